Background: an optimization exercise with open tools, aiming at small area, a short achievable clock period and few clock cycles per item. Do not read the settings as production practice.
The RTL was checked by simulation tests, not by an equivalence proof against the original design.
The runs stand in the order in which they began. Some may have run side by side, so a run need not build on the results above it, and the first need not be the original design.
The series may have gaps, and a smaller design here may also do less where the tests do not look.
No activity file was given, so power comes from the tool's default toggle rates.

File: flow/run.sh
#!/bin/bash
# synth_recipe.tcl (not shown) runs the flow's synth.tcl, then flattens the netlist and writes it again
# the make line also repeats each setting of config.mk as NAME=value (left out here)
make -C /OpenROAD-flow-scripts/flow DESIGN_CONFIG=/design/flow/config.mk WORK_HOME=/design/flow/orfs CLKGATE_MAP_FILE= SYNTH_SCRIPT=/design/flow/synth_recipe.tcl finish
File: flow/config.mk
export PLATFORM = sky130hd
export DESIGN_NAME = biquad_cascade
export DESIGN_NICKNAME = biquad_cascade
export VERILOG_FILES = /design/flow/design.v
export SDC_FILE = /design/flow/constraint.sdc
export NUM_CORES = 4
export LEC_CHECK = 0
export CAP_MARGIN = 20
export CORE_MARGIN = 2
export CORE_UTILIZATION = 40
export SLEW_MARGIN = 20
File: flow/constraint.sdc
create_clock -name core_clock -period 16.0 [get_ports {clk}]
set_input_delay 3.2000 -clock core_clock [delete_from_list [all_inputs] [get_ports {clk}]]
set_output_delay 3.2000 -clock core_clock [all_outputs]
set_load 0.01 [all_outputs]
File: flow/design.v
module biquad_cascade (
    input  wire               clk,
    input  wire               rst,         
    input  wire               coef_we,
    input  wire signed [15:0] coef_b0,
    input  wire signed [15:0] coef_b1,
    input  wire signed [15:0] coef_b2,
    input  wire signed [15:0] coef_a1,
    input  wire signed [15:0] coef_a2,
    input  wire        [2:0]  coef_nst,    
    input  wire               in_valid,
    output wire               in_ready,
    input  wire signed [15:0] in_data,
    output reg                out_valid,
    output reg  signed [15:0] out_data
);
    reg signed [15:0] b0, b1, b2, a1, a2;
    reg        [2:0]  nst;
    reg signed [15:0] x1 [0:3];
    reg signed [15:0] x2 [0:3];
    reg signed [15:0] y1 [0:3];
    reg signed [15:0] y2 [0:3];
    reg               busy;
    reg        [1:0]  k;       
    reg signed [15:0] cur;     
    assign in_ready = !busy;
    wire signed [31:0] p0 = b0 * cur;
    wire signed [31:0] p1 = b1 * x1[k];
    wire signed [31:0] p2 = b2 * x2[k];
    wire signed [31:0] p3 = a1 * y1[k];
    wire signed [31:0] p4 = a2 * y2[k];
    wire signed [34:0] acc = {{3{p0[31]}}, p0} + {{3{p1[31]}}, p1} + {{3{p2[31]}}, p2}
                           - {{3{p3[31]}}, p3} - {{3{p4[31]}}, p4};
    wire signed [34:0] rnd = acc + 35'sd8192;
    wire signed [20:0] shf = rnd[34:14];
    reg signed [15:0] y;
    always @(*) begin
        if (shf > 21'sd32767)
            y = 16'sh7fff;
        else if (shf < -21'sd32768)
            y = 16'sh8000;
        else
            y = shf[15:0];
    end
    integer i;
    always @(posedge clk) begin
        if (rst) begin
            b0 <= 16'sd0; b1 <= 16'sd0; b2 <= 16'sd0; a1 <= 16'sd0; a2 <= 16'sd0;
            nst <= 3'd0;
            for (i = 0; i < 4; i = i + 1) begin
                x1[i] <= 16'sd0; x2[i] <= 16'sd0; y1[i] <= 16'sd0; y2[i] <= 16'sd0;
            end
            busy      <= 1'b0;
            k         <= 2'd0;
            cur       <= 16'sd0;
            out_valid <= 1'b0;
            out_data  <= 16'sd0;
        end else begin
            out_valid <= 1'b0;
            if (!busy) begin
                if (coef_we) begin
                    b0 <= coef_b0; b1 <= coef_b1; b2 <= coef_b2;
                    a1 <= coef_a1; a2 <= coef_a2;
                    nst <= (coef_nst > 3'd4) ? 3'd4 : coef_nst;
                    for (i = 0; i < 4; i = i + 1) begin
                        x1[i] <= 16'sd0; x2[i] <= 16'sd0; y1[i] <= 16'sd0; y2[i] <= 16'sd0;
                    end
                end else if (in_valid) begin
                    if (nst == 3'd0) begin
                        out_data  <= in_data;
                        out_valid <= 1'b1;
                    end else begin
                        cur  <= in_data;
                        k    <= 2'd0;
                        busy <= 1'b1;
                    end
                end
            end else begin
                x2[k] <= x1[k];
                x1[k] <= cur;
                y2[k] <= y1[k];
                y1[k] <= y;
                cur   <= y;
                if ({1'b0, k} == nst - 3'd1) begin
                    out_data  <= y;
                    out_valid <= 1'b1;
                    busy      <= 1'b0;
                end else begin
                    k <= k + 2'd1;
                end
            end
        end
    end
endmodule
==> reports/metrics.yaml, run 1 <==
wirelength_um: 186000
grt_max_degree: 121
path_max_fanout: 18
h-tree-depth: 2
cp_common_cell: "fa_1"
status: "no timing/DRC/antenna violations"
synth.distinct_cells: 70
max_freq_ghz: 0.0648
worstPathArrival_ps: 15750
cts_root_buffer: "clkbuf_16"
skew_ps: 31.5
start_util_pct: 40.3
yosysWarnings: 1
die_area_mm2: 0.170
postLayoutSetupSlackWorst_ps: 573
clock-sinks: 377
critPathKind: "reg2reg"
nFillCells: 16000
place_area_mm2: 0.0697
routed.top_layer: "met5"
cts_tree: "done"
wl_met2_um: 86300
post-route-period-util_pct: 96.4
fp.dieH_um: 412
post-route-util_pct: 43.3
met1_length_um: 80900
critPathLaunchType: "register"
max-cap-violations: 0
hp-class: "reg2reg"
grt_pass1_wl_um: 293000
mostFrequentLayoutCells: "inv_1 (1591), fa_1 (1589), nand2_1 (955)"
final_area_mm2: 0.0716
rows: 149
worst_slew_pin_slew_ps: 1230
drt_first_iter_violations: 3494
gp_congestion: 0.912
syn_nets: 8591
met3_length_um: 14400
worstRegToRegCells: 49
drive_gt1_share_pct: 4.23
syn_area_mm2: 0.0666
clk_pin_slew_ps: 60
synthTopCellsByArea: "fa_1 (48%), edfxtp_1 (12%), inv_1 (9.0%)"
r2r-end: "y1[2][9]$_SDFFCE_PN0P_"
grt_pass1_vias: 49100
place_ws_ps: 240
cp.required_ps: 16330
slowest_stage: "mux4_1"
synth-edff-count: 256
ant_nets: 0
synth_top_flop_cell: "edfxtp_1"
grt_overflow_total: 0
dr.pass1.iters: 5
hold_ws_ps: 456
viasPerCell: 5.12
reg2reg_slack_ps: 570
antenna_found_initial: 7
die_w_um: 412
yosysSeqAreaShare_pct: 15.2
hold_viol: 0
ys_ff_latch: 377
syn_inst: 6552
maxSlewViolCount: 0
port_buffers: 120
layout.nets: 8512
crit_path_max_incr_delay_ps: 750
cts_inserted_buffers: 41
crit_path_end: "y1[2][9]$_SDFFCE_PN0P_"
yosysTopAreaCell: "fa_1"
syn_to_final_growth_pct: 7.46
routedWlPerCell_um: 21.4
synth_top_area_share_pct: 47.8
dp_hpwl_um: 153000
end_kind: "register"
final-setup-viol-count: 0
syn_avg_cell_area_um2: 10.2
final_common_cell: "inv_1"
async_reset_ff_share_pct: 0
core_area_mm2: 0.165
io_pins: 121
grt_util_all_layers_pct: 22.6
relSlewSlack_pct: 18.1
via_count: 44500
cts_buffer_depth: 3
whs_path_depth: 2
clkLatencyLatePin_ps: 610
fin_crit_ps: 15430
drc: 0
==> final cells by class <==
class                      instances  area [um^2]  share of cell area [%]
inverter                        1592         5980                    8.35
timing repair buffer             218         1990                    2.78
antenna                            4         10.0                  0.0140
tap                             2189         2740                    3.83
sequential                       377        10100                    14.1
clock buffer                      58         1220                    1.70
multi-input combinational       4243        49400                    69.0
clock inverter                    17          144                   0.201
==> routing by layer <==
layer	up-vias	global-route usage [%]
met2	1603	36.5
li1	19100	-
met1	23500	32.3
met5	-	0
met3	270	3.55
met4	2	4.90
==> logic make-up after synthesis <==
group	after synthesis	share of synthesized area, %
buf+inv	1934	11.0
compound gates	309	3.08
fa+ha+maj	1936	54.3
other cells	1	0.00563
xor+xnor	87	1.16
flops	377	15.2
simple gates	1841	13.2
mux	67	2.16
==> worst min-delay path by stage <==
stage / start / endpoint / slack [ps]
global route: b0[6]$_SDFFE_PP0P_ / b0[6]$_SDFFE_PP0P_ / 470
detailed placement: b0[6]$_SDFFE_PP0P_ / b0[6]$_SDFFE_PP0P_ / 450
floorplan: nst[1]$_SDFFE_PP0P_ / nst[1]$_SDFFE_PP0P_ / 430
finish: b0[6]$_SDFFE_PP0P_ / b0[6]$_SDFFE_PP0P_ / 460
CTS: b0[6]$_SDFFE_PP0P_ / b0[6]$_SDFFE_PP0P_ / 460
global placement: nst[1]$_SDFFE_PP0P_ / nst[1]$_SDFFE_PP0P_ / 440
==> critical path, delay by kind of cell (launching register included) <==
| family | cells | cell delay (ps) |
|---|---|---|
| compound gates | 13 | 3230 |
| xor+xnor | 1 | 300 |
| fa+ha+maj | 18 | 8560 |
| buf+inv | 10 | 810 |
| flops | 1 | 530 |
| mux | 1 | 750 |
| simple gates | 6 | 960 |
==> repair_timing <==
item                       4_1_cts  5_1_grt
setup endpoints to repair        0       90
gates resized for setup          0       10
setup buffers                    0       37
hold buffers                     0        0
==> flip-flops by register name (all words and copies together), names as in the netlist, named ones only <==
signal     flops
y2            64
out_data      16
a2            16
nst            3
b0            16
a1            16
y1            64
x1            64
b1            16
b2            16
k              2
busy           1
cur           16
out_valid      1
x2            64
==> Yosys cell counts (4+ instances only) <==
cell type / n
clkbuf_1: 306
and2_1: 440
nand3_1: 20
nor2_1: 148
a22oi_1: 15
dfxtp_1: 121
nand2_1: 960
and3_1: 191
fa_1: 1589
o22ai_1: 15
a21oi_2: 4
inv_1: 1592
o21bai_1: 5
clkbuf_2: 5
nor3_1: 6
xor2_1: 29
o21ai_1: 14
edfxtp_1: 256
o21ai_0: 24
nand4_1: 7
mux4_2: 61
nor2b_1: 8
a21o_1: 29
buf_1: 24
a211oi_1: 6
xnor2_1: 57
and4_1: 7
o211ai_1: 8
a21oi_4: 8
ha_1: 347
a21oi_1: 128
o21a_1: 10
nand2b_1: 41
a21boi_0: 4
o21ai_2: 4
a31oi_1: 12
==> through the flow <==
step / cells / setup TNS [ps]
after floorplan: 6552 / 0
after global placement: 8580 / 0
after detailed placement: 8580 / 0
after CTS: 8655 / 0
after global routing: 8694 / -35.7
final: 8698 / 0
Testbench counts, summed over its fixed seeds: cycles 22,720, samples 6,144.
Power of run 1 is not shown: default switching activity piles up to over one toggle a cycle in this logic, so the estimate is an artifact.
==> run 2: too many edits to list; what changed since run 1 <==
flow/design.v: 94 -> 4719 lines; modules unchanged: 0
  biquad_cascade: edited, 94 -> 4719 lines, shown in part
==> module biquad_cascade, changes in run 2, first 44 of 4772 lines <==
@@ -15,78 +15,4703 @@
     output reg  signed [15:0] out_data
 );
-    reg signed [15:0] b0, b1, b2, a1, a2;
-    reg        [2:0]  nst;
-    reg signed [15:0] x1 [0:3];
-    reg signed [15:0] x2 [0:3];
-    reg signed [15:0] y1 [0:3];
-    reg signed [15:0] y2 [0:3];
-    reg               busy;
-    reg        [1:0]  k;       
-    reg signed [15:0] cur;     
-    assign in_ready = !busy;
-    wire signed [31:0] p0 = b0 * cur;
-    wire signed [31:0] p1 = b1 * x1[k];
-    wire signed [31:0] p2 = b2 * x2[k];
-    wire signed [31:0] p3 = a1 * y1[k];
-    wire signed [31:0] p4 = a2 * y2[k];
-    wire signed [34:0] acc = {{3{p0[31]}}, p0} + {{3{p1[31]}}, p1} + {{3{p2[31]}}, p2}
-                           - {{3{p3[31]}}, p3} - {{3{p4[31]}}, p4};
-    wire signed [34:0] rnd = acc + 35'sd8192;
-    wire signed [20:0] shf = rnd[34:14];
-    reg signed [15:0] y;
+    reg [15:0] b0, b1, b2, a1, a2;
+    reg [2:0]  nst;
+    reg [15:0] h00, h01, h02;
+    reg [15:0] h10, h11, h12;
+    reg [15:0] h20, h21, h22;
+    reg [15:0] h30, h31, h32;
+    reg [15:0] h40, h41;
+    reg [3:0]  pend;       
+    reg [1:0]  slot;
+    reg [3:0]  isel;       
+    reg [3:0]  bsel;       
+    reg        blast;      
+    reg        rdy;
+    assign in_ready = rdy;
+    wire [15:0] opx0 = ({16{isel[0]}} & h00) | ({16{isel[1]}} & h10) |
+                       ({16{isel[2]}} & h20) | ({16{isel[3]}} & h30);
+    wire [15:0] opx1 = ({16{isel[0]}} & h01) | ({16{isel[1]}} & h11) |
+                       ({16{isel[2]}} & h21) | ({16{isel[3]}} & h31);
+    wire [15:0] opx2 = ({16{isel[0]}} & h02) | ({16{isel[1]}} & h12) |
+                       ({16{isel[2]}} & h22) | ({16{isel[3]}} & h32);
+    wire [15:0] opy1 = ({16{isel[0]}} & h10) | ({16{isel[1]}} & h20) |
==> reports/metrics.yaml, run 2 <==
status: "no timing/DRC/antenna violations"
cts_tree: "done"
r2r-end: "csr[26]$_DFF_P_"
synth_top_flop_cell: "dfxtp_1"
viasPerCell: 6.42  # +25%
synth-edff-count: 80  # -69%
ant_nets: 0  # unchanged
syn_nets: 8815  # +2.6%
syn_inst: 7976  # +22%
path_max_fanout: 57  # +39
cp.required_ps: 16600  # +270 ps
crit_path_max_incr_delay_ps: 910  # +160 ps
grt_pass1_vias: 52800  # +7.5%
synthTopCellsByArea: "fa_1 (22%), dfxtp_1 (11%), nand2_1 (8.5%)"
synth.distinct_cells: 69  # -1.4%
port_buffers: 120  # unchanged
wirelength_um: 285000  # +53%
maxSlewViolCount: 0  # unchanged
grt_util_all_layers_pct: 36.7  # +14 points
min_from: "h01[3]$_SDFFE_PP0P_"
leakagePower_nw: 24.1
hold_buffers: 0  # unchanged
cts_root_buffer: "clkbuf_16"
end_kind: "register"
whs_path_depth: 2  # unchanged
clkLatencyLatePin_ps: 760  # +150 ps
slowest_stage: "a22oi_1"
critical_path_buf_inv_count: 6  # -4
critPathLaunchType: "register"
max_freq_ghz: 0.126  # +94%
mostFrequentLayoutCells: "nand2_1 (1323), a21oi_1 (775), o21ai_0 (764)"
syn_area_mm2: 0.0586  # -12%
worstPathCellList: "buf_4, a22oi_1, nand2_1, maj3_1, o221ai_1, fa_1, fa_1, fa_1, inv_1, fa_1, inv_1, fa_1, inv_1, fa_1, inv_1, fa_1, inv_1, fa_1"
grt_pass1_wl_um: 399000  # +36%
async_reset_ff_share_pct: 0  # unchanged
wl_met2_um: 121000  # +40%
clock-sinks: 408  # +8.2%
regToRegStartpoint: "isel[3]$_SDFF_PP0_"
cts_inserted_buffers: 53  # +29%
die_w_um: 387  # -6.2%
h-tree-depth: 2  # unchanged
cp_common_cell: "fa_1"
relSlewSlack_pct: 12.7  # -5.5 points
antenna_found_initial: 12  # +5
dr.pass1.iters: 8  # +3
synth.most_common_cell: "nand2_1"
worstRegToRegCells: 18  # -63%
largest_reg_flops: 68
yosysSeqAreaShare_pct: 15.3  # +0.13 points
layout.nets: 8237  # -3.2%
yosysTopAreaCell: "fa_1"
start_util_pct: 40.2  # -0.076 points
worstPathArrival_ps: 8530  # -7220 ps
cts_buffer_depth: 3  # unchanged
hold_viol: 0  # unchanged
hold_ws_ps: 425  # -30.2 ps
core_area_mm2: 0.146  # -12%
hp-class: "reg2reg"
clk_pin_slew_ps: 70  # about the same
yosysWarnings: 1  # unchanged
fp.dieH_um: 387  # -6.2%
grt_overflow_total: 0  # unchanged
max-cap-violations: 0  # unchanged
routed.top_layer: "met5"
ctsResizeCount: 0  # unchanged
cts_setup_buffers: 0  # unchanged
post-route-period-util_pct: 49.6  # -47 points
tns_ps: 0  # unchanged
reg2reg_slack_ps: 8070  # +7490 ps
drt_first_iter_violations: 10200  # +190%
irDropWorstVdd_v: 0.000398
die_area_mm2: 0.150  # -12%
gp_congestion: 1.06  # +16%
met3_length_um: 32200  # +120%
io_pins: 121  # unchanged
netlist_top_cells_count: "nand2_1 (1324), clkbuf_1 (825), a21oi_1 (775), o21ai_0 (765), fa_1 (656)"
syn_to_final_growth_pct: 5.77
power_density_mw_per_mm2: 234
final_common_cell: "nand2_1"
routedWlPerCell_um: 30.5  # +42%
crit_family: "adder cells"
drc: 0  # unchanged
drive_gt1_share_pct: 4.24  # +0.0075 points
dp_hpwl_um: 217000  # +42%
skew_ps: 94.1  # +62.6 ps
grt_setup_unrepaired: "false"
ys_ff_latch: 408  # +8.2%
fin_crit_ps: 7930  # -7490 ps
nFillCells: 14800  # -7.5%
synth_top_area_share_pct: 22.4  # -25 points
hold_end: "h02[3]$_SDFFE_PP0P_"
met1_length_um: 111000  # +38%
top_register: "csr"
critPathKind: "reg2reg"
worst_slew_pin_slew_ps: 1300  # +74.1 ps
grt_max_degree: 108  # -11%
syn_avg_cell_area_um2: 7.34  # -28%
final-setup-viol-count: 0  # unchanged
via_count: 60100  # +35%
rows: 140  # -6.0%
## run 2: cell count changes after synthesis, sizes merged, moves of 271 or more
cell / change
a21oi: +643
a22oi: +378
and2: -344
clkbuf: +514
fa: -933
inv: -1042
maj3: +271
nand2: +364
nor2: +465
o21ai: +724
## run 2: metrics by stage
stage	std cells	utilization, %	worst slack (ps)	power (W)	area (um^2)
3_3_place_gp	9260	41.3	8160	0.0129	60100
6_report	9357	42.6	8070	0.0145	62000
5_1_grt	9355	42.6	8060	0.0157	61900
4_1_cts	9355	42.5	8210	0.0144	61900
2_1_floorplan	7976	-	9240	0.00895	58600
3_5_place_dp	9260	41.3	8170	0.0130	60100
## run 2: worst max-delay path by stage
stage	from	endpoint	slack, ps	cells after the start
after floorplan	isel[0]$_SDFF_PP0_	csr[26]$_DFF_P_	9240	25
after global placement	isel[3]$_SDFF_PP0_	csr[26]$_DFF_P_	8160	18
after detailed placement	isel[3]$_SDFF_PP0_	csr[26]$_DFF_P_	8170	18
after CTS	isel[3]$_SDFF_PP0_	csr[26]$_DFF_P_	8210	18
after global routing	isel[3]$_SDFF_PP0_	csr[26]$_DFF_P_	8060	18
final	isel[3]$_SDFF_PP0_	csr[26]$_DFF_P_	8070	18
## run 2: per-layer routing
layer / up-vias / global-route usage, %
met2: 3877 / 54.1
met1: 29400 / 50.3
met3: 595 / 6.88
li1: 26200 / -
met4: 12 / 21.2
met5: - / 0
## run 2: logic make-up after synthesis
family                     after synthesis  synth area share (%)
xor gates and xnor gates               107                  1.60
AOI/OAI and AO/OA                     2626                  27.3
buffers and inverters                 1471                  9.44
adders and majority gates             1007                  28.8
muxes                                  132                  2.27
DFF                                    408                  15.3
and+or+nand+nor                       2225                  15.4
## run 2: final cells by class
cell class                 instances  area, um^2  share of cell area, %
timing repair buffer             286        2450                   3.95
antenna                            2        5.00                0.00808
clock buffer                      72        1550                   2.50
inverter                         552        2080                   3.36
clock inverter                    23         318                  0.513
tap                             1917        2400                   3.87
sequential                       408        8980                   14.5
multi-input combinational       6097       44200                   71.3
## run 2: report_power, final
| group | switching (W) | internal, W | total [W] |
|---|---|---|---|
| clock network | 0.000573 | 0.000765 | 0.00134 |
| logic | 0.00710 | 0.00447 | 0.0116 |
| registers | 0.0000783 | 0.00150 | 0.00158 |
| total | 0.00775 | 0.00674 | 0.0145 |
## run 2: tightest hold or removal path, delay by kind of cell, from the launching register on
family / cells / cell delay, ps
DFF: 1 / 330
AOI/OAI and AO/OA: 1 / 60
and+or+nand+nor: 1 / 60
Testbench counts for the RTL of run 2, summed over its fixed seeds: cycles 18,236, samples 6,144.
==> run 3: changes to the inputs <==
--- a/flow/design.v
+++ b/flow/design.v
@@ -28,4 +28,5 @@
     reg        blast;      
     reg        rdy;
+    reg        clr;        
     assign in_ready = rdy;
     wire [15:0] opx0 = ({16{isel[0]}} & h00) | ({16{isel[1]}} & h10) |
@@ -4565,72 +4566,72 @@
     assign s2109 = c1916 ^ c1918 ^ c2042;
     assign c2110 = (c1916 & c1918) | (c1916 & c2042) | (c1918 & c2042);
-    assign s2111 = s1739 ^ s1521;
-    assign c2112 = s1739 & s1521;
-    assign s2113 = s1923 ^ c2046 ^ s2047;
-    assign c2114 = (s1923 & c2046) | (s1923 & s2047) | (c2046 & s2047);
-    assign s2115 = c1924 ^ s2049 ^ c2048;
-    assign c2116 = (c1924 & s2049) | (c1924 & c2048) | (s2049 & c2048);
-    assign s2117 = s2051 ^ s1931 ^ c2050;
-    assign c2118 = (s2051 & s1931) | (s2051 & c2050) | (s1931 & c2050);
-    assign s2119 = c1932 ^ c2052 ^ s2053;
-    assign c2120 = (c1932 & c2052) | (c1932 & s2053) | (c2052 & s2053);
-    assign s2121 = s2055 ^ s1939 ^ c2054;
-    assign c2122 = (s2055 & s1939) | (s2055 & c2054) | (s1939 & c2054);
-    assign s2123 = c1940 ^ c2056 ^ s2057;
-    assign c2124 = (c1940 & c2056) | (c1940 & s2057) | (c2056 & s2057);
-    assign s2125 = s2059 ^ s1947 ^ c2058;
-    assign c2126 = (s2059 & s1947) | (s2059 & c2058) | (s1947 & c2058);
-    assign s2127 = c1948 ^ c2060 ^ s2061;
-    assign c2128 = (c1948 & c2060) | (c1948 & s2061) | (c2060 & s2061);
-    assign s2129 = c1952 ^ s2063 ^ c2062;
-    assign c2130 = (c1952 & s2063) | (c1952 & c2062) | (s2063 & c2062);
-    assign s2131 = c1956 ^ s2065 ^ c2064;
-    assign c2132 = (c1956 & s2065) | (c1956 & c2064) | (s2065 & c2064);
-    assign s2133 = c1960 ^ s2067 ^ c2066;
-    assign c2134 = (c1960 & s2067) | (c1960 & c2066) | (s2067 & c2066);
-    assign s2135 = s2069 ^ s1967 ^ c2068;
-    assign c2136 = (s2069 & s1967) | (s2069 & c2068) | (s1967 & c2068);
-    assign s2137 = c1968 ^ c2070 ^ s2071;
-    assign c2138 = (c1968 & c2070) | (c1968 & s2071) | (c2070 & s2071);
-    assign s2139 = c1972 ^ s2073 ^ c2072;
-    assign c2140 = (c1972 & s2073) | (c1972 & c2072) | (s2073 & c2072);
-    assign s2141 = c1976 ^ s2075 ^ c2074;
-    assign c2142 = (c1976 & s2075) | (c1976 & c2074) | (s2075 & c2074);
-    assign s2143 = c1980 ^ s2077 ^ c2076;
-    assign c2144 = (c1980 & s2077) | (c1980 & c2076) | (s2077 & c2076);
-    assign s2145 = c1984 ^ s2079 ^ c2078;
-    assign c2146 = (c1984 & s2079) | (c1984 & c2078) | (s2079 & c2078);
-    assign s2147 = c1988 ^ s2081 ^ c2080;
-    assign c2148 = (c1988 & s2081) | (c1988 & c2080) | (s2081 & c2080);
-    assign s2149 = c1992 ^ s2083 ^ c2082;
-    assign c2150 = (c1992 & s2083) | (c1992 & c2082) | (s2083 & c2082);
-    assign s2151 = c1996 ^ s2085 ^ c2084;
-    assign c2152 = (c1996 & s2085) | (c1996 & c2084) | (s2085 & c2084);
-    assign s2153 = c2000 ^ s2087 ^ c2086;
-    assign c2154 = (c2000 & s2087) | (c2000 & c2086) | (s2087 & c2086);
-    assign s2155 = c2004 ^ s2089 ^ c2088;
-    assign c2156 = (c2004 & s2089) | (c2004 & c2088) | (s2089 & c2088);
-    assign s2157 = c2008 ^ s2091 ^ c2090;
-    assign c2158 = (c2008 & s2091) | (c2008 & c2090) | (s2091 & c2090);
-    assign s2159 = c2012 ^ s2093 ^ c2092;
-    assign c2160 = (c2012 & s2093) | (c2012 & c2092) | (s2093 & c2092);
-    assign s2161 = c2016 ^ s2095 ^ c2094;
-    assign c2162 = (c2016 & s2095) | (c2016 & c2094) | (s2095 & c2094);
-    assign s2163 = s2097 ^ c2020 ^ c2096;
-    assign c2164 = (s2097 & c2020) | (s2097 & c2096) | (c2020 & c2096);
-    assign s2165 = c2024 ^ s2099 ^ c2098;
-    assign c2166 = (c2024 & s2099) | (c2024 & c2098) | (s2099 & c2098);
-    assign s2167 = c2028 ^ s2101 ^ c2100;
-    assign c2168 = (c2028 & s2101) | (c2028 & c2100) | (s2101 & c2100);
-    assign s2169 = s2103 ^ c2032 ^ c2102;
-    assign c2170 = (s2103 & c2032) | (s2103 & c2102) | (c2032 & c2102);
-    assign s2171 = c2036 ^ s2105 ^ c2104;
-    assign c2172 = (c2036 & s2105) | (c2036 & c2104) | (s2105 & c2104);
-    assign s2173 = s2107 ^ c2040 ^ c2106;
-    assign c2174 = (s2107 & c2040) | (s2107 & c2106) | (c2040 & c2106);
-    assign s2175 = s2109 ^ c2044 ^ c2108;
-    assign c2176 = (s2109 & c2044) | (s2109 & c2108) | (c2044 & c2108);
-    reg [68-1:0] csr;
-    wire [33:0] acc = {csr[66], csr[64], csr[62], csr[60], csr[58], csr[56], csr[54], csr[52], csr[50], csr[48], csr[46], csr[44], csr[42], csr[40], csr[38], csr[36], csr[34], csr[32], csr[30], csr[28], csr[26], csr[24], csr[22], csr[20], csr[18], csr[16], csr[14], csr[12], csr[10], csr[8], csr[6], csr[4], csr[2], csr[0]} + {csr[67], csr[65], csr[63], csr[61], csr[59], csr[57], csr[55], csr[53], csr[51], csr[49], csr[47], csr[45], csr[43], csr[41], csr[39], csr[37], csr[35], csr[33], csr[31], csr[29], csr[27], csr[25], csr[23], csr[21], csr[19], csr[17], csr[15], csr[13], csr[11], csr[9], csr[7], csr[5], csr[3], csr[1]};
+    reg [100-1:0] csr;
+    assign s2111 = csr[0] ^ csr[1];
+    assign c2112 = csr[0] & csr[1];
+    assign s2113 = csr[3] ^ csr[4] ^ csr[5];
+    assign c2114 = (csr[3] & csr[4]) | (csr[3] & csr[5]) | (csr[4] & csr[5]);
+    assign s2115 = csr[6] ^ csr[7] ^ csr[8];
+    assign c2116 = (csr[6] & csr[7]) | (csr[6] & csr[8]) | (csr[7] & csr[8]);
+    assign s2117 = csr[9] ^ csr[10] ^ csr[11];
+    assign c2118 = (csr[9] & csr[10]) | (csr[9] & csr[11]) | (csr[10] & csr[11]);
+    assign s2119 = csr[12] ^ csr[13] ^ csr[14];
+    assign c2120 = (csr[12] & csr[13]) | (csr[12] & csr[14]) | (csr[13] & csr[14]);
+    assign s2121 = csr[15] ^ csr[16] ^ csr[17];
+    assign c2122 = (csr[15] & csr[16]) | (csr[15] & csr[17]) | (csr[16] & csr[17]);
+    assign s2123 = csr[18] ^ csr[19] ^ csr[20];
+    assign c2124 = (csr[18] & csr[19]) | (csr[18] & csr[20]) | (csr[19] & csr[20]);
+    assign s2125 = csr[21] ^ csr[22] ^ csr[23];
+    assign c2126 = (csr[21] & csr[22]) | (csr[21] & csr[23]) | (csr[22] & csr[23]);
+    assign s2127 = csr[24] ^ csr[25] ^ csr[26];
+    assign c2128 = (csr[24] & csr[25]) | (csr[24] & csr[26]) | (csr[25] & csr[26]);
+    assign s2129 = csr[27] ^ csr[28] ^ csr[29];
+    assign c2130 = (csr[27] & csr[28]) | (csr[27] & csr[29]) | (csr[28] & csr[29]);
+    assign s2131 = csr[30] ^ csr[31] ^ csr[32];
+    assign c2132 = (csr[30] & csr[31]) | (csr[30] & csr[32]) | (csr[31] & csr[32]);
+    assign s2133 = csr[33] ^ csr[34] ^ csr[35];
+    assign c2134 = (csr[33] & csr[34]) | (csr[33] & csr[35]) | (csr[34] & csr[35]);
+    assign s2135 = csr[36] ^ csr[37] ^ csr[38];
+    assign c2136 = (csr[36] & csr[37]) | (csr[36] & csr[38]) | (csr[37] & csr[38]);
+    assign s2137 = csr[39] ^ csr[40] ^ csr[41];
+    assign c2138 = (csr[39] & csr[40]) | (csr[39] & csr[41]) | (csr[40] & csr[41]);
+    assign s2139 = csr[42] ^ csr[43] ^ csr[44];
+    assign c2140 = (csr[42] & csr[43]) | (csr[42] & csr[44]) | (csr[43] & csr[44]);
+    assign s2141 = csr[45] ^ csr[46] ^ csr[47];
+    assign c2142 = (csr[45] & csr[46]) | (csr[45] & csr[47]) | (csr[46] & csr[47]);
+    assign s2143 = csr[48] ^ csr[49] ^ csr[50];
+    assign c2144 = (csr[48] & csr[49]) | (csr[48] & csr[50]) | (csr[49] & csr[50]);
+    assign s2145 = csr[51] ^ csr[52] ^ csr[53];
+    assign c2146 = (csr[51] & csr[52]) | (csr[51] & csr[53]) | (csr[52] & csr[53]);
+    assign s2147 = csr[54] ^ csr[55] ^ csr[56];
+    assign c2148 = (csr[54] & csr[55]) | (csr[54] & csr[56]) | (csr[55] & csr[56]);
+    assign s2149 = csr[57] ^ csr[58] ^ csr[59];
+    assign c2150 = (csr[57] & csr[58]) | (csr[57] & csr[59]) | (csr[58] & csr[59]);
+    assign s2151 = csr[60] ^ csr[61] ^ csr[62];
+    assign c2152 = (csr[60] & csr[61]) | (csr[60] & csr[62]) | (csr[61] & csr[62]);
+    assign s2153 = csr[63] ^ csr[64] ^ csr[65];
+    assign c2154 = (csr[63] & csr[64]) | (csr[63] & csr[65]) | (csr[64] & csr[65]);
+    assign s2155 = csr[66] ^ csr[67] ^ csr[68];
+    assign c2156 = (csr[66] & csr[67]) | (csr[66] & csr[68]) | (csr[67] & csr[68]);
+    assign s2157 = csr[69] ^ csr[70] ^ csr[71];
+    assign c2158 = (csr[69] & csr[70]) | (csr[69] & csr[71]) | (csr[70] & csr[71]);
+    assign s2159 = csr[72] ^ csr[73] ^ csr[74];
+    assign c2160 = (csr[72] & csr[73]) | (csr[72] & csr[74]) | (csr[73] & csr[74]);
+    assign s2161 = csr[75] ^ csr[76] ^ csr[77];
+    assign c2162 = (csr[75] & csr[76]) | (csr[75] & csr[77]) | (csr[76] & csr[77]);
+    assign s2163 = csr[78] ^ csr[79] ^ csr[80];
+    assign c2164 = (csr[78] & csr[79]) | (csr[78] & csr[80]) | (csr[79] & csr[80]);
+    assign s2165 = csr[81] ^ csr[82] ^ csr[83];
+    assign c2166 = (csr[81] & csr[82]) | (csr[81] & csr[83]) | (csr[82] & csr[83]);
+    assign s2167 = csr[84] ^ csr[85] ^ csr[86];
+    assign c2168 = (csr[84] & csr[85]) | (csr[84] & csr[86]) | (csr[85] & csr[86]);
+    assign s2169 = csr[87] ^ csr[88] ^ csr[89];
+    assign c2170 = (csr[87] & csr[88]) | (csr[87] & csr[89]) | (csr[88] & csr[89]);
+    assign s2171 = csr[90] ^ csr[91] ^ csr[92];
+    assign c2172 = (csr[90] & csr[91]) | (csr[90] & csr[92]) | (csr[91] & csr[92]);
+    assign s2173 = csr[93] ^ csr[94] ^ csr[95];
+    assign c2174 = (csr[93] & csr[94]) | (csr[93] & csr[95]) | (csr[94] & csr[95]);
+    assign s2175 = csr[96] ^ csr[97] ^ csr[98];
+    assign c2176 = (csr[96] & csr[97]) | (csr[96] & csr[98]) | (csr[97] & csr[98]);
+    wire [33:0] acc = {csr[99], s2175, s2173, s2171, s2169, s2167, s2165, s2163, s2161, s2159, s2157, s2155, s2153, s2151, s2149, s2147, s2145, s2143, s2141, s2139, s2137, s2135, s2133, s2131, s2129, s2127, s2125, s2123, s2121, s2119, s2117, s2115, s2113, s2111} + {c2176, c2174, c2172, c2170, c2168, c2166, c2164, c2162, c2160, c2158, c2156, c2154, c2152, c2150, c2148, c2146, c2144, c2142, c2140, c2138, c2136, c2134, c2132, c2130, c2128, c2126, c2124, c2122, c2120, c2118, c2116, c2114, c2112, csr[2]};
     wire        ovf = ~((&acc[33:29]) | ~(|acc[33:29]));
     wire [15:0] y   = ovf ? {acc[33], {15{~acc[33]}}} : acc[29:14];
@@ -4663,4 +4664,5 @@
             rdy       <= 1'b1;
             out_valid <= 1'b0;
+            clr       <= 1'b0;
         end else if (coef_we) begin
             nst       <= (coef_nst > 3'd4) ? 3'd4 : coef_nst;
@@ -4672,5 +4674,7 @@
             rdy       <= 1'b1;
             out_valid <= 1'b0;
+            clr       <= 1'b1;
         end else begin
+            clr       <= 1'b0;
             pend      <= pend_n;
             slot      <= slot_n;
@@ -4683,5 +4687,5 @@
     end
     always @(posedge clk) begin
-        csr      <= {c2176, c2110, c2174, s2175, c2172, s2173, c2170, s2171, c2168, s2169, c2166, s2167, c2164, s2165, c2162, s2163, c2160, s2161, c2158, s2159, c2156, s2157, c2154, s2155, c2152, s2153, c2150, s2151, c2148, s2149, c2146, s2147, c2144, s2145, c2142, s2143, c2140, s2141, c2138, s2139, c2136, s2137, c2134, s2135, c2132, s2133, c2130, s2131, c2128, s2129, c2126, s2127, c2124, s2125, c2122, s2123, c2120, s2121, c2118, s2119, c2116, s2117, c2114, s2115, c2112, s2113, s2045, s2111};
+        csr      <= {c2110, c2108, c2044, s2109, c2106, c2040, s2107, c2104, c2036, s2105, c2102, c2032, s2103, c2100, c2028, s2101, c2098, c2024, s2099, c2096, c2020, s2097, c2094, c2016, s2095, c2092, c2012, s2093, c2090, c2008, s2091, c2088, c2004, s2089, c2086, c2000, s2087, c2084, c1996, s2085, c2082, c1992, s2083, c2080, c1988, s2081, c2078, c1984, s2079, c2076, c1980, s2077, c2074, c1976, s2075, c2072, c1972, s2073, c2070, c1968, s2071, c2068, s1967, s2069, c2066, c1960, s2067, c2064, c1956, s2065, c2062, c1952, s2063, c2060, c1948, s2061, c2058, s1947, s2059, c2056, c1940, s2057, c2054, s1939, s2055, c2052, c1932, s2053, c2050, s1931, s2051, c2048, c1924, s2049, c2046, s1923, s2047, s1521, s1739, s2045};
         out_data <= nst0 ? in_data : y;
     end
@@ -4693,6 +4697,10 @@
     end
     always @(posedge clk) begin
-        if (!rst && coef_we) begin
-            h00 <= 16'd0; h01 <= 16'd0; h02 <= 16'd0;
+        if (rdy)
+            h00 <= in_data;
+    end
+    always @(posedge clk) begin
+        if (clr) begin
+            h01 <= 16'd0; h02 <= 16'd0;
             h10 <= 16'd0; h11 <= 16'd0; h12 <= 16'd0;
             h20 <= 16'd0; h21 <= 16'd0; h22 <= 16'd0;
@@ -4700,6 +4708,6 @@
             h40 <= 16'd0; h41 <= 16'd0;
         end else begin
-            if (acc_in) begin
-                h00 <= in_data; h01 <= h00; h02 <= h01;
+            if (isel[0]) begin
+                h01 <= h00; h02 <= h01;
             end
             if (bsel[0]) begin
==> flow/flow/run.sh (new file) <==
#!/bin/bash
set -euo pipefail
MARGIN=$(cat flow/margin.txt)
bash standard.sh SETUP_SLACK_MARGIN=$MARGIN finish > flow_standard.log 2>&1
==> flow/flow/margin.txt (new file) <==
10.5
==> flow/standard.sh (new file) <==
#!/bin/bash
# synth_recipe.tcl (not shown) runs the flow's synth.tcl, then flattens the netlist and writes it again
# the make line also repeats each setting of config.mk as NAME=value (left out here)
make -C /OpenROAD-flow-scripts/flow DESIGN_CONFIG=/design/flow/config.mk WORK_HOME=/design/flow/orfs CLKGATE_MAP_FILE= SYNTH_SCRIPT=/design/flow/synth_recipe.tcl "${@:-finish}"
removed: flow/run.sh
==> reports/metrics.yaml, run 3 <==
yosysWarnings: 1  # unchanged
irDropWorstVdd_v: 0.000362  # -9.1%
grt_overflow_total: 0  # unchanged
mostFrequentLayoutCells: "nand2_1 (1285), o21ai_0 (695), a21oi_1 (668)"
rows: 143  # +2.1%
grt_pass1_vias: 57000  # +7.9%
syn_area_mm2: 0.0609  # +4.0%
met3_length_um: 42400  # +32%
ys_ff_latch: 441  # +8.1%
port_buffers: 120  # unchanged
start_util_pct: 40.2  # -0.040 points
hold_end: "h02[13]$_SDFFE_PP0P_"
seq_power_share_pct: 11.7  # +0.8 points
end_kind: "register"
drc: 0  # unchanged
gp_congestion: 1.03  # -2.6%
postLayoutSetupSlackWorst_ps: 10040  # +1980 ps
min_from: "h02[13]$_SDFFE_PP0P_"
dp_hpwl_um: 218000  # +0.38%
core_area_mm2: 0.152  # +4.1%
r2r-end: "csr[48]$_DFF_P_"
max-cap-violations: 0  # unchanged
antenna_found_initial: 16  # +4
post-route-period-util_pct: 37.2  # -12 points
syn_avg_cell_area_um2: 7.39  # +0.61%
via_count: 64900  # +8.0%
power_switching_w: 0.00749  # -3.4%
die_w_um: 394  # +2.0%
reg2reg_slack_ps: 10040  # +1980 ps
ant_nets: 0  # unchanged
dr.pass1.iters: 7  # -1
critPathLaunchType: "register"
cts_buffer_depth: 3  # unchanged
worstRegToRegCells: 19  # +1
synth_top_area_share_pct: 21.6  # -0.86 points
synthTopCellsByArea: "fa_1 (22%), dfxtp_1 (11%), nand2_1 (8.4%)"
whs_path_depth: 2  # unchanged
synth.most_common_cell: "nand2_1"
drive_gt1_share_pct: 16.7  # +13 points
grt_max_degree: 94  # -13%
maxSlewViolCount: 0  # unchanged
drt_first_iter_violations: 10900  # +6.6%
worstPathArrival_ps: 6580  # -1950 ps
synth-edff-count: 96  # +20%
regToRegStartpoint: "isel[2]$_SDFF_PP0_"
routedWlPerCell_um: 30.8  # +1.0%
cts_tree: "done"
place_ws_ps: 8890  # +719 ps
viasPerCell: 6.40  # -0.40%
switching_share_pct: 54.6  # +1.1 points
routed.top_layer: "met5"
tns_ps: 0  # unchanged
clk_pin_slew_ps: 60  # about the same
hp-class: "reg2reg"
fin_crit_ps: 5960  # -1980 ps
yosysSeqAreaShare_pct: 16.1  # +0.76 points
wirelength_um: 312000  # +9.5%
comb_power_share_pct: 78.0  # -1.9 points
grt_util_all_layers_pct: 38.1  # +1.3 points
synth.distinct_cells: 71  # +2.9%
final-setup-viol-count: 0  # unchanged
power.internal_w: 0.00623  # -7.6%
cts_root_buffer: "clkbuf_16"
grt_pass1_wl_um: 429000  # +7.5%
cts_inserted_buffers: 56  # +5.7%
io_pins: 121  # unchanged
status: "no timing/DRC/antenna violations"
netlist_top_cells_count: "nand2_1 (1361), clkbuf_1 (831), o21ai_0 (718), a21oi_1 (714), nor2_1 (675)"
relSlewSlack_pct: 14.5  # +1.9 points
layout.nets: 8901  # +8.1%
clkLatencyLatePin_ps: 770  # about the same
syn_nets: 9084  # +3.1%
power_density_mw_per_mm2: 191  # -18%
wl_met2_um: 124000  # +2.7%
skew_ps: 108  # +13.5 ps
p_clk_share_pct: 10.3  # +1.1 points
top_register: "csr"
die_area_mm2: 0.155  # +4.0%
worst_slew_pin_slew_ps: 1280  # -18.6 ps
h-tree-depth: 2  # unchanged
p_total_w: 0.0137  # -5.3%
leakagePower_nw: 28.1  # +16%
path_max_fanout: 20  # -65%
max_freq_ghz: 0.168  # +33%
syn_inst: 8245  # +3.4%
hold_viol: 0  # unchanged
cp.required_ps: 16620  # +20 ps
final_common_cell: "nand2_1"
async_reset_ff_share_pct: 0  # unchanged
synth_top_flop_cell: "dfxtp_1"
critPathKind: "reg2reg"
grt_setup_unrepaired: "true"
clock-sinks: 441  # +8.1%
syn_to_final_growth_pct: 17.9
largest_reg_flops: 100  # +47%
fp.dieH_um: 394  # +2.0%
met1_length_um: 113000  # +1.5%
hold_buffers: 0  # unchanged
yosysTopAreaCell: "fa_1"
run 3: cell count changes in the layout (fill, tap and decap cells not counted), moves of 76 or more:
cell	delta
fa_1	-106
fa_2	+106
a21oi_1	-107
a22oi_2	+110
maj3_1	+89
buf_4	+223
and2_1	-76
a22oi_1	-223
run 3: kinds of logic after synthesis:
logic type | count (synthesis) | synth area share [%]
XOR/XNOR | 106 | 1.52
adder cells (fa/ha/maj) | 1109 | 29.3
buffers and inverters | 1576 | 9.74
multiplexers | 133 | 2.20
flip-flops | 441 | 16.1
AO/OA/AOI/OAI | 2485 | 25.1
AND/OR/NAND/NOR | 2395 | 16.0
run 3: what timing repair did:
| item | 4_1_cts | 5_1_grt |
|---|---|---|
| gates cloned | 39 | 19 |
| endpoints found under the setup margin | 74 | 53 |
| setup buffers | 210 | 144 |
| gates resized for setup | 598 | 380 |
| pin swaps | 140 | 221 |
run 3: cell type report:
cell class	instances	area (um^2)
Fill cell	14900	79700
Multi-Input combinational cell	6263	48400
Sequential cell	441	9830
Timing Repair Buffer	657	6540
Tap cell	2030	2540
Inverter	641	2430
Clock buffer	73	1630
Clock inverter	33	402
Antenna cell	7	17.5
Timing Repair inverter	2	12.5
run 3: stage by stage:
| stage | util [%] | hold slack [ps] | cells | cell area, um^2 |
|---|---|---|---|---|
| 2_1_floorplan | - | 438 | 8245 | 61500 |
| 3_3_place_gp | 41.3 | 454 | 9620 | 62600 |
| 3_5_place_dp | 41.3 | 456 | 9621 | 62600 |
| 4_1_cts | 45.5 | 466 | 9976 | 68900 |
| 5_1_grt | 47.4 | 486 | 10100 | 71800 |
| 6_report | 47.4 | 469 | 10100 | 71800 |
run 3: how the worst max path moves through the flow:
stage,start,end,slack (ps),cells after the start
detailed placement,isel[1]$_SDFF_PP0_,csr[48]$_DFF_P_,8890,17
global route,isel[1]$_SDFF_PP0_,csr[48]$_DFF_P_,9940,20
finish,isel[2]$_SDFF_PP0_,csr[48]$_DFF_P_,10040,19
floorplan,isel[3]$_SDFF_PP0_,csr[39]$_DFF_P_,10490,21
CTS,isel[0]$_SDFF_PP0_,csr[39]$_DFF_P_,10110,21
global placement,isel[1]$_SDFF_PP0_,csr[63]$_DFF_P_,8830,18
run 3: critical path, cell delays in order (launching register included):
cell and delay [ps]:
dfxtp_4 410, buf_16 190, nand2_1 340, and3_4 440, buf_6 150, nor2_1 50
nand2_1 90, o21ai_0 80, nand2_1 120, o221ai_2 140, fa_2 560, fa_1 520
inv_1 50, fa_1 520, inv_2 50, fa_1 550, fa_1 440, fa_1 540
inv_2 40, fa_2 510
run 3: power groups by stage:
stage | logic, W | registers, W | clock network (W)
after detailed placement | 0.0102 | 0.00163 | 0
after floorplan | 0.00647 | 0.00162 | 0
after global routing | 0.0118 | 0.00162 | 0.00147
after global placement | 0.00998 | 0.00163 | 0
after CTS | 0.0103 | 0.00161 | 0.00143
final | 0.0107 | 0.00161 | 0.00141
run 3: layer usage:
metal	vias to the layer above	track usage, %
met2	4790	54.0
met3	1125	11.1
li1	27900	-
met1	31100	48.7
met4	14	28.6
met5	-	0
Testbench counts for the RTL of run 3, summed over its fixed seeds: cycles 18,236, samples 6,144.
==> run 4: changes to the inputs <==
==> flow/run.sh (new file) <==
#!/bin/bash
# synth_recipe.tcl (not shown) runs the flow's synth.tcl, then flattens the netlist and writes it again
# the make line also repeats each setting of config.mk as NAME=value (left out here)
make -C /OpenROAD-flow-scripts/flow DESIGN_CONFIG=/design/flow/config.mk WORK_HOME=/design/flow/orfs CLKGATE_MAP_FILE= SYNTH_SCRIPT=/design/flow/synth_recipe.tcl finish
--- a/flow/config.mk
+++ b/flow/config.mk
@@ -6,4 +6,5 @@
 export NUM_CORES = 4
 export LEC_CHECK = 0
+export ABC_AREA = 1
 export CAP_MARGIN = 20
 export CORE_MARGIN = 2
removed: flow/flow/run.sh
removed: flow/flow/margin.txt
removed: flow/standard.sh
==> reports/metrics.yaml, run 4 <==
die_w_um: 345  # -12%
clock-sinks: 441  # unchanged
fin_crit_ps: 7060  # +1100 ps
cts_setup_buffers: 0  # -100%
status: "no timing/DRC/antenna violations"
ys_ff_latch: 441  # unchanged
slowest_stage: "clkinv_1"
dp_hpwl_um: 150000  # -31%
synth_simple_gate_area_share_pct: 8.42  # -7.6 points
cts_inserted_buffers: 54  # -3.6%
cts_buffer_depth: 3  # unchanged
power_density_mw_per_mm2: 211  # +10%
antenna_found_initial: 1  # -15
cts_tree: "done"
drc: 0  # unchanged
synth.distinct_cells: 52  # -27%
hold_buffers: 0  # unchanged
relSlewSlack_pct: 21.8  # +7.3 points
grt_util_all_layers_pct: 32.0  # -6.1 points
post-route-period-util_pct: 44.1  # +6.9 points
top_usage_layer: "met2"
via_count: 39900  # -39%
wirelength_um: 193000  # -38%
dr.pass1.iters: 7  # unchanged
synth-edff-count: 96  # unchanged
worstPathArrival_ps: 7600  # +1020 ps
syn_inst: 5362  # -35%
async_reset_ff_share_pct: 0  # unchanged
max-cap-violations: 0  # unchanged
end_kind: "register"
drt_first_iter_violations: 4968  # -54%
clk_pin_slew_ps: 60  # about the same
clkLatencyLatePin_ps: 700  # -70 ps
start_util_pct: 40.2  # about the same
synthTopCellsByArea: "fa_1 (28%), dfxtp_1 (15%), xor2_1 (12%)"
worst_slew_pin_slew_ps: 1170  # -111 ps
port_buffers: 120  # unchanged
synth_comb_area_leader: "adder cells"
die_area_mm2: 0.119  # -23%
final-setup-viol-count: 0  # unchanged
synth.most_common_cell: "inv_1"
grt_pass1_vias: 40100  # -30%
h-tree-depth: 2  # unchanged
grt_util_met3_pct: 7.32  # -3.8 points
worstPathCellList: "clkinv_1, buf_4, o2111ai_1, inv_1, o22ai_1, xor2_1, fa_1, inv_1, fa_1, fa_1, inv_1, fa_1, inv_1, fa_1, inv_1, fa_1, inv_1, fa_1"
io_pins: 121  # unchanged
syn_area_mm2: 0.0466  # -24%
hold_ws_ps: 461  # -8.24 ps
path_max_fanout: 22  # +10%
routedWlPerCell_um: 28.1  # -8.7%
irDropWorstVdd_v: 0.000240  # -34%
layout.nets: 6138  # -31%
netlist_top_cells_count: "inv_1 (1002), fa_1 (656), xor2_1 (649), o22ai_1 (629), nand2_1 (546)"
synth_fa_ha_area_share_pct: 30.3  # +1.0 points
top_register: "csr"
yosysWarnings: 1  # unchanged
syn_nets: 6201  # -32%
grt_use_met1_pct: 38.5  # -10 points
leakagePower_nw: 22.9  # -18%
grtUsageMet2_pct: 49.4  # -4.5 points
yosysTopAreaCell: "fa_1"
syn_avg_cell_area_um2: 8.69  # +18%
hold_viol: 0  # unchanged
grt_pass1_wl_um: 278000  # -35%
drive_gt1_share_pct: 5.41  # -11 points
cp_common_cell: "fa_1"
skew_ps: 44.1  # -63.5 ps
rows: 125  # -13%
grt_setup_unrepaired: "false"
fp.dieH_um: 345  # -12%
synth_top_flop_cell: "dfxtp_1"
hp-class: "reg2reg"
antenna_cells: 0  # -7
cp.required_ps: 16540  # -80 ps
ctsResizeCount: 0  # -100%
synth_top_area_share_pct: 28.2  # +6.6 points
cts_root_buffer: "clkbuf_16"
yosysSeqAreaShare_pct: 21.0  # +4.9 points
viasPerCell: 5.80  # -9.3%
maxSlewViolCount: 0  # unchanged
grt_max_degree: 116  # +23%
largest_reg_flops: 100  # unchanged
critPathKind: "reg2reg"
crit_path_max_incr_delay_ps: 620  # +60 ps
synthMuxAreaShare_pct: 0.0457  # -2.1 points
syn_to_final_growth_pct: 9.36
core_area_mm2: 0.116  # -24%
max_freq_ghz: 0.142  # -16%
grt_overflow_total: 0  # unchanged
ant_nets: 0  # unchanged
critPathLaunchType: "register"
final_common_cell: "inv_1"
yosys.area_share.xor_xnor_pct: 12.7  # +11 points
synth_compound_area_share_pct: 15.9  # -9.2 points
tns_ps: 0  # unchanged
gp_congestion: 1.02  # -0.58%
mostFrequentLayoutCells: "inv_1 (1002), fa_1 (656), xor2_1 (649)"
==> run 4: changes by cell type in the layout (fill, tap and decap cells not counted), sizes merged, moves of 80 or more <==
cell    before   now
nor2       675   312
and2        81     1
nand2     1365   560
o21ai      718   131
o22ai      267   629
a21oi      725   167
maj3       373     0
mux2i      128     1
buf        524   104
o221ai     236     0
inv        642  1024
a22oi      280     2
xor2        32   649
==> run 4: power by group <==
| part | total, W | switching, W | internal, W |
|---|---|---|---|
| sequential | 0.00158 | 0.000132 | 0.00145 |
| clock | 0.00127 | 0.000555 | 0.000715 |
| combinational | 0.00788 | 0.00523 | 0.00265 |
| total | 0.0107 | 0.00592 | 0.00482 |
==> run 4: worst paths after layout <==
kind	from	end	slack, ps	cells past startpoint
worst min-delay path	h12[8]$_SDFFE_PP0P_	h12[8]$_SDFFE_PP0P_	460	2
worst max register to register	isel[2]$_SDFF_PP0_	csr[45]$_DFF_P_	8940	18
worst min register to register	h12[8]$_SDFFE_PP0P_	h12[8]$_SDFFE_PP0P_	460	2
worst max-delay path	isel[2]$_SDFF_PP0_	csr[45]$_DFF_P_	8940	18
==> run 4: stage by stage <==
step                      cell area [um^2]  utilization, %  cells  setup slack [ps]  power [W]
after floorplan                      46600               -   5362              8770    0.00666
after global placement               49100            42.4   6765              9150    0.00924
after detailed placement             49100            42.4   6765              9130    0.00936
after CTS                            50900            43.9   6866              9080     0.0107
after global routing                 50900            44.0   6868              8710     0.0117
final                                50900            44.0   6868              8940     0.0107
==> run 4: per-layer routing <==
metal,wire (um),vias to the layer above
li1,-,17100
met2,84600,2491
met4,18900,2
met5,13,-
met3,19800,687
met1,69500,19600
==> run 4: final cells by class <==
| cell class | instances | area (um^2) |
|---|---|---|
| fill | 11500 | 64900 |
| multi-input combinational | 3534 | 31500 |
| sequential | 441 | 9810 |
| inverter | 1044 | 3920 |
| timing repair buffer | 224 | 1990 |
| tap | 1524 | 1910 |
| clock buffer | 82 | 1610 |
| clock inverter | 19 | 200 |
==> run 4: kinds of logic (layout without fill, tap and decap cells) <==
logic type	after synthesis	in the layout
and+or+nand+nor	977	977
buffers and inverters	1387	1369
xor gates and xnor gates	674	674
muxes	2	2
DFF	441	441
AOI/OAI and AO/OA	1145	1145
adders and majority gates	736	736
==> run 4: critical path, delay by kind of cell (launching register included) <==
family                   cells  cell delay, ps
AO/OA/AOI/OAI                2             720
XOR/XNOR                     1             120
adder cells (fa/ha/maj)      7            3560
buffers and inverters        8            1850
flip-flops                   1             600
==> run 5: changes to the inputs <==
--- a/flow/design.v
+++ b/flow/design.v
@@ -880,8 +880,8 @@
     wire pp719;
     wire pp720;
-    wire s721;
-    wire c722;
-    wire s723;
-    wire c724;
+    wire n_s721;
+    wire n_c722;
+    wire n_s723;
+    wire n_c724;
     wire s725;
     wire c726;
@@ -3176,8 +3176,8 @@
     assign pp719 = ((a2_one7 & opy2[15]) | (a2_two7 & opy2[15])) ^ a2_neg7n;
     assign pp720 = ~(((a2_one7 & opy2[15]) | (a2_two7 & opy2[15])) ^ a2_neg7n);
-    assign s721 = pp15 ^ pp31 ^ pp47;
-    assign c722 = (pp15 & pp31) | (pp15 & pp47) | (pp31 & pp47);
-    assign s723 = pp63 ^ pp79;
-    assign c724 = pp63 & pp79;
+    assign n_s721 = b0_neg7 ^ b1_neg7 ^ b2_neg7;
+    assign n_c722 = (b0_neg7 & b1_neg7) | (b0_neg7 & b2_neg7) | (b1_neg7 & b2_neg7);
+    assign n_s723 = a1_neg7n ^ a2_neg7n;
+    assign n_c724 = a1_neg7n & a2_neg7n;
     assign s725 = pp9 ^ pp25 ^ pp41;
     assign c726 = (pp9 & pp25) | (pp9 & pp41) | (pp25 & pp41);
@@ -3228,26 +3228,26 @@
     assign s771 = pp398 ^ pp446 ^ pp462;
     assign c772 = (pp398 & pp446) | (pp398 & pp462) | (pp446 & pp462);
-    assign s773 = pp95 ^ pp111 ^ pp127;
-    assign c774 = (pp95 & pp111) | (pp95 & pp127) | (pp111 & pp127);
-    assign s775 = b0_neg7 ^ pp159 ^ pp175;
-    assign c776 = (b0_neg7 & pp159) | (b0_neg7 & pp175) | (pp159 & pp175);
-    assign s777 = pp191 ^ pp207 ^ pp223;
-    assign c778 = (pp191 & pp207) | (pp191 & pp223) | (pp207 & pp223);
-    assign s779 = pp239 ^ pp255 ^ pp271;
-    assign c780 = (pp239 & pp255) | (pp239 & pp271) | (pp255 & pp271);
-    assign s781 = b1_neg7 ^ pp303 ^ pp319;
-    assign c782 = (b1_neg7 & pp303) | (b1_neg7 & pp319) | (pp303 & pp319);
-    assign s783 = pp335 ^ pp351 ^ pp367;
-    assign c784 = (pp335 & pp351) | (pp335 & pp367) | (pp351 & pp367);
-    assign s785 = pp383 ^ pp399 ^ pp415;
-    assign c786 = (pp383 & pp399) | (pp383 & pp415) | (pp399 & pp415);
-    assign s787 = b2_neg7 ^ pp447 ^ pp463;
-    assign c788 = (b2_neg7 & pp447) | (b2_neg7 & pp463) | (pp447 & pp463);
-    assign s789 = pp479 ^ pp495 ^ pp511;
-    assign c790 = (pp479 & pp495) | (pp479 & pp511) | (pp495 & pp511);
-    assign s791 = pp527 ^ pp543 ^ pp559;
-    assign c792 = (pp527 & pp543) | (pp527 & pp559) | (pp543 & pp559);
-    assign s793 = a1_neg7n ^ pp591 ^ pp607;
-    assign c794 = (a1_neg7n & pp591) | (a1_neg7n & pp607) | (pp591 & pp607);
+    assign s773 = pp15 ^ pp31 ^ pp47;
+    assign c774 = (pp15 & pp31) | (pp15 & pp47) | (pp31 & pp47);
+    assign s775 = pp63 ^ pp79 ^ pp95;
+    assign c776 = (pp63 & pp79) | (pp63 & pp95) | (pp79 & pp95);
+    assign s777 = pp111 ^ pp127 ^ pp159;
+    assign c778 = (pp111 & pp127) | (pp111 & pp159) | (pp127 & pp159);
+    assign s779 = pp175 ^ pp191 ^ pp207;
+    assign c780 = (pp175 & pp191) | (pp175 & pp207) | (pp191 & pp207);
+    assign s781 = pp223 ^ pp239 ^ pp255;
+    assign c782 = (pp223 & pp239) | (pp223 & pp255) | (pp239 & pp255);
+    assign s783 = pp271 ^ pp303 ^ pp319;
+    assign c784 = (pp271 & pp303) | (pp271 & pp319) | (pp303 & pp319);
+    assign s785 = pp335 ^ pp351 ^ pp367;
+    assign c786 = (pp335 & pp351) | (pp335 & pp367) | (pp351 & pp367);
+    assign s787 = pp383 ^ pp399 ^ pp415;
+    assign c788 = (pp383 & pp399) | (pp383 & pp415) | (pp399 & pp415);
+    assign s789 = pp447 ^ pp463 ^ pp479;
+    assign c790 = (pp447 & pp463) | (pp447 & pp479) | (pp463 & pp479);
+    assign s791 = pp495 ^ pp511 ^ pp527;
+    assign c792 = (pp495 & pp511) | (pp495 & pp527) | (pp511 & pp527);
+    assign s793 = pp543 ^ pp559 ^ pp591;
+    assign c794 = (pp543 & pp559) | (pp543 & pp591) | (pp559 & pp591);
     assign s795 = pp16 ^ pp32 ^ pp48;
     assign c796 = (pp16 & pp32) | (pp16 & pp48) | (pp32 & pp48);
@@ -3502,34 +3502,34 @@
     assign s1045 = c750 ^ c752 ^ c754;
     assign c1046 = (c750 & c752) | (c750 & c754) | (c752 & c754);
-    assign s1047 = pp623 ^ pp639 ^ pp655;
-    assign c1048 = (pp623 & pp639) | (pp623 & pp655) | (pp639 & pp655);
-    assign s1049 = pp671 ^ pp687 ^ pp703;
-    assign c1050 = (pp671 & pp687) | (pp671 & pp703) | (pp687 & pp703);
-    assign s1051 = a2_neg7n ^ s773 ^ s775;
-    assign c1052 = (a2_neg7n & s773) | (a2_neg7n & s775) | (s773 & s775);
-    assign s1053 = s777 ^ s779 ^ s781;
-    assign c1054 = (s777 & s779) | (s777 & s781) | (s779 & s781);
-    assign s1055 = s783 ^ s785 ^ s787;
-    assign c1056 = (s783 & s785) | (s783 & s787) | (s785 & s787);
-    assign s1057 = s789 ^ s791 ^ s793;
-    assign c1058 = (s789 & s791) | (s789 & s793) | (s791 & s793);
-    assign s1059 = s721 ^ s723 ^ c758;
-    assign c1060 = (s721 & s723) | (s721 & c758) | (s723 & c758);
+    assign s1047 = pp607 ^ pp623 ^ pp639;
+    assign c1048 = (pp607 & pp623) | (pp607 & pp639) | (pp623 & pp639);
+    assign s1049 = pp655 ^ pp671 ^ pp687;
+    assign c1050 = (pp655 & pp671) | (pp655 & pp687) | (pp671 & pp687);
+    assign s1051 = pp703 ^ n_s721 ^ n_s723;
+    assign c1052 = (pp703 & n_s721) | (pp703 & n_s723) | (n_s721 & n_s723);
+    assign s1053 = s773 ^ s775 ^ s777;
+    assign c1054 = (s773 & s775) | (s773 & s777) | (s775 & s777);
+    assign s1055 = s779 ^ s781 ^ s783;
+    assign c1056 = (s779 & s781) | (s779 & s783) | (s781 & s783);
+    assign s1057 = s785 ^ s787 ^ s789;
+    assign c1058 = (s785 & s787) | (s785 & s789) | (s787 & s789);
+    assign s1059 = s791 ^ s793 ^ c758;
+    assign c1060 = (s791 & s793) | (s791 & c758) | (s793 & c758);
     assign s1061 = c760 ^ c762 ^ c764;
     assign c1062 = (c760 & c762) | (c760 & c764) | (c762 & c764);
     assign s1063 = c766 ^ c768 ^ c770;
     assign c1064 = (c766 & c768) | (c766 & c770) | (c768 & c770);
-    assign s1065 = pp688 ^ pp704 ^ s795;
-    assign c1066 = (pp688 & pp704) | (pp688 & s795) | (pp704 & s795);
-    assign s1067 = s797 ^ s799 ^ s801;
-    assign c1068 = (s797 & s799) | (s797 & s801) | (s799 & s801);
-    assign s1069 = s803 ^ s805 ^ s807;
-    assign c1070 = (s803 & s805) | (s803 & s807) | (s805 & s807);
-    assign s1071 = s809 ^ s811 ^ s813;
-    assign c1072 = (s809 & s811) | (s809 & s813) | (s811 & s813);
-    assign s1073 = s815 ^ s817 ^ s819;
-    assign c1074 = (s815 & s817) | (s815 & s819) | (s817 & s819);
-    assign s1075 = c722 ^ c724 ^ c774;
-    assign c1076 = (c722 & c724) | (c722 & c774) | (c724 & c774);
+    assign s1065 = pp688 ^ pp704 ^ n_c722;
+    assign c1066 = (pp688 & pp704) | (pp688 & n_c722) | (pp704 & n_c722);
+    assign s1067 = n_c724 ^ s795 ^ s797;
+    assign c1068 = (n_c724 & s795) | (n_c724 & s797) | (s795 & s797);
+    assign s1069 = s799 ^ s801 ^ s803;
+    assign c1070 = (s799 & s801) | (s799 & s803) | (s801 & s803);
+    assign s1071 = s805 ^ s807 ^ s809;
+    assign c1072 = (s805 & s807) | (s805 & s809) | (s807 & s809);
+    assign s1073 = s811 ^ s813 ^ s815;
+    assign c1074 = (s811 & s813) | (s811 & s815) | (s813 & s815);
+    assign s1075 = s817 ^ s819 ^ c774;
+    assign c1076 = (s817 & s819) | (s817 & c774) | (s819 & c774);
     assign s1077 = c776 ^ c778 ^ c780;
     assign c1078 = (c776 & c778) | (c776 & c780) | (c778 & c780);
@@ -3808,10 +3808,10 @@
     assign s1351 = c1022 ^ c1024 ^ c1026;
     assign c1352 = (c1022 & c1024) | (c1022 & c1026) | (c1024 & c1026);
-    assign s1353 = s1047 ^ s1049 ^ c772;
-    assign c1354 = (s1047 & s1049) | (s1047 & c772) | (s1049 & c772);
-    assign s1355 = c1030 ^ c1032 ^ c1034;
-    assign c1356 = (c1030 & c1032) | (c1030 & c1034) | (c1032 & c1034);
-    assign s1357 = c1036 ^ s1051 ^ s1053;
-    assign c1358 = (c1036 & s1051) | (c1036 & s1053) | (s1051 & s1053);
+    assign s1353 = s1047 ^ s1049 ^ s1051;
+    assign c1354 = (s1047 & s1049) | (s1047 & s1051) | (s1049 & s1051);
+    assign s1355 = c772 ^ c1030 ^ c1032;
+    assign c1356 = (c772 & c1030) | (c772 & c1032) | (c1030 & c1032);
+    assign s1357 = c1034 ^ c1036 ^ s1053;
+    assign c1358 = (c1034 & c1036) | (c1034 & s1053) | (c1036 & s1053);
     assign s1359 = s1055 ^ s1057 ^ s1059;
     assign c1360 = (s1055 & s1057) | (s1055 & s1059) | (s1057 & s1059);
@@ -3820,24 +3820,24 @@
     assign s1363 = c1040 ^ c1042 ^ c1044;
     assign c1364 = (c1040 & c1042) | (c1040 & c1044) | (c1042 & c1044);
-    assign s1365 = c794 ^ c1048 ^ c1050;
-    assign c1366 = (c794 & c1048) | (c794 & c1050) | (c1048 & c1050);
-    assign s1367 = s1065 ^ s1067 ^ s1069;
-    assign c1368 = (s1065 & s1067) | (s1065 & s1069) | (s1067 & s1069);
-    assign s1369 = s1071 ^ s1073 ^ s1075;
-    assign c1370 = (s1071 & s1073) | (s1071 & s1075) | (s1073 & s1075);
-    assign s1371 = s1077 ^ s1079 ^ s1081;
-    assign c1372 = (s1077 & s1079) | (s1077 & s1081) | (s1079 & s1081);
-    assign s1373 = c1052 ^ c1054 ^ c1056;
-    assign c1374 = (c1052 & c1054) | (c1052 & c1056) | (c1054 & c1056);
+    assign s1365 = s1065 ^ c794 ^ c1048;
+    assign c1366 = (s1065 & c794) | (s1065 & c1048) | (c794 & c1048);
+    assign s1367 = c1050 ^ c1052 ^ s1067;
+    assign c1368 = (c1050 & c1052) | (c1050 & s1067) | (c1052 & s1067);
+    assign s1369 = s1069 ^ s1071 ^ s1073;
+    assign c1370 = (s1069 & s1071) | (s1069 & s1073) | (s1071 & s1073);
+    assign s1371 = s1075 ^ s1077 ^ s1079;
+    assign c1372 = (s1075 & s1077) | (s1075 & s1079) | (s1077 & s1079);
+    assign s1373 = s1081 ^ c1054 ^ c1056;
+    assign c1374 = (s1081 & c1054) | (s1081 & c1056) | (c1054 & c1056);
     assign s1375 = c1058 ^ c1060 ^ c1062;
     assign c1376 = (c1058 & c1060) | (c1058 & c1062) | (c1060 & c1062);
-    assign s1377 = c820 ^ s1083 ^ s1085;
-    assign c1378 = (c820 & s1083) | (c820 & s1085) | (s1083 & s1085);
-    assign s1379 = s1087 ^ s1089 ^ s1091;
-    assign c1380 = (s1087 & s1089) | (s1087 & s1091) | (s1089 & s1091);
-    assign s1381 = s1093 ^ s1095 ^ s1097;
-    assign c1382 = (s1093 & s1095) | (s1093 & s1097) | (s1095 & s1097);
-    assign s1383 = s1099 ^ c1066 ^ c1068;
-    assign c1384 = (s1099 & c1066) | (s1099 & c1068) | (c1066 & c1068);
+    assign s1377 = c820 ^ c1066 ^ s1083;
+    assign c1378 = (c820 & c1066) | (c820 & s1083) | (c1066 & s1083);
+    assign s1379 = s1085 ^ s1087 ^ s1089;
+    assign c1380 = (s1085 & s1087) | (s1085 & s1089) | (s1087 & s1089);
+    assign s1381 = s1091 ^ s1093 ^ s1095;
+    assign c1382 = (s1091 & s1093) | (s1091 & s1095) | (s1093 & s1095);
+    assign s1383 = s1097 ^ s1099 ^ c1068;
+    assign c1384 = (s1097 & s1099) | (s1097 & c1068) | (s1099 & c1068);
     assign s1385 = c1070 ^ c1072 ^ c1074;
     assign c1386 = (c1070 & c1072) | (c1070 & c1074) | (c1072 & c1074);
@@ -4500,138 +4500,138 @@
     assign s2043 = c1910 ^ c1912 ^ c1914;
     assign c2044 = (c1910 & c1912) | (c1910 & c1914) | (c1912 & c1914);
-    assign s2045 = s1919 ^ s1737;
-    assign c2046 = s1919 & s1737;
-    assign s2047 = c1740 ^ c1920 ^ s1921;
-    assign c2048 = (c1740 & c1920) | (c1740 & s1921) | (c1920 & s1921);
-    assign s2049 = s1925 ^ s1927 ^ c1922;
-    assign c2050 = (s1925 & s1927) | (s1925 & c1922) | (s1927 & c1922);
-    assign s2051 = s1929 ^ c1926 ^ c1928;
-    assign c2052 = (s1929 & c1926) | (s1929 & c1928) | (c1926 & c1928);
-    assign s2053 = c1930 ^ s1933 ^ s1935;
-    assign c2054 = (c1930 & s1933) | (c1930 & s1935) | (s1933 & s1935);
-    assign s2055 = s1937 ^ c1934 ^ c1936;
-    assign c2056 = (s1937 & c1934) | (s1937 & c1936) | (c1934 & c1936);
-    assign s2057 = s1941 ^ c1938 ^ s1943;
-    assign c2058 = (s1941 & c1938) | (s1941 & s1943) | (c1938 & s1943);
-    assign s2059 = c1942 ^ s1945 ^ c1944;
-    assign c2060 = (c1942 & s1945) | (c1942 & c1944) | (s1945 & c1944);
-    assign s2061 = s1949 ^ c1946 ^ s1951;
-    assign c2062 = (s1949 & c1946) | (s1949 & s1951) | (c1946 & s1951);
-    assign s2063 = s1953 ^ c1950 ^ s1955;
-    assign c2064 = (s1953 & c1950) | (s1953 & s1955) | (c1950 & s1955);
-    assign s2065 = c1954 ^ s1957 ^ s1959;
-    assign c2066 = (c1954 & s1957) | (c1954 & s1959) | (s1957 & s1959);
-    assign s2067 = s1961 ^ s1963 ^ c1958;
-    assign c2068 = (s1961 & s1963) | (s1961 & c1958) | (s1963 & c1958);
-    assign s2069 = s1965 ^ c1962 ^ c1964;
-    assign c2070 = (s1965 & c1962) | (s1965 & c1964) | (c1962 & c1964);
-    assign s2071 = s1969 ^ c1966 ^ s1971;
-    assign c2072 = (s1969 & c1966) | (s1969 & s1971) | (c1966 & s1971);
-    assign s2073 = s1973 ^ c1970 ^ s1975;
-    assign c2074 = (s1973 & c1970) | (s1973 & s1975) | (c1970 & s1975);
-    assign s2075 = c1974 ^ s1977 ^ s1979;
-    assign c2076 = (c1974 & s1977) | (c1974 & s1979) | (s1977 & s1979);
-    assign s2077 = s1981 ^ s1983 ^ c1978;
-    assign c2078 = (s1981 & s1983) | (s1981 & c1978) | (s1983 & c1978);
-    assign s2079 = s1985 ^ s1987 ^ c1982;
-    assign c2080 = (s1985 & s1987) | (s1985 & c1982) | (s1987 & c1982);
-    assign s2081 = s1989 ^ s1991 ^ c1986;
-    assign c2082 = (s1989 & s1991) | (s1989 & c1986) | (s1991 & c1986);
-    assign s2083 = s1993 ^ s1995 ^ c1990;
-    assign c2084 = (s1993 & s1995) | (s1993 & c1990) | (s1995 & c1990);
-    assign s2085 = s1997 ^ s1999 ^ c1994;
-    assign c2086 = (s1997 & s1999) | (s1997 & c1994) | (s1999 & c1994);
-    assign s2087 = s2001 ^ s2003 ^ c1998;
-    assign c2088 = (s2001 & s2003) | (s2001 & c1998) | (s2003 & c1998);
-    assign s2089 = s2005 ^ s2007 ^ c2002;
-    assign c2090 = (s2005 & s2007) | (s2005 & c2002) | (s2007 & c2002);
-    assign s2091 = s2009 ^ s2011 ^ c2006;
-    assign c2092 = (s2009 & s2011) | (s2009 & c2006) | (s2011 & c2006);
-    assign s2093 = s2013 ^ c2010 ^ s2015;
-    assign c2094 = (s2013 & c2010) | (s2013 & s2015) | (c2010 & s2015);
-    assign s2095 = s2017 ^ c2014 ^ s2019;
-    assign c2096 = (s2017 & c2014) | (s2017 & s2019) | (c2014 & s2019);
-    assign s2097 = s2021 ^ s2023 ^ c2018;
-    assign c2098 = (s2021 & s2023) | (s2021 & c2018) | (s2023 & c2018);
-    assign s2099 = s2025 ^ s2027 ^ c2022;
-    assign c2100 = (s2025 & s2027) | (s2025 & c2022) | (s2027 & c2022);
-    assign s2101 = s2029 ^ c2026 ^ s2031;
-    assign c2102 = (s2029 & c2026) | (s2029 & s2031) | (c2026 & s2031);
-    assign s2103 = s2033 ^ s2035 ^ c2030;
-    assign c2104 = (s2033 & s2035) | (s2033 & c2030) | (s2035 & c2030);
-    assign s2105 = s2037 ^ c2034 ^ s2039;
-    assign c2106 = (s2037 & c2034) | (s2037 & s2039) | (c2034 & s2039);
-    assign s2107 = s2041 ^ s2043 ^ c2038;
-    assign c2108 = (s2041 & s2043) | (s2041 & c2038) | (s2043 & c2038);
-    assign s2109 = c1916 ^ c1918 ^ c2042;
-    assign c2110 = (c1916 & c1918) | (c1916 & c2042) | (c1918 & c2042);
-    reg [100-1:0] csr;
-    assign s2111 = csr[0] ^ csr[1];
-    assign c2112 = csr[0] & csr[1];
-    assign s2113 = csr[3] ^ csr[4] ^ csr[5];
-    assign c2114 = (csr[3] & csr[4]) | (csr[3] & csr[5]) | (csr[4] & csr[5]);
-    assign s2115 = csr[6] ^ csr[7] ^ csr[8];
-    assign c2116 = (csr[6] & csr[7]) | (csr[6] & csr[8]) | (csr[7] & csr[8]);
-    assign s2117 = csr[9] ^ csr[10] ^ csr[11];
-    assign c2118 = (csr[9] & csr[10]) | (csr[9] & csr[11]) | (csr[10] & csr[11]);
-    assign s2119 = csr[12] ^ csr[13] ^ csr[14];
-    assign c2120 = (csr[12] & csr[13]) | (csr[12] & csr[14]) | (csr[13] & csr[14]);
-    assign s2121 = csr[15] ^ csr[16] ^ csr[17];
-    assign c2122 = (csr[15] & csr[16]) | (csr[15] & csr[17]) | (csr[16] & csr[17]);
-    assign s2123 = csr[18] ^ csr[19] ^ csr[20];
-    assign c2124 = (csr[18] & csr[19]) | (csr[18] & csr[20]) | (csr[19] & csr[20]);
-    assign s2125 = csr[21] ^ csr[22] ^ csr[23];
-    assign c2126 = (csr[21] & csr[22]) | (csr[21] & csr[23]) | (csr[22] & csr[23]);
-    assign s2127 = csr[24] ^ csr[25] ^ csr[26];
-    assign c2128 = (csr[24] & csr[25]) | (csr[24] & csr[26]) | (csr[25] & csr[26]);
-    assign s2129 = csr[27] ^ csr[28] ^ csr[29];
-    assign c2130 = (csr[27] & csr[28]) | (csr[27] & csr[29]) | (csr[28] & csr[29]);
-    assign s2131 = csr[30] ^ csr[31] ^ csr[32];
-    assign c2132 = (csr[30] & csr[31]) | (csr[30] & csr[32]) | (csr[31] & csr[32]);
-    assign s2133 = csr[33] ^ csr[34] ^ csr[35];
-    assign c2134 = (csr[33] & csr[34]) | (csr[33] & csr[35]) | (csr[34] & csr[35]);
-    assign s2135 = csr[36] ^ csr[37] ^ csr[38];
-    assign c2136 = (csr[36] & csr[37]) | (csr[36] & csr[38]) | (csr[37] & csr[38]);
-    assign s2137 = csr[39] ^ csr[40] ^ csr[41];
-    assign c2138 = (csr[39] & csr[40]) | (csr[39] & csr[41]) | (csr[40] & csr[41]);
-    assign s2139 = csr[42] ^ csr[43] ^ csr[44];
-    assign c2140 = (csr[42] & csr[43]) | (csr[42] & csr[44]) | (csr[43] & csr[44]);
-    assign s2141 = csr[45] ^ csr[46] ^ csr[47];
-    assign c2142 = (csr[45] & csr[46]) | (csr[45] & csr[47]) | (csr[46] & csr[47]);
-    assign s2143 = csr[48] ^ csr[49] ^ csr[50];
-    assign c2144 = (csr[48] & csr[49]) | (csr[48] & csr[50]) | (csr[49] & csr[50]);
-    assign s2145 = csr[51] ^ csr[52] ^ csr[53];
-    assign c2146 = (csr[51] & csr[52]) | (csr[51] & csr[53]) | (csr[52] & csr[53]);
-    assign s2147 = csr[54] ^ csr[55] ^ csr[56];
-    assign c2148 = (csr[54] & csr[55]) | (csr[54] & csr[56]) | (csr[55] & csr[56]);
-    assign s2149 = csr[57] ^ csr[58] ^ csr[59];
-    assign c2150 = (csr[57] & csr[58]) | (csr[57] & csr[59]) | (csr[58] & csr[59]);
-    assign s2151 = csr[60] ^ csr[61] ^ csr[62];
-    assign c2152 = (csr[60] & csr[61]) | (csr[60] & csr[62]) | (csr[61] & csr[62]);
-    assign s2153 = csr[63] ^ csr[64] ^ csr[65];
-    assign c2154 = (csr[63] & csr[64]) | (csr[63] & csr[65]) | (csr[64] & csr[65]);
-    assign s2155 = csr[66] ^ csr[67] ^ csr[68];
-    assign c2156 = (csr[66] & csr[67]) | (csr[66] & csr[68]) | (csr[67] & csr[68]);
-    assign s2157 = csr[69] ^ csr[70] ^ csr[71];
-    assign c2158 = (csr[69] & csr[70]) | (csr[69] & csr[71]) | (csr[70] & csr[71]);
-    assign s2159 = csr[72] ^ csr[73] ^ csr[74];
-    assign c2160 = (csr[72] & csr[73]) | (csr[72] & csr[74]) | (csr[73] & csr[74]);
-    assign s2161 = csr[75] ^ csr[76] ^ csr[77];
-    assign c2162 = (csr[75] & csr[76]) | (csr[75] & csr[77]) | (csr[76] & csr[77]);
-    assign s2163 = csr[78] ^ csr[79] ^ csr[80];
-    assign c2164 = (csr[78] & csr[79]) | (csr[78] & csr[80]) | (csr[79] & csr[80]);
-    assign s2165 = csr[81] ^ csr[82] ^ csr[83];
-    assign c2166 = (csr[81] & csr[82]) | (csr[81] & csr[83]) | (csr[82] & csr[83]);
-    assign s2167 = csr[84] ^ csr[85] ^ csr[86];
-    assign c2168 = (csr[84] & csr[85]) | (csr[84] & csr[86]) | (csr[85] & csr[86]);
-    assign s2169 = csr[87] ^ csr[88] ^ csr[89];
-    assign c2170 = (csr[87] & csr[88]) | (csr[87] & csr[89]) | (csr[88] & csr[89]);
-    assign s2171 = csr[90] ^ csr[91] ^ csr[92];
-    assign c2172 = (csr[90] & csr[91]) | (csr[90] & csr[92]) | (csr[91] & csr[92]);
-    assign s2173 = csr[93] ^ csr[94] ^ csr[95];
-    assign c2174 = (csr[93] & csr[94]) | (csr[93] & csr[95]) | (csr[94] & csr[95]);
-    assign s2175 = csr[96] ^ csr[97] ^ csr[98];
-    assign c2176 = (csr[96] & csr[97]) | (csr[96] & csr[98]) | (csr[97] & csr[98]);
-    wire [33:0] acc = {csr[99], s2175, s2173, s2171, s2169, s2167, s2165, s2163, s2161, s2159, s2157, s2155, s2153, s2151, s2149, s2147, s2145, s2143, s2141, s2139, s2137, s2135, s2133, s2131, s2129, s2127, s2125, s2123, s2121, s2119, s2117, s2115, s2113, s2111} + {c2176, c2174, c2172, c2170, c2168, c2166, c2164, c2162, c2160, c2158, c2156, c2154, c2152, c2150, c2148, c2146, c2144, c2142, c2140, c2138, c2136, c2134, c2132, c2130, c2128, c2126, c2124, c2122, c2120, c2118, c2116, c2114, c2112, csr[2]};
+    reg [132-1:0] csr;
+    assign s2045 = csr[0] ^ csr[1];
+    assign c2046 = csr[0] & csr[1];
+    assign s2047 = csr[4] ^ csr[5] ^ csr[6];
+    assign c2048 = (csr[4] & csr[5]) | (csr[4] & csr[6]) | (csr[5] & csr[6]);
+    assign s2049 = csr[8] ^ csr[9] ^ csr[10];
+    assign c2050 = (csr[8] & csr[9]) | (csr[8] & csr[10]) | (csr[9] & csr[10]);
+    assign s2051 = csr[12] ^ csr[13] ^ csr[14];
+    assign c2052 = (csr[12] & csr[13]) | (csr[12] & csr[14]) | (csr[13] & csr[14]);
+    assign s2053 = csr[16] ^ csr[17] ^ csr[18];
+    assign c2054 = (csr[16] & csr[17]) | (csr[16] & csr[18]) | (csr[17] & csr[18]);
+    assign s2055 = csr[20] ^ csr[21] ^ csr[22];
+    assign c2056 = (csr[20] & csr[21]) | (csr[20] & csr[22]) | (csr[21] & csr[22]);
+    assign s2057 = csr[24] ^ csr[25] ^ csr[26];
+    assign c2058 = (csr[24] & csr[25]) | (csr[24] & csr[26]) | (csr[25] & csr[26]);
+    assign s2059 = csr[28] ^ csr[29] ^ csr[30];
+    assign c2060 = (csr[28] & csr[29]) | (csr[28] & csr[30]) | (csr[29] & csr[30]);
+    assign s2061 = csr[32] ^ csr[33] ^ csr[34];
+    assign c2062 = (csr[32] & csr[33]) | (csr[32] & csr[34]) | (csr[33] & csr[34]);
+    assign s2063 = csr[36] ^ csr[37] ^ csr[38];
+    assign c2064 = (csr[36] & csr[37]) | (csr[36] & csr[38]) | (csr[37] & csr[38]);
+    assign s2065 = csr[40] ^ csr[41] ^ csr[42];
+    assign c2066 = (csr[40] & csr[41]) | (csr[40] & csr[42]) | (csr[41] & csr[42]);
+    assign s2067 = csr[44] ^ csr[45] ^ csr[46];
+    assign c2068 = (csr[44] & csr[45]) | (csr[44] & csr[46]) | (csr[45] & csr[46]);
+    assign s2069 = csr[48] ^ csr[49] ^ csr[50];
+    assign c2070 = (csr[48] & csr[49]) | (csr[48] & csr[50]) | (csr[49] & csr[50]);
+    assign s2071 = csr[52] ^ csr[53] ^ csr[54];
+    assign c2072 = (csr[52] & csr[53]) | (csr[52] & csr[54]) | (csr[53] & csr[54]);
+    assign s2073 = csr[56] ^ csr[57] ^ csr[58];
+    assign c2074 = (csr[56] & csr[57]) | (csr[56] & csr[58]) | (csr[57] & csr[58]);
+    assign s2075 = csr[60] ^ csr[61] ^ csr[62];
+    assign c2076 = (csr[60] & csr[61]) | (csr[60] & csr[62]) | (csr[61] & csr[62]);
+    assign s2077 = csr[64] ^ csr[65] ^ csr[66];
+    assign c2078 = (csr[64] & csr[65]) | (csr[64] & csr[66]) | (csr[65] & csr[66]);
+    assign s2079 = csr[68] ^ csr[69] ^ csr[70];
+    assign c2080 = (csr[68] & csr[69]) | (csr[68] & csr[70]) | (csr[69] & csr[70]);
+    assign s2081 = csr[72] ^ csr[73] ^ csr[74];
+    assign c2082 = (csr[72] & csr[73]) | (csr[72] & csr[74]) | (csr[73] & csr[74]);
+    assign s2083 = csr[76] ^ csr[77] ^ csr[78];
+    assign c2084 = (csr[76] & csr[77]) | (csr[76] & csr[78]) | (csr[77] & csr[78]);
+    assign s2085 = csr[80] ^ csr[81] ^ csr[82];
+    assign c2086 = (csr[80] & csr[81]) | (csr[80] & csr[82]) | (csr[81] & csr[82]);
+    assign s2087 = csr[84] ^ csr[85] ^ csr[86];
+    assign c2088 = (csr[84] & csr[85]) | (csr[84] & csr[86]) | (csr[85] & csr[86]);
+    assign s2089 = csr[88] ^ csr[89] ^ csr[90];
+    assign c2090 = (csr[88] & csr[89]) | (csr[88] & csr[90]) | (csr[89] & csr[90]);
+    assign s2091 = csr[92] ^ csr[93] ^ csr[94];
+    assign c2092 = (csr[92] & csr[93]) | (csr[92] & csr[94]) | (csr[93] & csr[94]);
+    assign s2093 = csr[96] ^ csr[97] ^ csr[98];
+    assign c2094 = (csr[96] & csr[97]) | (csr[96] & csr[98]) | (csr[97] & csr[98]);
+    assign s2095 = csr[100] ^ csr[101] ^ csr[102];
+    assign c2096 = (csr[100] & csr[101]) | (csr[100] & csr[102]) | (csr[101] & csr[102]);
+    assign s2097 = csr[104] ^ csr[105] ^ csr[106];
+    assign c2098 = (csr[104] & csr[105]) | (csr[104] & csr[106]) | (csr[105] & csr[106]);
+    assign s2099 = csr[108] ^ csr[109] ^ csr[110];
+    assign c2100 = (csr[108] & csr[109]) | (csr[108] & csr[110]) | (csr[109] & csr[110]);
+    assign s2101 = csr[112] ^ csr[113] ^ csr[114];
+    assign c2102 = (csr[112] & csr[113]) | (csr[112] & csr[114]) | (csr[113] & csr[114]);
+    assign s2103 = csr[116] ^ csr[117] ^ csr[118];
+    assign c2104 = (csr[116] & csr[117]) | (csr[116] & csr[118]) | (csr[117] & csr[118]);
+    assign s2105 = csr[120] ^ csr[121] ^ csr[122];
+    assign c2106 = (csr[120] & csr[121]) | (csr[120] & csr[122]) | (csr[121] & csr[122]);
+    assign s2107 = csr[124] ^ csr[125] ^ csr[126];
+    assign c2108 = (csr[124] & csr[125]) | (csr[124] & csr[126]) | (csr[125] & csr[126]);
+    assign s2109 = csr[128] ^ csr[129] ^ csr[130];
+    assign c2110 = (csr[128] & csr[129]) | (csr[128] & csr[130]) | (csr[129] & csr[130]);
+    assign s2111 = csr[2] ^ csr[3];
+    assign c2112 = csr[2] & csr[3];
+    assign s2113 = csr[7] ^ s2047 ^ c2046;
+    assign c2114 = (csr[7] & s2047) | (csr[7] & c2046) | (s2047 & c2046);
+    assign s2115 = csr[11] ^ s2049 ^ c2048;
+    assign c2116 = (csr[11] & s2049) | (csr[11] & c2048) | (s2049 & c2048);
+    assign s2117 = csr[15] ^ s2051 ^ c2050;
+    assign c2118 = (csr[15] & s2051) | (csr[15] & c2050) | (s2051 & c2050);
+    assign s2119 = csr[19] ^ s2053 ^ c2052;
+    assign c2120 = (csr[19] & s2053) | (csr[19] & c2052) | (s2053 & c2052);
+    assign s2121 = csr[23] ^ s2055 ^ c2054;
+    assign c2122 = (csr[23] & s2055) | (csr[23] & c2054) | (s2055 & c2054);
+    assign s2123 = csr[27] ^ s2057 ^ c2056;
+    assign c2124 = (csr[27] & s2057) | (csr[27] & c2056) | (s2057 & c2056);
+    assign s2125 = csr[31] ^ s2059 ^ c2058;
+    assign c2126 = (csr[31] & s2059) | (csr[31] & c2058) | (s2059 & c2058);
+    assign s2127 = csr[35] ^ s2061 ^ c2060;
+    assign c2128 = (csr[35] & s2061) | (csr[35] & c2060) | (s2061 & c2060);
+    assign s2129 = csr[39] ^ s2063 ^ c2062;
+    assign c2130 = (csr[39] & s2063) | (csr[39] & c2062) | (s2063 & c2062);
+    assign s2131 = csr[43] ^ s2065 ^ c2064;
+    assign c2132 = (csr[43] & s2065) | (csr[43] & c2064) | (s2065 & c2064);
+    assign s2133 = csr[47] ^ s2067 ^ c2066;
+    assign c2134 = (csr[47] & s2067) | (csr[47] & c2066) | (s2067 & c2066);
+    assign s2135 = csr[51] ^ s2069 ^ c2068;
+    assign c2136 = (csr[51] & s2069) | (csr[51] & c2068) | (s2069 & c2068);
+    assign s2137 = csr[55] ^ s2071 ^ c2070;
+    assign c2138 = (csr[55] & s2071) | (csr[55] & c2070) | (s2071 & c2070);
+    assign s2139 = csr[59] ^ s2073 ^ c2072;
+    assign c2140 = (csr[59] & s2073) | (csr[59] & c2072) | (s2073 & c2072);
+    assign s2141 = csr[63] ^ s2075 ^ c2074;
+    assign c2142 = (csr[63] & s2075) | (csr[63] & c2074) | (s2075 & c2074);
+    assign s2143 = csr[67] ^ s2077 ^ c2076;
+    assign c2144 = (csr[67] & s2077) | (csr[67] & c2076) | (s2077 & c2076);
+    assign s2145 = csr[71] ^ s2079 ^ c2078;
+    assign c2146 = (csr[71] & s2079) | (csr[71] & c2078) | (s2079 & c2078);
+    assign s2147 = csr[75] ^ s2081 ^ c2080;
+    assign c2148 = (csr[75] & s2081) | (csr[75] & c2080) | (s2081 & c2080);
+    assign s2149 = csr[79] ^ s2083 ^ c2082;
+    assign c2150 = (csr[79] & s2083) | (csr[79] & c2082) | (s2083 & c2082);
+    assign s2151 = csr[83] ^ s2085 ^ c2084;
+    assign c2152 = (csr[83] & s2085) | (csr[83] & c2084) | (s2085 & c2084);
+    assign s2153 = csr[87] ^ s2087 ^ c2086;
+    assign c2154 = (csr[87] & s2087) | (csr[87] & c2086) | (s2087 & c2086);
+    assign s2155 = csr[91] ^ s2089 ^ c2088;
+    assign c2156 = (csr[91] & s2089) | (csr[91] & c2088) | (s2089 & c2088);
+    assign s2157 = csr[95] ^ s2091 ^ c2090;
+    assign c2158 = (csr[95] & s2091) | (csr[95] & c2090) | (s2091 & c2090);
+    assign s2159 = csr[99] ^ s2093 ^ c2092;
+    assign c2160 = (csr[99] & s2093) | (csr[99] & c2092) | (s2093 & c2092);
+    assign s2161 = csr[103] ^ s2095 ^ c2094;
+    assign c2162 = (csr[103] & s2095) | (csr[103] & c2094) | (s2095 & c2094);
+    assign s2163 = csr[107] ^ s2097 ^ c2096;
+    assign c2164 = (csr[107] & s2097) | (csr[107] & c2096) | (s2097 & c2096);
+    assign s2165 = csr[111] ^ s2099 ^ c2098;
+    assign c2166 = (csr[111] & s2099) | (csr[111] & c2098) | (s2099 & c2098);
+    assign s2167 = csr[115] ^ s2101 ^ c2100;
+    assign c2168 = (csr[115] & s2101) | (csr[115] & c2100) | (s2101 & c2100);
+    assign s2169 = csr[119] ^ s2103 ^ c2102;
+    assign c2170 = (csr[119] & s2103) | (csr[119] & c2102) | (s2103 & c2102);
+    assign s2171 = csr[123] ^ s2105 ^ c2104;
+    assign c2172 = (csr[123] & s2105) | (csr[123] & c2104) | (s2105 & c2104);
+    assign s2173 = csr[127] ^ s2107 ^ c2106;
+    assign c2174 = (csr[127] & s2107) | (csr[127] & c2106) | (s2107 & c2106);
+    assign s2175 = csr[131] ^ s2109 ^ c2108;
+    assign c2176 = (csr[131] & s2109) | (csr[131] & c2108) | (s2109 & c2108);
+    wire [33:0] acc = {c2110, s2175, s2173, s2171, s2169, s2167, s2165, s2163, s2161, s2159, s2157, s2155, s2153, s2151, s2149, s2147, s2145, s2143, s2141, s2139, s2137, s2135, s2133, s2131, s2129, s2127, s2125, s2123, s2121, s2119, s2117, s2115, s2113, s2111} + {c2176, c2174, c2172, c2170, c2168, c2166, c2164, c2162, c2160, c2158, c2156, c2154, c2152, c2150, c2148, c2146, c2144, c2142, c2140, c2138, c2136, c2134, c2132, c2130, c2128, c2126, c2124, c2122, c2120, c2118, c2116, c2114, c2112, s2045};
     wire        ovf = ~((&acc[33:29]) | ~(|acc[33:29]));
     wire [15:0] y   = ovf ? {acc[33], {15{~acc[33]}}} : acc[29:14];
@@ -4687,5 +4687,5 @@
     end
     always @(posedge clk) begin
-        csr      <= {c2110, c2108, c2044, s2109, c2106, c2040, s2107, c2104, c2036, s2105, c2102, c2032, s2103, c2100, c2028, s2101, c2098, c2024, s2099, c2096, c2020, s2097, c2094, c2016, s2095, c2092, c2012, s2093, c2090, c2008, s2091, c2088, c2004, s2089, c2086, c2000, s2087, c2084, c1996, s2085, c2082, c1992, s2083, c2080, c1988, s2081, c2078, c1984, s2079, c2076, c1980, s2077, c2074, c1976, s2075, c2072, c1972, s2073, c2070, c1968, s2071, c2068, s1967, s2069, c2066, c1960, s2067, c2064, c1956, s2065, c2062, c1952, s2063, c2060, c1948, s2061, c2058, s1947, s2059, c2056, c1940, s2057, c2054, s1939, s2055, c2052, c1932, s2053, c2050, s1931, s2051, c2048, c1924, s2049, c2046, s1923, s2047, s1521, s1739, s2045};
+        csr      <= {c2044, c2042, c1918, c1916, c2040, c2038, s2043, s2041, c2036, c2034, s2039, s2037, c2032, c2030, s2035, s2033, c2028, c2026, s2031, s2029, c2024, c2022, s2027, s2025, c2020, c2018, s2023, s2021, c2016, c2014, s2019, s2017, c2012, c2010, s2015, s2013, c2008, c2006, s2011, s2009, c2004, c2002, s2007, s2005, c2000, c1998, s2003, s2001, c1996, c1994, s1999, s1997, c1992, c1990, s1995, s1993, c1988, c1986, s1991, s1989, c1984, c1982, s1987, s1985, c1980, c1978, s1983, s1981, c1976, c1974, s1979, s1977, c1972, c1970, s1975, s1973, c1968, c1966, s1971, s1969, c1964, c1962, s1967, s1965, c1960, c1958, s1963, s1961, c1956, c1954, s1959, s1957, c1952, c1950, s1955, s1953, c1948, c1946, s1951, s1949, c1944, c1942, s1947, s1945, c1940, c1938, s1943, s1941, c1936, c1934, s1939, s1937, c1932, c1930, s1935, s1933, c1928, c1926, s1931, s1929, c1924, c1922, s1927, s1925, c1920, c1740, s1923, s1921, s1521, s1739, s1737, s1919};
         out_data <= nst0 ? in_data : y;
     end
==> flow/flow/run.sh (new file) <==
#!/bin/bash
set -euo pipefail
MARGIN=$(cat flow/margin.txt)
bash standard.sh SETUP_SLACK_MARGIN=$MARGIN finish > flow_standard.log 2>&1
==> flow/flow/margin.txt (new file) <==
11
==> flow/standard.sh (new file) <==
#!/bin/bash
# synth_recipe.tcl (not shown) runs the flow's synth.tcl, then flattens the netlist and writes it again
# the make line also repeats each setting of config.mk as NAME=value (left out here)
make -C /OpenROAD-flow-scripts/flow DESIGN_CONFIG=/design/flow/config.mk WORK_HOME=/design/flow/orfs CLKGATE_MAP_FILE= SYNTH_SCRIPT=/design/flow/synth_recipe.tcl "${@:-finish}"
removed: flow/run.sh
==> reports/metrics.yaml, run 5 <==
start_util_pct: 40.5  # +0.26 points
synth_fa_ha_area_share_pct: 29.9  # -0.47 points
rows: 125  # unchanged
synth.most_common_cell: "inv_1"
grt_setup_unrepaired: "true"
synthTopCellsByArea: "fa_1 (28%), dfxtp_1 (16%), xor2_1 (12%)"
grt_util_all_layers_pct: 33.6  # +1.6 points
synth_compound_area_share_pct: 15.6  # -0.23 points
synth.distinct_cells: 52  # unchanged
final_area_mm2: 0.0573  # +13%
synth_comb_area_leader: "adder cells"
grt_pass1_wl_um: 294000  # +6.0%
synthMuxAreaShare_pct: 0.0451  # -0.00054 points
relSlewSlack_pct: 19.6  # -2.2 points
fp.dieH_um: 347  # +0.59%
yosysWarnings: 1  # unchanged
hold_viol: 0  # unchanged
r2r-end: "csr[80]$_DFF_P_"
drc: 0  # unchanged
cts_root_buffer: "clkbuf_16"
syn_area_mm2: 0.0471  # +1.2%
layout.nets: 6546  # +6.6%
crit_path_max_incr_delay_ps: 560  # -60 ps
wirelength_um: 205000  # +6.1%
gp_congestion: 1.02  # about the same
routedWlPerCell_um: 28.1  # about the same
postLayoutSetupSlackWorst_ps: 10690  # +1750 ps
slowest_stage: "fa_1"
regToRegStartpoint: "isel[2]$_SDFF_PP0_"
synth-edff-count: 96  # unchanged
dp.cells: 6821  # +0.83%
antenna_found_initial: 5  # +4
drive_gt1_share_pct: 16.7  # +11 points
ys_ff_latch: 473  # +7.3%
via_count: 42600  # +6.8%
critPathLaunchType: "register"
crit_path_end: "csr[80]$_DFF_P_"
syn_to_final_growth_pct: 21.6
die_area_mm2: 0.121  # +1.2%
tns_ps: 0  # unchanged
place_area_mm2: 0.0498  # +1.4%
maxSlewViolCount: 0  # unchanged
viasPerCell: 5.84  # +0.71%
synth_top_flop_cell: "dfxtp_1"
port_buffers: 120  # unchanged
hp-class: "reg2reg"
antenna_cells: 0  # unchanged
critPathKind: "reg2reg"
path_max_fanout: 6  # -73%
mostFrequentLayoutCells: "inv_1 (847), xor2_1 (622), fa_1 (597)"
status: "no timing/DRC/antenna violations"
drt_first_iter_violations: 5628  # +13%
syn_avg_cell_area_um2: 8.71  # +0.26%
worstPathArrival_ps: 5870  # -1730 ps
syn_inst: 5412  # +0.93%
h-tree-depth: 2  # unchanged
dr.pass1.iters: 6  # -1
cts_inserted_buffers: 60  # +11%
min_from: "h01[3]$_SDFFE_PP0P_"
core_area_mm2: 0.117  # +0.54%
syn_nets: 6250  # +0.79%
yosysSeqAreaShare_pct: 22.1  # +1.1 points
dp_hpwl_um: 148000  # -1.7%
reg2reg_slack_ps: 10690  # +1750 ps
yosysTopAreaCell: "fa_1"
cts_tree: "done"
worstPathCellList: "clkinvlp_4, buf_6, buf_12, buf_6, o2111ai_4, clkinvlp_4, buf_6, buf_12, o22ai_4, xor2_2, fa_1, fa_1, inv_2, fa_1, inv_2, fa_1, inv_2, fa_2, fa_2"
cts_buffer_depth: 3  # unchanged
yosys.area_share.xor_xnor_pct: 12.6  # -0.11 points
max-cap-violations: 0  # unchanged
fin_crit_ps: 5310  # -1750 ps
max_freq_ghz: 0.188  # +33%
skew_ps: 52.3  # +8.15 ps
grt_overflow_total: 0  # unchanged
ant_nets: 0  # unchanged
clock-sinks: 473  # +7.3%
worstRegToRegCells: 19  # +1
grt_max_degree: 109  # -6.0%
async_reset_ff_share_pct: 0  # unchanged
final-setup-viol-count: 0  # unchanged
netlist_top_cells_count: "inv_1 (951), fa_1 (651), xor2_1 (642), o22ai_1 (631), nand2_1 (562)"
synth_simple_gate_area_share_pct: 8.71  # +0.29 points
clk_pin_slew_ps: 60  # about the same
post-route-period-util_pct: 33.2  # -11 points
place_ws_ps: 9870  # +737 ps
grt_pass1_vias: 42800  # +6.7%
cp_common_cell: "fa_1"
worst_slew_pin_slew_ps: 1200  # +25.6 ps
cp.required_ps: 16560  # +20 ps
die_w_um: 347  # +0.59%
top_register: "csr"
io_pins: 121  # unchanged
end_kind: "register"
final_common_cell: "inv_1"
fin_cells: 7284  # +6.1%
synth_top_area_share_pct: 27.6  # -0.55 points
largest_reg_flops: 132  # +32%
cp-startpoint: "isel[2]$_SDFF_PP0_"
clkLatencyLatePin_ps: 730  # +30 ps
run 5: through the flow:
| step | util, % | hold WS (ps) |
|---|---|---|
| floorplan | - | 435 |
| global placement | 42.7 | 445 |
| detailed placement | 42.7 | 453 |
| CTS | 48.6 | 464 |
| global route | 49.2 | 482 |
| finish | 49.2 | 465 |
run 5: what timing repair did:
item,CTS,global route
gates resized for setup,362,119
setup buffers,307,22
hold buffers,0,0
gates cloned,18,1
setup endpoints to repair,85,67
pin swaps,54,75
run 5: cell families (layout without fill, tap and decap cells):
family          after synthesis  count (layout)
xor+xnor                    676             676
fa+ha+maj                   735             735
buf+inv                    1347            1695
simple gates               1033            1033
flops                       473             473
mux                           2               2
compound gates             1146            1146
run 5: worst max-delay path, delay by kind of cell (launching register included):
family                     cells  cell delay [ps]
DFF                            1              380
adders and majority gates      6             3060
xor gates and xnor gates       1              170
buffers and inverters         10             1100
AOI/OAI and AO/OA              2              410
run 5: per-layer routing:
metal	part of all wire, %	GRT usage, %	routed length, um	vias up
met3	12	9.36	24500	752
met2	42	49.2	85700	2929
li1	-	-	-	18000
met5	0.038	0	77	-
met4	9.7	26.0	19800	10
met1	36	41.9	74600	20800
run 5: worst min-delay path by stage:
stage	endpoint	slack [ps]	depth (start not counted)
finish	h01[3]$_SDFFE_PP0P_	470	2
CTS	h32[7]$_SDFFE_PP0P_	460	2
global route	h02[11]$_SDFFE_PP0P_	480	2
global placement	h32[1]$_SDFFE_PP0P_	450	2
floorplan	h12[11]$_SDFFE_PP0P_	430	2
detailed placement	h01[2]$_SDFFE_PP0P_	450	2
run 5: cell type report:
| type | instances | area, um^2 |
|---|---|---|
| Multi-Input combinational cell | 3592 | 32800 |
| Inverter | 1000 | 4030 |
| Tap cell | 1524 | 1910 |
| Timing Repair Buffer | 581 | 5850 |
| Clock inverter | 37 | 534 |
| Clock buffer | 77 | 1730 |
| Fill cell | 10800 | 59200 |
| Sequential cell | 473 | 10500 |
Testbench counts for the RTL of run 5, summed over its fixed seeds: cycles 18,236, samples 6,144.
Power of run 5 is not shown: the default activity estimate is doubtful for this run.
==> run 6: too many edits to list; what changed since run 5 <==
flow/design.v: 4727 -> 4019 lines; modules unchanged: 0
  biquad_cascade: edited, 4727 -> 4011 lines, shown in part
  fa3: new, 4 lines
  ha2: new, 4 lines
==> module biquad_cascade as of run 6, first 47 of 4011 lines <==
module biquad_cascade (
    input  wire               clk,
    input  wire               rst,         
    input  wire               coef_we,
    input  wire signed [15:0] coef_b0,
    input  wire signed [15:0] coef_b1,
    input  wire signed [15:0] coef_b2,
    input  wire signed [15:0] coef_a1,
    input  wire signed [15:0] coef_a2,
    input  wire        [2:0]  coef_nst,    
    input  wire               in_valid,
    output wire               in_ready,
    input  wire signed [15:0] in_data,
    output reg                out_valid,
    output reg  signed [15:0] out_data
);
    reg [15:0] b0, b1, b2, a1, a2;
    reg [2:0]  nst;
    reg [15:0] h00, h01, h02;
    reg [15:0] h10, h11, h12;
    reg [15:0] h20, h21, h22;
    reg [15:0] h30, h31, h32;
    reg [15:0] h40, h41;
    reg [3:0]  pend;       
    reg [1:0]  slot;
    reg [3:0]  isel;       
    reg [3:0]  bsel;       
    reg        blast;      
    reg        rdy;
    reg        clr;        
    assign in_ready = rdy;
    wire [15:0] opx0 = ({16{isel[0]}} & h00) | ({16{isel[1]}} & h10) |
                       ({16{isel[2]}} & h20) | ({16{isel[3]}} & h30);
    wire [15:0] opx1 = ({16{isel[0]}} & h01) | ({16{isel[1]}} & h11) |
                       ({16{isel[2]}} & h21) | ({16{isel[3]}} & h31);
    wire [15:0] opx2 = ({16{isel[0]}} & h02) | ({16{isel[1]}} & h12) |
                       ({16{isel[2]}} & h22) | ({16{isel[3]}} & h32);
    wire [15:0] opy1 = ({16{isel[0]}} & h10) | ({16{isel[1]}} & h20) |
                       ({16{isel[2]}} & h30) | ({16{isel[3]}} & h40);
    wire [15:0] opy2 = ({16{isel[0]}} & h11) | ({16{isel[1]}} & h21) |
                       ({16{isel[2]}} & h31) | ({16{isel[3]}} & h41);
    wire b0_one0;
    wire b0_two0;
    wire b0_neg0;
    wire pp1;
    wire pp2;
    wire pp3;
==> module fa3 as of run 6 <==
module fa3 (input wire a, input wire b, input wire c, output wire s, output wire co);
    assign s  = a ^ b ^ c;
    assign co = (a & b) | (a & c) | (b & c);
endmodule
==> module ha2 as of run 6 <==
module ha2 (input wire a, input wire b, output wire s, output wire co);
    assign s  = a ^ b;
    assign co = a & b;
endmodule
--- a/flow/config.mk
+++ b/flow/config.mk
@@ -11,2 +11,3 @@
 export CORE_UTILIZATION = 40
 export SLEW_MARGIN = 20
+export SYNTH_HIERARCHICAL = 1
==> reports/metrics.yaml, run 6 <==
status: "no timing/DRC/antenna violations"
worstPathArrival_ps: 5670  # -200 ps
slowest_stage: "fa_2"
cts_inserted_buffers: 56  # -6.7%
crit_path_max_incr_delay_ps: 640  # +80 ps
dr.pass1.iters: 6  # unchanged
fin_crit_ps: 5120  # -185 ps
syn_area_mm2: 0.0449  # -4.7%
synth_top_area_share_pct: 30.9  # +3.2 points
synth.distinct_cells: 53  # +1.9%
async_reset_ff_share_pct: 0  # unchanged
drive_gt1_share_pct: 15.5  # -1.3 points
largest_reg_flops: 132  # unchanged
clock-sinks: 473  # unchanged
end_kind: "register"
die_area_mm2: 0.115  # -4.7%
grt_setup_unrepaired: "true"
top_register: "csr"
syn_avg_cell_area_um2: 9.47  # +8.7%
grt_pass1_wl_um: 268000  # -8.7%
grt_util_all_layers_pct: 32.0  # -1.6 points
routedWlPerCell_um: 29.4  # +4.6%
yosysTopAreaCell: "fa_1"
die_w_um: 339  # -2.4%
via_count: 39400  # -7.5%
cts_buffer_depth: 3  # unchanged
hold_viol: 0  # unchanged
max_freq_ghz: 0.195  # +3.6%
place_area_mm2: 0.0476  # -4.4%
h-tree-depth: 2  # unchanged
fp.dieH_um: 339  # -2.4%
max-cap-violations: 0  # unchanged
whs_path_depth: 2  # unchanged
cts_root_buffer: "clkbuf_16"
cp.required_ps: 16550  # about the same
io_pins: 121  # unchanged
clk_pin_slew_ps: 60  # about the same
core_area_mm2: 0.111  # -4.8%
port_buffers: 120  # unchanged
tns_ps: 0  # unchanged
cts_tree: "done"
syn_inst: 4743  # -12%
rows: 122  # -2.4%
final-setup-viol-count: 0  # unchanged
cp_common_cell: "fa_1"
synth-edff-count: 96  # unchanged
clkLatencyLatePin_ps: 720  # about the same
mostFrequentLayoutCells: "fa_1 (658), xor2_1 (638), o22ai_1 (609)"
relSlewSlack_pct: 19.1  # -0.49 points
drc: 0  # unchanged
yosysWarnings: 7  # +6
antenna_found_initial: 3  # -2
hp-class: "reg2reg"
start_util_pct: 40.5  # about the same
gp_congestion: 1.04  # +1.1%
grt_max_degree: 117  # +7.3%
critPathKind: "reg2reg"
layout.nets: 5833  # -11%
worst_slew_pin_slew_ps: 1210  # +11.9 ps
grt_overflow_total: 0  # unchanged
yosysSeqAreaShare_pct: 23.2  # +1.1 points
final_common_cell: "fa_1"
grt_pass1_vias: 38600  # -9.9%
final_area_mm2: 0.0534  # -6.9%
syn_nets: 5609  # -10%
syn_to_final_growth_pct: 18.9
ys_ff_latch: 473  # unchanged
synth_top_flop_cell: "dfxtp_1"
hold_buffers: 0  # unchanged
drt_first_iter_violations: 4996  # -11%
worstRegToRegCells: 16  # -3
critPathLaunchType: "register"
worstPathCellList: "buf_12, buf_16, nand2_2, o21ai_0, nor2_1, buf_6, clkinvlp_4, buf_12, nand2_4, o221ai_4, fa_2, fa_1, fa_1, fa_2, fa_1, fa_1"
dp_hpwl_um: 139000  # -5.8%
synth.most_common_cell: "fa_1"
post-route-period-util_pct: 32.0  # -1.2 points
viasPerCell: 6.05  # +3.6%
maxSlewViolCount: 0  # unchanged
path_max_fanout: 11  # +5
netlist_top_cells_count: "fa_1 (692), xor2_1 (651), o22ai_1 (617), nand2_1 (532), inv_1 (439)"
skew_ps: 53.8  # +1.54 ps
synthTopCellsByArea: "fa_1 (31%), dfxtp_1 (17%), xor2_1 (13%)"
wirelength_um: 191000  # -6.6%
ant_nets: 0  # unchanged
==> run 6: cell count changes in the layout (fill, tap and decap cells not counted), sizes merged, moves of 41 or more <==
cell | previous run | this run
inv | 930 | 405
nor2 | 338 | 198
a211oi | 107 | 0
o21ai | 119 | 210
buf | 453 | 365
a21oi | 180 | 247
fa | 651 | 692
==> run 6: layout make-up <==
class	instances	area, um^2
Clock buffer	79	1650
Fill cell	10400	57600
Clock inverter	26	290
Antenna cell	2	5.00
Multi-Input combinational cell	3480	32300
Timing Repair Buffer	491	4850
Tap cell	1488	1860
Timing Repair inverter	1	7.51
Sequential cell	473	10500
Inverter	464	1990
==> run 6: per-module statistics from Yosys (local to each module, per instance) <==
module / copies in the design / area (um^2) / cells / flops+latches
biquad_cascade: 1 / 30800 / 4027 / 473
fa3: 691 / 20.0 / 1 / 0
ha2: 25 / 12.5 / 1 / 0
==> run 6: repair_timing <==
action / 4_1_cts / 5_1_grt
setup buffers: 166 / 90
endpoints found under the setup margin: 96 / 58
resized for setup: 188 / 168
pin swaps: 19 / 36
gates cloned: 2 / 9
==> run 6: kinds of logic (layout without fill, tap and decap cells) <==
group	count (synthesis)	in the layout	share of synthesized area, %
compound gates	1180	1180	15.9
simple gates	879	879	8.13
xor+xnor	658	658	12.8
flops	473	473	23.2
fa+ha+maj	763	763	32.8
other cells	0	2	0
buf+inv	790	1061	7.07
==> run 6: routing by layer <==
| layer | track usage, % | wire, um | share of wire, % | up-vias |
|---|---|---|---|---|
| met2 | 48.1 | 82200 | 43 | 2808 |
| met5 | 0 | 13 | 0.0068 | - |
| met1 | 39.1 | 67100 | 35 | 19500 |
| met3 | 9.85 | 24100 | 13 | 704 |
| met4 | 22.6 | 17700 | 9.2 | 2 |
| li1 | - | - | - | 16400 |
==> run 6: worst paths after layout <==
| path | slack (ps) | to | from |
|---|---|---|---|
| max | 10880 | csr[60]$_DFF_P_ | isel[0]$_SDFF_PP0_ |
| min | 450 | h32[11]$_SDFFE_PP0P_ | h32[11]$_SDFFE_PP0P_ |
| min reg2reg | 450 | h32[11]$_SDFFE_PP0P_ | h32[11]$_SDFFE_PP0P_ |
| max reg2reg | 10880 | csr[60]$_DFF_P_ | isel[0]$_SDFF_PP0_ |
==> run 6: metrics by stage <==
step,cells,hold slack [ps],utilization [%],setup WS [ps]
after floorplan,4743,429,-,11070
after global placement,6128,442,42.9,9240
after detailed placement,6128,447,42.9,9150
after CTS,6401,454,46.7,10940
after global routing,6504,478,48.1,10810
final,6504,454,48.1,10880
==> run 6: worst max-delay path, delay by kind of cell (launching register included) <==
kind,cells,cell delay [ps]
AO/OA/AOI/OAI,2,270
flip-flops,1,410
adder cells (fa/ha/maj),6,3050
AND/OR/NAND/NOR,3,420
buffers and inverters,5,810
Testbench counts for the RTL of run 6, summed over its fixed seeds: cycles 18,236, samples 6,144.
Power of run 6 is not shown: the default activity estimate is doubtful for this run.
==> run 7: changes to the inputs <==
--- a/flow/design.v
+++ b/flow/design.v
@@ -3787,135 +3787,135 @@
     assign c1916 = pp144 | pp288;
     ha2 us1917 (.a(pp432), .b(pp576), .s(s1917), .co(c1918));
-    fa3 us1919 (.a(a1_neg0n), .b(pp577), .c(a2_neg0n), .s(s1919), .co(c1920));
-    fa3 us1921 (.a(pp434), .b(pp578), .c(s1741), .s(s1921), .co(c1922));
-    ha2 us1923 (.a(c1522), .b(c1738), .s(s1923), .co(c1924));
-    fa3 us1925 (.a(s1743), .b(s1745), .c(s1523), .s(s1925), .co(c1926));
-    fa3 us1927 (.a(s1525), .b(s1245), .c(c1742), .s(s1927), .co(c1928));
-    fa3 us1929 (.a(s1747), .b(c1526), .c(c1744), .s(s1929), .co(c1930));
-    fa3 us1931 (.a(c1746), .b(s1749), .c(s1751), .s(s1931), .co(c1932));
-    fa3 us1933 (.a(c1748), .b(s1753), .c(s1755), .s(s1933), .co(c1934));
-    fa3 us1935 (.a(s1757), .b(c1750), .c(c1752), .s(s1935), .co(c1936));
-    fa3 us1937 (.a(s1759), .b(s1761), .c(c1754), .s(s1937), .co(c1938));
-    fa3 us1939 (.a(c1756), .b(c1758), .c(s1763), .s(s1939), .co(c1940));
-    fa3 us1941 (.a(s1765), .b(c1760), .c(c1762), .s(s1941), .co(c1942));
-    fa3 us1943 (.a(s1767), .b(s1769), .c(c1764), .s(s1943), .co(c1944));
-    fa3 us1945 (.a(c1766), .b(s1771), .c(s1773), .s(s1945), .co(c1946));
-    fa3 us1947 (.a(c1768), .b(c1770), .c(s1775), .s(s1947), .co(c1948));
-    fa3 us1949 (.a(s1777), .b(s1779), .c(c1772), .s(s1949), .co(c1950));
-    fa3 us1951 (.a(c1774), .b(s1781), .c(c1776), .s(s1951), .co(c1952));
-    fa3 us1953 (.a(s1783), .b(c1778), .c(c1780), .s(s1953), .co(c1954));
-    fa3 us1955 (.a(s1785), .b(s1787), .c(c1782), .s(s1955), .co(c1956));
-    fa3 us1957 (.a(c1784), .b(s1789), .c(s1791), .s(s1957), .co(c1958));
-    fa3 us1959 (.a(s1793), .b(c1786), .c(c1788), .s(s1959), .co(c1960));
-    fa3 us1961 (.a(s1795), .b(s1797), .c(s1799), .s(s1961), .co(c1962));
-    fa3 us1963 (.a(c1790), .b(c1792), .c(c1794), .s(s1963), .co(c1964));
-    fa3 us1965 (.a(s1801), .b(s1803), .c(c1796), .s(s1965), .co(c1966));
-    fa3 us1967 (.a(c1798), .b(c1800), .c(s1805), .s(s1967), .co(c1968));
-    fa3 us1969 (.a(s1807), .b(s1809), .c(c1802), .s(s1969), .co(c1970));
-    fa3 us1971 (.a(c1804), .b(s1811), .c(c1806), .s(s1971), .co(c1972));
-    fa3 us1973 (.a(s1813), .b(c1808), .c(c1810), .s(s1973), .co(c1974));
-    fa3 us1975 (.a(s1815), .b(s1817), .c(c1812), .s(s1975), .co(c1976));
-    fa3 us1977 (.a(s1819), .b(c1814), .c(s1821), .s(s1977), .co(c1978));
-    fa3 us1979 (.a(s1823), .b(c1816), .c(c1818), .s(s1979), .co(c1980));
-    fa3 us1981 (.a(c1820), .b(s1825), .c(s1827), .s(s1981), .co(c1982));
-    fa3 us1983 (.a(s1829), .b(c1822), .c(c1824), .s(s1983), .co(c1984));
-    fa3 us1985 (.a(s1831), .b(s1833), .c(s1835), .s(s1985), .co(c1986));
-    fa3 us1987 (.a(c1826), .b(c1828), .c(c1830), .s(s1987), .co(c1988));
-    fa3 us1989 (.a(s1837), .b(s1839), .c(s1841), .s(s1989), .co(c1990));
-    fa3 us1991 (.a(c1832), .b(c1834), .c(c1836), .s(s1991), .co(c1992));
-    fa3 us1993 (.a(s1843), .b(s1845), .c(s1847), .s(s1993), .co(c1994));
-    fa3 us1995 (.a(c1838), .b(c1840), .c(c1842), .s(s1995), .co(c1996));
-    fa3 us1997 (.a(s1849), .b(s1851), .c(s1853), .s(s1997), .co(c1998));
-    fa3 us1999 (.a(c1844), .b(c1846), .c(c1848), .s(s1999), .co(c2000));
-    fa3 us2001 (.a(s1855), .b(s1857), .c(s1859), .s(s2001), .co(c2002));
-    fa3 us2003 (.a(c1850), .b(c1852), .c(c1854), .s(s2003), .co(c2004));
-    fa3 us2005 (.a(s1861), .b(c1856), .c(s1863), .s(s2005), .co(c2006));
-    fa3 us2007 (.a(s1865), .b(c1858), .c(c1860), .s(s2007), .co(c2008));
-    fa3 us2009 (.a(s1867), .b(s1869), .c(c1862), .s(s2009), .co(c2010));
-    fa3 us2011 (.a(s1871), .b(c1864), .c(c1866), .s(s2011), .co(c2012));
-    fa3 us2013 (.a(s1873), .b(s1875), .c(c1868), .s(s2013), .co(c2014));
-    fa3 us2015 (.a(c1870), .b(s1877), .c(c1872), .s(s2015), .co(c2016));
-    fa3 us2017 (.a(s1879), .b(s1881), .c(s1883), .s(s2017), .co(c2018));
-    fa3 us2019 (.a(c1874), .b(c1876), .c(c1878), .s(s2019), .co(c2020));
-    fa3 us2021 (.a(s1885), .b(s1887), .c(s1889), .s(s2021), .co(c2022));
-    fa3 us2023 (.a(c1880), .b(c1882), .c(c1884), .s(s2023), .co(c2024));
-    fa3 us2025 (.a(s1891), .b(s1893), .c(c1886), .s(s2025), .co(c2026));
-    fa3 us2027 (.a(s1895), .b(c1888), .c(c1890), .s(s2027), .co(c2028));
-    fa3 us2029 (.a(s1897), .b(s1899), .c(s1901), .s(s2029), .co(c2030));
-    fa3 us2031 (.a(c1892), .b(c1894), .c(c1896), .s(s2031), .co(c2032));
-    fa3 us2033 (.a(s1903), .b(s1905), .c(c1898), .s(s2033), .co(c2034));
-    fa3 us2035 (.a(s1907), .b(c1900), .c(c1902), .s(s2035), .co(c2036));
-    fa3 us2037 (.a(s1909), .b(s1911), .c(s1913), .s(s2037), .co(c2038));
-    fa3 us2039 (.a(c1904), .b(c1906), .c(c1908), .s(s2039), .co(c2040));
-    fa3 us2041 (.a(pp720), .b(s1915), .c(s1917), .s(s2041), .co(c2042));
-    fa3 us2043 (.a(c1910), .b(c1912), .c(c1914), .s(s2043), .co(c2044));
-    reg [132-1:0] csr;
-    ha2 us2045 (.a(csr[0]), .b(csr[1]), .s(s2045), .co(c2046));
-    fa3 us2047 (.a(csr[4]), .b(csr[5]), .c(csr[6]), .s(s2047), .co(c2048));
-    fa3 us2049 (.a(csr[8]), .b(csr[9]), .c(csr[10]), .s(s2049), .co(c2050));
-    fa3 us2051 (.a(csr[12]), .b(csr[13]), .c(csr[14]), .s(s2051), .co(c2052));
-    fa3 us2053 (.a(csr[16]), .b(csr[17]), .c(csr[18]), .s(s2053), .co(c2054));
-    fa3 us2055 (.a(csr[20]), .b(csr[21]), .c(csr[22]), .s(s2055), .co(c2056));
-    fa3 us2057 (.a(csr[24]), .b(csr[25]), .c(csr[26]), .s(s2057), .co(c2058));
-    fa3 us2059 (.a(csr[28]), .b(csr[29]), .c(csr[30]), .s(s2059), .co(c2060));
-    fa3 us2061 (.a(csr[32]), .b(csr[33]), .c(csr[34]), .s(s2061), .co(c2062));
-    fa3 us2063 (.a(csr[36]), .b(csr[37]), .c(csr[38]), .s(s2063), .co(c2064));
-    fa3 us2065 (.a(csr[40]), .b(csr[41]), .c(csr[42]), .s(s2065), .co(c2066));
-    fa3 us2067 (.a(csr[44]), .b(csr[45]), .c(csr[46]), .s(s2067), .co(c2068));
-    fa3 us2069 (.a(csr[48]), .b(csr[49]), .c(csr[50]), .s(s2069), .co(c2070));
-    fa3 us2071 (.a(csr[52]), .b(csr[53]), .c(csr[54]), .s(s2071), .co(c2072));
-    fa3 us2073 (.a(csr[56]), .b(csr[57]), .c(csr[58]), .s(s2073), .co(c2074));
-    fa3 us2075 (.a(csr[60]), .b(csr[61]), .c(csr[62]), .s(s2075), .co(c2076));
-    fa3 us2077 (.a(csr[64]), .b(csr[65]), .c(csr[66]), .s(s2077), .co(c2078));
-    fa3 us2079 (.a(csr[68]), .b(csr[69]), .c(csr[70]), .s(s2079), .co(c2080));
-    fa3 us2081 (.a(csr[72]), .b(csr[73]), .c(csr[74]), .s(s2081), .co(c2082));
-    fa3 us2083 (.a(csr[76]), .b(csr[77]), .c(csr[78]), .s(s2083), .co(c2084));
-    fa3 us2085 (.a(csr[80]), .b(csr[81]), .c(csr[82]), .s(s2085), .co(c2086));
-    fa3 us2087 (.a(csr[84]), .b(csr[85]), .c(csr[86]), .s(s2087), .co(c2088));
-    fa3 us2089 (.a(csr[88]), .b(csr[89]), .c(csr[90]), .s(s2089), .co(c2090));
-    fa3 us2091 (.a(csr[92]), .b(csr[93]), .c(csr[94]), .s(s2091), .co(c2092));
-    fa3 us2093 (.a(csr[96]), .b(csr[97]), .c(csr[98]), .s(s2093), .co(c2094));
-    fa3 us2095 (.a(csr[100]), .b(csr[101]), .c(csr[102]), .s(s2095), .co(c2096));
-    fa3 us2097 (.a(csr[104]), .b(csr[105]), .c(csr[106]), .s(s2097), .co(c2098));
-    fa3 us2099 (.a(csr[108]), .b(csr[109]), .c(csr[110]), .s(s2099), .co(c2100));
-    fa3 us2101 (.a(csr[112]), .b(csr[113]), .c(csr[114]), .s(s2101), .co(c2102));
-    fa3 us2103 (.a(csr[116]), .b(csr[117]), .c(csr[118]), .s(s2103), .co(c2104));
-    fa3 us2105 (.a(csr[120]), .b(csr[121]), .c(csr[122]), .s(s2105), .co(c2106));
-    fa3 us2107 (.a(csr[124]), .b(csr[125]), .c(csr[126]), .s(s2107), .co(c2108));
-    fa3 us2109 (.a(csr[128]), .b(csr[129]), .c(csr[130]), .s(s2109), .co(c2110));
-    ha2 us2111 (.a(csr[2]), .b(csr[3]), .s(s2111), .co(c2112));
-    fa3 us2113 (.a(csr[7]), .b(s2047), .c(c2046), .s(s2113), .co(c2114));
-    fa3 us2115 (.a(csr[11]), .b(s2049), .c(c2048), .s(s2115), .co(c2116));
-    fa3 us2117 (.a(csr[15]), .b(s2051), .c(c2050), .s(s2117), .co(c2118));
-    fa3 us2119 (.a(csr[19]), .b(s2053), .c(c2052), .s(s2119), .co(c2120));
-    fa3 us2121 (.a(csr[23]), .b(s2055), .c(c2054), .s(s2121), .co(c2122));
-    fa3 us2123 (.a(csr[27]), .b(s2057), .c(c2056), .s(s2123), .co(c2124));
-    fa3 us2125 (.a(csr[31]), .b(s2059), .c(c2058), .s(s2125), .co(c2126));
-    fa3 us2127 (.a(csr[35]), .b(s2061), .c(c2060), .s(s2127), .co(c2128));
-    fa3 us2129 (.a(csr[39]), .b(s2063), .c(c2062), .s(s2129), .co(c2130));
-    fa3 us2131 (.a(csr[43]), .b(s2065), .c(c2064), .s(s2131), .co(c2132));
-    fa3 us2133 (.a(csr[47]), .b(s2067), .c(c2066), .s(s2133), .co(c2134));
-    fa3 us2135 (.a(csr[51]), .b(s2069), .c(c2068), .s(s2135), .co(c2136));
-    fa3 us2137 (.a(csr[55]), .b(s2071), .c(c2070), .s(s2137), .co(c2138));
-    fa3 us2139 (.a(csr[59]), .b(s2073), .c(c2072), .s(s2139), .co(c2140));
-    fa3 us2141 (.a(csr[63]), .b(s2075), .c(c2074), .s(s2141), .co(c2142));
-    fa3 us2143 (.a(csr[67]), .b(s2077), .c(c2076), .s(s2143), .co(c2144));
-    fa3 us2145 (.a(csr[71]), .b(s2079), .c(c2078), .s(s2145), .co(c2146));
-    fa3 us2147 (.a(csr[75]), .b(s2081), .c(c2080), .s(s2147), .co(c2148));
-    fa3 us2149 (.a(csr[79]), .b(s2083), .c(c2082), .s(s2149), .co(c2150));
-    fa3 us2151 (.a(csr[83]), .b(s2085), .c(c2084), .s(s2151), .co(c2152));
-    fa3 us2153 (.a(csr[87]), .b(s2087), .c(c2086), .s(s2153), .co(c2154));
-    fa3 us2155 (.a(csr[91]), .b(s2089), .c(c2088), .s(s2155), .co(c2156));
-    fa3 us2157 (.a(csr[95]), .b(s2091), .c(c2090), .s(s2157), .co(c2158));
-    fa3 us2159 (.a(csr[99]), .b(s2093), .c(c2092), .s(s2159), .co(c2160));
-    fa3 us2161 (.a(csr[103]), .b(s2095), .c(c2094), .s(s2161), .co(c2162));
-    fa3 us2163 (.a(csr[107]), .b(s2097), .c(c2096), .s(s2163), .co(c2164));
-    fa3 us2165 (.a(csr[111]), .b(s2099), .c(c2098), .s(s2165), .co(c2166));
-    fa3 us2167 (.a(csr[115]), .b(s2101), .c(c2100), .s(s2167), .co(c2168));
-    fa3 us2169 (.a(csr[119]), .b(s2103), .c(c2102), .s(s2169), .co(c2170));
-    fa3 us2171 (.a(csr[123]), .b(s2105), .c(c2104), .s(s2171), .co(c2172));
-    fa3 us2173 (.a(csr[127]), .b(s2107), .c(c2106), .s(s2173), .co(c2174));
-    fa3 us2175 (.a(csr[131]), .b(s2109), .c(c2108), .s(s2175), .co(c2176));
-    wire [33:0] acc = {c2110, s2175, s2173, s2171, s2169, s2167, s2165, s2163, s2161, s2159, s2157, s2155, s2153, s2151, s2149, s2147, s2145, s2143, s2141, s2139, s2137, s2135, s2133, s2131, s2129, s2127, s2125, s2123, s2121, s2119, s2117, s2115, s2113, s2111} + {c2176, c2174, c2172, c2170, c2168, c2166, c2164, c2162, c2160, c2158, c2156, c2154, c2152, c2150, c2148, c2146, c2144, c2142, c2140, c2138, c2136, c2134, c2132, c2130, c2128, c2126, c2124, c2122, c2120, c2118, c2116, c2114, c2112, s2045};
+    reg [194-1:0] csr;
+    fa3 us1919 (.a(csr[0]), .b(csr[1]), .c(csr[2]), .s(s1919), .co(c1920));
+    fa3 us1921 (.a(csr[6]), .b(csr[7]), .c(csr[8]), .s(s1921), .co(c1922));
+    ha2 us1923 (.a(csr[9]), .b(csr[10]), .s(s1923), .co(c1924));
+    fa3 us1925 (.a(csr[12]), .b(csr[13]), .c(csr[14]), .s(s1925), .co(c1926));
+    fa3 us1927 (.a(csr[15]), .b(csr[16]), .c(csr[17]), .s(s1927), .co(c1928));
+    fa3 us1929 (.a(csr[18]), .b(csr[19]), .c(csr[20]), .s(s1929), .co(c1930));
+    fa3 us1931 (.a(csr[21]), .b(csr[22]), .c(csr[23]), .s(s1931), .co(c1932));
+    fa3 us1933 (.a(csr[24]), .b(csr[25]), .c(csr[26]), .s(s1933), .co(c1934));
+    fa3 us1935 (.a(csr[27]), .b(csr[28]), .c(csr[29]), .s(s1935), .co(c1936));
+    fa3 us1937 (.a(csr[30]), .b(csr[31]), .c(csr[32]), .s(s1937), .co(c1938));
+    fa3 us1939 (.a(csr[33]), .b(csr[34]), .c(csr[35]), .s(s1939), .co(c1940));
+    fa3 us1941 (.a(csr[36]), .b(csr[37]), .c(csr[38]), .s(s1941), .co(c1942));
+    fa3 us1943 (.a(csr[39]), .b(csr[40]), .c(csr[41]), .s(s1943), .co(c1944));
+    fa3 us1945 (.a(csr[42]), .b(csr[43]), .c(csr[44]), .s(s1945), .co(c1946));
+    fa3 us1947 (.a(csr[45]), .b(csr[46]), .c(csr[47]), .s(s1947), .co(c1948));
+    fa3 us1949 (.a(csr[48]), .b(csr[49]), .c(csr[50]), .s(s1949), .co(c1950));
+    fa3 us1951 (.a(csr[51]), .b(csr[52]), .c(csr[53]), .s(s1951), .co(c1952));
+    fa3 us1953 (.a(csr[54]), .b(csr[55]), .c(csr[56]), .s(s1953), .co(c1954));
+    fa3 us1955 (.a(csr[57]), .b(csr[58]), .c(csr[59]), .s(s1955), .co(c1956));
+    fa3 us1957 (.a(csr[60]), .b(csr[61]), .c(csr[62]), .s(s1957), .co(c1958));
+    fa3 us1959 (.a(csr[63]), .b(csr[64]), .c(csr[65]), .s(s1959), .co(c1960));
+    fa3 us1961 (.a(csr[66]), .b(csr[67]), .c(csr[68]), .s(s1961), .co(c1962));
+    fa3 us1963 (.a(csr[69]), .b(csr[70]), .c(csr[71]), .s(s1963), .co(c1964));
+    fa3 us1965 (.a(csr[72]), .b(csr[73]), .c(csr[74]), .s(s1965), .co(c1966));
+    fa3 us1967 (.a(csr[75]), .b(csr[76]), .c(csr[77]), .s(s1967), .co(c1968));
+    fa3 us1969 (.a(csr[78]), .b(csr[79]), .c(csr[80]), .s(s1969), .co(c1970));
+    fa3 us1971 (.a(csr[81]), .b(csr[82]), .c(csr[83]), .s(s1971), .co(c1972));
+    fa3 us1973 (.a(csr[84]), .b(csr[85]), .c(csr[86]), .s(s1973), .co(c1974));
+    fa3 us1975 (.a(csr[87]), .b(csr[88]), .c(csr[89]), .s(s1975), .co(c1976));
+    fa3 us1977 (.a(csr[90]), .b(csr[91]), .c(csr[92]), .s(s1977), .co(c1978));
+    fa3 us1979 (.a(csr[93]), .b(csr[94]), .c(csr[95]), .s(s1979), .co(c1980));
+    fa3 us1981 (.a(csr[96]), .b(csr[97]), .c(csr[98]), .s(s1981), .co(c1982));
+    fa3 us1983 (.a(csr[99]), .b(csr[100]), .c(csr[101]), .s(s1983), .co(c1984));
+    fa3 us1985 (.a(csr[102]), .b(csr[103]), .c(csr[104]), .s(s1985), .co(c1986));
+    fa3 us1987 (.a(csr[105]), .b(csr[106]), .c(csr[107]), .s(s1987), .co(c1988));
+    fa3 us1989 (.a(csr[108]), .b(csr[109]), .c(csr[110]), .s(s1989), .co(c1990));
+    fa3 us1991 (.a(csr[111]), .b(csr[112]), .c(csr[113]), .s(s1991), .co(c1992));
+    fa3 us1993 (.a(csr[114]), .b(csr[115]), .c(csr[116]), .s(s1993), .co(c1994));
+    fa3 us1995 (.a(csr[117]), .b(csr[118]), .c(csr[119]), .s(s1995), .co(c1996));
+    fa3 us1997 (.a(csr[120]), .b(csr[121]), .c(csr[122]), .s(s1997), .co(c1998));
+    fa3 us1999 (.a(csr[123]), .b(csr[124]), .c(csr[125]), .s(s1999), .co(c2000));
+    fa3 us2001 (.a(csr[126]), .b(csr[127]), .c(csr[128]), .s(s2001), .co(c2002));
+    fa3 us2003 (.a(csr[129]), .b(csr[130]), .c(csr[131]), .s(s2003), .co(c2004));
+    fa3 us2005 (.a(csr[132]), .b(csr[133]), .c(csr[134]), .s(s2005), .co(c2006));
+    fa3 us2007 (.a(csr[135]), .b(csr[136]), .c(csr[137]), .s(s2007), .co(c2008));
+    fa3 us2009 (.a(csr[138]), .b(csr[139]), .c(csr[140]), .s(s2009), .co(c2010));
+    fa3 us2011 (.a(csr[141]), .b(csr[142]), .c(csr[143]), .s(s2011), .co(c2012));
+    fa3 us2013 (.a(csr[144]), .b(csr[145]), .c(csr[146]), .s(s2013), .co(c2014));
+    fa3 us2015 (.a(csr[147]), .b(csr[148]), .c(csr[149]), .s(s2015), .co(c2016));
+    fa3 us2017 (.a(csr[150]), .b(csr[151]), .c(csr[152]), .s(s2017), .co(c2018));
+    fa3 us2019 (.a(csr[153]), .b(csr[154]), .c(csr[155]), .s(s2019), .co(c2020));
+    fa3 us2021 (.a(csr[156]), .b(csr[157]), .c(csr[158]), .s(s2021), .co(c2022));
+    fa3 us2023 (.a(csr[159]), .b(csr[160]), .c(csr[161]), .s(s2023), .co(c2024));
+    fa3 us2025 (.a(csr[162]), .b(csr[163]), .c(csr[164]), .s(s2025), .co(c2026));
+    fa3 us2027 (.a(csr[165]), .b(csr[166]), .c(csr[167]), .s(s2027), .co(c2028));
+    fa3 us2029 (.a(csr[168]), .b(csr[169]), .c(csr[170]), .s(s2029), .co(c2030));
+    fa3 us2031 (.a(csr[171]), .b(csr[172]), .c(csr[173]), .s(s2031), .co(c2032));
+    fa3 us2033 (.a(csr[174]), .b(csr[175]), .c(csr[176]), .s(s2033), .co(c2034));
+    fa3 us2035 (.a(csr[177]), .b(csr[178]), .c(csr[179]), .s(s2035), .co(c2036));
+    fa3 us2037 (.a(csr[180]), .b(csr[181]), .c(csr[182]), .s(s2037), .co(c2038));
+    fa3 us2039 (.a(csr[183]), .b(csr[184]), .c(csr[185]), .s(s2039), .co(c2040));
+    fa3 us2041 (.a(csr[186]), .b(csr[187]), .c(csr[188]), .s(s2041), .co(c2042));
+    fa3 us2043 (.a(csr[189]), .b(csr[190]), .c(csr[191]), .s(s2043), .co(c2044));
+    ha2 us2045 (.a(csr[3]), .b(csr[4]), .s(s2045), .co(c2046));
+    fa3 us2047 (.a(csr[11]), .b(s1921), .c(s1923), .s(s2047), .co(c2048));
+    fa3 us2049 (.a(s1925), .b(s1927), .c(c1922), .s(s2049), .co(c2050));
+    fa3 us2051 (.a(s1929), .b(s1931), .c(c1926), .s(s2051), .co(c2052));
+    fa3 us2053 (.a(s1933), .b(s1935), .c(c1930), .s(s2053), .co(c2054));
+    fa3 us2055 (.a(s1937), .b(s1939), .c(c1934), .s(s2055), .co(c2056));
+    fa3 us2057 (.a(s1941), .b(s1943), .c(c1938), .s(s2057), .co(c2058));
+    fa3 us2059 (.a(s1945), .b(s1947), .c(c1942), .s(s2059), .co(c2060));
+    fa3 us2061 (.a(s1949), .b(s1951), .c(c1946), .s(s2061), .co(c2062));
+    fa3 us2063 (.a(s1953), .b(s1955), .c(c1950), .s(s2063), .co(c2064));
+    fa3 us2065 (.a(s1957), .b(s1959), .c(c1954), .s(s2065), .co(c2066));
+    fa3 us2067 (.a(s1961), .b(s1963), .c(c1958), .s(s2067), .co(c2068));
+    fa3 us2069 (.a(s1965), .b(s1967), .c(c1962), .s(s2069), .co(c2070));
+    fa3 us2071 (.a(s1969), .b(s1971), .c(c1966), .s(s2071), .co(c2072));
+    fa3 us2073 (.a(s1973), .b(s1975), .c(c1970), .s(s2073), .co(c2074));
+    fa3 us2075 (.a(s1977), .b(s1979), .c(c1974), .s(s2075), .co(c2076));
+    fa3 us2077 (.a(s1981), .b(s1983), .c(c1978), .s(s2077), .co(c2078));
+    fa3 us2079 (.a(s1985), .b(s1987), .c(c1982), .s(s2079), .co(c2080));
+    fa3 us2081 (.a(s1989), .b(s1991), .c(c1986), .s(s2081), .co(c2082));
+    fa3 us2083 (.a(s1993), .b(s1995), .c(c1990), .s(s2083), .co(c2084));
+    fa3 us2085 (.a(s1997), .b(s1999), .c(c1994), .s(s2085), .co(c2086));
+    fa3 us2087 (.a(s2001), .b(s2003), .c(c1998), .s(s2087), .co(c2088));
+    fa3 us2089 (.a(s2005), .b(s2007), .c(c2002), .s(s2089), .co(c2090));
+    fa3 us2091 (.a(s2009), .b(s2011), .c(c2006), .s(s2091), .co(c2092));
+    fa3 us2093 (.a(s2013), .b(s2015), .c(c2010), .s(s2093), .co(c2094));
+    fa3 us2095 (.a(s2017), .b(s2019), .c(c2014), .s(s2095), .co(c2096));
+    fa3 us2097 (.a(s2021), .b(s2023), .c(c2018), .s(s2097), .co(c2098));
+    fa3 us2099 (.a(s2025), .b(s2027), .c(c2022), .s(s2099), .co(c2100));
+    fa3 us2101 (.a(s2029), .b(s2031), .c(c2026), .s(s2101), .co(c2102));
+    fa3 us2103 (.a(s2033), .b(s2035), .c(c2030), .s(s2103), .co(c2104));
+    fa3 us2105 (.a(s2037), .b(s2039), .c(c2034), .s(s2105), .co(c2106));
+    fa3 us2107 (.a(s2041), .b(s2043), .c(c2038), .s(s2107), .co(c2108));
+    fa3 us2109 (.a(csr[192]), .b(csr[193]), .c(c2042), .s(s2109), .co(c2110));
+    ha2 us2111 (.a(csr[5]), .b(s2045), .s(s2111), .co(c2112));
+    fa3 us2113 (.a(c1920), .b(c2046), .c(s2047), .s(s2113), .co(c2114));
+    fa3 us2115 (.a(c1924), .b(s2049), .c(c2048), .s(s2115), .co(c2116));
+    fa3 us2117 (.a(c1928), .b(s2051), .c(c2050), .s(s2117), .co(c2118));
+    fa3 us2119 (.a(c1932), .b(s2053), .c(c2052), .s(s2119), .co(c2120));
+    fa3 us2121 (.a(c1936), .b(s2055), .c(c2054), .s(s2121), .co(c2122));
+    fa3 us2123 (.a(c1940), .b(s2057), .c(c2056), .s(s2123), .co(c2124));
+    fa3 us2125 (.a(c1944), .b(s2059), .c(c2058), .s(s2125), .co(c2126));
+    fa3 us2127 (.a(c1948), .b(s2061), .c(c2060), .s(s2127), .co(c2128));
+    fa3 us2129 (.a(c1952), .b(s2063), .c(c2062), .s(s2129), .co(c2130));
+    fa3 us2131 (.a(c1956), .b(s2065), .c(c2064), .s(s2131), .co(c2132));
+    fa3 us2133 (.a(c1960), .b(s2067), .c(c2066), .s(s2133), .co(c2134));
+    fa3 us2135 (.a(c1964), .b(s2069), .c(c2068), .s(s2135), .co(c2136));
+    fa3 us2137 (.a(c1968), .b(s2071), .c(c2070), .s(s2137), .co(c2138));
+    fa3 us2139 (.a(c1972), .b(s2073), .c(c2072), .s(s2139), .co(c2140));
+    fa3 us2141 (.a(c1976), .b(s2075), .c(c2074), .s(s2141), .co(c2142));
+    fa3 us2143 (.a(c1980), .b(s2077), .c(c2076), .s(s2143), .co(c2144));
+    fa3 us2145 (.a(c1984), .b(s2079), .c(c2078), .s(s2145), .co(c2146));
+    fa3 us2147 (.a(c1988), .b(s2081), .c(c2080), .s(s2147), .co(c2148));
+    fa3 us2149 (.a(c1992), .b(s2083), .c(c2082), .s(s2149), .co(c2150));
+    fa3 us2151 (.a(c1996), .b(s2085), .c(c2084), .s(s2151), .co(c2152));
+    fa3 us2153 (.a(c2000), .b(s2087), .c(c2086), .s(s2153), .co(c2154));
+    fa3 us2155 (.a(c2004), .b(s2089), .c(c2088), .s(s2155), .co(c2156));
+    fa3 us2157 (.a(c2008), .b(s2091), .c(c2090), .s(s2157), .co(c2158));
+    fa3 us2159 (.a(c2012), .b(s2093), .c(c2092), .s(s2159), .co(c2160));
+    fa3 us2161 (.a(c2016), .b(s2095), .c(c2094), .s(s2161), .co(c2162));
+    fa3 us2163 (.a(c2020), .b(s2097), .c(c2096), .s(s2163), .co(c2164));
+    fa3 us2165 (.a(c2024), .b(s2099), .c(c2098), .s(s2165), .co(c2166));
+    fa3 us2167 (.a(c2028), .b(s2101), .c(c2100), .s(s2167), .co(c2168));
+    fa3 us2169 (.a(c2032), .b(s2103), .c(c2102), .s(s2169), .co(c2170));
+    fa3 us2171 (.a(c2036), .b(s2105), .c(c2104), .s(s2171), .co(c2172));
+    fa3 us2173 (.a(c2040), .b(s2107), .c(c2106), .s(s2173), .co(c2174));
+    fa3 us2175 (.a(c2044), .b(s2109), .c(c2108), .s(s2175), .co(c2176));
+    wire [33:0] acc = {c2110, s2175, s2173, s2171, s2169, s2167, s2165, s2163, s2161, s2159, s2157, s2155, s2153, s2151, s2149, s2147, s2145, s2143, s2141, s2139, s2137, s2135, s2133, s2131, s2129, s2127, s2125, s2123, s2121, s2119, s2117, s2115, s2113, s2111} + {c2176, c2174, c2172, c2170, c2168, c2166, c2164, c2162, c2160, c2158, c2156, c2154, c2152, c2150, c2148, c2146, c2144, c2142, c2140, c2138, c2136, c2134, c2132, c2130, c2128, c2126, c2124, c2122, c2120, c2118, c2116, c2114, c2112, s1919};
     wire        ovf = ~((&acc[33:29]) | ~(|acc[33:29]));
     wire [15:0] y   = ovf ? {acc[33], {15{~acc[33]}}} : acc[29:14];
@@ -3971,5 +3971,5 @@
     end
     always @(posedge clk) begin
-        csr      <= {c2044, c2042, c1918, c1916, c2040, c2038, s2043, s2041, c2036, c2034, s2039, s2037, c2032, c2030, s2035, s2033, c2028, c2026, s2031, s2029, c2024, c2022, s2027, s2025, c2020, c2018, s2023, s2021, c2016, c2014, s2019, s2017, c2012, c2010, s2015, s2013, c2008, c2006, s2011, s2009, c2004, c2002, s2007, s2005, c2000, c1998, s2003, s2001, c1996, c1994, s1999, s1997, c1992, c1990, s1995, s1993, c1988, c1986, s1991, s1989, c1984, c1982, s1987, s1985, c1980, c1978, s1983, s1981, c1976, c1974, s1979, s1977, c1972, c1970, s1975, s1973, c1968, c1966, s1971, s1969, c1964, c1962, s1967, s1965, c1960, c1958, s1963, s1961, c1956, c1954, s1959, s1957, c1952, c1950, s1955, s1953, c1948, c1946, s1951, s1949, c1944, c1942, s1947, s1945, c1940, c1938, s1943, s1941, c1936, c1934, s1939, s1937, c1932, c1930, s1935, s1933, c1928, c1926, s1931, s1929, c1924, c1922, s1927, s1925, c1920, c1740, s1923, s1921, s1521, s1739, s1737, s1919};
+        csr      <= {c1918, c1916, c1914, c1912, c1910, pp720, s1917, s1915, c1908, c1906, c1904, s1913, s1911, s1909, c1902, c1900, c1898, s1907, s1905, s1903, c1896, c1894, c1892, s1901, s1899, s1897, c1890, c1888, c1886, s1895, s1893, s1891, c1884, c1882, c1880, s1889, s1887, s1885, c1878, c1876, c1874, s1883, s1881, s1879, c1872, c1870, c1868, s1877, s1875, s1873, c1866, c1864, c1862, s1871, s1869, s1867, c1860, c1858, c1856, s1865, s1863, s1861, c1854, c1852, c1850, s1859, s1857, s1855, c1848, c1846, c1844, s1853, s1851, s1849, c1842, c1840, c1838, s1847, s1845, s1843, c1836, c1834, c1832, s1841, s1839, s1837, c1830, c1828, c1826, s1835, s1833, s1831, c1824, c1822, c1820, s1829, s1827, s1825, c1818, c1816, c1814, s1823, s1821, s1819, c1812, c1810, c1808, s1817, s1815, s1813, c1806, c1804, c1802, s1811, s1809, s1807, c1800, c1798, c1796, s1805, s1803, s1801, c1794, c1792, c1790, s1799, s1797, s1795, c1788, c1786, c1784, s1793, s1791, s1789, c1782, c1780, c1778, s1787, s1785, s1783, c1776, c1774, c1772, s1781, s1779, s1777, c1770, c1768, c1766, s1775, s1773, s1771, c1764, c1762, c1760, s1769, s1767, s1765, c1758, c1756, c1754, s1763, s1761, s1759, c1752, c1750, c1748, s1757, s1755, s1753, c1746, c1744, c1526, s1751, s1749, s1747, c1742, s1245, s1525, s1523, s1745, s1743, c1740, c1738, c1522, pp578, pp434, s1741, s1521, a2_neg0n, pp577, a1_neg0n, s1739, s1737};
         out_data <= nst0 ? in_data : y;
     end
--- a/flow/config.mk
+++ b/flow/config.mk
@@ -9,5 +9,5 @@
 export CAP_MARGIN = 20
 export CORE_MARGIN = 2
-export CORE_UTILIZATION = 40
+export CORE_UTILIZATION = 55
 export SLEW_MARGIN = 20
 export SYNTH_HIERARCHICAL = 1
==> reports/metrics.yaml, run 7 <==
start_util_pct: 55.4  # +15 points
cts_tree: "done"
mostFrequentLayoutCells: "fa_1 (692), xor2_1 (646), o22ai_1 (616)"
hp-class: "reg2reg"
relSlewSlack_pct: 20.9  # +1.7 points
h-tree-depth: 2  # unchanged
maxSlewViolCount: 0  # unchanged
drt_first_iter_violations: 5241  # +4.9%
synth.most_common_cell: "fa_1"
clk_pin_slew_ps: 60  # about the same
largest_reg_flops: 194  # +47%
path_max_fanout: 16  # +5
drive_gt1_share_pct: 9.45  # -6.0 points
critical_path_buf_inv_count: 1  # -4
path_depth: 10  # -6
ant_nets: 0  # unchanged
via_count: 39000  # -1.0%
grt_pass1_wl_um: 273000  # +1.9%
port_buffers: 120  # unchanged
worstPathArrival_ps: 5480  # -190 ps
whs_path_depth: 2  # unchanged
grt_util_all_layers_pct: 44.2  # +12 points
cts_root_buffer: "clkbuf_16"
dr.pass1.iters: 8  # +2
max-cap-violations: 0  # unchanged
die_area_mm2: 0.0862  # -25%
top_register: "csr"
post-route-period-util_pct: 31.2  # -0.86 points
skew_ps: 83.9  # +30.1 ps
grt_setup_unrepaired: "true"
yosysTopAreaCell: "fa_1"
worstPathCellList: "nor2_1, nor2_1, inv_1, o22ai_1, xor2_1, fa_1, fa_1, fa_1, fa_1, fa_1"
cp.required_ps: 16490  # -60 ps
tns_ps: 0  # unchanged
ys_ff_latch: 535  # +13%
drc: 0  # unchanged
viasPerCell: 6.50  # +7.4%
gp_congestion: 1.04  # +0.59%
grt_overflow_total: 0  # unchanged
cts_buffer_depth: 3  # unchanged
syn_to_final_growth_pct: 12.1
dp_hpwl_um: 140000  # +0.72%
nFillCells: 7091  # -32%
layout.nets: 5725  # -1.9%
reg2reg_slack_ps: 11010  # +140 ps
wirelength_um: 191000  # about the same
clock-sinks: 535  # +13%
slowest_stage: "inv_1"
io_pins: 121  # unchanged
yosysSeqAreaShare_pct: 25.3  # +2.1 points
end_kind: "register"
syn_nets: 5669  # +1.1%
critPathLaunchType: "register"
synthTopCellsByArea: "fa_1 (30%), dfxtp_1 (19%), xor2_1 (12%)"
crit_family: "adder cells"
rows: 106  # -13%
grt_max_degree: 81  # -31%
die_w_um: 294  # -13%
final_common_cell: "fa_1"
critPathKind: "reg2reg"
cts_inserted_buffers: 61  # +8.9%
clkLatencyLatePin_ps: 700  # -20 ps
max_freq_ghz: 0.201  # +2.8%
hold_viol: 0  # unchanged
syn_area_mm2: 0.0461  # +2.7%
cp_common_cell: "fa_1"
hold_buffers: 0  # unchanged
grt_pass1_vias: 38500  # -0.26%
syn_inst: 4803  # +1.3%
core_area_mm2: 0.0833  # -25%
worst_slew_pin_slew_ps: 1190  # -23.0 ps
synth-edff-count: 96  # unchanged
crit_path_max_incr_delay_ps: 860  # +220 ps
async_reset_ff_share_pct: 0  # unchanged
synth_top_area_share_pct: 30.0  # -0.81 points
worstRegToRegCells: 10  # -6
fin_crit_ps: 4990  # -138 ps
routedWlPerCell_um: 31.9  # +8.6%
syn_avg_cell_area_um2: 9.60  # +1.4%
yosysWarnings: 7  # unchanged
synth_top_flop_cell: "dfxtp_1"
status: "no timing/DRC/antenna violations"
final-setup-viol-count: 0  # unchanged
synth.distinct_cells: 43  # -19%
netlist_top_cells_count: "fa_1 (692), xor2_1 (649), o22ai_1 (616), nand2_1 (580), dfxtp_1 (439)"
fp.dieH_um: 294  # -13%
antenna_found_initial: 7  # +4
run 7: worst min-delay path, stage by stage (launching register included):
cell and delay, ps:
dfxtp_1 300, inv_1 60, a211oi_1 60
run 7: per-module statistics from Yosys (local to each module, per instance):
module / copies in the design / area (um^2) / cells
biquad_cascade: 1 / 32000 / 4087
fa3: 691 / 20.0 / 1
ha2: 25 / 12.5 / 1
run 7: path summary, 6_finish.rpt:
path | endpoint | from
setup / recovery | csr[80]$_DFF_P_ | a1[1]$_DFFE_PP_
hold reg to reg | h32[4]$_SDFFE_PP0P_ | h32[4]$_SDFFE_PP0P_
setup reg to reg | csr[80]$_DFF_P_ | a1[1]$_DFFE_PP_
hold / removal | h32[4]$_SDFFE_PP0P_ | h32[4]$_SDFFE_PP0P_
run 7: kinds of logic after synthesis:
| group | count (synthesis) | synth area share, % |
|---|---|---|
| compound gates | 1075 | 15.0 |
| simple gates | 996 | 8.60 |
| buf+inv | 776 | 6.65 |
| fa+ha+maj | 763 | 32.0 |
| xor+xnor | 658 | 12.5 |
| flops | 535 | 25.3 |
run 7: what timing repair did:
action / 4_1_cts / 5_1_grt
setup buffers: 51 / 36
resized for setup: 57 / 57
endpoints found under the setup margin: 178 / 137
cloned: 0 / 2
pin swaps: 5 / 1
run 7: stage by stage:
step / setup WS (ps) / area (um^2) / hold slack [ps] / utilization (%) / instances
6_report: 11010 / 51700 / 462 / 62.0 / 5993
5_1_grt: 10980 / 51700 / 480 / 62.0 / 5990
4_1_cts: 10940 / 51100 / 462 / 61.4 / 5952
3_5_place_dp: 9870 / 48300 / 451 / 58.0 / 5787
3_3_place_gp: 9920 / 48300 / 448 / 58.0 / 5787
2_1_floorplan: 11120 / 46100 / 435 / - / 4803
run 7: layout make-up:
cell class	instances	area [um^2]	area share [%]
Antenna cell	3	7.51	0.0145
Clock buffer	90	1840	3.56
Clock inverter	24	285	0.552
Inverter	447	1780	3.45
Multi-Input combinational cell	3492	31700	61.4
Sequential cell	535	11700	22.6
Tap cell	1080	1350	2.61
Timing Repair Buffer	322	2980	5.77
run 7: layer usage:
layer  part of all wire, %  global-route usage, %  up-vias  wire, um
li1                      -                      -    16200         -
met1                    37                   56.5    19100     71100
met2                    43                   65.1     2902     81900
met3                    13                   16.7      732     25500
met4                   6.6                   23.9       12     12600
met5                 0.067                      0        -       128
Testbench counts for the RTL of run 7, summed over its fixed seeds: cycles 18,236, samples 6,144.
Power of run 7 is not shown: default switching activity piles up to over one toggle a cycle in this logic, so the estimate is an artifact.
==> run 8: changes to the inputs <==
--- a/flow/design.v
+++ b/flow/design.v
@@ -3952,5 +3952,5 @@
             nst       <= (coef_nst > 3'd4) ? 3'd4 : coef_nst;
             pend      <= 4'd0;
-            slot      <= 2'd0;
+            slot      <= (coef_nst == 3'd3) ? 2'd2 : coef_nst[2] ? 2'd3 : 2'd1;
             isel      <= 4'd0;
             bsel      <= 4'd0;
==> flow/flow/margin.txt (replaced) <==
11.4
==> reports/metrics.yaml, run 8 <==
gp_congestion: 1.08  # +3.2%
final-setup-viol-count: 0  # unchanged
grt_overflow_total: 0  # unchanged
mostFrequentLayoutCells: "fa_1 (656), xor2_1 (624), o22ai_1 (580)"
top_register: "csr"
maxSlewViolCount: 0  # unchanged
dr.pass1.iters: 9  # +1
clock-sinks: 535  # unchanged
cts_buffer_depth: 3  # unchanged
cts_root_buffer: "clkbuf_16"
clkLatencyLatePin_ps: 710  # about the same
hold_buffers: 0  # unchanged
rows: 106  # unchanged
wirelength_um: 201000  # +5.1%
end_kind: "register"
yosysSeqAreaShare_pct: 25.4  # +0.048 points
io_pins: 121  # unchanged
layout.nets: 5959  # +4.1%
port_buffers: 120  # unchanged
hold_end: "h02[2]$_SDFFE_PP0P_"
fp.dieH_um: 293  # about the same
post-route-util_pct: 66.7  # +4.7 points
reg2reg_slack_ps: 11290  # +270 ps
core_area_mm2: 0.0833  # unchanged
r2r-end: "csr[144]$_DFF_P_"
synth.distinct_cells: 44  # +2.3%
post-route-period-util_pct: 29.4  # -1.7 points
ys_ff_latch: 535  # unchanged
final_area_mm2: 0.0556  # +7.6%
ant_nets: 0  # unchanged
via_count: 40900  # +4.9%
synth_top_flop_cell: "dfxtp_1"
clk_pin_slew_ps: 60  # about the same
regToRegStartpoint: "isel[3]$_SDFF_PP0_"
cts_inserted_buffers: 60  # -1.6%
min_from: "h02[2]$_SDFFE_PP0P_"
syn_area_mm2: 0.0460  # -0.19%
max_freq_ghz: 0.212  # +5.8%
syn_avg_cell_area_um2: 9.59  # -0.15%
grt_setup_unrepaired: "true"
syn_to_final_growth_pct: 20.8
tns_ps: 0  # unchanged
h-tree-depth: 2  # unchanged
yosysWarnings: 7  # unchanged
hp-class: "reg2reg"
netlist_top_cells_count: "fa_1 (692), xor2_1 (649), o22ai_1 (618), nand2_1 (571), dfxtp_1 (439)"
status: "no timing/DRC/antenna violations"
fin_crit_ps: 4710  # -275 ps
syn_nets: 5667  # -0.035%
skew_ps: 66.6  # -17.3 ps
final_common_cell: "fa_1"
dp_hpwl_um: 139000  # -0.77%
worstRegToRegCells: 12  # +2
async_reset_ff_share_pct: 0  # unchanged
cp.required_ps: 16550  # +60 ps
die_w_um: 293  # about the same
synth.most_common_cell: "fa_1"
synth-edff-count: 96  # unchanged
grt_max_degree: 96  # +19%
drc: 0  # unchanged
grt_util_all_layers_pct: 45.4  # +1.1 points
place_area_mm2: 0.0484  # +0.20%
hold_viol: 0  # unchanged
antenna_found_initial: 8  # +1
start_util_pct: 55.3  # -0.11 points
drive_gt1_share_pct: 17.3  # +7.9 points
die_area_mm2: 0.0860  # -0.19%
yosysTopAreaCell: "fa_1"
routedWlPerCell_um: 32.3  # +1.1%
whs_path_depth: 2  # unchanged
critPathLaunchType: "register"
synthTopCellsByArea: "fa_1 (30%), dfxtp_1 (19%), xor2_1 (12%)"
critPathKind: "reg2reg"
worst_slew_pin_slew_ps: 1100  # -86.0 ps
max-cap-violations: 0  # unchanged
cts_tree: "done"
drt_first_iter_violations: 5711  # +9.0%
syn_inst: 4801  # -0.042%
viasPerCell: 6.56  # +0.93%
worstPathArrival_ps: 5260  # -220 ps
grt_pass1_vias: 39600  # +3.0%
synth_top_area_share_pct: 30.1  # +0.057 points
path_max_fanout: 9  # -7
relSlewSlack_pct: 26.7  # +5.8 points
largest_reg_flops: 194  # unchanged
grt_pass1_wl_um: 279000  # +1.9%
-- run 8: per-layer routing --
metal / GRT usage, % / share of wire [%] / vias up
li1: - / - / 16700
met1: 57.1 / 36 / 20200
met2: 66.0 / 42 / 3172
met3: 16.2 / 14 / 854
met4: 29.6 / 8.5 / 8
met5: 0.227 / 0.050 / -
-- run 8: modules after synthesis, one instance, submodules excluded --
module	area, um^2	cells	times used
fa3	20.0	1	691
biquad_cascade	31900	4085	1
ha2	12.5	1	25
-- run 8: cell type report --
type / count / area (um^2)
diodes: 3 / 7.51
clock buffers: 84 / 1770
clock inverters: 29 / 370
fillers: 6813 / 27700
inverters: 455 / 1970
multi-input cells: 3485 / 32800
flip-flops and latches: 535 / 11700
well taps: 1080 / 1350
repair buffers: 556 / 5630
-- run 8: kinds of logic (layout without fill, tap and decap cells) --
logic type / count (synthesis) / after routing / share of synthesized area (%)
xor+xnor: 658 / 658 / 12.5
buf+inv: 782 / 1124 / 6.69
flops: 535 / 535 / 25.4
simple gates: 978 / 979 / 8.57
compound gates: 1085 / 1085 / 14.8
fa+ha+maj: 763 / 763 / 32.0
other cells: 0 / 3 / 0
-- run 8: what timing repair did --
action / CTS / global route
pin swaps: 26 / 87
endpoints found under the setup margin: 279 / 164
setup buffers: 207 / 98
resized for setup: 228 / 255
cloned: 10 / 9
-- run 8: worst max path at each step --
stage                     slack (ps)          startpoint                to
after floorplan                11150             coef_we   a1[0]$_DFFE_PP_
after global routing           11280  isel[1]$_SDFF_PP0_   csr[85]$_DFF_P_
after CTS                      11330  isel[0]$_SDFF_PP0_   csr[91]$_DFF_P_
final                          11290  isel[3]$_SDFF_PP0_  csr[144]$_DFF_P_
after global placement          9970  isel[2]$_SDFF_PP0_  csr[114]$_DFF_P_
after detailed placement        9920  isel[2]$_SDFF_PP0_  csr[114]$_DFF_P_
-- run 8: critical path: stages, from the launching register on --
cell	delay, ps
dfxtp_4	440
clkinvlp_4	180
buf_12	160
o22ai_1	170
nor2_2	70
buf_6	180
clkinvlp_4	170
o21ai_0	280
xor2_1	700
fa_1	580
fa_1	530
fa_1	610
fa_1	460
-- run 8: stage by stage --
step | setup slack, ps | hold slack (ps) | cells
4_1_cts | 11330 | 463 | 6116
6_report | 11290 | 462 | 6227
5_1_grt | 11280 | 476 | 6226
2_1_floorplan | 11150 | 435 | 4801
3_3_place_gp | 9970 | 449 | 5786
3_5_place_dp | 9920 | 454 | 5786
Testbench counts for the RTL of run 8, summed over its fixed seeds: cycles 18,059, samples 6,144.
Power of run 8 is left out for the same reason.
==> run 9: changes to the inputs <==
==> flow/flow/run.sh (replaced) <==
#!/bin/bash
set -euo pipefail
MARGIN=$(cat flow/margin.txt)
bash standard.sh SETUP_SLACK_MARGIN=$MARGIN \
    "BUFFER_PORTS_ARGS=-buffer_cell sky130_fd_sc_hd__buf_2" finish > flow_standard.log 2>&1
==> flow/flow/margin.txt (replaced) <==
10.7
==> reports/metrics.yaml, run 9 <==
async_reset_ff_share_pct: 0  # unchanged
core_area_mm2: 0.0833  # unchanged
h-tree-depth: 2  # unchanged
drc: 0  # unchanged
largest_reg_flops: 194  # unchanged
worst_slew_pin_slew_ps: 1190  # +91.0 ps
hold_buffers: 0  # unchanged
max_freq_ghz: 0.192  # -9.5%
dr.pass1.iters: 7  # -2
via_count: 38100  # -6.8%
routedWlPerCell_um: 30.9  # -4.3%
regToRegStartpoint: "a1[0]$_DFFE_PP_"
crit_path_max_incr_delay_ps: 850  # +150 ps
crit_family: "adder cells"
layout.nets: 5669  # -4.9%
syn_area_mm2: 0.0460  # unchanged
antenna_found_initial: 1  # -7
hp-class: "reg2reg"
post-route-period-util_pct: 32.6  # +3.1 points
synth_comb_area_leader: "adder cells"
hold_end: "h01[12]$_SDFFE_PP0P_"
synthTopCellsByArea: "fa_1 (30%), dfxtp_1 (19%), xor2_1 (12%)"
cts_inserted_buffers: 59  # -1.7%
critical_path_buf_inv_count: 1  # -3
path_max_fanout: 17  # +8
tns_ps: 0  # unchanged
worstPathArrival_ps: 5730  # +470 ps
whs_path_depth: 2  # unchanged
syn_inst: 4801  # unchanged
status: "no timing/DRC/antenna violations"
syn_nets: 5667  # unchanged
gp_congestion: 1.01  # -5.9%
hold_viol: 0  # unchanged
cts_tree: "done"
grt_util_all_layers_pct: 42.4  # -2.9 points
yosysSeqAreaShare_pct: 25.4  # unchanged
worstPathCellList: "clkinv_1, nand2_4, o22ai_1, xor2_1, fa_1, fa_1, fa_1, fa_1, fa_1"
cp_common_cell: "fa_1"
synth_fa_ha_area_share_pct: 32.0  # unchanged
drive_gt1_share_pct: 10.1  # -7.2 points
syn_avg_cell_area_um2: 9.59  # unchanged
synth_compound_area_share_pct: 14.8  # unchanged
reg2reg_slack_ps: 10790  # -500 ps
final_area_mm2: 0.0505  # -9.2%
synth_top_flop_cell: "dfxtp_1"
rows: 106  # unchanged
grt_pass1_wl_um: 262000  # -5.9%
final_common_cell: "fa_1"
maxSlewViolCount: 0  # unchanged
yosys.area_share.xor_xnor_pct: 12.5  # unchanged
critPathKind: "reg2reg"
r2r-end: "csr[80]$_DFF_P_"
netlist_top_cells_count: "fa_1 (692), xor2_1 (649), o22ai_1 (618), nand2_1 (571), dfxtp_1 (439)"
synth.distinct_cells: 44  # unchanged
min_from: "h01[12]$_SDFFE_PP0P_"
relSlewSlack_pct: 20.1  # -6.6 points
path_depth: 9  # -3
grt_overflow_total: 0  # unchanged
port_buffers: 120  # unchanged
place_area_mm2: 0.0478  # -1.3%
cts_root_buffer: "clkbuf_16"
final-setup-viol-count: 0  # unchanged
io_pins: 121  # unchanged
top_register: "csr"
wirelength_um: 183000  # -8.8%
grt_setup_unrepaired: "true"
start_util_pct: 55.3  # unchanged
fp.dieH_um: 293  # unchanged
max-cap-violations: 0  # unchanged
clk_pin_slew_ps: 60  # about the same
synth-edff-count: 96  # unchanged
mostFrequentLayoutCells: "fa_1 (692), xor2_1 (645), o22ai_1 (618)"
yosysTopAreaCell: "fa_1"
ant_nets: 0  # unchanged
cp.required_ps: 16520  # -30 ps
grt_max_degree: 87  # -9.4%
slowest_stage: "clkinv_1"
dp_hpwl_um: 139000  # -0.39%
die_w_um: 293  # unchanged
cts_buffer_depth: 3  # unchanged
end_kind: "register"
yosysWarnings: 7  # unchanged
drt_first_iter_violations: 4861  # -15%
die_area_mm2: 0.0860  # unchanged
skew_ps: 59.6  # -7.02 ps
ys_ff_latch: 535  # unchanged
synthMuxAreaShare_pct: 0  # unchanged
viasPerCell: 6.41  # -2.3%
worstRegToRegCells: 9  # -3
clkLatencyLatePin_ps: 690  # -20 ps
grt_pass1_vias: 37900  # -4.4%
synth_simple_gate_area_share_pct: 8.57  # unchanged
syn_to_final_growth_pct: 9.69
clock-sinks: 535  # unchanged
synth.most_common_cell: "fa_1"
fin_crit_ps: 5210  # +497 ps
critPathLaunchType: "register"
synth_top_area_share_pct: 30.1  # unchanged
## run 9: timing repair
item / 4_1_cts / 5_1_grt
setup buffers: 5 / 30
endpoints found under the hold margin: 0 / 0
endpoints found under the setup margin: 178 / 138
resized for setup: 27 / 29
pin swaps: 0 / 3
## run 9: per-stage QoR
step,hold slack (ps),worst slack (ps),utilization (%),std cells
after floorplan,435,11110,-,4801
after global placement,449,9850,57.4,5786
after detailed placement,453,9870,57.4,5786
after CTS,462,10660,60.1,5903
after global routing,481,10670,60.6,5934
final,463,10790,60.6,5935
## run 9: worst max path at each step
stage / start / to / slack (ps)
2_1_floorplan: coef_we / slot[1]$_SDFF_PP0_ / 11110
3_3_place_gp: isel[2]$_SDFF_PP0_ / csr[114]$_DFF_P_ / 9850
3_5_place_dp: isel[2]$_SDFF_PP0_ / csr[114]$_DFF_P_ / 9870
4_1_cts: isel[1]$_SDFF_PP0_ / csr[108]$_DFF_P_ / 10660
5_1_grt: isel[3]$_SDFF_PP0_ / csr[91]$_DFF_P_ / 10670
6_report: a1[0]$_DFFE_PP_ / csr[80]$_DFF_P_ / 10790
## run 9: per-module statistics from Yosys, one instance, submodules excluded
module,flops+latches,cell area [um^2]
biquad_cascade,535,31900
ha2,0,12.5
fa3,0,20.0
## run 9: cell families (layout without fill, tap and decap cells)
logic type | after synthesis | after routing
xor gates and xnor gates | 658 | 658
AOI/OAI and AO/OA | 1085 | 1085
DFF | 535 | 535
other | 0 | 1
buffers and inverters | 782 | 835
adders and majority gates | 763 | 763
and+or+nand+nor | 978 | 978
## run 9: metal layers
layer	GRT usage, %	routed length (um)
met4	23.5	12200
met2	62.7	78500
met1	54.3	69400
met5	0.964	122
met3	15.2	23000
## run 9: final cells by class
| class | instances | area [um^2] |
|---|---|---|
| fill | 7316 | 32800 |
| multi-input combinational | 3484 | 31700 |
| sequential | 535 | 11700 |
| timing repair buffer | 268 | 1860 |
| inverter | 455 | 1760 |
| clock buffer | 79 | 1680 |
| tap | 1080 | 1350 |
| clock inverter | 33 | 439 |
| antenna | 1 | 2.50 |
## run 9: worst register-to-register path: stages, from the launching register on
cell	delay (ps)
edfxtp_1	410
clkinv_1	850
nand2_4	670
o22ai_1	200
xor2_1	200
fa_1	710
fa_1	500
fa_1	520
fa_1	590
fa_1	450
Power of run 9 is left out for the same reason.
==> run 10: changes to the inputs <==
==> flow/flow/margin.txt (replaced) <==
11.0
--- a/flow/config.mk
+++ b/flow/config.mk
@@ -9,5 +9,5 @@
 export CAP_MARGIN = 20
 export CORE_MARGIN = 2
-export CORE_UTILIZATION = 55
+export CORE_UTILIZATION = 65
 export SLEW_MARGIN = 20
 export SYNTH_HIERARCHICAL = 1
==> reports/metrics.yaml, run 10 <==
status: "no timing/DRC/antenna violations"
clock-sinks: 535  # unchanged
core_area_mm2: 0.0700  # -16%
synth_top_flop_cell: "dfxtp_1"
synth.distinct_cells: 44  # unchanged
hold_buffers: 0  # unchanged
relSlewSlack_pct: 18.9  # -1.1 points
fin_crit_ps: 5010  # -203 ps
slowest_stage: "fa_1"
critPathKind: "reg2reg"
regToRegStartpoint: "b2[1]$_DFFE_PP_"
ys_ff_latch: 535  # unchanged
die_w_um: 270  # -7.9%
h-tree-depth: 2  # unchanged
io_pins: 121  # unchanged
path_max_fanout: 19  # +2
routedWlPerCell_um: 30.6  # -0.70%
max_freq_ghz: 0.200  # +4.1%
maxSlewViolCount: 0  # unchanged
mostFrequentLayoutCells: "fa_1 (691), xor2_1 (647), o22ai_1 (618)"
drt_first_iter_violations: 6026  # +24%
yosysTopAreaCell: "fa_1"
worst_slew_pin_slew_ps: 1210  # +16.8 ps
grt_max_degree: 98  # +13%
die_area_mm2: 0.0730  # -15%
via_count: 39700  # +4.2%
min_from: "h01[15]$_SDFFE_PP0P_"
final-setup-viol-count: 0  # unchanged
fp.dieH_um: 270  # -7.9%
crit_family: "adder cells"
start_util_pct: 65.7  # +10 points
synthTopCellsByArea: "fa_1 (30%), dfxtp_1 (19%), xor2_1 (12%)"
reg2reg_slack_ps: 11000  # +200 ps
synth-edff-count: 96  # unchanged
grt_pass1_wl_um: 256000  # -2.2%
crit_path_max_incr_delay_ps: 540  # -310 ps
top_register: "csr"
cts_inserted_buffers: 57  # -3.4%
async_reset_ff_share_pct: 0  # unchanged
wirelength_um: 179000  # -2.2%
yosysSeqAreaShare_pct: 25.4  # unchanged
dp_hpwl_um: 132000  # -5.1%
ant_nets: 0  # unchanged
cts_tree: "done"
cp-startpoint: "b2[1]$_DFFE_PP_"
syn_inst: 4801  # unchanged
syn_nets: 5667  # unchanged
tns_ps: 0  # unchanged
grt_util_all_layers_pct: 48.3  # +5.8 points
syn_avg_cell_area_um2: 9.59  # unchanged
worstPathArrival_ps: 5520  # -210 ps
netlist_top_cells_count: "fa_1 (692), xor2_1 (649), o22ai_1 (618), nand2_1 (571), dfxtp_1 (439)"
hold_viol: 0  # unchanged
rows: 97  # -8.5%
port_buffers: 120  # unchanged
layout.nets: 5727  # +1.0%
worstPathCellList: "buf_4, nor2_1, nor2_1, inv_1, o22ai_1, xor2_1, fa_1, fa_1, fa_1, fa_1, fa_1"
cp_common_cell: "fa_1"
gp_congestion: 1.08  # +6.3%
viasPerCell: 6.78  # +5.7%
final_common_cell: "fa_1"
drive_gt1_share_pct: 11.4  # +1.3 points
post-route-period-util_pct: 31.3  # -1.3 points
synth.most_common_cell: "fa_1"
whs_path_depth: 2  # unchanged
largest_reg_flops: 194  # unchanged
clk_pin_slew_ps: 60  # about the same
max-cap-violations: 0  # unchanged
hold_end: "h01[15]$_SDFFE_PP0P_"
hold_ws_ps: 464  # +1.37 ps
syn_area_mm2: 0.0460  # unchanged
cts_root_buffer: "clkbuf_16"
hp-class: "reg2reg"
critPathLaunchType: "register"
worstRegToRegCells: 11  # +2
dr.pass1.iters: 7  # unchanged
antenna_found_initial: 2  # +1
synth_top_area_share_pct: 30.1  # unchanged
syn_to_final_growth_pct: 10.4
cp.required_ps: 16520  # about the same
yosysWarnings: 7  # unchanged
clkLatencyLatePin_ps: 660  # -30 ps
critical_path_buf_inv_count: 2  # +1
grt_pass1_vias: 38500  # +1.7%
skew_ps: 35.2  # -24.3 ps
grt_setup_unrepaired: "false"
grt_overflow_total: 0  # unchanged
cts_buffer_depth: 3  # unchanged
end_kind: "register"
drc: 0  # unchanged
r2r-end: "csr[86]$_DFF_P_"
post-route-util_pct: 72.6  # +12 points
[run 10: cell types whose count changed in the layout (fill, tap and decap cells not counted), moves of 5 or more]
| cell | previous run | this run |
|---|---|---|
| clkbuf_8 | 12 | 7 |
| buf_6 | 3 | 9 |
| clkbuf_1 | 8 | 22 |
| clkinvlp_4 | 17 | 29 |
| buf_4 | 133 | 180 |
| inv_1 | 414 | 394 |
| a221oi_2 | 44 | 37 |
| bufinv_16 | 7 | 1 |
| a221oi_4 | 2 | 9 |
| clkinv_2 | 13 | 5 |
[run 10: worst max path at each step]
stage	to	slack [ps]	cells past startpoint
finish	csr[86]$_DFF_P_	11000	11
global route	out_data[11]$_DFF_P_	10990	22
CTS	csr[114]$_DFF_P_	10980	12
detailed placement	csr[108]$_DFF_P_	10020	14
global placement	csr[114]$_DFF_P_	10120	14
floorplan	slot[1]$_SDFF_PP0_	11110	4
[run 10: what timing repair did]
item / in CTS / in global routing
resized for setup: 50 / 62
gates cloned: 1 / 2
pin swaps: 1 / 10
setup buffers: 27 / 69
setup endpoints to repair: 190 / 124
[run 10: modules after synthesis (local to each module, per instance)]
module | cell area, um^2 | times used
biquad_cascade | 31900 | 1
fa3 | 20.0 | 691
ha2 | 12.5 | 25
[run 10: area by class of cell]
| type | count | area, um^2 |
|---|---|---|
| tap | 940 | 1180 |
| sequential | 535 | 11700 |
| inverter | 455 | 1830 |
| fill | 5333 | 19200 |
| multi-input combinational | 3484 | 31800 |
| timing repair buffer | 328 | 2480 |
| clock inverter | 19 | 198 |
| antenna | 1 | 2.50 |
| clock buffer | 86 | 1610 |
[run 10: metal layers]
layer	vias to the layer above	track usage (%)	wire [um]
met1	19100	60.1	62100
met4	4	31.8	15300
met3	901	19.8	27600
met2	3406	69.2	74200
met5	-	0	27
li1	16200	-	-
[run 10: through the flow]
step / worst slack, ps / instance area, um^2 / std cells
after floorplan: 11110 / 46000 / 4801
after global placement: 10120 / 47700 / 5642
after detailed placement: 10020 / 47700 / 5642
after CTS: 10980 / 49900 / 5775
after global routing: 10990 / 50800 / 5847
final: 11000 / 50800 / 5848
[run 10: worst reg2reg max path, stage by stage (launching register included)]
cell and delay [ps]:
edfxtp_1 320, buf_4 310, nor2_1 130, nor2_1 520, inv_1 530, o22ai_1 320, xor2_1 240, fa_1 470
fa_1 440, fa_1 540, fa_1 540, fa_1 500
[run 10: kinds of logic after synthesis]
group	after synthesis	synth area share, %
AOI/OAI and AO/OA	1085	14.8
and+or+nand+nor	978	8.57
adders and majority gates	763	32.0
xor gates and xnor gates	658	12.5
DFF	535	25.4
buffers and inverters	782	6.69
Power of run 10 is left out for the same reason.
==> run 11: changes to the inputs <==
--- a/flow/config.mk
+++ b/flow/config.mk
@@ -10,4 +10,5 @@
 export CORE_MARGIN = 2
 export CORE_UTILIZATION = 65
+export CTS_BUF_LIST = sky130_fd_sc_hd__clkbuf_8
 export SLEW_MARGIN = 20
 export SYNTH_HIERARCHICAL = 1
==> reports/metrics.yaml, run 11 <==
rows: 97  # unchanged
syn_nets: 5667  # unchanged
clkLatencyLatePin_ps: 780  # +120 ps
drive_gt1_share_pct: 11.9  # +0.48 points
worstPathArrival_ps: 5660  # +140 ps
cts_buffer_depth: 3  # unchanged
ant_nets: 0  # unchanged
gp_congestion: 1.08  # unchanged
via_count: 39700  # +0.21%
dp_hpwl_um: 132000  # unchanged
drt_first_iter_violations: 6021  # -0.083%
grt_setup_unrepaired: "true"
synth_top_area_share_pct: 30.1  # unchanged
hold_viol: 0  # unchanged
relSlewSlack_pct: 15.2  # -3.7 points
grt_util_all_layers_pct: 48.4  # +0.12 points
die_area_mm2: 0.0730  # unchanged
yosysTopAreaCell: "fa_1"
fp.dieH_um: 270  # unchanged
wirelength_um: 179000  # -0.10%
async_reset_ff_share_pct: 0  # unchanged
end_kind: "register"
dr.pass1.iters: 8  # +1
postLayoutSetupSlackWorst_ps: 10940  # -54.5 ps
critPathLaunchType: "register"
drc: 0  # unchanged
worst_slew_pin_slew_ps: 1260  # +51.1 ps
syn_to_final_growth_pct: 10.2
fin_crit_ps: 5060  # +54.5 ps
clk_pin_slew_ps: 70  # about the same
grt_pass1_vias: 38600  # +0.29%
start_util_pct: 65.7  # unchanged
syn_area_mm2: 0.0460  # unchanged
hold_buffers: 0  # unchanged
synth_compound_area_share_pct: 14.8  # unchanged
die_w_um: 270  # unchanged
grt_pass1_wl_um: 257000  # +0.12%
fin_cells: 5905  # +0.97%
final_common_cell: "fa_1"
grt_overflow_total: 0  # unchanged
whs_path_depth: 2  # unchanged
core_area_mm2: 0.0700  # unchanged
yosys.area_share.xor_xnor_pct: 12.5  # unchanged
synth_comb_area_leader: "adder cells"
reg2reg_slack_ps: 10940  # -50 ps
max_freq_ghz: 0.198  # -1.1%
tns_ps: 0  # unchanged
top_register: "csr"
routedWlPerCell_um: 30.3  # -1.1%
max-cap-violations: 0  # unchanged
place_ws_ps: 10020  # unchanged
grt_max_degree: 98  # unchanged
port_buffers: 120  # unchanged
yosysSeqAreaShare_pct: 25.4  # unchanged
netlist_top_cells_count: "fa_1 (692), xor2_1 (649), o22ai_1 (618), nand2_1 (571), dfxtp_1 (439)"
nFillCells: 5389  # +1.1%
skew_ps: 81.1  # +45.8 ps
h-tree-depth: 3  # +1
largest_reg_flops: 194  # unchanged
final-setup-viol-count: 0  # unchanged
path_max_fanout: 19  # unchanged
synth.most_common_cell: "fa_1"
syn_avg_cell_area_um2: 9.59  # unchanged
post-route-period-util_pct: 31.6  # +0.34 points
layout.nets: 5752  # +0.44%
cts_root_buffer: "clkbuf_8"
ys_ff_latch: 535  # unchanged
synthTopCellsByArea: "fa_1 (30%), dfxtp_1 (19%), xor2_1 (12%)"
viasPerCell: 6.73  # -0.76%
hp-class: "reg2reg"
synth.distinct_cells: 44  # unchanged
multiInputGateArea_mm2: 0.0318  # about the same
hold_ws_ps: 449  # -15.3 ps
worstRegToRegCells: 13  # +2
synth-edff-count: 96  # unchanged
syn_inst: 4801  # unchanged
antenna_found_initial: 5  # +3
maxSlewViolCount: 0  # unchanged
critPathKind: "reg2reg"
synthMuxAreaShare_pct: 0  # unchanged
cp.required_ps: 16600  # +80 ps
dp.cells: 5642  # unchanged
cts_inserted_buffers: 88  # +54%
io_pins: 121  # unchanged
synth_fa_ha_area_share_pct: 32.0  # unchanged
synth_simple_gate_area_share_pct: 8.57  # unchanged
synth_top_flop_cell: "dfxtp_1"
yosysWarnings: 7  # unchanged
clock-sinks: 535  # unchanged
cts_tree: "done"
mostFrequentLayoutCells: "fa_1 (691), xor2_1 (648), o22ai_1 (618)"
seq_area_mm2: 0.0117  # unchanged
status: "no timing/DRC/antenna violations"
## run 11: cell counts after synthesis
No cell type changed its count.
## run 11: timing repair
item | 4_1_cts | 5_1_grt
gates resized for setup | 49 | 53
endpoints found under the hold margin | 0 | 0
setup buffers | 24 | 66
setup endpoints to repair | 190 | 131
pin swaps | 0 | 11
gates cloned | 0 | 3
## run 11: cell type report
cell class              count  share of cell area [%]
clock buffers             102                    2.77
repair buffers            322                    4.75
multi-input cells        3484                    62.7
inverters                 455                    3.58
diodes                      4                  0.0197
clock inverters            63                   0.804
well taps                 940                    2.32
flip-flops and latches    535                    23.0
## run 11: path summary, 6_finish.rpt
path | endpoint | from
setup / recovery | csr[108]$_DFF_P_ | isel[1]$_SDFF_PP0_
hold / removal | h21[8]$_SDFFE_PP0P_ | h20[8]$_SDFFE_PP0P_
setup reg to reg | csr[108]$_DFF_P_ | isel[1]$_SDFF_PP0_
hold reg to reg | h21[8]$_SDFFE_PP0P_ | h20[8]$_SDFFE_PP0P_
## run 11: critical path, stage by stage (launching register included)
cell        delay, ps
dfxtp_2           330
clkinv_2          290
buf_6             290
o22ai_1           130
nor2_2            150
buf_4             290
clkinvlp_4        340
o21ai_0           210
xor2_1            370
fa_1              510
fa_1              590
fa_1              460
fa_1              530
fa_1              410
## run 11: per-layer routing
layer  wire (um)  vias up  part of all wire, %  track usage (%)
li1            -    16300                    -                -
met1       61900    19200                   35             60.2
met2       74300     3405                   42             68.8
met3       27600      862                   15             20.0
met4       15100        4                  8.5             32.9
met5          21        -                0.012            0.132
## run 11: per-module statistics from Yosys (local to each module, per instance)
module	area (um^2)	copies in the design
biquad_cascade	31900	1
ha2	12.5	25
fa3	20.0	691
## run 11: kinds of logic (layout without fill, tap and decap cells)
family                   count (synthesis)  count (layout)
AO/OA/AOI/OAI                         1085            1085
AND/OR/NAND/NOR                        978             978
XOR/XNOR                               658             658
flip-flops                             535             535
adder cells (fa/ha/maj)                763             763
other                                    0               4
buffers and inverters                  782             942
## run 11: metrics by stage
stage,area [um^2],util (%)
after floorplan,46000,-
after global placement,47700,68.1
after detailed placement,47700,68.1
after CTS,49900,71.2
after global routing,50700,72.4
final,50700,72.5
Power of run 11 is left out for the same reason.
==> run 12: changes to the inputs <==
--- a/flow/design.v
+++ b/flow/design.v
@@ -25,4 +25,5 @@
     reg [1:0]  slot;
     reg [3:0]  isel;       
+    reg [3:0]  ssel;       
     reg [3:0]  bsel;       
     reg        blast;      
@@ -30,10 +31,10 @@
     reg        clr;        
     assign in_ready = rdy;
-    wire [15:0] opx0 = ({16{isel[0]}} & h00) | ({16{isel[1]}} & h10) |
-                       ({16{isel[2]}} & h20) | ({16{isel[3]}} & h30);
-    wire [15:0] opx1 = ({16{isel[0]}} & h01) | ({16{isel[1]}} & h11) |
-                       ({16{isel[2]}} & h21) | ({16{isel[3]}} & h31);
-    wire [15:0] opx2 = ({16{isel[0]}} & h02) | ({16{isel[1]}} & h12) |
-                       ({16{isel[2]}} & h22) | ({16{isel[3]}} & h32);
+    wire [15:0] opx0 = ({16{ssel[0]}} & h00) | ({16{ssel[1]}} & h10) |
+                       ({16{ssel[2]}} & h20) | ({16{ssel[3]}} & h30);
+    wire [15:0] opx1 = ({16{ssel[0]}} & h01) | ({16{ssel[1]}} & h11) |
+                       ({16{ssel[2]}} & h21) | ({16{ssel[3]}} & h31);
+    wire [15:0] opx2 = ({16{ssel[0]}} & h02) | ({16{ssel[1]}} & h12) |
+                       ({16{ssel[2]}} & h22) | ({16{ssel[3]}} & h32);
     wire [15:0] opy1 = ({16{isel[0]}} & h10) | ({16{isel[1]}} & h20) |
                        ({16{isel[2]}} & h30) | ({16{isel[3]}} & h40);
@@ -3944,4 +3945,5 @@
             slot      <= 2'd0;
             isel      <= 4'd0;
+            ssel      <= 4'd0;
             bsel      <= 4'd0;
             blast     <= 1'b0;
@@ -3954,4 +3956,5 @@
             slot      <= (coef_nst == 3'd3) ? 2'd2 : coef_nst[2] ? 2'd3 : 2'd1;
             isel      <= 4'd0;
+            ssel      <= 4'd0;
             bsel      <= 4'd0;
             blast     <= 1'b0;
@@ -3964,4 +3967,5 @@
             slot      <= slot_n;
             isel      <= isel_n;
+            ssel      <= sec_n;
             bsel      <= isel;
             blast     <= |(isel & lastsec);
--- a/flow/config.mk
+++ b/flow/config.mk
@@ -10,5 +10,4 @@
 export CORE_MARGIN = 2
 export CORE_UTILIZATION = 65
-export CTS_BUF_LIST = sky130_fd_sc_hd__clkbuf_8
 export SLEW_MARGIN = 20
 export SYNTH_HIERARCHICAL = 1
==> reports/metrics.yaml, run 12 <==
synth.most_common_cell: "fa_1"
cts_tree: "done"
crit_family: "adder cells"
routedWlPerCell_um: 32.4  # +6.9%
final_common_cell: "fa_1"
yosys.area_share.xor_xnor_pct: 12.7  # +0.23 points
yosysTopAreaCell: "fa_1"
max-cap-violations: 0  # unchanged
cts_root_buffer: "clkbuf_16"
hold_viol: 0  # unchanged
grt_overflow_total: 0  # unchanged
cts_inserted_buffers: 60  # -32%
syn_avg_cell_area_um2: 9.75  # +1.7%
fin_cells: 5793  # -1.9%
yosysSeqAreaShare_pct: 25.3  # about the same
syn_to_final_growth_pct: 10.1  # about the same
skew_ps: 60.6  # -20.5 ps
start_util_pct: 65.9  # +0.16 points
synth_top_area_share_pct: 29.9  # -0.23 points
wirelength_um: 188000  # +4.8%
die_w_um: 271  # +0.37%
worstPathCellList: "buf_4, inv_1, o21ai_4, o22ai_1, xor2_1, fa_1, fa_2, fa_1, fa_1, fa_1"
post-route-period-util_pct: 31.7  # +0.10 points
dp_hpwl_um: 132000  # +0.43%
cts_buffer_depth: 3  # unchanged
hp-class: "reg2reg"
place_area_mm2: 0.0478  # +0.27%
grt_max_degree: 92  # -6.1%
syn_nets: 5621  # -0.81%
ys_ff_latch: 539  # +0.75%
top_register: "csr"
seq_area_mm2: 0.0118  # +0.67%
dr.pass1.iters: 12  # +4
synth-edff-count: 96  # unchanged
max_freq_ghz: 0.197  # -0.33%
relSlewSlack_pct: 27.0  # +12 points
h-tree-depth: 2  # -1
grt_util_all_layers_pct: 50.7  # +2.3 points
nFillCells: 5240  # -2.8%
grt_pass1_vias: 40200  # +3.9%
synthMuxAreaShare_pct: 0  # unchanged
maxSlewViolCount: 0  # unchanged
mostFrequentLayoutCells: "fa_1 (691), o22ai_1 (673), xor2_1 (664)"
synth_compound_area_share_pct: 16.1  # +1.3 points
cp_common_cell: "fa_1"
via_count: 40500  # +2.0%
layout.nets: 5664  # -1.5%
largest_reg_flops: 194  # unchanged
synth_simple_gate_area_share_pct: 7.17  # -1.4 points
end_kind: "register"
viasPerCell: 6.99  # +3.9%
crit_path_max_incr_delay_ps: 870  # +280 ps
antenna_found_initial: 4  # -1
fin_crit_ps: 5080  # +16.6 ps
synth_top_flop_cell: "dfxtp_1"
clk_pin_slew_ps: 60  # about the same
tns_ps: 0  # unchanged
core_area_mm2: 0.0704  # +0.52%
rows: 97  # unchanged
worst_slew_pin_slew_ps: 1080  # -176 ps
cp.required_ps: 16520  # -80 ps
die_area_mm2: 0.0735  # +0.75%
status: "no timing/DRC/antenna violations"
synth.distinct_cells: 43  # -2.3%
port_buffers: 120  # unchanged
syn_area_mm2: 0.0464  # +0.76%
grt_setup_unrepaired: "true"
async_reset_ff_share_pct: 0  # unchanged
worstPathArrival_ps: 5590  # -70 ps
dp.cells: 5595  # -0.83%
slowest_stage: "fa_2"
fp.dieH_um: 271  # +0.37%
clock-sinks: 539  # +0.75%
final_area_mm2: 0.0511  # +0.67%
drc: 0  # unchanged
critPathKind: "reg2reg"
netlist_top_cells_count: "fa_1 (692), o22ai_1 (674), xor2_1 (666), inv_1 (446), dfxtp_1 (443)"
drt_first_iter_violations: 6632  # +10%
syn_inst: 4755  # -0.96%
critical_path_buf_inv_count: 2  # -2
gp_congestion: 1.07  # -0.58%
drive_gt1_share_pct: 12.1  # +0.25 points
synthTopCellsByArea: "fa_1 (30%), dfxtp_1 (19%), xor2_1 (13%)"
path_max_fanout: 20  # +1
critPathLaunchType: "register"
multiInputGateArea_mm2: 0.0319  # +0.11%
clkLatencyLatePin_ps: 690  # -90 ps
final-setup-viol-count: 0  # unchanged
synth_comb_area_leader: "adder cells"
io_pins: 121  # unchanged
synth_fa_ha_area_share_pct: 31.8  # -0.24 points
yosysWarnings: 7  # unchanged
grt_pass1_wl_um: 269000  # +4.8%
ant_nets: 0  # unchanged
==> run 12: area by class of cell <==
class                           count  area share [%]
Inverter                          474            3.68
Timing Repair Buffer              315            4.56
Clock buffer                       95            3.45
Antenna cell                        4          0.0196
Clock inverter                     18           0.573
Tap cell                          940            2.30
Multi-Input combinational cell   3408            62.4
Sequential cell                   539            23.0
==> run 12: worst reg2reg max path, delay by kind of cell, from the launching register on <==
kind,cells,cell delay [ps]
adders and majority gates,5,2900
AOI/OAI and AO/OA,2,860
buffers and inverters,2,650
DFF,1,320
xor gates and xnor gates,1,210
==> run 12: worst paths after layout <==
kind | start | endpoint | slack (ps) | cells past startpoint
setup / recovery | b0[11]$_DFFE_PP_ | csr[80]$_DFF_P_ | 10920 | 10
hold / removal | h02[9]$_SDFFE_PP0P_ | h02[9]$_SDFFE_PP0P_ | 470 | 2
setup reg to reg | b0[11]$_DFFE_PP_ | csr[80]$_DFF_P_ | 10920 | 10
hold reg to reg | h02[9]$_SDFFE_PP0P_ | h02[9]$_SDFFE_PP0P_ | 470 | 2
==> run 12: logic make-up (layout without fill, tap and decap cells) <==
logic type	after synthesis	after routing
compound gates	1132	1132
simple gates	838	838
buf+inv	808	902
fa+ha+maj	763	763
xor+xnor	675	675
flops	539	539
other cells	0	4
==> run 12: layer usage <==
metal	wire length (um)	GRT usage (%)	share of wire, %
met1	61700	60.6	33
met2	78700	73.0	42
met3	28200	21.6	15
met4	18900	37.9	10
met5	208	0.193	0.11
==> run 12: metrics by stage <==
stage	setup slack [ps]	util [%]	hold slack, ps
6_report	10920	72.6	470
5_1_grt	10920	72.5	493
4_1_cts	11010	71.3	466
3_5_place_dp	9680	67.9	455
3_3_place_gp	9690	67.9	452
2_1_floorplan	11000	-	434
==> run 12: per-module statistics from Yosys (local to each module, per instance) <==
module	flip-flops and latches	cell area, um^2	copies in the design	cells
biquad_cascade	539	32200	1	4039
ha2	0	12.5	25	1
fa3	0	20.0	691	1
==> run 12: timing repair <==
| item | in CTS | in global routing |
|---|---|---|
| hold buffers | 0 | 0 |
| setup buffers | 19 | 59 |
| pin swaps | 1 | 8 |
| resized for setup | 55 | 63 |
| endpoints found under the setup margin | 177 | 121 |
| gates cloned | 0 | 2 |
| endpoints found under the hold margin | 0 | 0 |
Testbench counts for the RTL of run 12, summed over its fixed seeds: cycles 18,059, samples 6,144.
Power of run 12 is left out for the same reason.
==> run 13: changes to the inputs <==
==> flow/flow/margin.txt (replaced) <==
11.1
--- a/flow/config.mk
+++ b/flow/config.mk
@@ -9,5 +9,5 @@
 export CAP_MARGIN = 20
 export CORE_MARGIN = 2
-export CORE_UTILIZATION = 65
+export CORE_UTILIZATION = 72
 export SLEW_MARGIN = 20
 export SYNTH_HIERARCHICAL = 1
==> reports/metrics.yaml, run 13 <==
core_area_mm2: 0.0641  # -8.9%
dr.pass1.iters: 10  # -2
final-setup-viol-count: 0  # unchanged
ys_ff_latch: 539  # unchanged
max-cap-violations: 0  # unchanged
syn_inst: 4755  # unchanged
start_util_pct: 72.3  # +6.5 points
critPathLaunchType: "register"
drt_first_iter_violations: 7769  # +17%
top_register: "csr"
fp.dieH_um: 258  # -4.9%
synthTopCellsByArea: "fa_1 (30%), dfxtp_1 (19%), xor2_1 (13%)"
rows: 93  # -4.1%
grt_pass1_wl_um: 276000  # +2.4%
syn_area_mm2: 0.0464  # unchanged
cp.required_ps: 16620  # +100 ps
syn_nets: 5621  # unchanged
largest_reg_flops: 194  # unchanged
die_area_mm2: 0.0665  # -9.6%
synth_top_flop_cell: "dfxtp_1"
worst_slew_pin_slew_ps: 1240  # +157 ps
synth_top_area_share_pct: 29.9  # unchanged
grt_util_all_layers_pct: 57.6  # +6.9 points
clkLatencyLatePin_ps: 690  # about the same
tns_ps: 0  # unchanged
ant_nets: 0  # unchanged
syn_to_final_growth_pct: 9.95
routedWlPerCell_um: 33.6  # +3.8%
grt_setup_unrepaired: "true"
wl_met2_um: 78100  # -0.75%
netlist_top_cells_count: "fa_1 (692), o22ai_1 (674), xor2_1 (666), inv_1 (446), dfxtp_1 (443)"
gp_congestion: 1.07  # +0.30%
syn_avg_cell_area_um2: 9.75  # unchanged
clock-sinks: 539  # unchanged
port_buffers: 120  # unchanged
post-route-period-util_pct: 32.1  # +0.33 points
io_pins: 121  # unchanged
maxSlewViolCount: 0  # unchanged
reg2reg_slack_ps: 10870  # -50 ps
yosysWarnings: 7  # unchanged
status: "no timing/DRC/antenna violations"
grt_max_degree: 108  # +17%
viasPerCell: 7.37  # +5.4%
cts_buffer_depth: 3  # unchanged
worstRegToRegCells: 15  # +5
worstPathArrival_ps: 5750  # +160 ps
hold_buffers: 0  # unchanged
mostFrequentLayoutCells: "fa_1 (689), o22ai_1 (673), xor2_1 (662)"
cts_root_buffer: "clkbuf_16"
grt_pass1_vias: 41700  # +3.9%
fin_cells: 5711  # -1.4%
end_kind: "register"
synth.most_common_cell: "fa_1"
via_count: 42100  # +3.9%
hold_viol: 0  # unchanged
synth-edff-count: 96  # unchanged
skew_ps: 72.4  # +11.8 ps
routed.top_layer: "met5"
h-tree-depth: 2  # unchanged
drive_gt1_share_pct: 12.4  # +0.29 points
dp.cells: 5522  # -1.3%
yosysTopAreaCell: "fa_1"
hp-class: "reg2reg"
met1_length_um: 59700  # -3.3%
drc: 0  # unchanged
yosysSeqAreaShare_pct: 25.3  # unchanged
fin_crit_ps: 5130  # +53.5 ps
async_reset_ff_share_pct: 0  # unchanged
nFillCells: 3976  # -24%
wirelength_um: 192000  # +2.4%
dp_hpwl_um: 132000  # -0.24%
met3_length_um: 31700  # +12%
whs_path_depth: 2  # unchanged
clk_pin_slew_ps: 70  # about the same
relSlewSlack_pct: 17.2  # -9.8 points
grt_overflow_total: 0  # unchanged
critPathKind: "reg2reg"
final_common_cell: "fa_1"
synth.distinct_cells: 43  # unchanged
layout.nets: 5662  # -0.035%
cts_inserted_buffers: 59  # -1.7%
path_max_fanout: 5  # -75%
max_freq_ghz: 0.195  # -1.0%
antenna_found_initial: 14  # +10
hold_ws_ps: 476  # +6.33 ps
die_w_um: 258  # -4.9%
cts_tree: "done"
run 13: worst paths after layout:
path	to	startpoint
max	out_data[0]$_DFF_P_	csr[42]$_DFF_P_
min	h02[6]$_SDFFE_PP0P_	h01[6]$_SDFFE_PP0P_
max reg2reg	out_data[0]$_DFF_P_	csr[42]$_DFF_P_
min reg2reg	h02[6]$_SDFFE_PP0P_	h01[6]$_SDFFE_PP0P_
run 13: cell families (layout without fill, tap and decap cells):
family | after synthesis | in the layout | synth area share (%)
flops | 539 | 539 | 25.3
other cells | 0 | 9 | 0
simple gates | 838 | 840 | 7.17
buf+inv | 808 | 898 | 6.86
compound gates | 1132 | 1132 | 16.1
fa+ha+maj | 763 | 763 | 31.8
xor+xnor | 675 | 675 | 12.7
run 13: per-module statistics from Yosys, one instance, submodules excluded:
module          copies in the design  area [um^2]  cells inside  flops+latches
biquad_cascade                     1        32200          4039            539
ha2                               25         12.5             1              0
fa3                              691         20.0             1              0
run 13: repair_timing:
item | 4_1_cts | 5_1_grt
setup buffers | 10 | 54
endpoints found under the setup margin | 188 | 120
resized for setup | 53 | 81
gates cloned | 0 | 3
pin swaps | 1 | 9
run 13: area by class of cell:
type                    count  area, um^2  share of cell area [%]
diodes                      9        22.5                  0.0442
well taps                 855        1070                    2.10
clock buffers              91        1780                    3.50
flip-flops and latches    539       11800                    23.1
clock inverters            21         307                   0.601
inverters                 474        1900                    3.73
repair buffers            312        2230                    4.38
multi-input cells        3410       31900                    62.6
run 13: critical path, stage by stage, from the launching register on:
cell     delay (ps)
dfxtp_1         320
fa_1            520
fa_1            600
fa_1            440
ha_1            420
nand2_1         130
nand2_1         360
nand2_1         170
nand2_1          70
a21oi_1         160
nand2_2         280
xor2_1          920
nand2_2         330
nand2_1         200
nand2_1          80
nand2_1          80
run 13: metrics by stage:
step,area (um^2),worst slack (ps),utilization [%]
after floorplan,46400,11030,-
final,51000,10870,79.5
after global placement,47800,9910,74.5
after global routing,51000,10920,79.5
after detailed placement,47800,9900,74.6
after CTS,50200,11100,78.3
run 13: metal layers:
metal,track usage (%),up-vias
li1,-,16100
met4,49.0,10
met3,29.7,1469
met2,80.0,4504
met5,1.71,-
met1,65.5,20000
Power of run 13 is left out for the same reason.
==> run 14: changes to the inputs <==
--- a/flow/design.v
+++ b/flow/design.v
@@ -25,5 +25,4 @@
     reg [1:0]  slot;
     reg [3:0]  isel;       
-    reg [3:0]  ssel;       
     reg [3:0]  bsel;       
     reg        blast;      
@@ -31,10 +30,10 @@
     reg        clr;        
     assign in_ready = rdy;
-    wire [15:0] opx0 = ({16{ssel[0]}} & h00) | ({16{ssel[1]}} & h10) |
-                       ({16{ssel[2]}} & h20) | ({16{ssel[3]}} & h30);
-    wire [15:0] opx1 = ({16{ssel[0]}} & h01) | ({16{ssel[1]}} & h11) |
-                       ({16{ssel[2]}} & h21) | ({16{ssel[3]}} & h31);
-    wire [15:0] opx2 = ({16{ssel[0]}} & h02) | ({16{ssel[1]}} & h12) |
-                       ({16{ssel[2]}} & h22) | ({16{ssel[3]}} & h32);
+    wire [15:0] opx0 = ({16{isel[0]}} & h00) | ({16{isel[1]}} & h10) |
+                       ({16{isel[2]}} & h20) | ({16{isel[3]}} & h30);
+    wire [15:0] opx1 = ({16{isel[0]}} & h01) | ({16{isel[1]}} & h11) |
+                       ({16{isel[2]}} & h21) | ({16{isel[3]}} & h31);
+    wire [15:0] opx2 = ({16{isel[0]}} & h02) | ({16{isel[1]}} & h12) |
+                       ({16{isel[2]}} & h22) | ({16{isel[3]}} & h32);
     wire [15:0] opy1 = ({16{isel[0]}} & h10) | ({16{isel[1]}} & h20) |
                        ({16{isel[2]}} & h30) | ({16{isel[3]}} & h40);
@@ -3945,5 +3944,4 @@
             slot      <= 2'd0;
             isel      <= 4'd0;
-            ssel      <= 4'd0;
             bsel      <= 4'd0;
             blast     <= 1'b0;
@@ -3956,5 +3954,4 @@
             slot      <= (coef_nst == 3'd3) ? 2'd2 : coef_nst[2] ? 2'd3 : 2'd1;
             isel      <= 4'd0;
-            ssel      <= 4'd0;
             bsel      <= 4'd0;
             blast     <= 1'b0;
@@ -3967,5 +3964,4 @@
             slot      <= slot_n;
             isel      <= isel_n;
-            ssel      <= sec_n;
             bsel      <= isel;
             blast     <= |(isel & lastsec);
==> flow/flow/margin.txt (replaced) <==
11.0
--- a/flow/config.mk
+++ b/flow/config.mk
@@ -9,5 +9,7 @@
 export CAP_MARGIN = 20
 export CORE_MARGIN = 2
-export CORE_UTILIZATION = 72
+export CORE_UTILIZATION = 65
+export CTS_CLUSTER_DIAMETER = 100
+export CTS_CLUSTER_SIZE = 22
 export SLEW_MARGIN = 20
 export SYNTH_HIERARCHICAL = 1
==> reports/metrics.yaml, run 14 <==
status: "no timing/DRC/antenna violations"
cts_buffer_depth: 3  # unchanged
top_register: "csr"
viasPerCell: 6.78  # -8.1%
syn_inst: 4801  # +0.97%
yosysWarnings: 7  # unchanged
maxSlewViolCount: 0  # unchanged
yosysSeqAreaShare_pct: 25.4  # about the same
place_ws_ps: 10020  # +118 ps
whs_path_depth: 2  # unchanged
synth.distinct_cells: 44  # +2.3%
syn_area_mm2: 0.0460  # -0.76%
clkLatencyLatePin_ps: 610  # -80 ps
cts_inserted_buffers: 34  # -42%
critPathKind: "reg2reg"
grt_util_all_layers_pct: 47.8  # -9.8 points
skew_ps: 30.6  # -41.8 ps
hp-class: "reg2reg"
yosysTopAreaCell: "fa_1"
via_count: 39300  # -6.7%
mostFrequentLayoutCells: "fa_1 (692), xor2_1 (647), o22ai_1 (618)"
syn_nets: 5667  # +0.82%
worst_slew_pin_slew_ps: 1200  # -36.4 ps
max_freq_ghz: 0.198  # +1.5%
rows: 97  # +4.3%
netlist_top_cells_count: "fa_1 (692), xor2_1 (649), o22ai_1 (618), nand2_1 (571), dfxtp_1 (439)"
fin_crit_ps: 5050  # -74.7 ps
final_common_cell: "fa_1"
largest_reg_flops: 194  # unchanged
dr.pass1.iters: 9  # -1
port_buffers: 120  # unchanged
tns_ps: 0  # unchanged
synthTopCellsByArea: "fa_1 (30%), dfxtp_1 (19%), xor2_1 (12%)"
nFillCells: 5478  # +38%
cp.required_ps: 16470  # -150 ps
synth_top_flop_cell: "dfxtp_1"
grt_pass1_wl_um: 254000  # -7.8%
hold_viol: 0  # unchanged
fp.dieH_um: 270  # +4.8%
synth-edff-count: 96  # unchanged
final-setup-viol-count: 0  # unchanged
final_area_mm2: 0.0499  # -2.2%
end_kind: "register"
clock-sinks: 535  # -0.74%
grt_overflow_total: 0  # unchanged
synth.most_common_cell: "fa_1"
place_area_mm2: 0.0477  # -0.28%
dp_hpwl_um: 132000  # -0.19%
syn_to_final_growth_pct: 8.33
path_max_fanout: 15  # +10
die_w_um: 270  # +4.8%
start_util_pct: 65.7  # -6.6 points
gp_congestion: 1.08  # +0.28%
post-route-period-util_pct: 31.6  # -0.47 points
relSlewSlack_pct: 18.9  # +1.7 points
drc: 0  # unchanged
clk_pin_slew_ps: 90  # +20 ps
worstRegToRegCells: 10  # -5
h-tree-depth: 2  # unchanged
grt_max_degree: 98  # -9.3%
async_reset_ff_share_pct: 0  # unchanged
grt_pass1_vias: 38200  # -8.5%
max-cap-violations: 0  # unchanged
die_area_mm2: 0.0730  # +9.8%
syn_avg_cell_area_um2: 9.59  # -1.7%
postLayoutSetupSlackWorst_ps: 10950  # +74.7 ps
worstPathArrival_ps: 5520  # -230 ps
core_area_mm2: 0.0700  # +9.2%
antenna_found_initial: 1  # -13
routedWlPerCell_um: 30.6  # -9.0%
synth_top_area_share_pct: 30.1  # +0.23 points
layout.nets: 5689  # +0.48%
critPathLaunchType: "register"
cts_root_buffer: "clkbuf_16"
drive_gt1_share_pct: 10.3  # -2.1 points
io_pins: 121  # unchanged
ant_nets: 0  # unchanged
wirelength_um: 177000  # -7.7%
grt_setup_unrepaired: "false"
cts_tree: "done"
ys_ff_latch: 535  # -0.74%
drt_first_iter_violations: 6150  # -21%
run 14: cell count changes after synthesis, sizes merged, moves of 17 or more:
cell / previous run / this run
nand2: 413 / 586
nor2: 327 / 277
clkbuf: 220 / 190
xor2: 666 / 649
a21oi: 126 / 155
a211oi: 130 / 95
inv: 466 / 444
nand4: 1 / 18
buf: 114 / 137
o22ai: 674 / 618
run 14: logic make-up after synthesis:
group	after synthesis	share of synthesized area (%)
buf+inv	782	6.69
fa+ha+maj	763	32.0
compound gates	1085	14.8
xor+xnor	658	12.5
flops	535	25.4
simple gates	978	8.57
run 14: per-module statistics from Yosys (local to each module, per instance):
module / cells inside / cell area [um^2] / copies in the design
biquad_cascade: 4085 / 31900 / 1
fa3: 1 / 20.0 / 691
ha2: 1 / 12.5 / 25
run 14: through the flow:
stage | instances | util [%] | hold slack, ps
2_1_floorplan | 4801 | - | 435
3_3_place_gp | 5642 | 68.1 | 447
3_5_place_dp | 5642 | 68.1 | 452
4_1_cts | 5730 | 70.2 | 466
5_1_grt | 5788 | 71.2 | 482
6_report | 5793 | 71.2 | 470
run 14: path summary, 6_finish.rpt:
kind	from	slack (ps)	to
setup / recovery	a1[5]$_DFFE_PP_	10950	csr[91]$_DFF_P_
hold reg to reg	h01[14]$_SDFFE_PP0P_	470	h01[14]$_SDFFE_PP0P_
hold / removal	h01[14]$_SDFFE_PP0P_	470	h01[14]$_SDFFE_PP0P_
setup reg to reg	a1[5]$_DFFE_PP_	10950	csr[91]$_DFF_P_
run 14: layout make-up:
cell class                      instances  area [um^2]  area share (%)
Tap cell                              940         1180            2.36
Timing Repair inverter                  1         5.00          0.0100
Inverter                              455         1800            3.62
Sequential cell                       535        11700            23.4
Clock buffer                           50          932            1.87
Antenna cell                            5         12.5          0.0251
Timing Repair Buffer                  312         2290            4.60
Clock inverter                         11          154           0.309
Multi-Input combinational cell       3484        31800            63.8
run 14: timing repair:
action                     4_1_cts  5_1_grt
setup endpoints to repair      190      130
gates resized for setup         48       43
pin swaps                        0       11
hold buffers                     0        0
cloned                           0        3
setup buffers                   27       54
run 14: per-layer routing:
metal / share of wire [%] / up-vias / track usage, %
met5: 0.037 / - / 0.329
met4: 8.5 / 5 / 31.2
met1: 35 / 18900 / 60.2
met3: 16 / 838 / 18.9
met2: 41 / 3377 / 68.6
li1: - / 16100 / -
run 14: worst max-delay path, cell delays in order (launching register included):
cell,delay [ps]
edfxtp_1,570
nand2_1,110
o21ai_0,690
inv_2,420
o22ai_1,270
xor2_1,240
fa_1,500
fa_1,700
fa_1,480
fa_1,520
fa_1,420
Testbench counts for the RTL of run 14, summed over its fixed seeds: cycles 18,059, samples 6,144.
Power of run 14 is left out for the same reason.
==> run 15: changes to the inputs <==
==> flow/flow/margin.txt (replaced) <==
11.2
==> reports/metrics.yaml, run 15 <==
via_count: 39800  # +1.4%
cts_root_buffer: "clkbuf_16"
syn_inst: 4801  # unchanged
nFillCells: 5427  # -0.93%
synth.most_common_cell: "fa_1"
netlist_top_cells_count: "fa_1 (692), xor2_1 (649), o22ai_1 (618), nand2_1 (571), dfxtp_1 (439)"
fp.dieH_um: 270  # unchanged
yosysSeqAreaShare_pct: 25.4  # unchanged
dr.pass1.iters: 8  # -1
cp_common_cell: "fa_1"
syn_to_final_growth_pct: 9.97
drc: 0  # unchanged
wirelength_um: 183000  # +3.2%
crit_path_max_incr_delay_ps: 840  # +140 ps
clock-sinks: 535  # unchanged
gp_congestion: 1.06  # -1.2%
end_kind: "register"
synthTopCellsByArea: "fa_1 (30%), dfxtp_1 (19%), xor2_1 (12%)"
viasPerCell: 6.82  # +0.66%
ys_ff_latch: 535  # unchanged
maxSlewViolCount: 0  # unchanged
worst_slew_pin_slew_ps: 1140  # -65.8 ps
async_reset_ff_share_pct: 0  # unchanged
top_register: "csr"
skew_ps: 24.1  # -6.52 ps
syn_nets: 5667  # unchanged
cts_buffer_depth: 3  # unchanged
cts_inserted_buffers: 30  # -12%
die_area_mm2: 0.0730  # unchanged
h-tree-depth: 1  # -1
max_freq_ghz: 0.206  # +4.2%
antenna_found_initial: 3  # +2
routedWlPerCell_um: 31.3  # +2.4%
hold_buffers: 0  # unchanged
clkLatencyLatePin_ps: 680  # +70 ps
yosysTopAreaCell: "fa_1"
slowest_stage: "o21ai_0"
yosysWarnings: 7  # unchanged
grt_overflow_total: 0  # unchanged
status: "no timing/DRC/antenna violations"
dp_hpwl_um: 132000  # +0.33%
hp-class: "reg2reg"
drt_first_iter_violations: 5965  # -3.0%
grt_util_all_layers_pct: 49.1  # +1.3 points
cts_tree: "done"
path_max_fanout: 15  # unchanged
worstPathArrival_ps: 5400  # -120 ps
final-setup-viol-count: 0  # unchanged
port_buffers: 120  # unchanged
max-cap-violations: 0  # unchanged
clk_pin_slew_ps: 90  # about the same
syn_avg_cell_area_um2: 9.59  # unchanged
start_util_pct: 65.7  # unchanged
cp.required_ps: 16550  # +80 ps
die_w_um: 270  # unchanged
critPathKind: "reg2reg"
fin_crit_ps: 4850  # -204 ps
mostFrequentLayoutCells: "fa_1 (691), xor2_1 (640), o22ai_1 (618)"
grt_pass1_vias: 38700  # +1.4%
synth_top_area_share_pct: 30.1  # unchanged
largest_reg_flops: 194  # unchanged
critPathLaunchType: "register"
synth-edff-count: 96  # unchanged
synth_top_flop_cell: "dfxtp_1"
hold_viol: 0  # unchanged
grt_pass1_wl_um: 260000  # +2.4%
drive_gt1_share_pct: 12.2  # +1.9 points
syn_area_mm2: 0.0460  # unchanged
relSlewSlack_pct: 23.9  # +5.0 points
final_common_cell: "fa_1"
io_pins: 121  # unchanged
grt_setup_unrepaired: "true"
rows: 97  # unchanged
post-route-period-util_pct: 30.3  # -1.3 points
tns_ps: 0  # unchanged
core_area_mm2: 0.0700  # unchanged
grt_max_degree: 90  # -8.2%
layout.nets: 5739  # +0.88%
ant_nets: 0  # unchanged
synth.distinct_cells: 44  # unchanged
worstPathCellList: "nand2_1, o21ai_0, inv_1, buf_4, o22ai_1, xor2_1, fa_1, fa_1, fa_1, fa_1, fa_1"
run 15: cell counts after synthesis:
No cell type changed its count.
run 15: per-layer routing:
metal	share of wire (%)	GRT usage, %	vias to the layer above
met5	0.091	0.461	-
met4	8.9	33.1	10
met3	16	22.2	931
met2	41	69.3	3527
met1	34	60.5	19200
li1	-	-	16200
run 15: critical path, delay by kind of cell, from the launching register on:
| kind | cells | cell delay, ps |
|---|---|---|
| adder cells (fa/ha/maj) | 5 | 2580 |
| XOR/XNOR | 1 | 210 |
| AND/OR/NAND/NOR | 1 | 90 |
| buffers and inverters | 2 | 390 |
| AO/OA/AOI/OAI | 2 | 1040 |
| flip-flops | 1 | 430 |
run 15: final timing paths:
path	startpoint	end	slack, ps	cells past startpoint
max reg2reg	a1[3]$_DFFE_PP_	csr[97]$_DFF_P_	11150	11
max	a1[3]$_DFFE_PP_	csr[97]$_DFF_P_	11150	11
min reg2reg	h02[5]$_SDFFE_PP0P_	h02[5]$_SDFFE_PP0P_	470	2
min	h02[5]$_SDFFE_PP0P_	h02[5]$_SDFFE_PP0P_	470	2
run 15: final cells by class:
cell class	instances	area [um^2]	share of cell area, %
Inverter	455	1870	3.69
Timing Repair Buffer	367	2960	5.85
Multi-Input combinational cell	3484	32000	63.2
Clock buffer	49	873	1.73
Clock inverter	5	73.8	0.146
Antenna cell	1	2.50	0.00494
Tap cell	940	1180	2.32
Sequential cell	535	11700	23.1
run 15: through the flow:
step	std cells	worst slack, ps	cell area [um^2]	utilization (%)	hold slack [ps]
global placement	5639	10160	47600	68.0	448
finish	5836	11150	50600	72.3	468
floorplan	4801	11150	46100	-	435
detailed placement	5639	10000	47600	68.0	454
CTS	5763	11210	49600	70.8	465
global route	5835	11080	50600	72.3	481
run 15: cells by family (layout without fill, tap and decap cells):
| group | Yosys count | in the layout | synth area share [%] |
|---|---|---|---|
| DFF | 535 | 535 | 25.4 |
| other | 0 | 1 | 0 |
| buffers and inverters | 782 | 876 | 6.69 |
| AOI/OAI and AO/OA | 1085 | 1085 | 14.8 |
| xor gates and xnor gates | 658 | 658 | 12.5 |
| and+or+nand+nor | 978 | 978 | 8.57 |
| adders and majority gates | 763 | 763 | 32.0 |
run 15: timing repair:
action | 4_1_cts | 5_1_grt
resized for setup | 96 | 89
pin swaps | 5 | 13
setup buffers | 68 | 68
cloned | 2 | 4
endpoints found under the setup margin | 202 | 154
endpoints found under the hold margin | 0 | 0
run 15: modules after synthesis (local to each module, per instance):
module / cell area (um^2) / flops+latches / cells inside
biquad_cascade: 31900 / 535 / 4085
fa3: 20.0 / 0 / 1
ha2: 12.5 / 0 / 1
Power of run 15 is left out for the same reason.
==> run 16: changes to the inputs <==
==> flow/flow/margin.txt (replaced) <==
11.0
--- a/flow/config.mk
+++ b/flow/config.mk
@@ -11,5 +11,5 @@
 export CORE_UTILIZATION = 65
 export CTS_CLUSTER_DIAMETER = 100
-export CTS_CLUSTER_SIZE = 22
+export CTS_CLUSTER_SIZE = 25
 export SLEW_MARGIN = 20
 export SYNTH_HIERARCHICAL = 1
==> reports/metrics.yaml, run 16 <==
grt_overflow_total: 0  # unchanged
dr.pass1.iters: 10  # +2
yosysWarnings: 7  # unchanged
async_reset_ff_share_pct: 0  # unchanged
final_area_mm2: 0.0496  # -1.9%
drt_first_iter_violations: 6200  # +3.9%
via_count: 39100  # -1.8%
maxSlewViolCount: 0  # unchanged
cts_root_buffer: "clkbuf_16"
clock-sinks: 535  # unchanged
syn_to_final_growth_pct: 7.83
skew_ps: 50.1  # +26.0 ps
antenna_found_initial: 5  # +2
synthMuxAreaShare_pct: 0  # unchanged
status: "no timing/DRC/antenna violations"
grt_max_degree: 98  # +8.9%
dp_hpwl_um: 132000  # -0.33%
synth_fa_ha_area_share_pct: 32.0  # unchanged
mostFrequentLayoutCells: "fa_1 (692), xor2_1 (647), o22ai_1 (618)"
clk_pin_slew_ps: 100  # about the same
h-tree-depth: 1  # unchanged
yosys.area_share.xor_xnor_pct: 12.5  # unchanged
ys_ff_latch: 535  # unchanged
critPathLaunchType: "register"
port_buffers: 120  # unchanged
gp_congestion: 1.08  # +1.2%
worst_slew_pin_slew_ps: 1280  # +143 ps
ant_nets: 0  # unchanged
critPathKind: "reg2reg"
path_max_fanout: 37  # +22
layout.nets: 5678  # -1.1%
max-cap-violations: 0  # unchanged
synth_compound_area_share_pct: 14.8  # unchanged
end_kind: "register"
relSlewSlack_pct: 13.7  # -10 points
cp.required_ps: 16550  # about the same
yosysSeqAreaShare_pct: 25.4  # unchanged
synth_top_flop_cell: "dfxtp_1"
fin_crit_ps: 5050  # +199 ps
synthTopCellsByArea: "fa_1 (30%), dfxtp_1 (19%), xor2_1 (12%)"
rows: 97  # unchanged
netlist_top_cells_count: "fa_1 (692), xor2_1 (649), o22ai_1 (618), nand2_1 (571), dfxtp_1 (439)"
fp.dieH_um: 270  # unchanged
hold_buffers: 0  # unchanged
worstPathCellList: "fa_1, fa_1, fa_1, ha_1, nand2_1, nor2_2, a21boi_0, o21ai_1, nand2_1, nand2_1, nand2_4, inv_1, nand2_2, clkbuf_16, nand3_1, nand2_1, inv_1"
slowest_stage: "fa_1"
yosysTopAreaCell: "fa_1"
io_pins: 121  # unchanged
grt_pass1_vias: 37900  # -1.9%
hp-class: "reg2reg"
routedWlPerCell_um: 30.6  # -2.3%
worstPathArrival_ps: 5600  # +200 ps
synth.most_common_cell: "fa_1"
final-setup-viol-count: 0  # unchanged
syn_avg_cell_area_um2: 9.59  # unchanged
synth-edff-count: 96  # unchanged
synth.distinct_cells: 44  # unchanged
synth_comb_area_leader: "adder cells"
die_w_um: 270  # unchanged
drc: 0  # unchanged
start_util_pct: 65.7  # unchanged
final_common_cell: "fa_1"
wirelength_um: 177000  # -3.3%
clkLatencyLatePin_ps: 670  # about the same
cts_inserted_buffers: 29  # -3.3%
grt_pass1_wl_um: 254000  # -2.5%
cp_common_cell: "nand2_1"
die_area_mm2: 0.0730  # unchanged
syn_nets: 5667  # unchanged
grt_util_all_layers_pct: 47.7  # -1.4 points
cts_buffer_depth: 3  # unchanged
tns_ps: 0  # unchanged
nFillCells: 5518  # +1.7%
grt_setup_unrepaired: "true"
viasPerCell: 6.77  # -0.76%
synth_simple_gate_area_share_pct: 8.57  # unchanged
top_register: "csr"
largest_reg_flops: 194  # unchanged
post-route-period-util_pct: 31.6  # +1.2 points
max_freq_ghz: 0.198  # -3.9%
place_area_mm2: 0.0477  # +0.15%
drive_gt1_share_pct: 10.1  # -2.1 points
core_area_mm2: 0.0700  # unchanged
hold_viol: 0  # unchanged
syn_area_mm2: 0.0460  # unchanged
synth_top_area_share_pct: 30.1  # unchanged
cts_tree: "done"
crit_path_max_incr_delay_ps: 580  # -260 ps
syn_inst: 4801  # unchanged
## run 16: cell count changes in the layout (fill, tap and decap cells not counted), sizes merged
cell,change
diode,+1
inv,+20
clkinv,-3
buf,-56
clkinvlp,-11
clkbuf,-9
bufbuf,-2
## run 16: metal layers
layer / vias up / routed length (um) / global-route usage, %
met1: 18900 / 61000 / 60.5
met4: 6 / 15200 / 31.0
li1: 16100 / - / -
met2: 3283 / 73300 / 68.6
met5: - / 37 / 0.526
met3: 841 / 27300 / 17.8
## run 16: cell type report
class	instances	area, um^2	share of cell area, %
multi-input cells	3484	31800	64.1
flip-flops and latches	535	11700	23.6
repair buffers	307	2250	4.52
inverters	455	1800	3.62
well taps	940	1180	2.37
clock buffers	42	774	1.56
clock inverters	11	138	0.277
diodes	2	5.00	0.0101
## run 16: final timing paths
path	start	end	slack, ps	cells after the start
hold reg to reg	h01[7]$_SDFFE_PP0P_	h01[7]$_SDFFE_PP0P_	470	2
setup / recovery	csr[96]$_DFF_P_	h30[2]$_SDFFE_PP0P_	10950	17
hold / removal	h01[7]$_SDFFE_PP0P_	h01[7]$_SDFFE_PP0P_	470	2
setup reg to reg	csr[96]$_DFF_P_	h30[2]$_SDFFE_PP0P_	10950	17
## run 16: worst max-delay path: cells and delay by family, from the launching register on
kind / cells / cell delay [ps]
adder cells (fa/ha/maj): 4 / 1990
flip-flops: 1 / 340
buffers and inverters: 3 / 500
AO/OA/AOI/OAI: 2 / 640
AND/OR/NAND/NOR: 8 / 1430
## run 16: cell families (layout without fill, tap and decap cells)
| family | after synthesis | after routing |
|---|---|---|
| xor+xnor | 658 | 658 |
| other cells | 0 | 2 |
| fa+ha+maj | 763 | 763 |
| simple gates | 978 | 978 |
| flops | 535 | 535 |
| buf+inv | 782 | 815 |
| compound gates | 1085 | 1085 |
## run 16: repair_timing
item                                    4_1_cts  5_1_grt
setup buffers                                23       53
gates cloned                                  0        2
resized for setup                            48       43
endpoints found under the setup margin      189      131
pin swaps                                     0       10
## run 16: modules after synthesis, one instance, submodules excluded
module,copies in the design,cells inside
biquad_cascade,1,4085
fa3,691,1
ha2,25,1
## run 16: through the flow
stage,hold WS [ps],utilization [%],setup slack (ps),cells
floorplan,435,-,11110,4801
global placement,447,68.1,10120,5642
detailed placement,452,68.1,10020,5642
CTS,467,69.9,10990,5718
global route,483,70.9,10980,5774
finish,469,70.9,10950,5776
Power of run 16 is left out for the same reason.
==> run 17: changes to the inputs <==
==> flow/flow/margin.txt (replaced) <==
11.3
--- a/flow/config.mk
+++ b/flow/config.mk
@@ -11,5 +11,5 @@
 export CORE_UTILIZATION = 65
 export CTS_CLUSTER_DIAMETER = 100
-export CTS_CLUSTER_SIZE = 25
+export CTS_CLUSTER_SIZE = 22
 export SLEW_MARGIN = 20
 export SYNTH_HIERARCHICAL = 1
==> reports/metrics.yaml, run 17 <==
hold_buffers: 0  # unchanged
async_reset_ff_share_pct: 0  # unchanged
dr.pass1.iters: 10  # unchanged
yosysSeqAreaShare_pct: 25.4  # unchanged
grt_pass1_wl_um: 262000  # +3.1%
syn_inst: 4801  # unchanged
fp.dieH_um: 270  # unchanged
port_buffers: 120  # unchanged
io_pins: 121  # unchanged
syn_to_final_growth_pct: 12.1
final-setup-viol-count: 0  # unchanged
cp_common_cell: "fa_1"
synth_top_area_share_pct: 30.1  # unchanged
synth.distinct_cells: 44  # unchanged
wirelength_um: 185000  # +4.7%
critPathKind: "reg2reg"
rows: 97  # unchanged
syn_avg_cell_area_um2: 9.59  # unchanged
h-tree-depth: 1  # unchanged
clk_pin_slew_ps: 100  # about the same
cp.required_ps: 16540  # about the same
maxSlewViolCount: 0  # unchanged
synth.most_common_cell: "fa_1"
via_count: 40400  # +3.3%
slowest_stage: "xor2_1"
worstPathCellList: "clkinv_8, buf_12, o22ai_1, nor2_2, buf_6, clkinvlp_4, o21ai_0, xor2_1, inv_1, fa_1, fa_1, fa_1, fa_1"
grt_setup_unrepaired: "true"
start_util_pct: 65.7  # unchanged
grt_overflow_total: 0  # unchanged
die_w_um: 270  # unchanged
cts_tree: "done"
skew_ps: 31.0  # -19.1 ps
post-route-period-util_pct: 29.5  # -2.1 points
yosysWarnings: 7  # unchanged
grt_use_met1_pct: 61.5  # +0.96 points
top_usage_layer: "met2"
fin_crit_ps: 4720  # -332 ps
antenna_found_initial: 4  # -1
cts_buffer_depth: 3  # unchanged
top_register: "csr"
grtUsageMet2_pct: 69.9  # +1.3 points
syn_area_mm2: 0.0460  # unchanged
drc: 0  # unchanged
clkLatencyLatePin_ps: 680  # about the same
tns_ps: 0  # unchanged
layout.nets: 5810  # +2.3%
synth_top_flop_cell: "dfxtp_1"
core_area_mm2: 0.0700  # unchanged
grt_pass1_vias: 38800  # +2.3%
drive_gt1_share_pct: 14.3  # +4.2 points
cts_root_buffer: "clkbuf_16"
critical_path_buf_inv_count: 5  # +2
gp_congestion: 1.08  # +0.13%
yosysTopAreaCell: "fa_1"
routedWlPerCell_um: 31.3  # +2.3%
hold_viol: 0  # unchanged
mostFrequentLayoutCells: "fa_1 (683), xor2_1 (639), o22ai_1 (614)"
drt_first_iter_violations: 6075  # -2.0%
ant_nets: 0  # unchanged
synthTopCellsByArea: "fa_1 (30%), dfxtp_1 (19%), xor2_1 (12%)"
largest_reg_flops: 194  # unchanged
ys_ff_latch: 535  # unchanged
path_max_fanout: 19  # -49%
netlist_top_cells_count: "fa_1 (692), xor2_1 (649), o22ai_1 (618), nand2_1 (571), dfxtp_1 (439)"
final_common_cell: "fa_1"
crit_path_max_incr_delay_ps: 630  # +50 ps
grt_max_degree: 109  # +11%
syn_nets: 5667  # unchanged
viasPerCell: 6.83  # +0.95%
clock-sinks: 535  # unchanged
max-cap-violations: 0  # unchanged
worst_slew_pin_slew_ps: 1180  # -106 ps
synth-edff-count: 96  # unchanged
cts_inserted_buffers: 31  # +6.9%
crit_family: "adder cells"
relSlewSlack_pct: 21.6  # +8.0 points
grt_util_all_layers_pct: 49.3  # +1.6 points
status: "no timing/DRC/antenna violations"
max_freq_ghz: 0.212  # +7.0%
critPathLaunchType: "register"
hp-class: "reg2reg"
die_area_mm2: 0.0730  # unchanged
end_kind: "register"
dp_hpwl_um: 131000  # -0.61%
worstPathArrival_ps: 5260  # -340 ps
grt_util_met3_pct: 19.2  # +1.4 points
## run 17: cell types whose count changed in the layout (fill, tap and decap cells not counted), sizes merged
cell / previous run / this run
buf: 305 / 426
inv: 433 / 408
clkinvlp: 23 / 44
clkbuf: 44 / 56
bufbuf: 0 / 1
bufinv: 0 / 1
clkinv: 10 / 9
nand2: 586 / 587
nor2: 277 / 278
## run 17: area by class of cell
class	instances	area [um^2]
clock inverters	7	121
repair buffers	435	3680
multi-input cells	3486	32100
well taps	940	1180
clock buffers	48	861
inverters	455	1930
diodes	2	5.00
flip-flops and latches	535	11700
fillers	5279	18400
## run 17: final timing paths
path / from / endpoint / slack [ps] / depth (start not counted)
max: isel[1]$_SDFF_PP0_ / csr[126]$_DFF_P_ / 11280 / 13
min: h01[9]$_SDFFE_PP0P_ / h01[9]$_SDFFE_PP0P_ / 470 / 2
max reg2reg: isel[1]$_SDFF_PP0_ / csr[126]$_DFF_P_ / 11280 / 13
min reg2reg: h01[9]$_SDFFE_PP0P_ / h01[9]$_SDFFE_PP0P_ / 470 / 2
## run 17: tightest hold or removal path, cell delays in order, from the launching register on
cell and delay, ps:
dfxtp_1 320, nand2_1 60, a21oi_1 50
## run 17: per-layer routing
layer	part of all wire, %	wire length (um)	vias up
met5	0.023	42	-
met3	15	28500	1009
met1	34	62600	19500
li1	-	-	16300
met4	9.7	18000	6
met2	41	76100	3483
## run 17: cell families (layout without fill, tap and decap cells)
logic type               count (synthesis)  in the layout  synth area share (%)
AND/OR/NAND/NOR                        978            980                  8.57
adder cells (fa/ha/maj)                763            763                  32.0
AO/OA/AOI/OAI                         1085           1085                  14.8
XOR/XNOR                               658            658                  12.5
buffers and inverters                  782            945                  6.69
other                                    0              2                     0
flip-flops                             535            535                  25.4
## run 17: per-stage QoR
step           hold slack [ps]  area (um^2)  std cells  worst slack [ps]  util (%)
2_1_floorplan              435        46100       4801             11150         -
4_1_cts                    466        49800       5787             11290      71.2
5_1_grt                    488        51600       5907             11180      73.7
3_3_place_gp               448        47600       5640             10170      68.0
3_5_place_dp               451        47600       5640             10060      68.0
6_report                   467        51600       5908             11280      73.7
## run 17: per-module statistics from Yosys, one instance, submodules excluded
module	cells	flip-flops and latches	cell area [um^2]
biquad_cascade	4085	535	31900
fa3	1	0	20.0
ha2	1	0	12.5
## run 17: timing repair
| action | CTS | global route |
|---|---|---|
| setup buffers | 88 | 110 |
| cloned | 4 | 9 |
| gates resized for setup | 109 | 142 |
| pin swaps | 10 | 26 |
| setup endpoints to repair | 249 | 152 |
Power of run 17 is left out for the same reason.
==> run 18: changes to the inputs <==
==> flow/flow/margin.txt (replaced) <==
11.45
==> reports/metrics.yaml, run 18 <==
status: "no timing/DRC/antenna violations"
final_common_cell: "fa_1"
drive_gt1_share_pct: 17.7  # +3.4 points
drt_first_iter_violations: 6266  # +3.1%
clkLatencyLatePin_ps: 680  # about the same
synth.most_common_cell: "fa_1"
fin_cells: 6000  # +1.6%
crit_family: "adder cells"
h-tree-depth: 1  # unchanged
ys_ff_latch: 535  # unchanged
die_w_um: 270  # unchanged
grt_util_all_layers_pct: 50.5  # +1.2 points
hold_buffers: 0  # unchanged
grtUsageMet2_pct: 71.1  # +1.3 points
dp.cells: 5640  # unchanged
top_usage_layer: "met2"
cts_tree: "done"
synth_top_area_share_pct: 30.1  # unchanged
path_max_fanout: 10  # -9
synth_top_flop_cell: "dfxtp_1"
yosysWarnings: 7  # unchanged
synthTopCellsByArea: "fa_1 (30%), dfxtp_1 (19%), xor2_1 (12%)"
worst_slew_pin_slew_ps: 1200  # +23.9 ps
cts_buffer_depth: 3  # unchanged
synth.distinct_cells: 44  # unchanged
tns_ps: 0  # unchanged
dp_hpwl_um: 131000  # unchanged
max_freq_ghz: 0.213  # +0.64%
start_util_pct: 65.7  # unchanged
yosysSeqAreaShare_pct: 25.4  # unchanged
syn_to_final_growth_pct: 15.4
clock-sinks: 535  # unchanged
skew_ps: 34.5  # +3.53 ps
critical_path_buf_inv_count: 3  # -2
cp_common_cell: "fa_2"
mostFrequentLayoutCells: "fa_1 (670), xor2_1 (635), o22ai_1 (606)"
grt_overflow_total: 0  # unchanged
clk_pin_slew_ps: 90  # about the same
io_pins: 121  # unchanged
cp-startpoint: "a1[9]$_DFFE_PP_"
die_area_mm2: 0.0730  # unchanged
critPathKind: "reg2reg"
syn_avg_cell_area_um2: 9.59  # unchanged
syn_inst: 4801  # unchanged
largest_reg_flops: 194  # unchanged
hp-class: "reg2reg"
worstPathCellList: "nor2_1, nor2_1, clkinvlp_4, buf_12, buf_4, o22ai_1, xor2_1, fa_2, fa_1, fa_2, fa_2, fa_1"
slowest_stage: "edfxtp_1"
top_register: "csr"
grt_max_degree: 109  # unchanged
cts_inserted_buffers: 31  # unchanged
gp_congestion: 1.08  # unchanged
netlist_top_cells_count: "fa_1 (692), xor2_1 (649), o22ai_1 (618), nand2_1 (571), dfxtp_1 (439)"
worstPathArrival_ps: 5230  # -30 ps
yosysTopAreaCell: "fa_1"
wirelength_um: 190000  # +2.9%
via_count: 41100  # +1.8%
maxSlewViolCount: 0  # unchanged
grt_pass1_vias: 39600  # +2.0%
end_kind: "register"
grt_util_met3_pct: 21.7  # +2.4 points
antenna_found_initial: 5  # +1
relSlewSlack_pct: 20.0  # -1.6 points
viasPerCell: 6.85  # +0.21%
rows: 97  # unchanged
fin_crit_ps: 4690  # -29.9 ps
port_buffers: 120  # unchanged
async_reset_ff_share_pct: 0  # unchanged
hold_viol: 0  # unchanged
min_from: "h01[9]$_SDFFE_PP0P_"
grt_use_met1_pct: 61.4  # about the same
cp.required_ps: 16550  # about the same
cts_root_buffer: "clkbuf_16"
synth-edff-count: 96  # unchanged
dr.pass1.iters: 7  # -3
grt_pass1_wl_um: 267000  # +2.1%
syn_area_mm2: 0.0460  # unchanged
ant_nets: 0  # unchanged
crit_path_max_incr_delay_ps: 710  # +80 ps
layout.nets: 5903  # +1.6%
core_area_mm2: 0.0700  # unchanged
grt_setup_unrepaired: "true"
max-cap-violations: 0  # unchanged
post-route-period-util_pct: 29.3  # -0.19 points
regToRegStartpoint: "a1[9]$_DFFE_PP_"
drc: 0  # unchanged
routedWlPerCell_um: 31.7  # +1.3%
syn_nets: 5667  # unchanged
fp.dieH_um: 270  # unchanged
critPathLaunchType: "register"
final-setup-viol-count: 0  # unchanged
[run 18: layout make-up]
class / instances / area (um^2)
timing repair buffer: 526 / 4660
antenna: 1 / 2.50
inverter: 455 / 1950
multi-input combinational: 3486 / 32600
sequential: 535 / 11700
timing repair inverter: 2 / 16.3
tap: 940 / 1180
fill: 5041 / 16900
clock inverter: 7 / 121
clock buffer: 48 / 861
[run 18: worst paths after layout]
kind                    endpoint  slack, ps  depth (start not counted)
max              csr[85]$_DFF_P_      11310                         12
min          h01[9]$_SDFFE_PP0P_        470                          2
max reg2reg      csr[85]$_DFF_P_      11310                         12
min reg2reg  h01[9]$_SDFFE_PP0P_        470                          2
[run 18: cells by family after synthesis]
kind of cell,count (synthesis),synth area share [%]
xor+xnor,658,12.5
simple gates,978,8.57
fa+ha+maj,763,32.0
flops,535,25.4
compound gates,1085,14.8
buf+inv,782,6.69
[run 18: routing by layer]
layer	share of wire, %	vias up	wire [um]
li1	-	16500	-
met4	10	12	19300
met1	33	19900	62500
met5	0.10	-	195
met2	41	3568	77700
met3	16	1047	30700
[run 18: worst register-to-register path: cells and delay by family, from the launching register on]
family | cells | cell delay, ps
buffers and inverters | 3 | 530
xor gates and xnor gates | 1 | 200
and+or+nand+nor | 2 | 460
AOI/OAI and AO/OA | 1 | 160
adders and majority gates | 5 | 2510
DFF | 1 | 710
[run 18: timing repair]
item,4_1_cts,5_1_grt
endpoints found under the setup margin,267,156
gates resized for setup,202,222
cloned,8,11
pin swaps,24,55
setup buffers,171,114
[run 18: Yosys stat by module (local to each module, per instance)]
| module | flip-flops and latches | copies in the design | area (um^2) | cells |
|---|---|---|---|---|
| biquad_cascade | 535 | 1 | 31900 | 4085 |
| fa3 | 0 | 691 | 20.0 | 1 |
| ha2 | 0 | 25 | 12.5 | 1 |
[run 18: metrics by stage]
stage / setup slack, ps / util (%) / area (um^2) / hold slack (ps)
6_report: 11310 / 75.9 / 53100 / 467
5_1_grt: 11220 / 75.9 / 53100 / 487
4_1_cts: 11400 / 72.9 / 51000 / 466
3_5_place_dp: 10060 / 68.0 / 47600 / 451
3_3_place_gp: 10170 / 68.0 / 47600 / 448
2_1_floorplan: 11150 / - / 46100 / 435
Power of run 18 is left out for the same reason.

==> re-timing with driven ports <==
The flow's constraints put no driver on any port. The routed layouts listed below were extracted and timed again, unchanged, in two steps. Step 1 (the two cells are an assumption about what drives the block):
set clk [get_ports {clk}]
set_driving_cell -lib_cell sky130_fd_sc_hd__clkbuf_16 $clk
set_driving_cell -lib_cell sky130_fd_sc_hd__buf_2 [delete_from_list [all_inputs] $clk]
Step 2, shift: input delay + t, output delay - t, t = (earliest + latest rising clock arrival at the registers) / 2. This alone moves slack from input paths to output paths. a / b / c = ideal ports / drivers / drivers and shift; a / b = the first two.
run	t (ns)	setup WS [ns]	hold slack, ns
run 1	0.657	0.573 / 0.573 / 0.573	0.456 / 0.456 / 0.456
run 2	0.802	8.065 / 8.065 / 8.065	0.425 / 0.425 / 0.425
run 3	0.792	10.042 / 10.042 / 10.042	0.469 / 0.469 / 0.469
run 4	0.759	8.940 / 8.940 / 8.940	0.461 / 0.461 / 0.461
run 5	0.784	10.692 / 10.692 / 10.527	0.465 / 0.465 / 0.465
run 6	0.766	10.876 / 10.876 / 10.876	0.454 / 0.454 / 0.454
run 7	0.724	11.014 / 10.997 / 10.446	0.462 / 0.462 / 0.462
run 8	0.745	11.289 / 11.289 / 10.819	0.462 / 0.462 / 0.462
run 9	0.728	10.792 / 10.792 / 10.792	0.463 / 0.463 / 0.463
run 10	0.709	10.995 / 10.995 / 10.995	0.464 / 0.464 / 0.464
run 11	0.807	10.941 / 10.941 / 10.941	0.449 / 0.449 / 0.449
run 12	0.726	10.924 / 10.924 / 10.924	0.470 / 0.470 / 0.470
run 13	0.725	10.870 / 10.870 / 10.870	0.476 / 0.476 / 0.476
run 14	0.671	10.945 / 10.945 / 10.945	0.470 / 0.470 / 0.470
run 15	0.738	11.149 / 11.149 / 10.865	0.468 / 0.468 / 0.468
run 16	0.716	10.950 / 10.950 / 10.950	0.469 / 0.469 / 0.469
run 17	0.737	11.283 / 11.283 / 10.720	0.467 / 0.467 / 0.467
run 18	0.738	11.312 / 11.312 / 10.921	0.467 / 0.467 / 0.467
After both steps every run listed still meets setup and hold. For run 7, which loses most, drivers alone change the setup slack by -0.017 ns; drivers and shift together by -0.568 ns.
